This is an optimization exercise on Yosys and OpenROAD, whose aim is small area, not a production implementation. RTL that was checked went through simulation tests only; none was proved equivalent to the original. Order is by start time. A run may have started before the one above it ended, and the first run may already hold edits. The series may have gaps, and a smaller design here may also do less where the tests do not look. Function not checked in runs 5, 7 and 11: the RTL went through the layout flow alone. Power and IR drop assume default switching activity. The clock port is modelled as an ideal driver; clocking choices that lean on that would not hold on a real chip.

==> flow/design.v <==
module ixj_matcher (
    input        clk,
    input        rst,
    input  [4:0] ph,
    input        clr,          
    input        fin1,         
    input        p2,           
    input        nn,           
    input        step,
    input        rise,
    input        fall,
    input        clr_pre,
    input        clr_post,
    input        dur_we,       
    input        ctl_we,       
    input        ctl_en,
    input        ctl_oneshot,
    input        rd,           
    input  [2:0] seg,
    input        wbit,         
    output       o_wnom,
    output       o_delta,
    output       o_dur,
    output [2:0] state_o,
    output       en_o,
    output       oneshot_o,
    output reg   done
);
    reg [2:0] state;
    reg       en;
    reg       oneshot;
    reg       arm_we;
    reg       clr_pend;
    assign state_o   = state;
    assign en_o      = en;
    assign oneshot_o = oneshot;
    wire       ph0 = (ph == 5'd0);
    wire       hi  = ph[4];
    wire [2:0] s     = clr_pre ? 3'd0 : state;
    wire [2:0] sel_b = rd ? seg : (s - 3'd1);
    wire [2:0] sel_a = p2 ? (state - 3'd1) : (rd ? seg : s);
    reg  [31:0] wn [0:5];
    reg  [31:0] dd [0:5];
    wire [5:0] wn0, dd0, dd16, dd17;
    genvar k;
    generate
        for (k = 0; k < 6; k = k + 1) begin : g_tap
            assign wn0[k]  = wn[k][0];
            assign dd0[k]  = dd[k][0];
            assign dd16[k] = dd[k][16];
            assign dd17[k] = dd[k][17];
        end
    endgenerate
    function sel6;
        input [5:0] v;
        input [2:0] i;
        begin
            sel6 = i[2] ? (i[0] ? v[5] : v[4]) : v[i[1:0]];
        end
    endfunction
    wire w_b = sel6(wn0, sel_b);     
    wire d_b = sel6(dd16, sel_b);    
    wire u_a = sel6(dd0, sel_a);     
    wire e_a = sel6(dd17, sel_a);    
    assign o_wnom  = w_b;
    assign o_delta = d_b;
    assign o_dur   = u_a;
    wire dx = d_b & ~hi;
    reg  cu, clo, chi, nz;
    wire cu_i  = ph0 ? 1'b1 : cu;
    wire clo_i = ph0 ? 1'b0 : clo;
    wire chi_i = ph0 ? 1'b1 : chi;
    wire nw    = ~w_b;
    wire u     = nn ^ nw ^ cu_i;                    
    wire lo    = u ^ dx ^ clo_i;                    
    wire nu    = ~u;
    wire hs    = dx ^ nu ^ chi_i;                   
    wire nz_i  = (ph0 ? 1'b0 : nz) | (u_a & ~hi);   
    reg  [2:0] r;
    wire       e   = e_a & (ph[3:0] != 4'd15);
    reg  [2:0] rw;
    always @(*) begin
        case (ph[1:0])
            2'd0: rw = 3'd1;
            2'd1: rw = 3'd2;
            2'd2: rw = 3'd4;
            default: rw = 3'd3;
        endcase
    end
    wire [3:0] rs  = {1'b0, r} + (e ? {1'b0, rw} : 4'd0);
    wire [2:0] rm  = (rs >= 4'd5) ? (rs[2:0] - 3'd5) : rs[2:0];
    reg  ca, bq, q1, q2, cq;
    wire ca_i = ph0 ? 1'b0 : ca;
    wire ux   = u_a & ~hi;
    wire wsum = nn ^ ux ^ ca_i;
    wire rb   = (ph[3:2] == 2'd0) && (ph[1:0] != 2'd3) && r[ph[1:0]];
    wire nq   = e ^ rb ^ bq;
    wire q    = nq ^ q2 ^ cq;
    always @(posedge clk) begin
        cu  <= (nn & nw) | (nn & cu_i) | (nw & cu_i);
        clo <= (u & dx) | (u & clo_i) | (dx & clo_i);
        chi <= (dx & nu) | (dx & chi_i) | (nu & chi_i);
        nz  <= nz_i;
        ca  <= (nn & ux) | (nn & ca_i) | (ux & ca_i);
        if (!p2) r <= ph0 ? 3'd0 : (hi ? rm : r);
        bq  <= hi & ((~e & (rb | bq)) | (rb & bq));
        q1  <= hi & q;
        q2  <= hi & q1;
        cq  <= hi & ((q & q2) | (q & cq) | (q2 & cq));
    end
    wire in_win = !lo && !hs;
    reg  [2:0] nstate;
    reg        nen;
    reg        arm_n;
    reg        armq;
    reg        chk;
    always @(*) begin
        nstate = s;
        nen    = en;
        done   = 1'b0;
        arm_n  = 1'b0;
        armq   = 1'b0;
        chk    = ((s == 3'd1 || s == 3'd3 || s == 3'd5) && fall) ||
                 ((s == 3'd2 || s == 3'd4 || s == 3'd6) && rise);
        if (step && en) begin
            if (s == 3'd0 && rise) begin
                armq = 1'b1;
            end else if (chk) begin
                if (!in_win) begin
                    nstate = 3'd0;
                end else if (s == 3'd6) begin
                    nstate = 3'd0;
                    done   = 1'b1;
                end else begin
                    armq = 1'b1;
                end
            end
            if (armq) begin
                if (!nz_i) begin
                    nstate = 3'd0;
                    done   = 1'b1;
                end else begin
                    nstate = s + 3'd1;
                    arm_n  = 1'b1;
                end
            end
            if (done && oneshot) nen = 1'b0;
        end
    end
    wire last = (ph == 5'd31);
    always @(posedge clk) begin
        if (rst) begin
            state    <= 3'd0;
            en       <= 1'b0;
            oneshot  <= 1'b0;
            arm_we   <= 1'b0;
            clr_pend <= 1'b0;
        end else if (fin1) begin
            if (ctl_we) begin
                en      <= ctl_en;
                oneshot <= ctl_oneshot;
                state   <= 3'd0;
            end else begin
                state <= (clr_post && !arm_n) ? 3'd0 : nstate;
                en    <= nen;
            end
            arm_we   <= arm_n;
            clr_pend <= clr_post && arm_n;
        end else if (p2 && last) begin
            arm_we   <= 1'b0;
            clr_pend <= 1'b0;
            if (clr_pend) state <= 3'd0;
        end
    end
    wire arm2 = p2 && arm_we;
    generate
        for (k = 0; k < 6; k = k + 1) begin : g_seg
            wire hit   = (state == k + 1);
            wire wn_we = clr || (arm2 && hit);
            wire dd_we = clr || (dur_we && seg == k && !hi) || (arm2 && hit && hi);
            wire dd_d  = !clr && (p2 ? q : wbit);
            wire wn_d  = !clr && wsum;
            always @(posedge clk) begin
                wn[k] <= {wn_we ? wn_d : wn[k][0], wn[k][31:1]};
                dd[k] <= {dd_we ? dd_d : dd[k][0], dd[k][31:1]};
            end
        end
    endgenerate
endmodule
module ixj_line (
    input             clk,
    input             rst,           
    input             cmd_valid,
    input      [31:0] cmd_word,
    output            cmd_ready,
    output reg        done,
    output     [31:0] rsp,
    output reg [1:0]  mode_wr_n,
    output reg [1:0]  mode_wr_a,
    output reg [1:0]  mode_wr_b,
    output            ringer,
    output            irq
);
    localparam [5:0] OP_NOP     = 6'h00, OP_TICK   = 6'h01, OP_LOCK    = 6'h02,
                     OP_UNLOCK  = 6'h03, OP_EVTRD  = 6'h04, OP_STATRD  = 6'h05,
                     OP_NOWRD   = 6'h06, OP_CADDUR = 6'h08, OP_CADCTL  = 6'h09,
                     OP_CADRD   = 6'h0A, OP_WINRD  = 6'h0B, OP_RSTART  = 6'h0C,
                     OP_RSTOP   = 6'h0D, OP_DAAHOOK= 6'h10, OP_DAACFG  = 6'h11,
                     OP_DAARD   = 6'h12;
    reg  [4:0] ph;
    reg        clr;         
    reg        run;         
    reg        p2;          
    wire       ph0  = (ph == 5'd0);
    wire       last = (ph == 5'd31);
    wire       hi   = ph[4];
    wire       idle = !clr && !p2;
    wire       p1   = run || (ph0 && cmd_valid && idle);
    wire       fin1 = run && last;
    assign cmd_ready = fin1;
    reg        lock;
    reg [7:0]  evt;
    reg [2:0]  err;
    reg [3:0]  fprev;
    reg        ring_act;
    reg [3:0]  slot;
    reg        ringer_r;
    reg [1:0]  mode;
    reg [2:0]  sh_isr;
    reg [1:0]  sh_sts;
    reg        wink_arm;
    reg        cid_pend;
    reg        sd_flag;     
    reg        rts_flag;    
    reg        cws;         
    assign ringer = ringer_r;
    assign irq    = (evt != 8'd0);
    reg [31:0] now_l;       
    reg [31:0] sd_l;        
    reg [31:0] rts_l;       
    reg [31:0] wts_l;       
    reg [31:0] cid_l;       
    reg [31:0] rsp_l;       
    reg [31:0] cfa_l;       
    reg [31:0] cfb_l;       
    assign rsp = rsp_l;
    wire [31:0] w       = cmd_word;
    wire [5:0]  op      = w[31:26];
    wire [2:0]  f_idx   = w[25:23];
    wire [2:0]  f_seg   = w[22:20];
    wire [1:0]  f_which = w[19:18];
    wire [2:0]  f_sel   = w[25:23];
    wire idx_bad = (f_idx > 3'd4);
    wire seg_bad = (f_seg > 3'd5);
    reg [2:0] code;
    always @(*) begin
        code = 3'd0;
        case (op)
            OP_NOP, OP_LOCK, OP_UNLOCK, OP_EVTRD, OP_STATRD, OP_NOWRD, OP_RSTOP:
                if (w[25:0] != 26'd0) code = 3'd2;
            OP_TICK:
                if (w[25:10] != 16'd0) code = 3'd2;
            OP_CADDUR:
                if (w[19:16] != 4'd0 || idx_bad || seg_bad) code = 3'd2;
            OP_CADRD:
                if (w[19:0] != 20'd0 || idx_bad || seg_bad) code = 3'd2;
            OP_WINRD:
                if (w[17:0] != 18'd0 || idx_bad || seg_bad || f_which == 2'd3) code = 3'd2;
            OP_CADCTL:
                if (w[22:2] != 21'd0 || idx_bad) code = 3'd2;
            OP_RSTART:
                if (w[25:16] != 10'd0) code = 3'd2;
            OP_DAAHOOK:
                if (w[25:1] != 25'd0) code = 3'd2;
            OP_DAACFG:
                if (w[22:16] != 7'd0 || f_sel == 3'd0 || f_sel > 3'd3) code = 3'd2;
            OP_DAARD:
                if (w[22:0] != 23'd0 || f_sel == 3'd7) code = 3'd2;
            default:
                code = 3'd1;
        endcase
    end
    wire ok       = p1 && (code == 3'd0);
    wire is_tick  = (op == OP_TICK);
    wire tick_ok  = ok && is_tick;
    wire tick_run = tick_ok && !lock;
    wire [3:0] t_filt  = w[3:0];
    wire       t_rdet  = w[4];
    wire       t_vddok = w[5];
    wire       t_ringi = w[6];
    wire       t_cidi  = w[7];
    wire       t_cadi  = w[8];
    wire       t_cwsup = w[9];
    wire wbit = w[ph[3:0]];      
    reg  cn;
    wire now0 = now_l[0];
    wire cn_i = ph0 ? tick_ok : cn;
    wire nn   = now0 ^ cn_i;
    wire filt_run   = tick_run && !ring_act;
    wire daa_run    = tick_run;
    wire sleep_ring = daa_run && (mode == 2'd0) && t_ringi;
    wire m4_step    = daa_run && ((mode == 2'd1) || sleep_ring);
    reg  m4_clr_post;
    wire rd_rise = t_rdet & ~sh_sts[0];
    wire rd_fall = ~t_rdet & sh_sts[0];
    wire v_fall  = ~t_vddok & sh_sts[1];
    wire v_rise  = t_vddok & ~sh_sts[1];
    wire [4:0] m_step = {m4_step, {4{filt_run}}};
    wire [4:0] m_rise = {rd_rise, t_filt & ~fprev};
    wire [4:0] m_fall = {rd_fall, ~t_filt & fprev};
    wire [4:0] m_pre  = {sleep_ring, 4'd0};
    wire [4:0] m_post = {m4_clr_post, 4'd0};
    wire [4:0] m_done, m_wnom, m_delta, m_dur, m_en, m_oneshot;
    wire [2:0] m_state [0:4];
    wire       rd_m = !is_tick;
    genvar gi;
    generate
        for (gi = 0; gi < 5; gi = gi + 1) begin : g_m
            ixj_matcher u_m (
                .clk        (clk),
                .rst        (rst),
                .ph         (ph),
                .clr        (clr),
                .fin1       (fin1),
                .p2         (p2),
                .nn         (nn),
                .step       (m_step[gi]),
                .rise       (m_rise[gi]),
                .fall       (m_fall[gi]),
                .clr_pre    (m_pre[gi]),
                .clr_post   (m_post[gi]),
                .dur_we     (ok && op == OP_CADDUR && f_idx == gi),
                .ctl_we     (ok && op == OP_CADCTL && f_idx == gi),
                .ctl_en     (w[0]),
                .ctl_oneshot(w[1]),
                .rd         (rd_m),
                .seg        (f_seg),
                .wbit       (wbit),
                .o_wnom     (m_wnom[gi]),
                .o_delta    (m_delta[gi]),
                .o_dur      (m_dur[gi]),
                .state_o    (m_state[gi]),
                .en_o       (m_en[gi]),
                .oneshot_o  (m_oneshot[gi]),
                .done       (m_done[gi])
            );
        end
    endgenerate
    reg  cs;
    wire cs_i  = ph0 ? 1'b1 : cs;
    wire nsd   = ~sd_l[0];
    wire sd_df = nn ^ nsd ^ cs_i;
    reg  cc1, cc2;
    wire cc1_i = ph0 ? 1'b0 : cc1;
    wire cc2_i = ph0 ? 1'b1 : cc2;
    wire csx   = cfb_l[0] & ~hi;
    wire cadd  = nn ^ csx ^ cc1_i;
    wire cidn  = t_cidi ? cadd : cid_l[0];
    wire ncid  = ~cidn;
    wire cid_df = nn ^ ncid ^ cc2_i;
    reg  ct1, ct2;
    wire ct1_i = ph0 ? 1'b0 : ct1;
    wire ct2_i = ph0 ? 1'b1 : ct2;
    wire conv  = (mode == 2'd2);
    wire tbase = conv ? (v_fall ? nn : wts_l[0])
                      : ((sleep_ring || rd_rise || rd_fall) ? nn : rts_l[0]);
    wire tcfg  = (conv ? cfa_l[16] : cfa_l[0]) & ~hi;
    wire tsum  = tbase ^ tcfg ^ ct1_i;
    wire ntsum = ~tsum;
    wire t_df  = nn ^ ntsum ^ ct2_i;
    reg  c50;
    wire c50_i = ph0 ? 1'b0 : c50;
    wire k50   = (ph == 5'd1) || (ph == 5'd4) || (ph == 5'd5);
    wire s50   = nn ^ k50 ^ c50_i;
    reg  cw;
    wire wr_sub = (f_which == 2'd0);
    wire wn_s   = m_wnom[f_idx];
    wire dl_s   = m_delta[f_idx] & ~hi;
    wire dl_x   = wr_sub ? ~dl_s : ((f_which == 2'd2) ? dl_s : 1'b0);
    wire cw_i   = ph0 ? wr_sub : cw;
    wire wsum   = wn_s ^ dl_x ^ cw_i;
    always @(posedge clk) begin
        cn  <= now0 & cn_i;
        cs  <= (nn & nsd) | (nn & cs_i) | (nsd & cs_i);
        cc1 <= (nn & csx) | (nn & cc1_i) | (csx & cc1_i);
        cc2 <= (nn & ncid) | (nn & cc2_i) | (ncid & cc2_i);
        ct1 <= (tbase & tcfg) | (tbase & ct1_i) | (tcfg & ct1_i);
        ct2 <= (nn & ntsum) | (nn & ct2_i) | (ntsum & ct2_i);
        c50 <= (nn & k50) | (nn & c50_i) | (k50 & c50_i);
        cw  <= (wn_s & dl_x) | (wn_s & cw_i) | (dl_x & cw_i);
    end
    wire slot_reached = !sd_df;      
    wire cid_reached  = !cid_df;
    wire tmr_reached  = !t_df;
    reg  [1:0]  mode_n;
    reg  [1:0]  wr_n, wr_a, wr_b;
    reg         wink_arm_n;
    reg         cid_pend_n;
    reg  [7:4]  daa_evt;
    reg         rts_we;
    always @(*) begin
        mode_n      = mode;
        wr_n        = 2'd0;
        wr_a        = 2'd0;
        wr_b        = 2'd0;
        wink_arm_n  = wink_arm;
        cid_pend_n  = cid_pend;
        daa_evt     = 4'd0;
        m4_clr_post = 1'b0;
        rts_we      = 1'b0;
        if (daa_run) begin
            if (t_cidi) cid_pend_n = 1'b1;
            if (cid_pend_n && cid_reached) begin
                cid_pend_n = 1'b0;
                daa_evt[5] = 1'b1;
            end
            if (t_cadi) daa_evt[7] = 1'b1;
            if (sleep_ring) begin
                mode_n = 2'd1;
                wr_n   = 2'd1;
                wr_a   = 2'd1;
                rts_we = 1'b1;
            end
            if (mode_n == 2'd1) begin
                if (rd_rise || rd_fall) rts_we = 1'b1;
                if (m_done[4]) begin
                    daa_evt[4] = 1'b1;
                    rts_we     = 1'b1;
                end else if (tmr_reached) begin
                    mode_n      = 2'd0;
                    m4_clr_post = 1'b1;
                    if (wr_n == 2'd0) begin
                        wr_n = 2'd1;
                        wr_a = 2'd0;
                    end else begin
                        wr_n = 2'd2;
                        wr_b = 2'd0;
                    end
                end
            end else if (mode_n == 2'd2) begin
                if (v_fall) wink_arm_n = 1'b1;
                if (v_rise) wink_arm_n = 1'b0;
                if (wink_arm_n && tmr_reached) begin
                    daa_evt[6] = 1'b1;
                    mode_n     = 2'd0;
                    wink_arm_n = 1'b0;
                    wr_n       = 2'd1;
                    wr_a       = 2'd0;
                end
            end
        end else if (ok && op == OP_DAAHOOK) begin
            if (w[0]) begin
                if (mode != 2'd2) begin
                    if (mode == 2'd1) m4_clr_post = 1'b1;
                    mode_n = 2'd2;
                    wr_n   = 2'd1;
                    wr_a   = 2'd2;
                end
            end else if (mode == 2'd2) begin
                wink_arm_n = 1'b0;
                mode_n     = 2'd0;
                wr_n       = 2'd1;
                wr_a       = 2'd0;
            end
        end
    end
    wire [13:0] stat  = {err, 1'b1, irq, lock, slot, ringer_r, ring_act, mode};
    wire [8:0]  dstat = {cid_pend, wink_arm, sh_sts, sh_isr, mode};
    wire        prev_s = (f_idx == 3'd4) ? sh_sts[0] : fprev[f_idx[1:0]];
    wire [5:0]  cadhi = {prev_s, m_oneshot[f_idx], m_en[f_idx], m_state[f_idx]};
    wire        lo16  = ~hi;
    reg rd_we, rbit;
    always @(*) begin
        rd_we = 1'b1;
        rbit  = 1'b0;
        case (op)
            OP_LOCK:   rbit = ph0 & lock;
            OP_EVTRD:  rbit = (ph[4:3] == 2'd0) & evt[ph[2:0]];
            OP_STATRD: rbit = (ph < 5'd14) & stat[ph[3:0]];
            OP_NOWRD:  rbit = now0;
            OP_CADRD:  rbit = hi ? ((ph[3:0] < 4'd6) & cadhi[ph[2:0]]) : m_dur[f_idx];
            OP_WINRD:  rbit = wsum;
            OP_DAARD:
                case (f_sel)
                    3'd0: rbit = (ph < 5'd9) & dstat[ph[3:0]];
                    3'd1: rbit = lo16 & cfa_l[16];
                    3'd2: rbit = lo16 & cfa_l[0];
                    3'd3: rbit = lo16 & cfb_l[0];
                    3'd4: rbit = rts_l[0];
                    3'd5: rbit = wts_l[0];
                    default: rbit = cid_l[0];
                endcase
            default:   rd_we = 1'b0;
        endcase
        rd_we = rd_we && ok;
    end
    wire now_d = clr ? (ph >= 5'd12) : nn;
    wire sd_we = (ok && op == OP_RSTART) || (p2 && sd_flag);
    wire sd_d  = sd_we ? s50 : sd_l[0];
    wire rts_d = (p2 && rts_flag) ? nn : rts_l[0];
    wire wts_d = (daa_run && conv && v_fall) ? nn : wts_l[0];
    wire cid_d = (daa_run && t_cidi) ? cadd : cid_l[0];
    wire rsp_d = rd_we ? rbit : rsp_l[0];
    wire cfa_we = ok && op == OP_DAACFG && (hi ? (f_sel == 3'd1) : (f_sel == 3'd2));
    wire cfb_we = ok && ((op == OP_DAACFG && !hi && f_sel == 3'd3) || (op == OP_RSTART && hi));
    wire [31:0] CFA0 = {16'd20, 16'd500};
    wire [31:0] CFB0 = {16'd0, 16'd50};
    wire cfa_d = clr ? CFA0[ph] : (cfa_we ? wbit : cfa_l[0]);
    wire cfb_d = clr ? CFB0[ph] : (cfb_we ? wbit : cfb_l[0]);
    always @(posedge clk) begin
        now_l <= {now_d, now_l[31:1]};
        sd_l  <= {!clr && sd_d,  sd_l[31:1]};
        rts_l <= {!clr && rts_d, rts_l[31:1]};
        wts_l <= {!clr && wts_d, wts_l[31:1]};
        cid_l <= {!clr && cid_d, cid_l[31:1]};
        rsp_l <= {!clr && rsp_d, rsp_l[31:1]};
        cfa_l <= {cfa_d, cfa_l[31:1]};
        cfb_l <= {cfb_d, cfb_l[31:1]};
    end
    always @(posedge clk) begin
        if (rst) begin
            ph        <= 5'd0;
            clr       <= 1'b1;
            run       <= 1'b0;
            p2        <= 1'b0;
            done      <= 1'b0;
            lock      <= 1'b0;
            evt       <= 8'd0;
            err       <= 3'd0;
            fprev     <= 4'd0;
            ring_act  <= 1'b0;
            slot      <= 4'd15;
            ringer_r  <= 1'b0;
            mode      <= 2'd0;
            sh_isr    <= 3'd0;
            sh_sts    <= 2'd0;
            wink_arm  <= 1'b0;
            cid_pend  <= 1'b0;
            sd_flag   <= 1'b0;
            rts_flag  <= 1'b0;
            cws       <= 1'b0;
            mode_wr_n <= 2'd0;
            mode_wr_a <= 2'd0;
            mode_wr_b <= 2'd0;
        end else begin
            ph   <= ph + 5'd1;
            if (last) clr <= 1'b0;
            run  <= p1 && !last;
            done <= (fin1 && !tick_run) || (p2 && last);
            if (p2 && last) p2 <= 1'b0;
            if (p2 && ring_act && hi && ph[3:0] == slot)
                ringer_r <= cfb_l[0] & ~cws;
            if (fin1) begin
                p2        <= tick_run;
                sd_flag   <= 1'b0;
                rts_flag  <= rts_we;
                cws       <= t_cwsup;
                mode_wr_n <= wr_n;
                mode_wr_a <= wr_a;
                mode_wr_b <= wr_b;
                if (code != 3'd0) err <= code;
                mode     <= mode_n;
                wink_arm <= wink_arm_n;
                cid_pend <= cid_pend_n;
                if (ok) begin
                    case (op)
                        OP_TICK: begin
                            if (!lock) begin
                                if (ring_act) begin
                                    if (slot_reached) begin
                                        slot    <= slot - 4'd1;
                                        sd_flag <= 1'b1;
                                    end
                                end else begin
                                    fprev <= t_filt;
                                end
                                evt    <= evt | {daa_evt, m_done[3:0]};
                                sh_isr <= {t_cadi, t_cidi, t_ringi};
                                sh_sts <= {t_vddok, t_rdet};
                            end
                        end
                        OP_LOCK:    lock <= 1'b1;
                        OP_UNLOCK:  lock <= 1'b0;
                        OP_EVTRD:   evt  <= 8'd0;
                        OP_STATRD:  err  <= 3'd0;
                        OP_RSTART: begin
                            ring_act <= 1'b1;
                            slot     <= 4'd15;
                            ringer_r <= 1'b0;
                        end
                        OP_RSTOP: begin
                            ring_act <= 1'b0;
                            ringer_r <= 1'b0;
                            slot     <= 4'd15;
                        end
                        default: ;
                    endcase
                end
            end
        end
    end
endmodule
==> flow/run.sh <==
#!/bin/bash
# synth_recipe.tcl (not shown) runs the flow's synth.tcl, then flattens the netlist and writes it again
# the make line also repeats each setting of config.mk as NAME=value (left out here)
make -C /OpenROAD-flow-scripts/flow DESIGN_CONFIG=/design/flow/config.mk WORK_HOME=/design/flow/orfs CLKGATE_MAP_FILE= SYNTH_SCRIPT=/design/flow/synth_recipe.tcl finish
==> flow/config.mk <==
export PLATFORM = sky130hd
export DESIGN_NAME = ixj_line
export DESIGN_NICKNAME = ixj_line
export VERILOG_FILES = /design/flow/design.v
export SDC_FILE = /design/flow/constraint.sdc
export NUM_CORES = 8
export LEC_CHECK = 0
export CAP_MARGIN = 20
export CORE_MARGIN = 2
export CORE_UTILIZATION = 30
export PLACE_DENSITY = 0.35
export SLEW_MARGIN = 20
==> flow/constraint.sdc <==
create_clock -name core_clock -period 30.0 [get_ports {clk}]
set_input_delay 6.0000 -clock core_clock [delete_from_list [all_inputs] [get_ports {clk}]]
set_output_delay 6.0000 -clock core_clock [all_outputs]
set_load 0.01 [all_outputs]
==> results.txt, run 1 <==
io pins=77; full die area=194,000 sq um; worst slew pin tran=about 1.2 ns; hold_ws=0.289 ns; Startpoint Class=primary input; Die Y=between 400 and 500 um; pwr dens=about 90 nW/um^2; Area Overhead vs Synth=20.8%; Place WS=between 15 and 20 ns; number of global-route vias before repair=27.3k; slowest CP cell=nor4_1; clock tree buffer depth=3; drt drc=0; GP Congestion=around 0.9; Avg Inst Size Synth=around 15 sq um; RSZ-0062 raised after global routing=no; final instance area=69,000 sq um; Post-synth ARST share=0; Total Neg Setup Slack=0 ns; worst-path fanout max=7; Mapped Area=approximately 57,000 sq um; Worst Clk Skew=between 0.04 and 0.05 ns; vias=~28k; total setup buffers inserted after CTS=0; Post-layout nets=roughly 4.3k; WL/cell=18.3 um; critical path endpoint category=flip-flop; Root Buffer=clkbuf_16; final hold violation count=0; crit path time final=between 10 and 15 ns; share of cells above drive strength 1=0.130; part of the Yosys area used for sequential elements=0.816; first-pass GRT wire length=around 180,000 um; initial antenna violation count=22; CP Buf/Inv Count=3; GRT Util Overall=0.131; die boundary width=~440 um; Hold Path Class=reg2reg; clk slew on worst S/H paths=roughly 0.06 ns; Peak VDD IR=about 0.051 mV; max incr delay on CP=a little under 0.9 ns; post-route ant nets=0; Top FF cell, synth=dfxtp_1; DPL Wire Length=slightly below 90,000 um; post-route setup slack=17.41 ns; placed inst area=61,100 sq um; DR pass1 iterations=7; clk latency of the worst-skew pair=about 0.86 ns; TritonCTS Sinks=between 2k and 2.5k; initial drt markers=between 1k and 1.5k; post-synth cell types=86; Core Box Area=190,000 sq um; maxcap violations=0; final setup vio count=0; GRT overflow=0; f_max=a little under 80 MHz; # port buffers=74; Post-CTS Resized=0; number of synthesized register bits=about 2.3k; status=timing/DRC/antenna clean; Starting Density=0.301; TritonCTS clock tree=done; max-slew violations=0; FP Rows=between 150 and 200; Post-Synthesis Cells=3,921; CP cell instances=clkdlybuf4s50_1, nor4_1, and3_1, a21oi_1, o21ai_0, and3_1, nor2_1, inv_1, ha_1, a21oi_1, mux4_2, o21ai_0, fa_1, inv_1, fa_1, a2111o_1, a31oi_2, a2bb2oi_1, o21ai_1, o211ai_2, a31o_2, o32ai_2, a22o_1; vias per cell=~4.1; Slew headroom=0.225; CTS Buf Count=~230; CP Data Arrival Time=between 10 and 15 ns; Worst EP required=around 31 ns; Post-synth EDFFs=15; Leak=roughly 27 nW; Final period util=0.420; WL final=~130,000 um; hold_buf cts=0; Setup CP Type=in2reg; pin count of the biggest net entering global routing=between 40 and 50; H-tree level count=4; critical path's top delay family=compound AO/OA/AOI/OAI gates; Synthesis Warnings=4
[Yosys cell counts (all sizes together), types with 50 or more instances]
| cell | instances | area share |
|---|---|---|
| nand2 | 189 | 0.012 |
| nand3 | 68 | 0.0060 |
| o21ai | 82 | 0.0072 |
| inv | 91 | 0.0060 |
| a21oi | 140 | 0.012 |
| dfxtp | 2307 | 0.81 |
| nor3 | 68 | 0.0062 |
| mux2i | 63 | 0.011 |
| clkbuf | 82 | 0.0054 |
| mux2 | 50 | 0.0099 |
| ha | 76 | 0.017 |
| nor2 | 198 | 0.013 |
[metal layers]
layer,vias up,track usage,wire [um]
met2,631,0.202,55700
met3,283,0.0336,6710
met1,13500,0.173,58500
li1,13600,-,-
met4,4,0.0574,5060
met5,-,0,26
[cells by family (layout without fill, tap and decap cells)]
group | after synthesis | count (layout) | synth area share
compound gates | 421 | 421 | 0.0482
mux | 136 | 136 | 0.0300
fa+ha+maj | 113 | 113 | 0.0296
xor+xnor | 30 | 30 | 0.00460
other cells | 1 | 9 | 0.0000656
simple gates | 696 | 696 | 0.0576
flops | 2322 | 2322 | 0.816
buf+inv | 202 | 653 | 0.0138
[power breakdown]
part / switching [W] / internal (W)
registers: 0.0000113 / 0.00311
logic: 0.000114 / 0.0000691
clock network: 0.00117 / 0.00171
total: 0.00130 / 0.00490
[cell usage in the layout, fill, tap and decap left out, types with 19 or more instances in the layout]
cell             instances
a21oi_1                139
a221oi_1                29
and2_1                  25
buf_4                   59
bufinv_16               19
clkbuf_1                42
clkbuf_16              231
clkbuf_8                52
clkdlybuf4s50_1         73
clkinv_2                49
dfxtp_1               2305
fa_1                    37
ha_1                    76
inv_1                   90
mux2_2                  49
mux2i_1                 63
mux4_2                  23
nand2_1                189
nand2b_1                19
nand3_1                 67
nor2_1                 197
nor2b_1                 33
nor3_1                  64
o21ai_0                 76
[flip-flops by register name, summed over array words and instances, names as in the netlist, 8 cells and up]
name	flops
cfa_l	32
g_m.u_m.r	15
g_m.u_m.dd	960
cfb_l	32
rsp_l	32
rts_l	32
g_m.u_m.state	15
sd_l	32
g_m.u_m.wn	960
evt	8
now_l	32
wts_l	32
cid_l	32
[stage by stage]
| stage | std cells | utilization | power [W] |
|---|---|---|---|
| final | 6891 | 0.364 | 0.00619 |
| after global routing | 6885 | 0.364 | 0.00646 |
| after CTS | 6884 | 0.364 | 0.00632 |
| after detailed placement | 6460 | 0.322 | 0.00338 |
| after global placement | 6460 | 0.322 | 0.00338 |
| after floorplan | 3922 | - | 0.00331 |
[final cells by class]
class	instances	area, sq um
Timing Repair Buffer	133	1180
Antenna cell	7	17.5
Multi-Input combinational cell	1398	9790
Fill cell	18100	121000
Clock buffer	325	6650
Sequential cell	2322	46600
Inverter	96	360
Tap cell	2511	3140
Clock inverter	99	1240
[path summary, 6_finish.rpt]
check | from | end | slack [ns] | cells after the start
setup reg to reg | ph[0]$_SDFF_PP0_ | g_m[4].u_m.state[2]$_SDFFE_PP0P_ | 22.45 | 24
hold / removal | g_m[2].u_m.wn[4][6]$_DFF_P_ | g_m[2].u_m.wn[4][5]$_DFF_P_ | 0.29 | 0
setup / recovery | cmd_word[7] | g_m[4].u_m.state[2]$_SDFFE_PP0P_ | 17.41 | 23
hold reg to reg | g_m[2].u_m.wn[4][6]$_DFF_P_ | g_m[2].u_m.wn[4][5]$_DFF_P_ | 0.29 | 0
[worst reg2reg max path, cell delays in order, from the launching register on]
cell and delay (ns):
dfxtp_1 0.33, buf_4 0.48, inv_1 0.40, ha_1 0.44, nor4b_2 0.21, a31oi_1 0.53, nor3_1 0.13, and3_1 0.31
nor2_1 0.25, inv_1 0.07, ha_1 0.28, a21oi_1 0.26, mux4_2 0.36, o21ai_0 0.52, fa_1 0.57, inv_1 0.11
fa_1 0.40, a2111o_1 0.37, a31oi_2 0.27, a2bb2oi_1 0.15, o21ai_1 0.16, o211ai_2 0.12, a31o_2 0.32, o32ai_2 0.25
a22o_1 0.15
==> run 2, diff against run 1 <==
--- a/flow/config.mk
+++ b/flow/config.mk
@@ -8,5 +8,8 @@
 export CAP_MARGIN = 20
 export CORE_MARGIN = 2
-export CORE_UTILIZATION = 30
-export PLACE_DENSITY = 0.35
+export CORE_UTILIZATION = 60
+export CTS_BUF_LIST = sky130_fd_sc_hd__clkbuf_8
+export CTS_CLUSTER_DIAMETER = 60
+export CTS_CLUSTER_SIZE = 20
+export PLACE_DENSITY = 0.7
 export SLEW_MARGIN = 20
==> run 2 against run 1 <==
  * Die area is 50% lower
  * Clock-buffer cell count is 173 lower
  * Register-to-register slack better by 0.31 ns
  * Worst setup slack better by 0.15 ns
  * Non-clock buffer count is 22 lower
  * Critical endpoint unchanged
==> results.txt, run 2 <==
critical path endpoint category=flip-flop; Starting Density=0.603 (+0.302); vias per cell=5.03 (+24%); Worst Clk Skew=0.0423 ns (-0.00550 ns); routing usage on met3=0.0486 (+0.0150); Area Overhead vs Synth=8.31%; CP Data Arrival Time=13.28 ns (-0.07 ns); Leak=24.3 nW (-10%); commonest cells after routing, fill and taps aside=dfxtp_1 (2,305), nor2_1 (198), nand2_1 (189); CP Buf/Inv Count=3 (unchanged); H-tree level count=4 (unchanged); Root Buffer=clkbuf_8; pin count of the biggest net entering global routing=49 (+6.5%); gr busiest metal=met2; TritonCTS Sinks=2,322 (unchanged); f_max=80.4 MHz (+1.2%); initial drt markers=1,876 (+26%); most common cell in the synthesized netlist=dfxtp_1; Slew headroom=0.169 (-0.0557); slowest CP cell=nor4_1; CTS Buf Count=145 (-36%); Setup CP Type=in2reg; number of synthesized register bits=2,322 (unchanged); M1 GR Usage=0.291 (+0.118); clk latency of the worst-skew pair=0.88 ns (+0.02 ns); top flop regs=g_m.u_m.dd: 960 flops, g_m.u_m.wn: 960 flops; Post-CTS Resized=0 (unchanged); Avg Inst Size Synth=14.6 sq um (unchanged); post-route ant nets=0 (unchanged); WL final=100,000 um (-20%); Post-layout nets=4,222 (-2.4%); TritonCTS clock tree=done; Post-synth ARST share=0 (unchanged); # port buffers=74 (unchanged); number of global-route vias before repair=26.2k (-4.0%); final setup vio count=0 (unchanged); part of the Yosys area used for sequential elements=0.816 (unchanged); crit path time final=12.44 ns (-0.150 ns); critical path's top delay family=compound AO/OA/AOI/OAI gates; hold_buf cts=0 (unchanged); max-slew violations=0 (unchanged); GP Congestion=0.922 (+4.6%); first-pass GRT wire length=153,000 um (-17%); pwr dens=75.7 nW/um^2 (-16%); P_sw=0.00100 W (-23%); FP Rows=113 (-29%); Total Neg Setup Slack=0 ns (unchanged); full die area=97,700 sq um (-50%); Hold Path Class=reg2reg; initial antenna violation count=17 (-23%); io pins=77 (unchanged); Post-synth EDFFs=15 (unchanged); DPL Wire Length=68,300 um (-21%); Clk pwr share=0.297 (-0.169); WL/cell=18.7 um (+2.0%); Mapped Area=57,100 sq um (unchanged); grt met2 use=0.310 (+0.108); Startpoint Class=primary input; clk slew on worst S/H paths=0.11 ns (+0.05 ns); drt drc=0 (unchanged); Cell Int Power=0.00368 W (-25%); main area contributors after synthesis=dfxtp_1 (81%), ha_1 (1.7%), nor2_1 (1.3%); RSZ-0062 raised after global routing=no; die boundary width=313 um (-29%); GRT Util Overall=0.207 (+0.0764); Synthesis Warnings=4 (unchanged); Peak VDD IR=0.0661 mV (+28%); CP cell instances=clkdlybuf4s50_1, nor4_1, nand2_1, or2_2, o21ai_0, and3_1, nor2_1, inv_1, ha_1, a21oi_1, mux4_2, o21ai_0, fa_1, inv_1, fa_1, a2111o_1, a31oi_2, a2bb2oi_1, o21ai_1, o211ai_2, a31o_2, o32ai_2, a22o_1; max incr delay on CP=0.87 ns (about the same); Final Power=0.00469 W (-24%); top-area cell type share of the netlist area=0.808 (unchanged); Synth top cells by count=dfxtp_1 (2,307), nor2_1 (198), nand2_1 (189), a21oi_1 (140), inv_1 (91); total setup buffers inserted after CTS=0 (unchanged); DR pass1 iterations=6 (-1); worst-path fanout max=6 (-1); vias=27.1k (-3.2%); Top FF cell, synth=dfxtp_1; post-synth cell types=86 (unchanged); final hold violation count=0 (unchanged); status=timing/DRC/antenna clean; Core Box Area=94,700 sq um (-50%); share of cells above drive strength 1=0.0836 (-0.0467); Comb power frac=0.036 (+0.006); Die Y=313 um (-29%); Post-Synthesis Cells=3,921 (unchanged); Worst EP required=30.83 ns (+0.07 ns); Yosys top cell by area=dfxtp_1; clock tree buffer depth=3 (unchanged); leading cell type in the layout, fill and taps excluded=dfxtp_1; maxcap violations=0 (unchanged); switch share=0.214 (+0.00484); Final period util=0.415 (-0.00499); worst slew pin tran=1.24 ns (+0.0849 ns); Reg power frac=0.666 (+0.161); GRT overflow=0 (unchanged)
==> run 2: cell counts after synthesis <==
No cell type changed its count.
==> run 2: cell type report <==
cell class / instances / area (sq um)
flip-flops and latches: 2322 / 46600
well taps: 1265 / 1580
fillers: 6831 / 32800
multi-input cells: 1398 / 9760
inverters: 96 / 360
diodes: 6 / 15.0
clock inverters: 35 / 424
repair buffers: 111 / 1010
clock buffers: 152 / 2090
==> run 2: kinds of logic (layout without fill, tap and decap cells) <==
family | after synthesis | in the layout | synth area share
XOR/XNOR | 30 | 30 | 0.00460
multiplexers | 136 | 136 | 0.0300
buffers and inverters | 202 | 394 | 0.0138
AND/OR/NAND/NOR | 696 | 696 | 0.0576
AO/OA/AOI/OAI | 421 | 421 | 0.0482
other | 1 | 8 | 0.0000656
adder cells (fa/ha/maj) | 113 | 113 | 0.0296
flip-flops | 2322 | 2322 | 0.816
==> run 2: worst paths after layout <==
kind / depth (start not counted) / slack [ns] / start / end
setup / recovery: 23 / 17.56 / cmd_word[19] / g_m[4].u_m.state[2]$_SDFFE_PP0P_
hold / removal: 0 / 0.30 / g_m[4].u_m.wn[5][19]$_DFF_P_ / g_m[4].u_m.wn[5][18]$_DFF_P_
setup reg to reg: 24 / 22.76 / ph[0]$_SDFF_PP0_ / g_m[4].u_m.state[2]$_SDFFE_PP0P_
hold reg to reg: 0 / 0.30 / g_m[4].u_m.wn[5][19]$_DFF_P_ / g_m[4].u_m.wn[5][18]$_DFF_P_
==> run 2: metrics by stage <==
| step | setup WS (ns) | util | cell area, sq um | instances | hold slack [ns] |
|---|---|---|---|---|---|
| after CTS | 17.63 | 0.653 | 61900 | 5379 | 0.304 |
| final | 17.56 | 0.653 | 61900 | 5385 | 0.302 |
| after global placement | 16.89 | 0.627 | 59400 | 5192 | 0.310 |
| after detailed placement | 16.66 | 0.627 | 59400 | 5192 | 0.312 |
| after floorplan | 18.50 | - | 57100 | 3922 | 0.310 |
| after global routing | 17.11 | 0.653 | 61900 | 5385 | 0.318 |
==> run 2: layer usage <==
layer / routed length (um) / share of wire
met5: 79 / 0.00079
met3: 6580 / 0.065
met4: 3850 / 0.038
met2: 43000 / 0.43
met1: 46900 / 0.47
==> run 2: worst reg2reg max path: stages, from the launching register on <==
cell,delay (ns)
dfxtp_1,0.33
buf_4,0.29
inv_1,0.40
ha_1,0.37
nor4b_2,0.41
buf_4,0.54
a31o_2,0.33
and2_1,0.23
nand2_1,0.12
nand2_1,0.20
ha_1,0.25
a21oi_1,0.20
mux4_2,0.32
o21ai_0,0.42
fa_1,0.55
inv_1,0.10
fa_1,0.41
a2111o_1,0.36
a31oi_2,0.27
a2bb2oi_1,0.14
o21ai_1,0.14
o211ai_2,0.11
a31o_2,0.32
o32ai_2,0.26
a22o_1,0.15
==> run 2: power by group through the flow <==
stage,clock network (W),registers [W],logic [W]
after floorplan,0,0.00319,0.000120
after global placement,0,0.00319,0.000166
after detailed placement,0,0.00319,0.000169
after CTS,0.00144,0.00312,0.000170
after global routing,0.00155,0.00313,0.000191
final,0.00139,0.00312,0.000171
==> run 3, diff against run 2 <==
--- a/flow/config.mk
+++ b/flow/config.mk
@@ -9,7 +9,6 @@
 export CORE_MARGIN = 2
 export CORE_UTILIZATION = 60
-export CTS_BUF_LIST = sky130_fd_sc_hd__clkbuf_8
-export CTS_CLUSTER_DIAMETER = 60
-export CTS_CLUSTER_SIZE = 20
+export CTS_CLUSTER_DIAMETER = 100
+export CTS_CLUSTER_SIZE = 30
 export PLACE_DENSITY = 0.7
 export SLEW_MARGIN = 20
==> run 3 against run 2 <==
  * Combinational power barely moved
  * Flip-flop and latch count is the same
  * Clock power is 3% higher
  * Synthesized cell count is the same
  * Largest cell class unchanged
  * Non-clock buffer count stayed put
  * Highest routed layer unchanged
  * Clock skew decreased by 0.0041 ns
  * Still clean
  * Clock-buffer cell count fell by 58
==> results.txt, run 3 <==
DR pass1 iterations=5 (-1); Synth top cells by count=dfxtp_1 (2,307), nor2_1 (198), nand2_1 (189), a21oi_1 (140), inv_1 (91); Area Overhead vs Synth=8.24% (about the same); post-synth cell types=86 (unchanged); Clk pwr share=0.303 (+0.006); commonest cells after routing, fill and taps aside=dfxtp_1 (2,305), nor2_1 (198), nand2_1 (189); Total Neg Setup Slack=0 ns (unchanged); switch share=0.207 (-0.00755); placed inst area=59,400 sq um (unchanged); max-slew violations=0 (unchanged); H-tree level count=3 (-1); worst slew pin tran=1.23 ns (-0.0107 ns); Worst R2R Setup Slack=22.72 ns (-0.04 ns); Critical Path End=g_m[4].u_m.state[2]$_SDFFE_PP0P_; DPL Wire Length=68,300 um (unchanged); TritonCTS Sinks=2,322 (unchanged); post-route ant nets=0 (unchanged); hold_ws=0.318 ns (+0.0159 ns); hold_buf cts=0 (unchanged); M1 GR Usage=0.296 (+0.00543); f_max=79.1 MHz (-1.5%); full die area=97,700 sq um (unchanged); drt drc=0 (unchanged); Reg power frac=0.661 (-0.005); Startpoint Class=primary input; initial antenna violation count=17 (unchanged); crit path time final=12.64 ns (+0.193 ns); clk latency of the worst-skew pair=0.72 ns (-0.16 ns); worst flop-to-flop path startpoint=ph[0]$_SDFF_PP0_; top flop regs=g_m.u_m.dd: 960 flops, g_m.u_m.wn: 960 flops; reg2reg end=g_m[4].u_m.state[2]$_SDFFE_PP0P_; Yosys top cell by area=dfxtp_1; Post-layout nets=4,166 (-1.3%); Post-Synthesis Cells=3,921 (unchanged); Peak VDD IR=0.0625 mV (-5.4%); die boundary width=313 um (unchanged); Avg Inst Size Synth=14.6 sq um (unchanged); WL final=102,000 um (+1.9%); pwr dens=76.4 nW/um^2 (+0.86%); share of cells above drive strength 1=0.0652 (-0.0184); Cell Int Power=0.00375 W (+1.8%); CTS Buf Count=89 (-39%); clk slew on worst S/H paths=0.11 ns (about the same); multi-input logic area=9760 sq um (unchanged); maxcap violations=0 (unchanged); Slew headroom=0.178 (+0.00908); GP Congestion=0.922 (unchanged); final hold violation count=0 (unchanged); number of global-route vias before repair=25.9k (-1.2%); Leak=24.2 nW (-0.37%); Die Y=313 um (unchanged); Root Buffer=clkbuf_16; register area=46,600 sq um (unchanged); Core Box Area=94,700 sq um (unchanged); Setup CP Type=in2reg; final setup vio count=0 (unchanged); Worst Setup SP=cmd_word[19]; WL/cell=19.3 um (+3.5%); total setup buffers inserted after CTS=0 (unchanged); initial drt markers=1,930 (+2.9%); most common cell in the synthesized netlist=dfxtp_1; first-pass GRT wire length=155,000 um (+1.4%); vias per cell=5.05 (+0.39%); gr busiest metal=met2; Synthesis Warnings=4 (unchanged); P_sw=0.000977 W (-2.8%); pin count of the biggest net entering global routing=49 (unchanged); TritonCTS clock tree=done; clock tree buffer depth=3 (unchanged); Starting Density=0.603 (unchanged); fin cells=5,301 (-1.6%); utilization after layout=0.653 (about the same); main area contributors after synthesis=dfxtp_1 (81%), ha_1 (1.7%), nor2_1 (1.3%); RSZ-0062 raised after global routing=no; final instance area=61,800 sq um (about the same); Post-CTS Resized=0 (unchanged); leading cell type in the layout, fill and taps excluded=dfxtp_1; worst-path fanout max=6 (unchanged); io pins=77 (unchanged); GRT Util Overall=0.210 (+0.00215); Worst EP required=30.66 ns (-0.17 ns); number of synthesized register bits=2,322 (unchanged); Post-synth ARST share=0 (unchanged); Hold Path Class=reg2reg; part of the Yosys area used for sequential elements=0.816 (unchanged); grt met2 use=0.322 (+0.0119); Cells after DPL=5,192 (unchanged); # port buffers=74 (unchanged); GRT overflow=0 (unchanged); Mapped Area=57,100 sq um (unchanged); FP Rows=113 (unchanged); top-area cell type share of the netlist area=0.808 (unchanged); R2R cell count=24 (unchanged); critical path endpoint category=flip-flop; total of fill cells in the finished design=6,849 (+0.26%); vias=26.8k (-1.2%); Post-synth EDFFs=15 (unchanged); Top FF cell, synth=dfxtp_1; Comb power frac=0.036 (about the same); Worst Clk Skew=0.0383 ns (-0.00406 ns); routing usage on met3=0.0421 (-0.00644); CP Data Arrival Time=13.30 ns (+0.02 ns); Final period util=0.421 (+0.00644); status=timing/DRC/antenna clean
==> run 3: area by class of cell <==
class	instances	area share
timing repair buffer	111	0.0164
multi-input combinational	1398	0.158
tap	1265	0.0256
clock buffer	94	0.0368
antenna	4	0.000162
clock inverter	11	0.00330
inverter	96	0.00583
sequential	2322	0.754
==> run 3: worst min path at each step <==
stage / start / slack, ns / cells after the start / endpoint
floorplan: cfa_l[1]$_DFF_P_ / 0.31 / 0 / cfa_l[0]$_DFF_P_
global placement: wts_l[10]$_DFF_P_ / 0.31 / 0 / wts_l[9]$_DFF_P_
detailed placement: g_m[2].u_m.wn[5][27]$_DFF_P_ / 0.31 / 0 / g_m[2].u_m.wn[5][26]$_DFF_P_
CTS: g_m[1].u_m.wn[4][19]$_DFF_P_ / 0.32 / 0 / g_m[1].u_m.wn[4][18]$_DFF_P_
global route: g_m[3].u_m.wn[3][15]$_DFF_P_ / 0.33 / 0 / g_m[3].u_m.wn[3][14]$_DFF_P_
finish: g_m[4].u_m.wn[3][13]$_DFF_P_ / 0.32 / 0 / g_m[4].u_m.wn[3][12]$_DFF_P_
==> run 3: critical path, cell delays in order <==
cell	delay, ns
clkdlybuf4s50_1	0.50
nor4_1	0.90
nand2_1	0.30
or2_2	0.43
o21ai_0	0.55
and3_1	0.42
nor2_1	0.13
inv_1	0.08
ha_1	0.22
a21oi_1	0.20
mux4_2	0.32
o21ai_0	0.42
fa_1	0.55
inv_1	0.10
fa_1	0.41
a2111o_1	0.36
a31oi_2	0.27
a2bb2oi_1	0.14
o21ai_1	0.14
o211ai_2	0.11
a31o_2	0.32
o32ai_2	0.26
a22o_1	0.15
==> run 3: per-stage QoR <==
stage                     setup slack, ns  total power (W)
after global placement              16.89          0.00336
after CTS                           17.42          0.00476
after detailed placement            16.66          0.00336
after global routing                16.90          0.00489
final                               17.36          0.00472
after floorplan                     18.50          0.00331
==> run 3: power groups by stage <==
| stage | Clock [W] | Combinational (W) | Sequential (W) |
|---|---|---|---|
| after global placement | 0 | 0.000166 | 0.00319 |
| after detailed placement | 0 | 0.000169 | 0.00319 |
| after global routing | 0.00157 | 0.000191 | 0.00313 |
| after CTS | 0.00147 | 0.000170 | 0.00312 |
| after floorplan | 0 | 0.000120 | 0.00319 |
| final | 0.00143 | 0.000171 | 0.00312 |
==> run 3: cells by family (layout without fill, tap and decap cells) <==
logic type,Yosys count,count (layout),synth area share
flip-flops,2322,2322,0.816
other,1,6,0.0000656
buffers and inverters,202,312,0.0138
XOR/XNOR,30,30,0.00460
AO/OA/AOI/OAI,421,421,0.0482
adder cells (fa/ha/maj),113,113,0.0296
AND/OR/NAND/NOR,696,696,0.0576
multiplexers,136,136,0.0300
==> run 3: layer usage <==
layer / vias to the layer above / wire, um
li1: 13000 / -
met1: 12800 / 48100
met2: 687 / 44500
met3: 239 / 5740
met4: 12 / 4020
met5: - / 77
==> run 4, diff against run 3 <==
==> flow/config.mk (replaced) <==
export PLATFORM = sky130hd
export DESIGN_NAME = ixj_line
export DESIGN_NICKNAME = ixj_line
export VERILOG_FILES = /design/flow/design.v
export SDC_FILE = /design/flow/constraint.sdc
export NUM_CORES = 8
export LEC_CHECK = 0
export CAP_MARGIN = 10
export CORE_MARGIN = 2
export CORE_UTILIZATION = 75
export CTS_CLUSTER_DIAMETER = 50
export CTS_CLUSTER_SIZE = 30
export PLACE_DENSITY = 0.85
export SLEW_MARGIN = 10
==> run 4 against run 3 <==
  * The run now fails in 5_1_grt
  * Synthesized area unchanged
  * Synthesized cell count unchanged
==> results.txt, run 4 <==
initial antenna violation count=59; Post-synth EDFFs=15 (unchanged); Cells after DPL=4,903 (-5.6%); io pins=77 (unchanged); Avg Inst Size Synth=14.6 sq um (unchanged); number of synthesized register bits=2,322 (unchanged); hold_buf cts=0 (unchanged); post-synth cell types=86 (unchanged); clock tree buffer depth=3 (unchanged); Post-CTS Resized=0 (unchanged); Die Y=280 um (-10%); die boundary width=280 um (-10%); H-tree level count=4 (+1); DPL Wire Length=91,200 um (+33%); part of the Yosys area used for sequential elements=0.816 (unchanged); Root Buffer=clkbuf_16; Mapped Area=57,100 sq um (unchanged); top-area cell type share of the netlist area=0.808 (unchanged); FP Rows=101 (-11%); status=stopped before the end; CTS Buf Count=130 (+46%); GRT overflow=47; pin count of the biggest net entering global routing=75; most common cell in the synthesized netlist=dfxtp_1; Synth top cells by count=dfxtp_1 (2,307), nor2_1 (198), nand2_1 (189), a21oi_1 (140), inv_1 (91); main area contributors after synthesis=dfxtp_1 (81%), ha_1 (1.7%), nor2_1 (1.3%); Synthesis Warnings=4 (unchanged); Yosys top cell by area=dfxtp_1; Starting Density=0.755 (+0.152); tool error=[ERROR GRT-0232] Routing congestion too high. Check the congestion heatmap in the GUI.; total setup buffers inserted after CTS=0 (unchanged); # port buffers=74 (unchanged); GP Congestion=1.00 (+8.8%); Post-Synthesis Cells=3,921 (unchanged); GRT Util Overall=0.667; Post-synth ARST share=0 (unchanged); TritonCTS Sinks=2,322 (unchanged); Top FF cell, synth=dfxtp_1; Halt Stage=5_1_grt
-- run 4: cell counts after synthesis --
Identical to the previous run, type by type.
-- run 4: how the worst max path moves through the flow --
stage                 startpoint                             to  slack [ns]  depth (start not counted)
global placement     cmd_word[2]      mode_wr_n[0]$_SDFFE_PP0P_       16.76                         23
detailed placement   cmd_word[2]      mode_wr_n[0]$_SDFFE_PP0P_       16.73                         23
floorplan           cmd_word[29]      mode_wr_n[0]$_SDFFE_PP0P_       18.50                         24
CTS                 cmd_word[28]  g_m[2].u_m.r[2]$_SDFFCE_PP0P_       16.80                         20
-- run 4: cells by family after synthesis --
| kind of cell | count (synthesis) | share of synthesized area |
|---|---|---|
| simple gates | 696 | 0.0576 |
| other cells | 1 | 0.0000656 |
| mux | 136 | 0.0300 |
| compound gates | 421 | 0.0482 |
| fa+ha+maj | 113 | 0.0296 |
| buf+inv | 202 | 0.0138 |
| flops | 2322 | 0.816 |
| xor+xnor | 30 | 0.00460 |
-- run 4: power by group through the flow --
stage	registers, W	logic [W]	clock network [W]
4_1_cts	0.00313	0.000230	0.00208
3_5_place_dp	0.00320	0.000195	0
3_3_place_gp	0.00319	0.000163	0
2_1_floorplan	0.00319	0.000120	0
-- run 4: per-layer routing --
metal,GRT overflow,track usage
met3,3,0.532
met5,0,0.398
met2,29,0.841
met4,14,0.583
met1,1,0.663
-- run 4: per-stage QoR --
step,worst slack [ns],cell area [sq um]
floorplan,18.50,57100
global placement,16.76,59000
detailed placement,16.73,59000
CTS,16.80,63600
==> run 5, diff against run 4 <==
--- a/flow/design.v
+++ b/flow/design.v
@@ -38,6 +38,7 @@
     wire       hi  = ph[4];
     wire [2:0] s     = clr_pre ? 3'd0 : state;
-    wire [2:0] sel_b = rd ? seg : (s - 3'd1);
-    wire [2:0] sel_a = p2 ? (state - 3'd1) : (rd ? seg : s);
+    wire [2:0] t     = state - 3'd1;
+    wire [2:0] sel_b = rd ? seg : t;
+    wire [2:0] sel_a = p2 ? t : (rd ? seg : s);
     reg  [31:0] wn [0:5];
     reg  [31:0] dd [0:5];
@@ -66,15 +67,16 @@
     assign o_delta = d_b;
     assign o_dur   = u_a;
-    wire dx = d_b & ~hi;
-    reg  cu, clo, chi, nz;
-    wire cu_i  = ph0 ? 1'b1 : cu;
-    wire clo_i = ph0 ? 1'b0 : clo;
-    wire chi_i = ph0 ? 1'b1 : chi;
-    wire nw    = ~w_b;
-    wire u     = nn ^ nw ^ cu_i;                    
-    wire lo    = u ^ dx ^ clo_i;                    
-    wire nu    = ~u;
-    wire hs    = dx ^ nu ^ chi_i;                   
-    wire nz_i  = (ph0 ? 1'b0 : nz) | (u_a & ~hi);   
+    wire dx  = d_b & ~hi;
+    wire ux  = u_a & ~hi;
+    reg  c1, c2, c3, c4, c5;
+    wire xa   = p2 ? ux : ~w_b;
+    wire c1_i = ph0 ? ~p2 : c1;
+    wire u    = nn ^ xa ^ c1_i;
+    wire c2_i = ph0 ? 1'b0 : c2;
+    wire lo   = u ^ dx ^ c2_i;
+    wire nu   = ~u;
+    wire c3_i = ph0 ? 1'b1 : c3;
+    wire hs   = dx ^ nu ^ c3_i;
+    wire nz_i = (ph0 ? 1'b0 : c4) | ux;
     reg  [2:0] r;
     wire       e   = e_a & (ph[3:0] != 4'd15);
@@ -90,22 +92,22 @@
     wire [3:0] rs  = {1'b0, r} + (e ? {1'b0, rw} : 4'd0);
     wire [2:0] rm  = (rs >= 4'd5) ? (rs[2:0] - 3'd5) : rs[2:0];
-    reg  ca, bq, q1, q2, cq;
-    wire ca_i = ph0 ? 1'b0 : ca;
-    wire ux   = u_a & ~hi;
-    wire wsum = nn ^ ux ^ ca_i;
     wire rb   = (ph[3:2] == 2'd0) && (ph[1:0] != 2'd3) && r[ph[1:0]];
-    wire nq   = e ^ rb ^ bq;
-    wire q    = nq ^ q2 ^ cq;
+    wire nq   = e ^ rb ^ c2;
+    wire q    = nq ^ c5 ^ c3;
+    wire wsum = u;
     always @(posedge clk) begin
-        cu  <= (nn & nw) | (nn & cu_i) | (nw & cu_i);
-        clo <= (u & dx) | (u & clo_i) | (dx & clo_i);
-        chi <= (dx & nu) | (dx & chi_i) | (nu & chi_i);
-        nz  <= nz_i;
-        ca  <= (nn & ux) | (nn & ca_i) | (ux & ca_i);
+        c1 <= (nn & xa) | (nn & c1_i) | (xa & c1_i);
+        if (p2) begin
+            c2 <= hi & ((~e & (rb | c2)) | (rb & c2));
+            c3 <= hi & ((q & c5) | (q & c3) | (c5 & c3));
+            c4 <= hi & q;
+            c5 <= hi & c4;
+        end else begin
+            c2 <= (u & dx) | (u & c2_i) | (dx & c2_i);
+            c3 <= (dx & nu) | (dx & c3_i) | (nu & c3_i);
+            c4 <= nz_i;
+            c5 <= 1'b0;
+        end
         if (!p2) r <= ph0 ? 3'd0 : (hi ? rm : r);
-        bq  <= hi & ((~e & (rb | bq)) | (rb & bq));
-        q1  <= hi & q;
-        q2  <= hi & q1;
-        cq  <= hi & ((q & q2) | (q & cq) | (q2 & cq));
     end
     wire in_win = !lo && !hs;
@@ -355,10 +357,13 @@
     wire cc2_i = ph0 ? 1'b1 : cc2;
     wire csx   = cfb_l[0] & ~hi;
-    wire cadd  = nn ^ csx ^ cc1_i;
+    wire k50   = (ph == 5'd1) || (ph == 5'd4) || (ph == 5'd5);
+    wire kadd  = (p2 || op == OP_RSTART) ? k50 : csx;
+    wire cadd  = nn ^ kadd ^ cc1_i;
+    wire s50   = cadd;
     wire cidn  = t_cidi ? cadd : cid_l[0];
     wire ncid  = ~cidn;
     wire cid_df = nn ^ ncid ^ cc2_i;
     reg  ct1, ct2;
-    wire ct1_i = ph0 ? 1'b0 : ct1;
+    wire ct1_i = ph0 ? (!is_tick && f_which == 2'd0) : ct1;
     wire ct2_i = ph0 ? 1'b1 : ct2;
     wire conv  = (mode == 2'd2);
@@ -366,27 +371,21 @@
                       : ((sleep_ring || rd_rise || rd_fall) ? nn : rts_l[0]);
     wire tcfg  = (conv ? cfa_l[16] : cfa_l[0]) & ~hi;
-    wire tsum  = tbase ^ tcfg ^ ct1_i;
-    wire ntsum = ~tsum;
-    wire t_df  = nn ^ ntsum ^ ct2_i;
-    reg  c50;
-    wire c50_i = ph0 ? 1'b0 : c50;
-    wire k50   = (ph == 5'd1) || (ph == 5'd4) || (ph == 5'd5);
-    wire s50   = nn ^ k50 ^ c50_i;
-    reg  cw;
     wire wr_sub = (f_which == 2'd0);
     wire wn_s   = m_wnom[f_idx];
     wire dl_s   = m_delta[f_idx] & ~hi;
     wire dl_x   = wr_sub ? ~dl_s : ((f_which == 2'd2) ? dl_s : 1'b0);
-    wire cw_i   = ph0 ? wr_sub : cw;
-    wire wsum   = wn_s ^ dl_x ^ cw_i;
+    wire ta    = is_tick ? tbase : wn_s;
+    wire tb    = is_tick ? tcfg : dl_x;
+    wire tsum  = ta ^ tb ^ ct1_i;
+    wire wsum  = tsum;
+    wire ntsum = ~tsum;
+    wire t_df  = nn ^ ntsum ^ ct2_i;
     always @(posedge clk) begin
         cn  <= now0 & cn_i;
         cs  <= (nn & nsd) | (nn & cs_i) | (nsd & cs_i);
-        cc1 <= (nn & csx) | (nn & cc1_i) | (csx & cc1_i);
+        cc1 <= (nn & kadd) | (nn & cc1_i) | (kadd & cc1_i);
         cc2 <= (nn & ncid) | (nn & cc2_i) | (ncid & cc2_i);
-        ct1 <= (tbase & tcfg) | (tbase & ct1_i) | (tcfg & ct1_i);
+        ct1 <= (ta & tb) | (ta & ct1_i) | (tb & ct1_i);
         ct2 <= (nn & ntsum) | (nn & ct2_i) | (ntsum & ct2_i);
-        c50 <= (nn & k50) | (nn & c50_i) | (k50 & c50_i);
-        cw  <= (wn_s & dl_x) | (wn_s & cw_i) | (dl_x & cw_i);
     end
     wire slot_reached = !sd_df;      
--- a/flow/config.mk
+++ b/flow/config.mk
@@ -8,7 +8,7 @@
 export CAP_MARGIN = 10
 export CORE_MARGIN = 2
-export CORE_UTILIZATION = 75
-export CTS_CLUSTER_DIAMETER = 50
+export CORE_UTILIZATION = 60
+export CTS_CLUSTER_DIAMETER = 100
 export CTS_CLUSTER_SIZE = 30
-export PLACE_DENSITY = 0.85
+export PLACE_DENSITY = 0.7
 export SLEW_MARGIN = 10
==> run 5 against run 4 <==
  * The run now finishes clean
  * Synthesized cell count down 0.66%
  * Synthesized area down 0.95%
==> results.txt, run 5 <==
status=timing/DRC/antenna clean; WL final=roughly 110,000 um; hold_buf cts=0 (unchanged); clk slew on worst S/H paths=roughly 0.10 ns; commonest cells after routing, fill and taps aside=dfxtp_1 (2,283), nor2_1 (178), nand2_1 (167); Yosys top cell by area=dfxtp_1; clk latency of the worst-skew pair=just over 0.7 ns; Area Overhead vs Synth=8.23%; first-pass GRT wire length=between 150,000 and 200,000 um; Avg Inst Size Synth=14.5 sq um (-0.29%); TritonCTS Sinks=2,300 (-0.95%); slowest CP cell=or4_1; switch share=0.209; FP Rows=112 (+11%); Reg power frac=0.658; GP Congestion=0.980 (-2.3%); Synth top cells by count=dfxtp_1 (2,285), nor2_1 (178), nand2_1 (167), a21oi_1 (165), o21ai_0 (109); post-route setup slack=17.42 ns; drt drc=0; pin count of the biggest net entering global routing=70; placed inst area=58,800 sq um (-0.38%); WL/cell=about 20 um; total setup buffers inserted after CTS=0 (unchanged); initial drt markers=between 2k and 2.5k; GRT Util Overall=0.221; crit path time final=about 13 ns; part of the Yosys area used for sequential elements=0.816 (about the same); clock tree buffer depth=3 (unchanged); CP cell instances=clkdlybuf4s50_1, or4_1, or3_1, nor4_1, nand3_1, nand3_1, mux2_2, a211oi_1, mux2i_1, fa_1, inv_1, fa_1, o31ai_1, o21ai_0, a21oi_1, nand4_1, or3_1, o221ai_2, o211ai_1, a21oi_1; Core Box Area=93,500 sq um; hold_ws=between 0.3 and 0.4 ns; Leak=~24 nW; Clk pwr share=0.300; H-tree level count=3 (-1); Worst Clk Skew=approximately 0.050 ns; Comb power frac=0.042; Post-layout nets=4,129; post-synth cell types=92 (+7.0%); share of cells above drive strength 1=0.0600; vias per cell=5.13; initial antenna violation count=11; number of synthesized register bits=2,300 (-0.95%); Die Y=311 um (+11%); metal2 WL=between 40,000 and 50,000 um; full die area=between 90,000 and 100,000 sq um; final hold violation count=0; Worst EP required=slightly above 30 ns; DR pass1 iterations=6; vias=around 27k; top layer in use=met5; top flop regs=g_m.u_m.dd: 960 flops, g_m.u_m.wn: 960 flops; final instance area=61,300 sq um; io pins=77 (unchanged); most common cell in the synthesized netlist=dfxtp_1; fin cells=5,267; Post-synth ARST share=0 (unchanged); Post-CTS Resized=0 (unchanged); met3 wire length=approximately 5600 um; post-route ant nets=0; Hold Path Class=reg2reg; Setup CP Type=in2reg; max-slew violations=0; maxcap violations=0; RSZ-0062 raised after global routing=no; P_sw=between 0.0009 and 0.001 W; main area contributors after synthesis=dfxtp_1 (81%), ha_1 (1.7%), a21oi_1 (1.5%); Top FF cell, synth=dfxtp_1; f_max=slightly below 80 MHz; Startpoint Class=primary input; Synthesis Warnings=4 (unchanged); TritonCTS clock tree=done; Root Buffer=clkbuf_16; GRT overflow=0; top-area cell type share of the netlist area=0.808 (about the same); leading cell type in the layout, fill and taps excluded=dfxtp_1; CP Data Arrival Time=13.22 ns; Starting Density=0.606 (-0.149); Final period util=0.419; max incr delay on CP=around 0.99 ns; critical path endpoint category=flip-flop; number of global-route vias before repair=around 26k; worst slew pin tran=between 1 and 1.5 ns; Place WS=16.81 ns (+0.0739 ns); Cell Int Power=0.00373 W; pwr dens=about 77 nW/um^2; worst-path fanout max=20; Total Neg Setup Slack=0 ns; final setup vio count=0; Mapped Area=56,600 sq um (-0.95%); Post-Synthesis Cells=3,895 (-0.66%); die boundary width=311 um (+11%); DPL Wire Length=72,600 um (-20%); Post-synth EDFFs=15 (unchanged); routed metal-1 wirelength=just over 50,000 um; CTS Buf Count=89 (-32%); Cells after DPL=5,152 (+5.1%); # port buffers=74 (unchanged); Slew headroom=0.195; Peak VDD IR=roughly 0.066 mV
-- run 5: layout make-up --
cell class	count	area, sq um
clock buffer	96	2330
clock inverter	9	143
fill	6588	32200
antenna	10	25.0
timing repair buffer	108	991
tap	1254	1570
multi-input combinational	1403	9680
inverter	87	327
sequential	2300	46200
-- run 5: kinds of logic (layout without fill, tap and decap cells) --
kind of cell    Yosys count  count (layout)  synth area share
flops                  2300            2300             0.816
simple gates            644             644            0.0555
compound gates          486             486            0.0541
buf+inv                 193             300            0.0132
mux                     138             138            0.0294
fa+ha+maj               105             105            0.0272
xor+xnor                 28              28           0.00433
other cells               1              12         0.0000663
-- run 5: stage by stage --
step                      total power, W   util
after global routing             0.00488  0.655
after detailed placement         0.00336  0.629
after floorplan                  0.00330      -
after CTS                        0.00475  0.655
final                            0.00471  0.655
after global placement           0.00336  0.629
-- run 5: power groups by stage --
stage / registers [W] / clock network, W / logic, W
after floorplan: 0.00316 / 0 / 0.000137
after global placement: 0.00317 / 0 / 0.000190
after detailed placement: 0.00317 / 0 / 0.000194
after CTS: 0.00310 / 0.00146 / 0.000195
after global routing: 0.00310 / 0.00156 / 0.000219
final: 0.00310 / 0.00142 / 0.000196
-- run 5: path summary, 6_finish.rpt --
kind,to,slack [ns],start,cells after the start
min reg2reg,g_m[3].u_m.dd[5][25]$_DFF_P_,0.31,g_m[3].u_m.dd[5][26]$_DFF_P_,0
max,g_m[4].u_m.clr_pend$_SDFFE_PP0P_,17.42,cmd_word[28],20
max reg2reg,g_m[4].u_m.clr_pend$_SDFFE_PP0P_,22.60,ph[1]$_SDFF_PP0_,22
min,g_m[3].u_m.dd[5][25]$_DFF_P_,0.31,g_m[3].u_m.dd[5][26]$_DFF_P_,0
-- run 5: worst max-delay path, delay by kind of cell --
| family | cells | cell delay (ns) |
|---|---|---|
| AOI/OAI and AO/OA | 7 | 1.50 |
| adders and majority gates | 2 | 1.30 |
| buffers and inverters | 2 | 0.90 |
| muxes | 2 | 0.57 |
| and+or+nand+nor | 7 | 2.92 |
-- run 5: layer usage --
| layer | GRT usage | vias up |
|---|---|---|
| met5 | 0 | - |
| met4 | 0.0741 | 2 |
| met3 | 0.0337 | 205 |
| met2 | 0.341 | 745 |
| met1 | 0.322 | 13000 |
| li1 | - | 13100 |
==> run 6, diff against run 5 <==
--- a/flow/design.v
+++ b/flow/design.v
@@ -25,5 +25,6 @@
     output       en_o,
     output       oneshot_o,
-    output reg   done
+    output reg   done,
+    output       arm         
 );
     reg [2:0] state;
@@ -151,4 +152,5 @@
     end
     wire last = (ph == 5'd31);
+    assign arm = arm_n;
     always @(posedge clk) begin
         if (rst) begin
@@ -313,4 +315,5 @@
     wire [4:0] m_pre  = {sleep_ring, 4'd0};
     wire [4:0] m_post = {m4_clr_post, 4'd0};
+    wire [4:0] m_arm;
     wire [4:0] m_done, m_wnom, m_delta, m_dur, m_en, m_oneshot;
     wire [2:0] m_state [0:4];
@@ -345,5 +348,6 @@
                 .en_o       (m_en[gi]),
                 .oneshot_o  (m_oneshot[gi]),
-                .done       (m_done[gi])
+                .done       (m_done[gi]),
+                .arm        (m_arm[gi])
             );
         end
@@ -389,4 +393,5 @@
         ct2 <= (nn & ntsum) | (nn & ct2_i) | (ntsum & ct2_i);
     end
+    wire need2 = tick_run && ((m_arm != 5'd0) || ring_act || rts_we);
     wire slot_reached = !sd_df;      
     wire cid_reached  = !cid_df;
@@ -546,10 +551,10 @@
             if (last) clr <= 1'b0;
             run  <= p1 && !last;
-            done <= (fin1 && !tick_run) || (p2 && last);
+            done <= (fin1 && !need2) || (p2 && last);
             if (p2 && last) p2 <= 1'b0;
             if (p2 && ring_act && hi && ph[3:0] == slot)
                 ringer_r <= cfb_l[0] & ~cws;
             if (fin1) begin
-                p2        <= tick_run;
+                p2        <= need2;
                 sd_flag   <= 1'b0;
                 rts_flag  <= rts_we;
==> run 6 against run 5 <==
  * Largest power group unchanged
  * Critical path depth is 2 higher
  * Non-clock buffer count down 7
  * Critical endpoint is now g_m[4].u_m.state[0]$_SDFFE_PP0P_
  * Wire length fell by 3.3%
  * Synthesized cell count is 1.7% lower
  * Clock-buffer cell count increased by 1
  * Clock power rose by 3%
  * Worst setup slack lost 0.24 ns
  * Global-route usage fell by 0.72 points
==> results.txt, run 6 <==
status=timing/DRC/antenna clean; Yosys top cell by area=dfxtp_1; Synth top cells by count=dfxtp_1 (2,285), nor2_1 (190), nand2_1 (189), a21oi_1 (156), o21ai_0 (91); pin count of the biggest net entering global routing=74 (+5.7%); top flop regs=g_m.u_m.dd: 960 flops, g_m.u_m.wn: 960 flops; Final Power=0.00473 W (+0.44%); CP Data Arrival Time=13.39 ns (+0.17 ns); leading cell type in the layout, fill and taps excluded=dfxtp_1; Peak VDD IR=0.0726 mV (+10%); Synthesis Warnings=4 (unchanged); number of global-route vias before repair=25.9k (-1.1%); most common cell in the synthesized netlist=dfxtp_1; area share of fa/ha/maj cells after synthesis=0.0274 (+0.000252); critical path endpoint category=flip-flop; final hold violation count=0 (unchanged); drt drc=0 (unchanged); slowest CP cell=o21ai_1; main area contributors after synthesis=dfxtp_1 (81%), ha_1 (1.7%), a21oi_1 (1.4%); Post-Synthesis Cells=3,827 (-1.7%); max-slew violations=0 (unchanged); Setup CP Type=in2reg; pwr dens=77.3 nW/um^2 (+0.55%); full die area=96,500 sq um (-0.27%); largest family of logic cells by synthesized area=simple AND/OR/NAND/NOR gates; Compound-Gate Fraction of Synth Area=0.0486 (-0.00546); Avg Inst Size Synth=14.7 sq um (+1.5%); Post-synth ARST share=0 (unchanged); number of synthesized register bits=2,300 (unchanged); RSZ-0062 raised after global routing=no; GP Congestion=0.963 (-1.7%); Total Neg Setup Slack=0 ns (unchanged); FP Rows=112 (unchanged); initial drt markers=2,129 (-0.33%); max incr delay on CP=0.93 ns (-0.06 ns); total setup buffers inserted after CTS=0 (unchanged); TritonCTS clock tree=done; R2R cell count=22 (unchanged); Worst R2R Setup Slack=22.97 ns (+0.37 ns); top-area cell type share of the netlist area=0.810 (+0.00222); Critical Path End=g_m[4].u_m.state[0]$_SDFFE_PP0P_; CP Buf/Inv Count=2 (unchanged); CTS Buf Count=90 (+1.1%); WP depth=22 (+10%); Post-layout nets=4,065 (-1.6%); WL final=104,000 um (-3.3%); vias per cell=5.10 (-0.60%); vias=26.5k (-1.8%); critical path's top delay family=compound AO/OA/AOI/OAI gates; commonest cells after routing, fill and taps aside=dfxtp_1 (2,283), nor2_1 (190), nand2_1 (189); crit path time final=12.82 ns (+0.244 ns); DPL Wire Length=68,100 um (-6.2%); hold_buf cts=0 (unchanged); Post-synth EDFFs=15 (unchanged); maxcap violations=0 (unchanged); final setup vio count=0 (unchanged); Root Buffer=clkbuf_16; Leak=24.1 nW (+0.58%); final instance area=61,200 sq um (-0.11%); Worst EP required=30.57 ns (-0.07 ns); GRT Util Overall=0.214 (-0.00721); CP cell instances=clkdlybuf4s50_1, or4b_1, o21ai_1, mux2i_1, o21bai_1, mux2i_1, mux2_2, nand2_1, o211a_4, mux2i_1, fa_1, inv_1, fa_1, nor3b_1, o21ai_0, o31ai_1, and4_1, nand3_1, nor3_1, a211oi_1, a2bb2oi_1, o31ai_1; Die Y=311 um (-0.13%); die boundary width=311 um (-0.13%); Mapped Area=56,400 sq um (-0.27%); placed inst area=58,600 sq um (-0.35%); XOR/XNOR share of the synthesized area=0.00434 (+0.0000119); reg2reg end=g_m[4].u_m.state[0]$_SDFFE_PP0P_; post-synth cell types=91 (-1.1%); io pins=77 (unchanged); first-pass GRT wire length=156,000 um (-3.1%); H-tree level count=3 (unchanged); worst slew pin tran=1.35 ns (+0.154 ns); clk slew on worst S/H paths=0.10 ns (about the same); post-route ant nets=0 (unchanged); part of the Yosys area used for sequential elements=0.818 (+0.00224); clock tree buffer depth=3 (unchanged); worst-path fanout max=17 (-15%); WL/cell=19.9 um (-2.1%); fraction of synthesized area in multiplexers=0.0359 (+0.00642); f_max=78.0 MHz (-1.9%); clk latency of the worst-skew pair=0.71 ns (about the same); Post-CTS Resized=0 (unchanged); Hold Path Class=reg2reg; Worst Setup SP=cmd_word[27]; Startpoint Class=primary input; Area Overhead vs Synth=8.41%; # port buffers=74 (unchanged); most used cell, CP=mux2i_1; Top FF cell, synth=dfxtp_1; Starting Density=0.605 (-0.000753); initial antenna violation count=15 (+4); TritonCTS Sinks=2,300 (unchanged); Final period util=0.427 (+0.00812); Worst Clk Skew=0.0265 ns (-0.0231 ns); post-synthesis simple-gate area fraction=0.0530 (-0.00253); share of cells above drive strength 1=0.0649 (+0.00495); Slew headroom=0.0915 (-0.103); DR pass1 iterations=5 (-1); GRT overflow=0 (unchanged); Core Box Area=93,300 sq um (-0.15%); worst flop-to-flop path startpoint=ph[0]$_SDFF_PP0_
run 6: changes by cell type in the layout (fill, tap and decap cells not counted), moves of 9 or more:
| cell | delta |
|---|---|
| nand2_1 | +22 |
| nand4_1 | -14 |
| a21oi_1 | -9 |
| o211ai_1 | -9 |
| mux4_2 | +13 |
| nor3_1 | -9 |
| nor2_1 | +12 |
| o31ai_1 | -9 |
| o21ai_0 | -16 |
run 6: report_power, final:
| part | internal [W] | switching (W) | leakage (nW) | total, W |
|---|---|---|---|---|
| sequential | 0.00308 | 0.0000121 | 18.6 | 0.00309 |
| combinational | 0.0000695 | 0.000109 | 4.20 | 0.000178 |
| clock | 0.000588 | 0.000871 | 1.28 | 0.00146 |
run 6: final cells by class:
class	count	area, sq um
Sequential cell	2300	46200
Inverter	77	289
Clock inverter	14	284
Fill cell	6585	32100
Timing Repair Buffer	101	938
Multi-Input combinational cell	1355	9560
Tap cell	1254	1570
Antenna cell	4	10.0
Clock buffer	97	2340
run 6: worst min-delay path by stage:
stage                                       from                           end  slack, ns  depth (start not counted)
global route        g_m[1].u_m.dd[1][14]$_DFF_P_  g_m[1].u_m.dd[1][13]$_DFF_P_       0.32                          0
floorplan                       cfa_l[1]$_DFF_P_              cfa_l[0]$_DFF_P_       0.31                          0
CTS                 g_m[3].u_m.wn[1][21]$_DFF_P_  g_m[3].u_m.wn[1][20]$_DFF_P_       0.32                          0
detailed placement  g_m[0].u_m.dd[0][31]$_DFF_P_  g_m[0].u_m.dd[0][30]$_DFF_P_       0.31                          0
finish              g_m[1].u_m.wn[1][25]$_DFF_P_  g_m[1].u_m.wn[1][24]$_DFF_P_       0.31                          0
global placement     g_m[4].u_m.wn[4][5]$_DFF_P_   g_m[4].u_m.wn[4][4]$_DFF_P_       0.31                          0
run 6: routing by layer:
metal  global-route usage  vias to the layer above  part of all wire
met5                    0                        -           0.00022
met4               0.0874                        4             0.042
met3               0.0363                      246             0.060
met2                0.324                      865              0.43
met1                0.309                    12700              0.47
li1                     -                    12800                 -
run 6: stage by stage:
| stage | utilization | setup WS [ns] | hold slack (ns) | std cells |
|---|---|---|---|---|
| final | 0.656 | 17.18 | 0.311 | 5202 |
| after global routing | 0.656 | 16.80 | 0.323 | 5198 |
| after CTS | 0.656 | 17.39 | 0.317 | 5198 |
| after detailed placement | 0.627 | 16.65 | 0.312 | 5087 |
| after global placement | 0.627 | 16.78 | 0.309 | 5087 |
| after floorplan | - | 18.52 | 0.310 | 3828 |
run 6: logic make-up (layout without fill, tap and decap cells):
family,count (synthesis),count (layout)
flip-flops,2300,2300
adder cells (fa/ha/maj),106,106
AO/OA/AOI/OAI,434,434
multiplexers,156,156
other,1,6
XOR/XNOR,28,28
buffers and inverters,173,289
AND/OR/NAND/NOR,629,629
==> run 7, diff against run 6 <==
--- a/flow/design.v
+++ b/flow/design.v
@@ -201,6 +201,6 @@
     output     [31:0] rsp,
     output reg [1:0]  mode_wr_n,
-    output reg [1:0]  mode_wr_a,
-    output reg [1:0]  mode_wr_b,
+    output     [1:0]  mode_wr_a,
+    output     [1:0]  mode_wr_b,
     output            ringer,
     output            irq
@@ -237,6 +237,7 @@
     reg        sd_flag;     
     reg        rts_flag;    
-    reg        cws;         
     assign ringer = ringer_r;
+    assign mode_wr_a = mode_wr_n[1] ? 2'd1 : mode;
+    assign mode_wr_b = 2'd0;
     assign irq    = (evt != 8'd0);
     reg [31:0] now_l;       
@@ -543,8 +544,5 @@
             sd_flag   <= 1'b0;
             rts_flag  <= 1'b0;
-            cws       <= 1'b0;
             mode_wr_n <= 2'd0;
-            mode_wr_a <= 2'd0;
-            mode_wr_b <= 2'd0;
         end else begin
             ph   <= ph + 5'd1;
@@ -554,13 +552,10 @@
             if (p2 && last) p2 <= 1'b0;
             if (p2 && ring_act && hi && ph[3:0] == slot)
-                ringer_r <= cfb_l[0] & ~cws;
+                ringer_r <= cfb_l[0] & ringer_r;
             if (fin1) begin
                 p2        <= need2;
                 sd_flag   <= 1'b0;
                 rts_flag  <= rts_we;
-                cws       <= t_cwsup;
                 mode_wr_n <= wr_n;
-                mode_wr_a <= wr_a;
-                mode_wr_b <= wr_b;
                 if (code != 3'd0) err <= code;
                 mode     <= mode_n;
@@ -572,4 +567,5 @@
                             if (!lock) begin
                                 if (ring_act) begin
+                                    ringer_r <= ~t_cwsup;
                                     if (slot_reached) begin
                                         slot    <= slot - 4'd1;
--- a/flow/config.mk
+++ b/flow/config.mk
@@ -9,6 +9,6 @@
 export CORE_MARGIN = 2
 export CORE_UTILIZATION = 60
-export CTS_CLUSTER_DIAMETER = 100
-export CTS_CLUSTER_SIZE = 30
+export CTS_CLUSTER_DIAMETER = 60
+export CTS_CLUSTER_SIZE = 40
 export PLACE_DENSITY = 0.7
 export SLEW_MARGIN = 10
==> run 7 against run 6 <==
  * Die area grew 0.30%
  * Worst hold slack lost 0.020 ns
  * Worst setup slack lost 0.061 ns
  * Critical path type unchanged
  * Still clean
  * Synthesized cell count grew 1.4%
  * Flip-flop and latch count shrank 3
  * Sequential power is essentially flat
  * Register-to-register slack lost 0.52 ns
  * Clock skew grew 0.029 ns
  * Critical path depth shrank 2
  * Combinational power grew 9.6%
  * Non-clock buffer count grew 1
  * First-iteration DRC count shrank 2.4%
==> results.txt, run 7 <==
status=timing/DRC/antenna clean; main area contributors after synthesis=dfxtp_1 (81%), ha_1 (1.6%), a21oi_1 (1.4%); pin count of the biggest net entering global routing=69 (-6.8%); total setup buffers inserted after CTS=0 (unchanged); register area=46,100 sq um (-0.13%); number of global-route vias before repair=26.7k (+2.9%); number of synthesized register bits=2,297 (-0.13%); GRT Util Overall=0.226 (+0.0118); final instance area=63,100 sq um (+3.0%); commonest cells after routing, fill and taps aside=dfxtp_1 (2,280), nand2_1 (196), nor2_1 (175); crit path time final=12.88 ns (+0.0613 ns); post-route ant nets=0 (unchanged); DPL Wire Length=73,300 um (+7.6%); CTS Buf Count=108 (+20%); vias=27.2k (+2.3%); hold_buf cts=0 (unchanged); io pins=77 (unchanged); TritonCTS Sinks=2,297 (-0.13%); critical path endpoint category=flip-flop; Final period util=0.429 (+0.00204); Post-synth EDFFs=15 (unchanged); top flop regs=g_m.u_m.dd: 960 flops, g_m.u_m.wn: 960 flops; Startpoint Class=primary input; Yosys top cell by area=dfxtp_1; Leak=24.9 nW (+3.4%); die boundary width=311 um (+0.15%); Setup CP Type=in2reg; Post-synth ARST share=0 (unchanged); leading cell type in the layout, fill and taps excluded=dfxtp_1; vias per cell=5.08 (-0.54%); H-tree level count=3 (unchanged); Synth top cells by count=dfxtp_1 (2,282), nand2_1 (196), nor2_1 (175), a21oi_1 (155), o21ai_0 (92); WL final=110,000 um (+5.8%); Avg Inst Size Synth=14.6 sq um (-1.1%); TritonCTS clock tree=done; P_sw=0.00121 W (+22%); Post-layout nets=4,133 (+1.7%); maxcap violations=0 (unchanged); pwr dens=81.9 nW/um^2 (+5.9%); full die area=96,800 sq um (+0.30%); clk latency of the worst-skew pair=0.74 ns (+0.03 ns); GRT overflow=0 (unchanged); Clk pwr share=0.363 (+0.055); multi-input logic area=9730 sq um (+1.8%); post-synth cell types=104 (+14%); Area Overhead vs Synth=11.4%; final setup vio count=0 (unchanged); clock tree buffer depth=3 (unchanged); worst slew pin tran=1.14 ns (-0.212 ns); RSZ-0062 raised after global routing=no; switch share=0.235 (+0.0253); f_max=77.6 MHz (-0.48%); Post-CTS Resized=0 (unchanged); most common cell in the synthesized netlist=dfxtp_1; Total Neg Setup Slack=0 ns (unchanged); Worst EP required=30.62 ns (+0.05 ns); Worst Clk Skew=0.0558 ns (+0.0292 ns); final hold violation count=0 (unchanged); DR pass1 iterations=6 (+1); GP Congestion=0.978 (+1.6%); Starting Density=0.606 (+0.000900); Core Box Area=93,500 sq um (+0.15%); initial drt markers=2,077 (-2.4%); share of cells above drive strength 1=0.0847 (+0.0198); Mapped Area=56,600 sq um (+0.30%); # port buffers=74 (unchanged); FP Rows=112 (unchanged); CP Data Arrival Time=13.51 ns (+0.12 ns); Comb power frac=0.038 (about the same); max-slew violations=0 (unchanged); total of fill cells in the finished design=6,384 (-3.1%); Slew headroom=0.233 (+0.142); initial antenna violation count=17 (+2); Reg power frac=0.599 (-0.055); Peak VDD IR=0.0744 mV (+2.5%); clk slew on worst S/H paths=0.13 ns (+0.03 ns); part of the Yosys area used for sequential elements=0.815 (-0.00350); first-pass GRT wire length=164,000 um (+4.9%); drt drc=0 (unchanged); worst-path fanout max=18 (+1); WL/cell=20.5 um (+2.9%); top-area cell type share of the netlist area=0.807 (-0.00348); Synthesis Warnings=4 (unchanged); placed inst area=58,700 sq um (+0.28%); Die Y=311 um (+0.15%); Cell Int Power=0.00395 W (+5.6%); Root Buffer=clkbuf_16; Hold Path Class=reg2reg; Top FF cell, synth=dfxtp_1; Post-Synthesis Cells=3,880 (+1.4%)
-- run 7: stage by stage --
stage / hold WS, ns / power [W] / worst slack [ns] / cells / util
final: 0.290 / 0.00516 / 17.12 / 5351 / 0.675
after global placement: 0.310 / 0.00335 / 16.58 / 5138 / 0.628
after global routing: 0.287 / 0.00533 / 16.54 / 5343 / 0.674
after CTS: 0.294 / 0.00521 / 17.27 / 5340 / 0.674
after floorplan: 0.310 / 0.00329 / 18.54 / 3881 / -
after detailed placement: 0.312 / 0.00336 / 16.56 / 5138 / 0.628
-- run 7: area by class of cell --
class,instances,share of cell area
Antenna cell,11,0.000437
Clock buffer,119,0.0450
Clock inverter,83,0.0233
Inverter,89,0.00530
Multi-Input combinational cell,1396,0.154
Sequential cell,2297,0.732
Tap cell,1254,0.0249
Timing Repair Buffer,102,0.0150
-- run 7: worst max-delay path: stages --
cell,delay [ns]
clkdlybuf4s50_1,0.75
or4b_4,0.86
nor2_2,0.76
a21oi_1,0.29
o21ai_0,0.35
nand3_1,0.14
a311oi_2,0.58
or3_1,0.21
o21ai_0,0.13
fa_1,0.76
inv_1,0.11
fa_1,0.53
nor3b_1,0.29
o21ai_0,0.13
o31a_1,0.16
or2_2,0.29
nor4_1,0.25
nor3b_2,0.37
mux2_4,0.34
a211oi_2,0.19
-- run 7: metal layers --
metal / share of wire / global-route usage / up-vias
li1: - / - / 13100
met3: 0.051 / 0.0368 / 236
met5: 0 / 0 / -
met4: 0.043 / 0.0968 / 0
met1: 0.46 / 0.312 / 13000
met2: 0.45 / 0.356 / 764
-- run 7: path summary, 6_finish.rpt --
kind                                                   start                      endpoint  slack (ns)  cells past startpoint
worst max-delay path                            cmd_word[27]     mode_wr_n[0]$_SDFFE_PP0P_       17.12                     20
worst min-delay path            g_m[3].u_m.wn[1][30]$_DFF_P_  g_m[3].u_m.wn[1][29]$_DFF_P_        0.29                      0
worst max register to register              ph[0]$_SDFF_PP0_     mode_wr_n[0]$_SDFFE_PP0P_       22.45                     23
worst min register to register  g_m[3].u_m.wn[1][30]$_DFF_P_  g_m[3].u_m.wn[1][29]$_DFF_P_        0.29                      0
-- run 7: cells by family (layout without fill, tap and decap cells) --
| kind of cell | Yosys count | in the layout | synth area share |
|---|---|---|---|
| AOI/OAI and AO/OA | 473 | 473 | 0.0546 |
| xor gates and xnor gates | 29 | 29 | 0.00449 |
| adders and majority gates | 104 | 104 | 0.0270 |
| buffers and inverters | 188 | 393 | 0.0134 |
| DFF | 2297 | 2297 | 0.815 |
| muxes | 138 | 138 | 0.0302 |
| other | 1 | 13 | 0.0000662 |
| and+or+nand+nor | 650 | 650 | 0.0554 |
-- run 7: power groups by stage --
stage	Combinational, W	Clock, W	Sequential [W]
floorplan	0.000135	0	0.00316
global placement	0.000189	0	0.00316
detailed placement	0.000191	0	0.00316
CTS	0.000193	0.00192	0.00310
global route	0.000215	0.00202	0.00310
finish	0.000195	0.00187	0.00309
==> run 8, diff against run 7 <==
--- a/flow/design.v
+++ b/flow/design.v
@@ -26,5 +26,8 @@
     output       oneshot_o,
     output reg   done,
-    output       arm         
+    output       arm,        
+    input  [5:0] sp_we,
+    input  [5:0] sp_d,
+    output [191:0] dd_o
 );
     reg [2:0] state;
@@ -52,4 +55,5 @@
             assign dd16[k] = dd[k][16];
             assign dd17[k] = dd[k][17];
+            assign dd_o[32*k +: 32] = dd[k];
         end
     endgenerate
@@ -68,5 +72,5 @@
     assign o_delta = d_b;
     assign o_dur   = u_a;
-    wire dx  = d_b & ~hi;
+    wire dx  = d_b & (ph < 5'd13);       
     wire ux  = u_a & ~hi;
     reg  c1, c2, c3, c4, c5;
@@ -178,10 +182,12 @@
     end
     wire arm2 = p2 && arm_we;
+    wire sp   = (ph[4:2] == 3'b111) && (ph[1:0] != 2'b00);    
     generate
         for (k = 0; k < 6; k = k + 1) begin : g_seg
             wire hit   = (state == k + 1);
             wire wn_we = clr || (arm2 && hit);
-            wire dd_we = clr || (dur_we && seg == k && !hi) || (arm2 && hit && hi);
-            wire dd_d  = !clr && (p2 ? q : wbit);
+            wire dd_we = clr || (dur_we && seg == k && !hi) || (arm2 && hit && hi && !sp) ||
+                         (sp && sp_we[k]);
+            wire dd_d  = sp ? sp_d[k] : (!clr && (p2 ? q : wbit));
             wire wn_d  = !clr && wsum;
             always @(posedge clk) begin
@@ -225,5 +231,4 @@
     reg        lock;
     reg [7:0]  evt;
-    reg [2:0]  err;
     reg [3:0]  fprev;
     reg        ring_act;
@@ -231,5 +236,4 @@
     reg        ringer_r;
     reg [1:0]  mode;
-    reg [2:0]  sh_isr;
     reg [1:0]  sh_sts;
     reg        wink_arm;
@@ -247,6 +251,4 @@
     reg [31:0] cid_l;       
     reg [31:0] rsp_l;       
-    reg [31:0] cfa_l;       
-    reg [31:0] cfb_l;       
     assign rsp = rsp_l;
     wire [31:0] w       = cmd_word;
@@ -320,4 +322,7 @@
     wire [2:0] m_state [0:4];
     wire       rd_m = !is_tick;
+    wire [191:0] m_dd [0:4];
+    wire [5:0]   m_spwe [0:4];
+    wire [5:0]   m_spd  [0:4];
     genvar gi;
     generate
@@ -350,8 +355,62 @@
                 .oneshot_o  (m_oneshot[gi]),
                 .done       (m_done[gi]),
-                .arm        (m_arm[gi])
+                .arm        (m_arm[gi]),
+                .sp_we      (m_spwe[gi]),
+                .sp_d       (m_spd[gi]),
+                .dd_o       (m_dd[gi])
             );
         end
     endgenerate
+    wire [1:0] spj = ph[1:0] - 2'd1;            
+    wire [17:0] w18 = w[17:0];
+    reg  [5:0] wk;                               
+    integer kk;
+    always @(*) begin
+        for (kk = 0; kk < 6; kk = kk + 1)
+            wk[kk] = w18[3*kk + spj];
+    end
+    localparam [17:0] RINGTO0 = 18'd500, WINKTIME0 = 18'd20, CIDSETTLE0 = 18'd50;
+    reg  [5:0] r_ringto, r_wink, r_cids;         
+    always @(*) begin
+        for (kk = 0; kk < 6; kk = kk + 1) begin
+            r_ringto[kk] = RINGTO0[3*kk + spj];
+            r_wink[kk]   = WINKTIME0[3*kk + spj];
+            r_cids[kk]   = CIDSETTLE0[3*kk + spj];
+        end
+    end
+    wire [2:0] isr_n = {t_cadi, t_cidi, t_ringi};
+    wire err_we = p1 && ((code != 3'd0) || (ok && op == OP_STATRD));
+    assign m_spwe[0] = {6{clr || (ok && op == OP_DAACFG && f_sel == 3'd2)}};
+    assign m_spwe[1] = {6{clr || (ok && op == OP_DAACFG && f_sel == 3'd1)}};
+    assign m_spwe[2] = {6{clr || (ok && op == OP_DAACFG && f_sel == 3'd3)}};
+    assign m_spwe[3] = {6{clr || (ok && op == OP_RSTART)}};
+    assign m_spwe[4] = {4'b1111, clr || tick_run, clr || err_we};
+    assign m_spd[0]  = clr ? r_ringto : wk;
+    assign m_spd[1]  = clr ? r_wink   : wk;
+    assign m_spd[2]  = clr ? r_cids   : wk;
+    assign m_spd[3]  = clr ? 6'd0     : wk;
+    assign m_spd[4]  = clr ? 6'd0     : {4'd0, isr_n[spj], code[spj]};
+    wire [5:0] th;
+    assign th[0] = (ph < 5'd3);
+    assign th[1] = (ph >= 5'd3)  && (ph < 5'd6);
+    assign th[2] = (ph >= 5'd6)  && (ph < 5'd9);
+    assign th[3] = (ph >= 5'd9)  && (ph < 5'd12);
+    assign th[4] = (ph >= 5'd12) && (ph < 5'd15);
+    assign th[5] = (ph == 5'd15);
+    function fld;
+        input [191:0] d;
+        input [5:0]   t;
+        begin
+            fld = (t[0] & d[29]) | (t[1] & d[32+26]) | (t[2] & d[64+23]) |
+                  (t[3] & d[96+20]) | (t[4] & d[128+17]) | (t[5] & d[160+14]);
+        end
+    endfunction
+    wire f_ringto = fld(m_dd[0], th);
+    wire f_wink   = fld(m_dd[1], th);
+    wire f_cids   = fld(m_dd[2], th);
+    wire f_bmap   = fld(m_dd[3], th);
+    wire [191:0] dd4 = m_dd[4];
+    wire f_err    = dd4[18];         
+    wire f_isr    = dd4[32+27];      
     reg  cs;
     wire cs_i  = ph0 ? 1'b1 : cs;
@@ -361,5 +420,5 @@
     wire cc1_i = ph0 ? 1'b0 : cc1;
     wire cc2_i = ph0 ? 1'b1 : cc2;
-    wire csx   = cfb_l[0] & ~hi;
+    wire csx   = f_cids;
     wire k50   = (ph == 5'd1) || (ph == 5'd4) || (ph == 5'd5);
     wire kadd  = (p2 || op == OP_RSTART) ? k50 : csx;
@@ -375,8 +434,8 @@
     wire tbase = conv ? (v_fall ? nn : wts_l[0])
                       : ((sleep_ring || rd_rise || rd_fall) ? nn : rts_l[0]);
-    wire tcfg  = (conv ? cfa_l[16] : cfa_l[0]) & ~hi;
+    wire tcfg  = conv ? f_wink : f_ringto;
     wire wr_sub = (f_which == 2'd0);
     wire wn_s   = m_wnom[f_idx];
-    wire dl_s   = m_delta[f_idx] & ~hi;
+    wire dl_s   = m_delta[f_idx] & (ph < 5'd13);
     wire dl_x   = wr_sub ? ~dl_s : ((f_which == 2'd2) ? dl_s : 1'b0);
     wire ta    = is_tick ? tbase : wn_s;
@@ -470,9 +529,8 @@
         end
     end
-    wire [13:0] stat  = {err, 1'b1, irq, lock, slot, ringer_r, ring_act, mode};
-    wire [8:0]  dstat = {cid_pend, wink_arm, sh_sts, sh_isr, mode};
+    wire [13:0] stat  = {f_err, f_err, f_err, 1'b1, irq, lock, slot, ringer_r, ring_act, mode};
+    wire [8:0]  dstat = {cid_pend, wink_arm, sh_sts, f_isr, f_isr, f_isr, mode};
     wire        prev_s = (f_idx == 3'd4) ? sh_sts[0] : fprev[f_idx[1:0]];
     wire [5:0]  cadhi = {prev_s, m_oneshot[f_idx], m_en[f_idx], m_state[f_idx]};
-    wire        lo16  = ~hi;
     reg rd_we, rbit;
     always @(*) begin
@@ -489,7 +547,7 @@
                 case (f_sel)
                     3'd0: rbit = (ph < 5'd9) & dstat[ph[3:0]];
-                    3'd1: rbit = lo16 & cfa_l[16];
-                    3'd2: rbit = lo16 & cfa_l[0];
-                    3'd3: rbit = lo16 & cfb_l[0];
+                    3'd1: rbit = f_wink;
+                    3'd2: rbit = f_ringto;
+                    3'd3: rbit = f_cids;
                     3'd4: rbit = rts_l[0];
                     3'd5: rbit = wts_l[0];
@@ -507,10 +565,4 @@
     wire cid_d = (daa_run && t_cidi) ? cadd : cid_l[0];
     wire rsp_d = rd_we ? rbit : rsp_l[0];
-    wire cfa_we = ok && op == OP_DAACFG && (hi ? (f_sel == 3'd1) : (f_sel == 3'd2));
-    wire cfb_we = ok && ((op == OP_DAACFG && !hi && f_sel == 3'd3) || (op == OP_RSTART && hi));
-    wire [31:0] CFA0 = {16'd20, 16'd500};
-    wire [31:0] CFB0 = {16'd0, 16'd50};
-    wire cfa_d = clr ? CFA0[ph] : (cfa_we ? wbit : cfa_l[0]);
-    wire cfb_d = clr ? CFB0[ph] : (cfb_we ? wbit : cfb_l[0]);
     always @(posedge clk) begin
         now_l <= {now_d, now_l[31:1]};
@@ -520,6 +572,4 @@
         cid_l <= {!clr && cid_d, cid_l[31:1]};
         rsp_l <= {!clr && rsp_d, rsp_l[31:1]};
-        cfa_l <= {cfa_d, cfa_l[31:1]};
-        cfb_l <= {cfb_d, cfb_l[31:1]};
     end
     always @(posedge clk) begin
@@ -532,5 +582,4 @@
             lock      <= 1'b0;
             evt       <= 8'd0;
-            err       <= 3'd0;
             fprev     <= 4'd0;
             ring_act  <= 1'b0;
@@ -538,5 +587,4 @@
             ringer_r  <= 1'b0;
             mode      <= 2'd0;
-            sh_isr    <= 3'd0;
             sh_sts    <= 2'd0;
             wink_arm  <= 1'b0;
@@ -551,6 +599,6 @@
             done <= (fin1 && !need2) || (p2 && last);
             if (p2 && last) p2 <= 1'b0;
-            if (p2 && ring_act && hi && ph[3:0] == slot)
-                ringer_r <= cfb_l[0] & ringer_r;
+            if (p2 && ring_act && !hi && ph[3:0] == slot)
+                ringer_r <= f_bmap & ringer_r;
             if (fin1) begin
                 p2        <= need2;
@@ -558,5 +606,4 @@
                 rts_flag  <= rts_we;
                 mode_wr_n <= wr_n;
-                if (code != 3'd0) err <= code;
                 mode     <= mode_n;
                 wink_arm <= wink_arm_n;
@@ -576,5 +623,4 @@
                                 end
                                 evt    <= evt | {daa_evt, m_done[3:0]};
-                                sh_isr <= {t_cadi, t_cidi, t_ringi};
                                 sh_sts <= {t_vddok, t_rdet};
                             end
@@ -583,5 +629,4 @@
                         OP_UNLOCK:  lock <= 1'b0;
                         OP_EVTRD:   evt  <= 8'd0;
-                        OP_STATRD:  err  <= 3'd0;
                         OP_RSTART: begin
                             ring_act <= 1'b1;
--- a/flow/config.mk
+++ b/flow/config.mk
@@ -9,6 +9,6 @@
 export CORE_MARGIN = 2
 export CORE_UTILIZATION = 60
-export CTS_CLUSTER_DIAMETER = 60
-export CTS_CLUSTER_SIZE = 40
+export CTS_CLUSTER_DIAMETER = 100
+export CTS_CLUSTER_SIZE = 30
 export PLACE_DENSITY = 0.7
 export SLEW_MARGIN = 10
==> run 8 against run 7 <==
  * Sequential share of layout area increased by 0.73 points
  * Combinational power rose by 5%
  * Critical path depth is 2 higher
  * Largest power group unchanged
  * Total power shrank 11%
  * Worst setup slack lost 0.44 ns
  * Still clean on timing, DRC and antenna
  * Register-to-register slack improved by 0.18 ns
  * Die area down 1.3%
  * Critical endpoint is now g_m[4].u_m.state[2]$_SDFFE_PP0P_
  * Critical path type unchanged
==> results.txt, run 8 <==
CTS Buf Count=86 (-20%); die boundary width=309 um (-0.64%); Comb power frac=0.045 (+0.007); initial drt markers=2,510 (+21%); Reg power frac=0.653 (+0.054); Leak=23.6 nW (-4.9%); commonest cells after routing, fill and taps aside=dfxtp_1 (2,208), nand2_1 (208), nor2_1 (169); CP Buf/Inv Count=4 (+2); H-tree level count=3 (unchanged); total of fill cells in the finished design=6,492 (+1.7%); worst slew pin tran=1.27 ns (+0.133 ns); fin cells=5,266 (-1.6%); XOR/XNOR share of the synthesized area=0.00439 (-0.0000981); Peak VDD IR=0.0678 mV (-8.9%); drt drc=0 (unchanged); Top FF cell, synth=dfxtp_1; Die Y=309 um (-0.64%); Cell Int Power=0.00360 W (-9.0%); Post-layout nets=4,147 (+0.34%); placed inst area=58,100 sq um (-1.0%); WL/cell=23.4 um (+14%); max incr delay on CP=0.89 ns (+0.03 ns); DPL Wire Length=83,500 um (+14%); part of the Yosys area used for sequential elements=0.801 (-0.0144); Worst Clk Skew=0.0424 ns (-0.0134 ns); pwr dens=75.6 nW/um^2 (-7.7%); post-route ant nets=0 (unchanged); fraction of synthesized area in multiplexers=0.0283 (-0.00184); most common cell in the synthesized netlist=dfxtp_1; leading cell type in the layout, fill and taps excluded=dfxtp_1; pin count of the biggest net entering global routing=56 (-19%); register area=44,700 sq um (-3.0%); Final period util=0.444 (+0.0146); Mapped Area=55,900 sq um (-1.3%); top-area cell type share of the netlist area=0.792 (-0.0145); post-synth cell types=106 (+1.9%); Core Box Area=91,900 sq um (-1.6%); TritonCTS clock tree=done; multi-input logic area=10,300 sq um (+6.3%); f_max=75.1 MHz (-3.3%); RSZ-0062 raised after global routing=no; slowest CP cell=fa_1; maxcap violations=0 (unchanged); DR pass1 iterations=5 (-1); Worst EP required=30.60 ns (-0.02 ns); # port buffers=74 (unchanged); Synthesis Warnings=4 (unchanged); total setup buffers inserted after CTS=0 (unchanged); number of synthesized register bits=2,227 (-3.0%); CP Data Arrival Time=13.92 ns (+0.41 ns); crit path time final=13.32 ns (+0.439 ns); number of global-route vias before repair=27.6k (+3.5%); Post-synth EDFFs=15 (unchanged); WL final=123,000 um (+13%); hold_buf cts=0 (unchanged); Startpoint Class=primary input; Area Overhead vs Synth=8.33%; hold_ws=0.306 ns (+0.0161 ns); area share of fa/ha/maj cells after synthesis=0.0277 (+0.000756); worst-path fanout max=18 (unchanged); TritonCTS Sinks=2,227 (-3.0%); CP cell instances=clkdlybuf4s50_1, nor4b_4, nand2_1, a21oi_1, nor3_4, and2_1, nand3_1, o31ai_1, ha_1, buf_4, inv_1, fa_1, inv_1, fa_1, nor2_1, nand2_1, nor4b_1, or2_2, nor2_1, a211oi_1, nand4b_1, o311ai_0; Clk pwr share=0.303 (-0.060); GP Congestion=1.01 (+3.2%); final instance area=60,500 sq um (-4.0%); vias per cell=5.37 (+5.8%); Post-CTS Resized=0 (unchanged); Post-Synthesis Cells=3,901 (+0.54%); Root Buffer=clkbuf_16; top flop regs=g_m.u_m.dd: 960 flops, g_m.u_m.wn: 960 flops; Setup CP Type=in2reg; final setup vio count=0 (unchanged); Yosys top cell by area=dfxtp_1; FP Rows=111 (-0.89%); initial antenna violation count=20 (+3); io pins=77 (unchanged); max-slew violations=0 (unchanged); status=timing/DRC/antenna clean; Slew headroom=0.151 (-0.0826); GRT overflow=0 (unchanged); full die area=95,600 sq um (-1.3%); vias=28.3k (+4.1%); post-synthesis simple-gate area fraction=0.0614 (+0.00601); largest family of logic cells by synthesized area=compound AO/OA/AOI/OAI gates; Compound-Gate Fraction of Synth Area=0.0628 (+0.00817); Hold Path Class=reg2reg; final hold violation count=0 (unchanged); clock tree buffer depth=3 (unchanged); Cells after DPL=5,162 (+0.47%); first-pass GRT wire length=178,000 um (+8.7%); clk latency of the worst-skew pair=0.72 ns (-0.02 ns); main area contributors after synthesis=dfxtp_1 (79%), ha_1 (1.7%), nand2_1 (1.4%); utilization after layout=0.658 (-0.0162); P_sw=0.000979 W (-19%); Total Neg Setup Slack=0 ns (unchanged); switch share=0.214 (-0.0210); critical path endpoint category=flip-flop; GRT Util Overall=0.259 (+0.0328); Post-synth ARST share=0 (unchanged); Avg Inst Size Synth=14.3 sq um (-1.8%); Starting Density=0.608 (+0.00212); Synth top cells by count=dfxtp_1 (2,212), nand2_1 (208), nor2_1 (169), a21oi_1 (136), inv_1 (98); share of cells above drive strength 1=0.0629 (-0.0217); clk slew on worst S/H paths=0.12 ns (about the same); critical path's top delay family=simple AND/OR/NAND/NOR gates
run 8: changes by cell type after synthesis, sizes merged, moves of 14 or more:
cell,previous run,this run
dfxtp,2282,2212
a21oi,157,136
a211oi,14,31
nor3,43,60
and2,13,28
inv,84,99
o221ai,6,21
a31oi,26,12
run 8: final timing paths:
kind,startpoint,to,slack (ns),depth (start not counted)
setup / recovery,cmd_word[26],g_m[4].u_m.state[2]$_SDFFE_PP0P_,16.68,22
hold / removal,sd_l[19]$_DFF_P_,sd_l[18]$_DFF_P_,0.31,0
setup reg to reg,ph[1]$_SDFF_PP0_,g_m[4].u_m.state[2]$_SDFFE_PP0P_,22.63,20
hold reg to reg,sd_l[19]$_DFF_P_,sd_l[18]$_DFF_P_,0.31,0
run 8: metal layers:
layer,track usage,share of wire,vias up
li1,-,-,13200
met1,0.357,0.44,13800
met2,0.398,0.45,1000
met3,0.0599,0.071,266
met4,0.103,0.041,2
met5,0,0.00015,-
run 8: power by group through the flow:
stage / combinational, W / clock, W / sequential [W]
2_1_floorplan: 0.000139 / 0 / 0.00305
3_3_place_gp: 0.000196 / 0 / 0.00305
3_5_place_dp: 0.000200 / 0 / 0.00305
4_1_cts: 0.000201 / 0.00142 / 0.00299
5_1_grt: 0.000222 / 0.00152 / 0.00299
6_report: 0.000205 / 0.00139 / 0.00299
run 8: area by class of cell:
class | count | share of cell area
clock inverter | 13 | 0.00415
inverter | 105 | 0.00653
antenna | 3 | 0.000124
tap | 1243 | 0.0257
clock buffer | 88 | 0.0357
multi-input combinational | 1467 | 0.171
timing repair buffer | 120 | 0.0179
sequential | 2227 | 0.739
run 8: cells by family after synthesis:
group	count (synthesis)
DFF	2227
and+or+nand+nor	699
AOI/OAI and AO/OA	506
buffers and inverters	208
muxes	126
adders and majority gates	106
xor gates and xnor gates	28
other	1
run 8: metrics by stage:
step | worst slack (ns) | total power (W)
global placement | 16.21 | 0.00325
finish | 16.68 | 0.00458
floorplan | 18.62 | 0.00319
CTS | 16.84 | 0.00461
detailed placement | 16.10 | 0.00325
global route | 16.30 | 0.00473
run 8: worst register-to-register path: stages (launching register included):
cell      delay, ns
dfxtp_2        0.86
inv_1          0.36
ha_1           0.36
nor4b_4        0.19
a41oi_2        0.30
nand4b_1       0.26
clkinv_2       0.26
o41a_2         0.52
a311oi_1       0.74
a21oi_1        0.21
fa_1           0.87
inv_1          0.13
fa_1           0.48
nor2_1         0.14
nand2_1        0.13
nor4b_1        0.48
or2_2          0.22
nor2_1         0.04
a211oi_1       0.48
nand4b_1       0.14
o311ai_0       0.11
==> run 9, diff against run 8 <==
==> flow/flow/run.sh (new file) <==
#!/bin/bash
# Own layout flow: the standard layout (standard.sh) with three changes.
#  1. Synthesis maps the logic with the area recipe in abc_min_area.script. Every
#     other synthesis step is synth_recipe.tcl's, so the registers keep the standard
#     synthesis's names and cells (abc maps combinational logic only).
#  2. Port buffers are sky130_fd_sc_hd__buf_1.
#  3. Clock tree synthesis inserts no dummy loads.
# Each step writes its full output to a log of its own here (synth.log, layout.log);
# ORFS's per-stage logs are under orfs/logs/.
set -euo pipefail
flowdir=$(cd "$(dirname "${BASH_SOURCE[0]}")" && pwd)
work=$(pwd)
{
  printf 'set ::own_abc_script {%s}\n' "$flowdir/abc_min_area.script"
  cat "$flowdir/abc_wrap.tcl"
  cat synth_recipe.tcl
} > own_synth.tcl
sed "s#SYNTH_SCRIPT=[^ ]*#SYNTH_SCRIPT=$work/own_synth.tcl#" standard.sh > own_standard.sh
grep -q "SYNTH_SCRIPT=$work/own_synth.tcl" own_standard.sh
export BUFFER_PORTS_ARGS="-buffer_cell sky130_fd_sc_hd__buf_1"
export CTS_ARGS="-sink_clustering_enable -repair_clock_nets -dont_use_dummy_load -sink_clustering_size 30 -sink_clustering_max_diameter 100"
bash own_standard.sh synth > synth.log 2>&1
bash own_standard.sh > layout.log 2>&1
==> flow/flow/abc_min_area.script (new file) <==
strash
ifraig
dc2
strash
dch
map -a
mfs2
strash
dch
map -a
==> flow/flow/abc_wrap.tcl (new file) <==
# abc as ORFS's synth.tcl calls it, with its -script replaced by the own flow's.
proc abc {args} {
  set i [lsearch -exact $args -script]
  if { $i >= 0 } {
    lset args [expr { $i + 1 }] $::own_abc_script
  }
  yosys abc {*}$args
}
==> flow/standard.sh (new file) <==
#!/bin/bash
# synth_recipe.tcl (not shown) runs the flow's synth.tcl, then flattens the netlist and writes it again
# the make line also repeats each setting of config.mk as NAME=value (left out here)
make -C /OpenROAD-flow-scripts/flow DESIGN_CONFIG=/design/flow/config.mk WORK_HOME=/design/flow/orfs CLKGATE_MAP_FILE= SYNTH_SCRIPT=/design/flow/synth_recipe.tcl "${@:-finish}"
--- a/flow/config.mk
+++ b/flow/config.mk
@@ -6,9 +6,8 @@
 export NUM_CORES = 8
 export LEC_CHECK = 0
+export ABC_AREA = 1
 export CAP_MARGIN = 10
 export CORE_MARGIN = 2
 export CORE_UTILIZATION = 60
-export CTS_CLUSTER_DIAMETER = 100
-export CTS_CLUSTER_SIZE = 30
 export PLACE_DENSITY = 0.7
 export SLEW_MARGIN = 10
removed: flow/run.sh
==> run 9 against run 8 <==
  * Clock power fell by 4%
  * Combinational power about the same
  * Die area shrank 3.6%
  * Still clean on timing, DRC and antenna
  * Synthesized area fell by 3.7%
  * Cell count is 0.28% higher
  * Critical path depth up 20
  * Synthesized cell count grew 0.33%
  * Worst hold slack lost 0.030 ns
  * Via count shrank 4.5%
  * Critical path type unchanged
  * Sequential power about the same
  * Flip-flop and latch count stayed put
==> results.txt, run 9 <==
status=timing/DRC/antenna clean; TritonCTS clock tree=done; Hold Path Class=reg2reg; total setup buffers inserted after CTS=0 (unchanged); worst slew pin tran=1.31 ns (+0.0386 ns); GP Congestion=0.989 (-2.1%); part of the Yosys area used for sequential elements=0.831 (+0.0307); Post-CTS Resized=0 (unchanged); Slew headroom=0.120 (-0.0305); Top FF cell, synth=dfxtp_1; TritonCTS Sinks=2,227 (unchanged); XOR/XNOR share of the synthesized area=0.00260 (-0.00178); Worst EP required=30.51 ns (-0.09 ns); clock tree buffer depth=3 (unchanged); post-synth cell types=47 (-56%); DPL Wire Length=77,800 um (-6.7%); number of global-route vias before repair=25.5k (-7.7%); grt met2 use=0.361 (-0.0368); GRT overflow=0 (unchanged); Post-synth ARST share=0 (unchanged); # port buffers=74 (unchanged); CTS Buf Count=88 (+2.3%); Startpoint Class=primary input; Synth top cells by count=dfxtp_1 (2,212), nor2_1 (272), clkinv_1 (254), nand2_1 (251), o21ai_0 (228); vias per cell=5.11 (-4.7%); Final period util=0.473 (+0.0284); Yosys top cell by area=dfxtp_1; max incr delay on CP=0.59 ns (-0.30 ns); H-tree level count=3 (unchanged); clk latency of the worst-skew pair=0.71 ns (about the same); Leak=22.4 nW (-5.1%); commonest cells after routing, fill and taps aside=dfxtp_1 (2,212), nor2_1 (272), clkinv_1 (254); vias=27.0k (-4.5%); GRT Util Overall=0.245 (-0.0140); hold_buf cts=0 (unchanged); final setup vio count=0 (unchanged); area share of fa/ha/maj cells after synthesis=0.0286 (+0.000875); Worst Clk Skew=0.0977 ns (+0.0554 ns); worst-path fanout max=8 (-10); critical path endpoint category=flip-flop; Post-synth EDFFs=15 (unchanged); Total Neg Setup Slack=0 ns (unchanged); top flop regs=g_m.u_m.dd: 960 flops, g_m.u_m.wn: 960 flops; number of synthesized register bits=2,227 (unchanged); main area contributors after synthesis=dfxtp_1 (82%), o21ai_0 (2.1%), a21oi_1 (1.9%); largest family of logic cells by synthesized area=compound AO/OA/AOI/OAI gates; pin count of the biggest net entering global routing=47 (-16%); Peak VDD IR=0.0713 mV (+5.2%); DR pass1 iterations=7 (+2); Mapped Area=53,800 sq um (-3.7%); Core Box Area=88,600 sq um (-3.6%); slowest CP cell=fa_1; Area Overhead vs Synth=7.97%; M1 GR Usage=0.352 (-0.00460); Die Y=304 um (-1.8%); most common cell in the synthesized netlist=dfxtp_1; routing usage on met3=0.0512 (-0.00869); post-route ant nets=0 (unchanged); initial antenna violation count=13 (-35%); WL/cell=21.3 um (-9.0%); drt drc=0 (unchanged); FP Rows=109 (-1.8%); Setup CP Type=in2reg; leading cell type in the layout, fill and taps excluded=dfxtp_1; crit path time final=14.18 ns (+0.853 ns); Final Power=0.00452 W (-1.1%); io pins=77 (unchanged); most used cell, CP=clkinv_1; Synthesis Warnings=4 (unchanged); fraction of synthesized area in multiplexers=0 (-0.0283); Root Buffer=clkbuf_16; RSZ-0062 raised after global routing=no; die boundary width=304 um (-1.8%); first-pass GRT wire length=162,000 um (-8.9%); f_max=70.5 MHz (-6.0%); CP Data Arrival Time=14.68 ns (+0.76 ns); fin cells=5,281 (+0.28%); utilization after layout=0.656 (-0.00292); Cells after DPL=5,190 (+0.54%); max-slew violations=0 (unchanged); final hold violation count=0 (unchanged); share of cells above drive strength 1=0.0377 (-0.0252); Post-layout nets=4,255 (+2.6%); top-area cell type share of the netlist area=0.823 (+0.0303); post-synthesis simple-gate area fraction=0.0524 (-0.00897); maxcap violations=0 (unchanged); WL final=113,000 um (-8.7%); clk slew on worst S/H paths=0.10 ns (-0.02 ns); Post-Synthesis Cells=3,914 (+0.33%); hold_ws=0.276 ns (-0.0301 ns); Compound-Gate Fraction of Synth Area=0.0672 (+0.00438); pwr dens=77.9 nW/um^2 (+3.0%); initial drt markers=2,463 (-1.9%); full die area=92,100 sq um (-3.6%); Avg Inst Size Synth=13.8 sq um (-4.0%); gr busiest metal=met2; Starting Density=0.607 (-0.000667); total of fill cells in the finished design=6,405 (-1.3%)
run 9: cell count changes in the layout (fill, tap and decap cells not counted), sizes merged, moves of 26 or more:
cell / delta
a21oi: +73
and2: -28
buf: +64
clkdlybuf4s50: -73
clkinv: +242
inv: -105
mux2: -37
mux2i: -67
nand2: +42
nand2b: -26
nor2: +100
o21ai: +145
run 9: path summary, 6_finish.rpt:
path | to | slack, ns | cells after the start | start
worst min register to register | g_m[4].u_m.dd[4][14]$_DFF_P_ | 0.28 | 0 | g_m[4].u_m.dd[4][15]$_DFF_P_
worst min-delay path | g_m[4].u_m.dd[4][14]$_DFF_P_ | 0.28 | 0 | g_m[4].u_m.dd[4][15]$_DFF_P_
worst max register to register | p2$_SDFFE_PP0P_ | 21.34 | 39 | ph[0]$_SDFF_PP0_
worst max-delay path | p2$_SDFFE_PP0P_ | 15.82 | 42 | cmd_word[26]
run 9: logic make-up (layout without fill, tap and decap cells):
kind of cell | count (synthesis) | in the layout
XOR/XNOR | 16 | 16
buffers and inverters | 256 | 454
other | 1 | 5
AND/OR/NAND/NOR | 685 | 685
flip-flops | 2227 | 2227
adder cells (fa/ha/maj) | 105 | 105
AO/OA/AOI/OAI | 624 | 624
run 9: where the power goes:
part           switching, W  internal [W]  leakage, nW
logic              0.000140     0.0000675         3.37
registers        0.00000964       0.00298         18.0
clock network      0.000801      0.000529         1.08
run 9: area by class of cell:
| cell class | instances | area (sq um) | share of cell area |
|---|---|---|---|
| sequential | 2227 | 44700 | 0.770 |
| multi-input combinational | 1432 | 8190 | 0.141 |
| clock buffer | 88 | 2200 | 0.0379 |
| tap | 1165 | 1460 | 0.0251 |
| inverter | 254 | 953 | 0.0164 |
| timing repair buffer | 112 | 564 | 0.00971 |
| antenna | 3 | 7.51 | 0.000129 |
run 9: worst max-delay path: cells and delay by family:
| kind | cells | cell delay (ns) |
|---|---|---|
| buf+inv | 13 | 2.33 |
| compound gates | 13 | 3.05 |
| simple gates | 14 | 2.24 |
| fa+ha+maj | 2 | 1.06 |
run 9: per-layer routing:
metal | routed length (um) | up-vias | share of wire
li1 | - | 13100 | -
met1 | 52600 | 12800 | 0.47
met4 | 4860 | 6 | 0.043
met5 | 40 | - | 0.00035
met3 | 8170 | 239 | 0.072
met2 | 47000 | 884 | 0.42
run 9: metrics by stage:
step / worst slack [ns] / area [sq um]
after global placement: 15.46 / 55900
after CTS: 16.05 / 58100
after detailed placement: 15.42 / 55900
after floorplan: 17.41 / 53800
final: 15.82 / 58100
after global routing: 14.92 / 58100
==> run 10, diff against run 9 <==
==> flow/run.sh (new file) <==
#!/bin/bash
# synth_recipe.tcl (not shown) runs the flow's synth.tcl, then flattens the netlist and writes it again
# the make line also repeats each setting of config.mk as NAME=value (left out here)
make -C /OpenROAD-flow-scripts/flow DESIGN_CONFIG=/design/flow/config.mk WORK_HOME=/design/flow/orfs CLKGATE_MAP_FILE= SYNTH_SCRIPT=/design/flow/synth_recipe.tcl finish
--- a/flow/config.mk
+++ b/flow/config.mk
@@ -10,4 +10,6 @@
 export CORE_MARGIN = 2
 export CORE_UTILIZATION = 60
+export CTS_CLUSTER_DIAMETER = 100
+export CTS_CLUSTER_SIZE = 30
 export PLACE_DENSITY = 0.7
 export SLEW_MARGIN = 10
removed: flow/flow/run.sh
removed: flow/flow/abc_min_area.script
removed: flow/flow/abc_wrap.tcl
removed: flow/standard.sh
==> run 10 against run 9 <==
  * Maximum frequency increased by 23%
  * Wire length increased by 6.4%
  * Final area increased by 2.8%
  * Flip-flop and latch count unchanged
  * Combinational power increased by 7%
  * Utilization decreased by 0.072 points
  * Clock-buffer cell count increased by 1
  * Worst setup slack improved by 2.6 ns
  * Total power increased by 2.0%
  * Synthesized area increased by 2.1%
  * Non-clock buffer count decreased by 8
  * Critical path type unchanged
  * Critical endpoint unchanged
  * Largest cell class unchanged
  * Largest power group unchanged
==> results.txt, run 10 <==
status=timing/DRC/antenna clean; FP Rows=111 (+1.8%); f_max=86.7 MHz (+23%); total setup buffers inserted after CTS=0 (unchanged); initial drt markers=2,688 (+9.1%); Worst EP required=30.69 ns (+0.18 ns); TritonCTS Sinks=2,227 (unchanged); reg2reg end=p2$_SDFFE_PP0P_; Post-synth EDFFs=15 (unchanged); Clk pwr share=0.305 (+0.011); Startpoint Class=primary input; top flop regs=g_m.u_m.dd: 960 flops, g_m.u_m.wn: 960 flops; Post-synth ARST share=0 (unchanged); Worst Setup SP=cmd_word[27]; Setup CP Type=in2reg; hold path depth=0 (unchanged); Worst R2R Setup Slack=23.83 ns (+2.49 ns); first-pass GRT wire length=175,000 um (+7.6%); Post-CTS Resized=0 (unchanged); commonest cells after routing, fill and taps aside=dfxtp_1 (2,212), nand2_1 (358), inv_1 (285); RSZ-0062 raised after global routing=no; DR pass1 iterations=6 (-1); io pins=77 (unchanged); critical path's top delay family=simple AND/OR/NAND/NOR gates; vias per cell=5.17 (+1.1%); hold_ws=0.312 ns (+0.0360 ns); R2R cell count=34 (-13%); vias=28.5k (+5.4%); die boundary width=307 um (+1.1%); final setup vio count=0 (unchanged); top-area cell type share of the netlist area=0.805 (-0.0173); TritonCTS clock tree=done; leading cell type in the layout, fill and taps excluded=dfxtp_1; CP Data Arrival Time=12.23 ns (-2.45 ns); post-route ant nets=0 (unchanged); GRT overflow=0 (unchanged); Yosys top cell by area=dfxtp_1; Slew headroom=0.116 (-0.00387); slowest CP cell=fa_1; Critical Path End=p2$_SDFFE_PP0P_; pwr dens=77.3 nW/um^2 (-0.76%); worst-path fanout max=30 (+22); Avg Inst Size Synth=13.2 sq um (-3.9%); most common cell in the synthesized netlist=dfxtp_1; Die Y=307 um (+1.1%); clk latency of the worst-skew pair=0.74 ns (+0.03 ns); Total Neg Setup Slack=0 ns (unchanged); Peak VDD IR=0.0831 mV (+17%); crit path time final=11.54 ns (-2.64 ns); final hold violation count=0 (unchanged); full die area=94,100 sq um (+2.1%); P_sw=0.00101 W (+6.7%); Mapped Area=55,000 sq um (+2.1%); WL/cell=21.8 um (+2.0%); critical path endpoint category=flip-flop; number of global-route vias before repair=27.2k (+6.8%); H-tree level count=3 (unchanged); Cell Int Power=0.00360 W (+0.80%); Comb power frac=0.048 (+0.002); drt drc=0 (unchanged); initial antenna violation count=13 (unchanged); Top FF cell, synth=dfxtp_1; CTS Buf Count=88 (unchanged); Root Buffer=clkbuf_16; clock tree buffer depth=3 (unchanged); Starting Density=0.603 (-0.00462); Synthesis Warnings=4 (unchanged); main area contributors after synthesis=dfxtp_1 (81%), nand2_1 (2.4%), inv_1 (2.0%); clk slew on worst S/H paths=0.11 ns (about the same); WP depth=29 (-31%); DPL Wire Length=84,800 um (+9.0%); Synth top cells by count=dfxtp_1 (2,212), nand2_1 (358), inv_1 (286), nor2_1 (281), o21ai_0 (197); Leak=24.1 nW (+7.6%); Post-Synthesis Cells=4,160 (+6.3%); Post-layout nets=4,440 (+4.3%); CP Buf/Inv Count=7 (-6); Hold Path Class=reg2reg; number of synthesized register bits=2,227 (unchanged); # port buffers=74 (unchanged); part of the Yosys area used for sequential elements=0.814 (-0.0175); share of cells above drive strength 1=0.0487 (+0.0110); pin count of the biggest net entering global routing=58 (+23%); Area Overhead vs Synth=8.68%; most used cell, CP=nand2_1; worst slew pin tran=1.33 ns (+0.0130 ns); GP Congestion=1.03 (+4.4%); max-slew violations=0 (unchanged); maxcap violations=0 (unchanged); Reg power frac=0.647 (-0.013); post-synth cell types=64 (+36%); Core Box Area=91,200 sq um (+2.9%); hold_buf cts=0 (unchanged); Final period util=0.385 (-0.0879); Worst Clk Skew=0.0530 ns (-0.0447 ns); WL final=120,000 um (+6.4%); worst flop-to-flop path startpoint=ph[0]$_SDFF_PP0_; GRT Util Overall=0.255 (+0.0103); max incr delay on CP=0.57 ns (-0.02 ns); switch share=0.220 (+0.00957)
[run 10: cell types whose count changed in the layout (fill, tap and decap cells not counted), sizes merged, moves of 46 or more]
cell           previous run  this run
a21oi                   209       159
clkinv                  254        14
clkdlybuf4s50             0        74
inv                       0       309
nand2                   251       373
nand3                    80       126
buf                     111        30
[run 10: area by class of cell]
type / count / area [sq um]
Clock inverter: 15 / 289
Tap cell: 1186 / 1480
Inverter: 308 / 1160
Fill cell: 6666 / 31500
Antenna cell: 6 / 15.0
Sequential cell: 2227 / 44700
Multi-Input combinational cell: 1571 / 8890
Timing Repair Buffer: 104 / 966
Clock buffer: 89 / 2220
[run 10: how the worst min path moves through the flow]
stage | startpoint | slack, ns | end
CTS | rts_l[24]$_DFF_P_ | 0.31 | rts_l[23]$_DFF_P_
global route | rts_l[24]$_DFF_P_ | 0.32 | rts_l[23]$_DFF_P_
floorplan | cid_l[1]$_DFF_P_ | 0.31 | cid_l[0]$_DFF_P_
global placement | g_m[3].u_m.wn[2][21]$_DFF_P_ | 0.31 | g_m[3].u_m.wn[2][20]$_DFF_P_
finish | g_m[4].u_m.wn[1][7]$_DFF_P_ | 0.31 | g_m[4].u_m.wn[1][6]$_DFF_P_
detailed placement | g_m[2].u_m.wn[0][1]$_DFF_P_ | 0.31 | g_m[2].u_m.wn[0][0]$_DFF_P_
[run 10: power groups by stage]
| stage | sequential, W | combinational (W) | clock, W |
|---|---|---|---|
| floorplan | 0.00305 | 0.000142 | 0 |
| global placement | 0.00305 | 0.000211 | 0 |
| detailed placement | 0.00306 | 0.000218 | 0 |
| CTS | 0.00299 | 0.000219 | 0.00144 |
| global route | 0.00299 | 0.000248 | 0.00153 |
| finish | 0.00299 | 0.000223 | 0.00141 |
[run 10: logic make-up (layout without fill, tap and decap cells)]
group	Yosys count	in the layout	share of synthesized area
buffers and inverters	363	516	0.0252
xor gates and xnor gates	14	14	0.00223
DFF	2227	2227	0.814
other	1	8	0.0000682
muxes	4	4	0.000751
and+or+nand+nor	869	869	0.0683
AOI/OAI and AO/OA	577	577	0.0618
adders and majority gates	105	105	0.0280
[run 10: metal layers]
layer / vias up / GRT usage / routed length (um)
met5: - / 0 / 50
met4: 8 / 0.117 / 5550
met3: 259 / 0.0466 / 8550
met2: 1033 / 0.375 / 50100
met1: 13600 / 0.369 / 55600
li1: 13600 / - / -
[run 10: through the flow]
step	setup WS, ns	util	std cells	area [sq um]	power, W
finish	18.46	0.655	5506	59700	0.00462
global route	18.03	0.655	5500	59700	0.00477
CTS	18.66	0.655	5500	59700	0.00465
detailed placement	17.91	0.627	5396	57200	0.00327
global placement	17.95	0.627	5396	57200	0.00327
floorplan	19.76	-	4161	55000	0.00319
[run 10: worst reg2reg max path: cells and delay by family (launching register included)]
kind / cells / cell delay, ns
buf+inv: 7 / 1.33
flops: 1 / 0.33
simple gates: 20 / 2.42
fa+ha+maj: 3 / 1.35
compound gates: 4 / 0.72
==> run 11, diff against run 10 <==
--- a/flow/design.v
+++ b/flow/design.v
@@ -42,5 +42,17 @@
     wire       hi  = ph[4];
     wire [2:0] s     = clr_pre ? 3'd0 : state;
-    wire [2:0] t     = state - 3'd1;
+    reg  [2:0] t;                     
+    always @(*) begin
+        case (state)
+            3'd1: t = 3'd0;
+            3'd2: t = 3'd1;
+            3'd3: t = 3'd2;
+            3'd4: t = 3'd3;
+            3'd5: t = 3'd4;
+            3'd6: t = 3'd5;
+            3'd7: t = 3'd6;
+            default: t = 3'd7;
+        endcase
+    end
     wire [2:0] sel_b = rd ? seg : t;
     wire [2:0] sel_a = p2 ? t : (rd ? seg : s);
@@ -72,5 +84,6 @@
     assign o_delta = d_b;
     assign o_dur   = u_a;
-    wire dx  = d_b & (ph < 5'd13);       
+    wire lt13 = !ph[4] && !(ph[3] && ph[2] && (ph[1] || ph[0]));    
+    wire dx  = d_b & lt13;                
     wire ux  = u_a & ~hi;
     reg  c1, c2, c3, c4, c5;
@@ -95,6 +108,23 @@
         endcase
     end
-    wire [3:0] rs  = {1'b0, r} + (e ? {1'b0, rw} : 4'd0);
-    wire [2:0] rm  = (rs >= 4'd5) ? (rs[2:0] - 3'd5) : rs[2:0];
+    reg  [2:0] rm;
+    always @(*) begin
+        rm = r;
+        if (e) begin
+            case ({r, ph[1:0]})
+                {3'd0, 2'd0}: rm = 3'd1;  {3'd0, 2'd1}: rm = 3'd2;
+                {3'd0, 2'd2}: rm = 3'd4;  {3'd0, 2'd3}: rm = 3'd3;
+                {3'd1, 2'd0}: rm = 3'd2;  {3'd1, 2'd1}: rm = 3'd3;
+                {3'd1, 2'd2}: rm = 3'd0;  {3'd1, 2'd3}: rm = 3'd4;
+                {3'd2, 2'd0}: rm = 3'd3;  {3'd2, 2'd1}: rm = 3'd4;
+                {3'd2, 2'd2}: rm = 3'd1;  {3'd2, 2'd3}: rm = 3'd0;
+                {3'd3, 2'd0}: rm = 3'd4;  {3'd3, 2'd1}: rm = 3'd0;
+                {3'd3, 2'd2}: rm = 3'd2;  {3'd3, 2'd3}: rm = 3'd1;
+                {3'd4, 2'd0}: rm = 3'd0;  {3'd4, 2'd1}: rm = 3'd1;
+                {3'd4, 2'd2}: rm = 3'd3;  {3'd4, 2'd3}: rm = 3'd2;
+                default: rm = 3'd0;
+            endcase
+        end
+    end
     wire rb   = (ph[3:2] == 2'd0) && (ph[1:0] != 2'd3) && r[ph[1:0]];
     wire nq   = e ^ rb ^ c2;
@@ -148,5 +178,12 @@
                     done   = 1'b1;
                 end else begin
-                    nstate = s + 3'd1;
+                    case (s)
+                        3'd0: nstate = 3'd1;
+                        3'd1: nstate = 3'd2;
+                        3'd2: nstate = 3'd3;
+                        3'd3: nstate = 3'd4;
+                        3'd4: nstate = 3'd5;
+                        default: nstate = 3'd6;
+                    endcase
                     arm_n  = 1'b1;
                 end
@@ -258,6 +295,6 @@
     wire [1:0]  f_which = w[19:18];
     wire [2:0]  f_sel   = w[25:23];
-    wire idx_bad = (f_idx > 3'd4);
-    wire seg_bad = (f_seg > 3'd5);
+    wire idx_bad = f_idx[2] && (f_idx[1] || f_idx[0]);    
+    wire seg_bad = f_seg[2] && f_seg[1];                   
     reg [2:0] code;
     always @(*) begin
@@ -281,5 +318,5 @@
                 if (w[25:1] != 25'd0) code = 3'd2;
             OP_DAACFG:
-                if (w[22:16] != 7'd0 || f_sel == 3'd0 || f_sel > 3'd3) code = 3'd2;
+                if (w[22:16] != 7'd0 || f_sel == 3'd0 || f_sel[2]) code = 3'd2;
             OP_DAARD:
                 if (w[22:0] != 23'd0 || f_sel == 3'd7) code = 3'd2;
@@ -391,11 +428,18 @@
     assign m_spd[3]  = clr ? 6'd0     : wk;
     assign m_spd[4]  = clr ? 6'd0     : {4'd0, isr_n[spj], code[spj]};
-    wire [5:0] th;
-    assign th[0] = (ph < 5'd3);
-    assign th[1] = (ph >= 5'd3)  && (ph < 5'd6);
-    assign th[2] = (ph >= 5'd6)  && (ph < 5'd9);
-    assign th[3] = (ph >= 5'd9)  && (ph < 5'd12);
-    assign th[4] = (ph >= 5'd12) && (ph < 5'd15);
-    assign th[5] = (ph == 5'd15);
+    reg  [5:0] th;
+    always @(*) begin
+        th = 6'd0;
+        if (!ph[4]) begin
+            case (ph[3:0])
+                4'd0, 4'd1, 4'd2:    th = 6'b000001;
+                4'd3, 4'd4, 4'd5:    th = 6'b000010;
+                4'd6, 4'd7, 4'd8:    th = 6'b000100;
+                4'd9, 4'd10, 4'd11:  th = 6'b001000;
+                4'd12, 4'd13, 4'd14: th = 6'b010000;
+                default:             th = 6'b100000;
+            endcase
+        end
+    end
     function fld;
         input [191:0] d;
@@ -437,5 +481,6 @@
     wire wr_sub = (f_which == 2'd0);
     wire wn_s   = m_wnom[f_idx];
-    wire dl_s   = m_delta[f_idx] & (ph < 5'd13);
+    wire lt13   = !ph[4] && !(ph[3] && ph[2] && (ph[1] || ph[0]));
+    wire dl_s   = m_delta[f_idx] & lt13;
     wire dl_x   = wr_sub ? ~dl_s : ((f_which == 2'd2) ? dl_s : 1'b0);
     wire ta    = is_tick ? tbase : wn_s;
@@ -540,11 +585,11 @@
             OP_LOCK:   rbit = ph0 & lock;
             OP_EVTRD:  rbit = (ph[4:3] == 2'd0) & evt[ph[2:0]];
-            OP_STATRD: rbit = (ph < 5'd14) & stat[ph[3:0]];
+            OP_STATRD: rbit = !ph[4] && !(ph[3] && ph[2] && ph[1]) && stat[ph[3:0]];
             OP_NOWRD:  rbit = now0;
-            OP_CADRD:  rbit = hi ? ((ph[3:0] < 4'd6) & cadhi[ph[2:0]]) : m_dur[f_idx];
+            OP_CADRD:  rbit = hi ? (!ph[3] && !(ph[2] && ph[1]) && cadhi[ph[2:0]]) : m_dur[f_idx];
             OP_WINRD:  rbit = wsum;
             OP_DAARD:
                 case (f_sel)
-                    3'd0: rbit = (ph < 5'd9) & dstat[ph[3:0]];
+                    3'd0: rbit = !ph[4] && !(ph[3] && (ph[2] || ph[1] || ph[0])) && dstat[ph[3:0]];
                     3'd1: rbit = f_wink;
                     3'd2: rbit = f_ringto;
@@ -558,5 +603,5 @@
         rd_we = rd_we && ok;
     end
-    wire now_d = clr ? (ph >= 5'd12) : nn;
+    wire now_d = clr ? (ph[4] || (ph[3] && ph[2])) : nn;    
     wire sd_we = (ok && op == OP_RSTART) || (p2 && sd_flag);
     wire sd_d  = sd_we ? s50 : sd_l[0];
==> flow/flow/run.sh (new file) <==
#!/bin/bash
# Own layout flow: the standard layout (standard.sh) with three changes.
#  1. Synthesis maps the logic with the area recipe in abc_min_area.script. Every
#     other synthesis step is synth_recipe.tcl's, so the registers keep the standard
#     synthesis's names and cells (abc maps combinational logic only).
#  2. Port buffers are sky130_fd_sc_hd__buf_1.
#  3. Clock tree synthesis inserts no dummy loads.
# Each step writes its full output to a log of its own here (synth.log, layout.log);
# ORFS's per-stage logs are under orfs/logs/.
set -euo pipefail
flowdir=$(cd "$(dirname "${BASH_SOURCE[0]}")" && pwd)
work=$(pwd)
{
  printf 'set ::own_abc_script {%s}\n' "$flowdir/abc_min_area.script"
  cat "$flowdir/abc_wrap.tcl"
  cat synth_recipe.tcl
} > own_synth.tcl
sed "s#SYNTH_SCRIPT=[^ ]*#SYNTH_SCRIPT=$work/own_synth.tcl#" standard.sh > own_standard.sh
grep -q "SYNTH_SCRIPT=$work/own_synth.tcl" own_standard.sh
export BUFFER_PORTS_ARGS="-buffer_cell sky130_fd_sc_hd__buf_1"
export CTS_ARGS="-sink_clustering_enable -repair_clock_nets -dont_use_dummy_load -sink_clustering_size 30 -sink_clustering_max_diameter 100"
bash own_standard.sh synth > synth.log 2>&1
bash own_standard.sh > layout.log 2>&1
==> flow/flow/abc_min_area.script (new file) <==
strash
ifraig
dc2
strash
dch
map -a
mfs2
strash
dch
map -a
==> flow/flow/abc_wrap.tcl (new file) <==
# abc as ORFS's synth.tcl calls it, with its -script replaced by the own flow's.
proc abc {args} {
  set i [lsearch -exact $args -script]
  if { $i >= 0 } {
    lset args [expr { $i + 1 }] $::own_abc_script
  }
  yosys abc {*}$args
}
==> flow/standard.sh (new file) <==
#!/bin/bash
# synth_recipe.tcl (not shown) runs the flow's synth.tcl, then flattens the netlist and writes it again
# the make line also repeats each setting of config.mk as NAME=value (left out here)
make -C /OpenROAD-flow-scripts/flow DESIGN_CONFIG=/design/flow/config.mk WORK_HOME=/design/flow/orfs CLKGATE_MAP_FILE= SYNTH_SCRIPT=/design/flow/synth_recipe.tcl "${@:-finish}"
--- a/flow/config.mk
+++ b/flow/config.mk
@@ -10,6 +10,4 @@
 export CORE_MARGIN = 2
 export CORE_UTILIZATION = 60
-export CTS_CLUSTER_DIAMETER = 100
-export CTS_CLUSTER_SIZE = 30
 export PLACE_DENSITY = 0.7
 export SLEW_MARGIN = 10
removed: flow/run.sh
==> run 11 against run 10 <==
  * Still clean on timing, DRC and antenna
  * Critical path depth is 9 higher
  * Cell count down 3.0%
  * Combinational power shrank 29%
  * Die area shrank 2.1%
  * Clock-buffer cell count down 2
  * Clock power down 5%
  * Largest cell class unchanged
==> results.txt, run 11 <==
status=timing/DRC/antenna clean; largest family of logic cells by synthesized area=compound AO/OA/AOI/OAI gates; part of the Yosys area used for sequential elements=0.833 (+0.0198); final hold violation count=0 (unchanged); hold_buf cts=0 (unchanged); worst-path fanout max=10 (-67%); Hold Path Class=reg2reg; met3 wire length=9330 um (+9.2%); max-slew violations=0 (unchanged); worst flop-to-flop path startpoint=ph[0]$_SDFF_PP0_; first-pass GRT wire length=181,000 um (+3.6%); Worst Clk Skew=0.108 ns (+0.0553 ns); TritonCTS clock tree=done; full die area=92,100 sq um (-2.1%); metal2 WL=54,500 um (+8.7%); maxcap violations=0 (unchanged); Area Overhead vs Synth=7.82%; crit path time final=15.71 ns (+4.17 ns); # port buffers=74 (unchanged); GP Congestion=1.02 (-1.5%); pin count of the biggest net entering global routing=48 (-17%); number of synthesized register bits=2,233 (+0.27%); hold_ws=0.292 ns (-0.0204 ns); routed metal-1 wirelength=57,800 um (+3.9%); Final period util=0.524 (+0.139); fraction of synthesized area in multiplexers=0 (-0.000751); initial drt markers=2,830 (+5.3%); RSZ-0062 raised after global routing=no; WL/cell=23.9 um (+10%); critical path endpoint category=flip-flop; clk slew on worst S/H paths=0.10 ns (about the same); vias per cell=5.23 (+1.1%); Post-CTS Resized=0 (unchanged); H-tree level count=3 (unchanged); top layer in use=met5; number of global-route vias before repair=27.0k (-0.90%); Post-synth EDFFs=15 (unchanged); Core Box Area=88,600 sq um (-2.8%); Post-synth ARST share=0 (unchanged); post-synth cell types=48 (-25%); io pins=77 (unchanged); Compound-Gate Fraction of Synth Area=0.0685 (+0.00678); Yosys top cell by area=dfxtp_1; Post-Synthesis Cells=3,978 (-4.4%); final setup vio count=0 (unchanged); clk latency of the worst-skew pair=0.70 ns (-0.04 ns); critical path's top delay family=simple AND/OR/NAND/NOR gates; Leak=22.2 nW (-7.9%); DPL Wire Length=87,900 um (+3.6%); hold_sp=g_m[2].u_m.dd[4][6]$_DFF_P_; die boundary width=303 um (-1.0%); GRT overflow=0 (unchanged); CTS Buf Count=87 (-1.1%); share of cells above drive strength 1=0.0367 (-0.0120); commonest cells after routing, fill and taps aside=dfxtp_1 (2,216), nor2_1 (322), clkinv_1 (260); WL final=128,000 um (+6.7%); TritonCTS Sinks=2,233 (+0.27%); Peak VDD IR=0.0661 mV (-21%); most common cell in the synthesized netlist=dfxtp_1; Mapped Area=53,800 sq um (-2.1%); DR pass1 iterations=7 (+1); GRT Util Overall=0.276 (+0.0212); Post-layout nets=4,268 (-3.9%); area share of fa/ha/maj cells after synthesis=0.0170 (-0.0110); Die Y=303 um (-1.0%); leading cell type in the layout, fill and taps excluded=dfxtp_1; total setup buffers inserted after CTS=0 (unchanged); Starting Density=0.607 (+0.00454); Setup CP Type=in2reg; clock tree buffer depth=3 (unchanged); Worst Setup SP=cmd_word[24]; initial antenna violation count=11 (-2); worst slew pin tran=1.18 ns (-0.141 ns); Avg Inst Size Synth=13.5 sq um (+2.4%); Root Buffer=clkbuf_16; pwr dens=77.4 nW/um^2 (+0.22%); Top FF cell, synth=dfxtp_1; f_max=63.7 MHz (-27%); Synth top cells by count=dfxtp_1 (2,218), nor2_1 (324), clkinv_1 (260), nand2_1 (259), o21ai_0 (226); main area contributors after synthesis=dfxtp_1 (83%), nor2_1 (2.3%), o21ai_0 (2.1%); CP Data Arrival Time=16.33 ns (+4.10 ns); max incr delay on CP=0.61 ns (+0.04 ns); post-route ant nets=0 (unchanged); top flop regs=g_m.u_m.dd: 960 flops, g_m.u_m.wn: 960 flops; Total Neg Setup Slack=0 ns (unchanged); FP Rows=109 (-1.8%); Startpoint Class=primary input; drt drc=0 (unchanged); CP Buf/Inv Count=10 (+3); Worst EP required=30.63 ns (-0.06 ns); Synthesis Warnings=4 (unchanged); vias=27.9k (-2.0%); XOR/XNOR share of the synthesized area=0.00244 (+0.000211); post-synthesis simple-gate area fraction=0.0601 (-0.00824); slowest CP cell=nor2_1; Slew headroom=0.210 (+0.0941); most used cell, CP=nor2_1; top-area cell type share of the netlist area=0.825 (+0.0196)
run 11: cell count changes after synthesis, moves of 13 or more:
cell,delta
a22oi_1,+22
clkinv_1,+254
inv_2,-16
o21ai_1,-19
nor2_1,+43
o21ai_0,+29
o211ai_1,-28
a31oi_1,-17
a21oi_1,+57
inv_1,-286
ha_1,-42
clkbuf_1,-39
nand3_1,-13
nand2_1,-99
run 11: worst paths after layout:
check | to | cells past startpoint | slack [ns]
setup / recovery | g_m[4].u_m.state[2]$_SDFFE_PP0P_ | 38 | 14.29
hold / removal | g_m[2].u_m.dd[4][5]$_DFF_P_ | 0 | 0.29
setup reg to reg | g_m[4].u_m.state[2]$_SDFFE_PP0P_ | 38 | 19.12
hold reg to reg | g_m[2].u_m.dd[4][5]$_DFF_P_ | 0 | 0.29
run 11: logic make-up after synthesis:
family,after synthesis
AO/OA/AOI/OAI,631
XOR/XNOR,15
adder cells (fa/ha/maj),58
buffers and inverters,262
flip-flops,2233
other,1
AND/OR/NAND/NOR,778
run 11: per-layer routing:
layer  global-route usage  vias to the layer above
met5                    0                        -
met4                0.119                       16
met3               0.0545                      284
met2                0.412                     1056
met1                0.396                    13200
li1                     -                    13300
run 11: layout make-up:
| cell class | instances | area, sq um |
|---|---|---|
| inverters | 260 | 976 |
| flip-flops and latches | 2233 | 44900 |
| repair buffers | 109 | 541 |
| clock buffers | 87 | 2180 |
| diodes | 3 | 7.51 |
| multi-input cells | 1484 | 8010 |
| fillers | 6267 | 30600 |
| well taps | 1165 | 1460 |
run 11: worst reg2reg max path: cells and delay by family, from the launching register on:
family          cells  cell delay (ns)
flops               1             0.32
compound gates     11             2.74
fa+ha+maj           3             1.57
simple gates       12             3.41
buf+inv            12             2.76
run 11: power by group:
| part | switching (W) | internal, W |
|---|---|---|
| registers | 0.0000126 | 0.00298 |
| clock network | 0.000819 | 0.000524 |
| logic | 0.000112 | 0.0000464 |
| total | 0.000943 | 0.00355 |
run 11: metrics by stage:
| step | power [W] | instance area, sq um | setup WS (ns) | cells | utilization |
|---|---|---|---|---|---|
| 2_1_floorplan | 0.00315 | 53800 | 17.10 | 3979 | - |
| 3_3_place_gp | 0.00321 | 55800 | 14.23 | 5251 | 0.630 |
| 3_5_place_dp | 0.00321 | 55800 | 13.89 | 5251 | 0.630 |
| 4_1_cts | 0.00451 | 58000 | 14.61 | 5338 | 0.654 |
| 5_1_grt | 0.00462 | 58000 | 13.68 | 5338 | 0.654 |
| 6_report | 0.00449 | 58000 | 14.29 | 5341 | 0.654 |
==> run 12, diff against run 11 <==
--- a/flow/design.v
+++ b/flow/design.v
@@ -17,5 +17,5 @@
     input        ctl_oneshot,
     input        rd,           
-    input  [2:0] seg,
+    input  [2:0] seg,          
     input        wbit,         
     output       o_wnom,
@@ -55,6 +55,5 @@
         endcase
     end
-    wire [2:0] sel_b = rd ? seg : t;
-    wire [2:0] sel_a = p2 ? t : (rd ? seg : s);
+    wire [2:0] idx   = rd ? seg : (clr_pre ? 3'd7 : t);
     reg  [31:0] wn [0:5];
     reg  [31:0] dd [0:5];
@@ -77,8 +76,8 @@
         end
     endfunction
-    wire w_b = sel6(wn0, sel_b);     
-    wire d_b = sel6(dd16, sel_b);    
-    wire u_a = sel6(dd0, sel_a);     
-    wire e_a = sel6(dd17, sel_a);    
+    wire w_b = sel6(wn0, idx);       
+    wire d_b = sel6(dd16, idx);      
+    wire u_a = sel6(dd0, idx);       
+    wire e_a = sel6(dd17, idx);      
     assign o_wnom  = w_b;
     assign o_delta = d_b;
@@ -178,13 +177,5 @@
                     done   = 1'b1;
                 end else begin
-                    case (s)
-                        3'd0: nstate = 3'd1;
-                        3'd1: nstate = 3'd2;
-                        3'd2: nstate = 3'd3;
-                        3'd3: nstate = 3'd4;
-                        3'd4: nstate = 3'd5;
-                        default: nstate = 3'd6;
-                    endcase
-                    arm_n  = 1'b1;
+                    arm_n  = 1'b1;       
                 end
             end
@@ -207,5 +198,5 @@
                 state   <= 3'd0;
             end else begin
-                state <= (clr_post && !arm_n) ? 3'd0 : nstate;
+                state <= arm_n ? s : (clr_post ? 3'd0 : nstate);
                 en    <= nen;
             end
@@ -215,5 +206,17 @@
             arm_we   <= 1'b0;
             clr_pend <= 1'b0;
-            if (clr_pend) state <= 3'd0;
+            if (arm_we) begin
+                if (clr_pend) state <= 3'd0;
+                else begin
+                    case (state)
+                        3'd0: state <= 3'd1;
+                        3'd1: state <= 3'd2;
+                        3'd2: state <= 3'd3;
+                        3'd3: state <= 3'd4;
+                        3'd4: state <= 3'd5;
+                        default: state <= 3'd6;
+                    endcase
+                end
+            end
         end
     end
@@ -222,5 +225,5 @@
     generate
         for (k = 0; k < 6; k = k + 1) begin : g_seg
-            wire hit   = (state == k + 1);
+            wire hit   = (state == k);      
             wire wn_we = clr || (arm2 && hit);
             wire dd_we = clr || (dur_we && seg == k && !hi) || (arm2 && hit && hi && !sp) ||
@@ -358,5 +361,17 @@
     wire [4:0] m_done, m_wnom, m_delta, m_dur, m_en, m_oneshot;
     wire [2:0] m_state [0:4];
-    wire       rd_m = !is_tick;
+    wire       rd_m = p1 && !is_tick;
+    reg  [2:0] segm1;
+    always @(*) begin
+        case (f_seg)
+            3'd0: segm1 = 3'd5;
+            3'd1: segm1 = 3'd0;
+            3'd2: segm1 = 3'd1;
+            3'd3: segm1 = 3'd2;
+            3'd4: segm1 = 3'd3;
+            default: segm1 = 3'd4;
+        endcase
+    end
+    wire [2:0] seg_i = (op == OP_CADDUR || op == OP_CADRD) ? segm1 : f_seg;
     wire [191:0] m_dd [0:4];
     wire [5:0]   m_spwe [0:4];
@@ -383,5 +398,5 @@
                 .ctl_oneshot(w[1]),
                 .rd         (rd_m),
-                .seg        (f_seg),
+                .seg        (seg_i),
                 .wbit       (wbit),
                 .o_wnom     (m_wnom[gi]),
@@ -428,18 +443,11 @@
     assign m_spd[3]  = clr ? 6'd0     : wk;
     assign m_spd[4]  = clr ? 6'd0     : {4'd0, isr_n[spj], code[spj]};
-    reg  [5:0] th;
-    always @(*) begin
-        th = 6'd0;
-        if (!ph[4]) begin
-            case (ph[3:0])
-                4'd0, 4'd1, 4'd2:    th = 6'b000001;
-                4'd3, 4'd4, 4'd5:    th = 6'b000010;
-                4'd6, 4'd7, 4'd8:    th = 6'b000100;
-                4'd9, 4'd10, 4'd11:  th = 6'b001000;
-                4'd12, 4'd13, 4'd14: th = 6'b010000;
-                default:             th = 6'b100000;
-            endcase
-        end
-    end
+    wire [5:0] th;
+    assign th[0] = (ph == 5'd0)  || (ph == 5'd1)  || (ph == 5'd2);
+    assign th[1] = (ph == 5'd3)  || (ph == 5'd4)  || (ph == 5'd5);
+    assign th[2] = (ph == 5'd6)  || (ph == 5'd7)  || (ph == 5'd8);
+    assign th[3] = (ph == 5'd9)  || (ph == 5'd10) || (ph == 5'd11);
+    assign th[4] = (ph == 5'd12) || (ph == 5'd13) || (ph == 5'd14);
+    assign th[5] = (ph == 5'd15);
     function fld;
         input [191:0] d;
--- a/flow/flow/run.sh
+++ b/flow/flow/run.sh
@@ -19,5 +19,5 @@
 grep -q "SYNTH_SCRIPT=$work/own_synth.tcl" own_standard.sh
 export BUFFER_PORTS_ARGS="-buffer_cell sky130_fd_sc_hd__buf_1"
-export CTS_ARGS="-sink_clustering_enable -repair_clock_nets -dont_use_dummy_load -sink_clustering_size 30 -sink_clustering_max_diameter 100"
+export CTS_ARGS="-sink_clustering_enable -repair_clock_nets -dont_use_dummy_load -buf_list sky130_fd_sc_hd__clkbuf_8 -sink_clustering_size 16 -sink_clustering_max_diameter 70"
 bash own_standard.sh synth > synth.log 2>&1
 bash own_standard.sh > layout.log 2>&1
==> run 12 against run 11 <==
  * Maximum frequency is 9.2% higher
  * Non-clock buffer count up 7
  * Global-route usage is 1.7 points lower
  * Sequential power about the same
  * Total power fell by 3.1%
  * First-iteration DRC count down 11%
  * Worst hold slack got worse by 0.012 ns
  * Final area decreased by 0.42%
  * Combinational power is 36% lower
  * Synthesized cell count is 0.63% lower
  * Largest cell class unchanged
==> results.txt, run 12 <==
commonest cells after routing, fill and taps aside=dfxtp_1 (2,209), nor2_1 (314), nand2_1 (271); initial antenna violation count=20 (+9); most common cell in the synthesized netlist=dfxtp_1; Compound-Gate Fraction of Synth Area=0.0698 (+0.00124); clk slew on worst S/H paths=0.12 ns (+0.02 ns); vias per cell=5.17 (-0.98%); CTS Buf Count=160 (+84%); Cells after DPL=5,232 (-0.36%); max-slew violations=0 (unchanged); CP Data Arrival Time=15.14 ns (-1.19 ns); drt drc=0 (unchanged); Worst Setup SP=cmd_word[3]; die boundary width=303 um (-0.32%); f_max=69.5 MHz (+9.2%); crit path time final=14.38 ns (-1.33 ns); vias=28.0k (+0.15%); Die Y=303 um (-0.32%); Startpoint Class=primary input; Total Neg Setup Slack=0 ns (unchanged); number of synthesized register bits=2,227 (-0.27%); Starting Density=0.605 (-0.00208); Mapped Area=53,500 sq um (-0.65%); leading cell type in the layout, fill and taps excluded=dfxtp_1; pwr dens=75.3 nW/um^2 (-2.7%); Root Buffer=clkbuf_8; number of global-route vias before repair=26.2k (-2.8%); Post-synth EDFFs=15 (unchanged); total setup buffers inserted after CTS=0 (unchanged); initial drt markers=2,516 (-11%); top-area cell type share of the netlist area=0.828 (+0.00314); worst-path fanout max=10 (unchanged); hold_ws=0.280 ns (-0.0124 ns); fin cells=5,402 (+1.1%); DR pass1 iterations=6 (-1); TritonCTS clock tree=done; Leak=22.1 nW (-0.37%); Post-synth ARST share=0 (unchanged); hold_buf cts=0 (unchanged); full die area=91,500 sq um (-0.64%); DPL Wire Length=85,300 um (-2.9%); hold_sp=g_m[2].u_m.wn[4][30]$_DFF_P_; Avg Inst Size Synth=13.5 sq um (about the same); most used cell, CP=clkinv_1; GRT overflow=0 (unchanged); worst slew pin tran=1.43 ns (+0.244 ns); slowest CP cell=nor4_1; reg2reg end=mode_wr_n[0]$_SDFFE_PP0P_; Area Overhead vs Synth=8.06%; RSZ-0062 raised after global routing=no; final hold violation count=0 (unchanged); TritonCTS Sinks=2,227 (-0.27%); Synthesis Warnings=4 (unchanged); worst flop-to-flop path startpoint=ph[3]$_SDFF_PP0_; Post-layout nets=4,312 (+1.0%); status=timing/DRC/antenna clean; maxcap violations=0 (unchanged); Peak VDD IR=0.0773 mV (+17%); max incr delay on CP=0.77 ns (+0.16 ns); Yosys top cell by area=dfxtp_1; first-pass GRT wire length=169,000 um (-6.7%); clock tree buffer depth=3 (unchanged); Post-CTS Resized=0 (unchanged); clk latency of the worst-skew pair=0.84 ns (+0.14 ns); fraction of synthesized area in multiplexers=0 (unchanged); WL/cell=21.9 um (-8.4%); Worst EP required=30.76 ns (+0.13 ns); Slew headroom=0.0443 (-0.166); Top FF cell, synth=dfxtp_1; Final period util=0.479 (-0.0442); io pins=77 (unchanged); H-tree level count=4 (+1); WL final=119,000 um (-7.3%); critical path endpoint category=flip-flop; FP Rows=109 (unchanged); Hold Path Class=reg2reg; GP Congestion=1.00 (-1.2%); XOR/XNOR share of the synthesized area=0.00197 (-0.000476); Synth top cells by count=dfxtp_1 (2,212), nor2_1 (317), nand2_1 (271), clkinv_1 (246), a21oi_1 (242); R2R cell count=28 (-26%); final setup vio count=0 (unchanged); part of the Yosys area used for sequential elements=0.837 (+0.00320); Worst Clk Skew=0.0718 ns (-0.0364 ns); Worst R2R Setup Slack=20.71 ns (+1.59 ns); Setup CP Type=in2reg; share of cells above drive strength 1=0.0532 (+0.0166); main area contributors after synthesis=dfxtp_1 (83%), a21oi_1 (2.3%), nor2_1 (2.2%); post-synth cell types=44 (-8.3%); post-synthesis simple-gate area fraction=0.0594 (-0.000638); largest family of logic cells by synthesized area=compound AO/OA/AOI/OAI gates; post-route ant nets=0 (unchanged); top flop regs=g_m.u_m.dd: 960 flops, g_m.u_m.wn: 960 flops; GRT Util Overall=0.259 (-0.0170); Post-Synthesis Cells=3,953 (-0.63%); Critical Path End=g_m[4].u_m.state[0]$_SDFFE_PP0P_; pin count of the biggest net entering global routing=49 (+2.1%); Core Box Area=88,400 sq um (-0.31%); # port buffers=74 (unchanged); area share of fa/ha/maj cells after synthesis=0.0145 (-0.00246)
## run 12: cell families after synthesis
kind of cell	Yosys count
AND/OR/NAND/NOR	771
adder cells (fa/ha/maj)	47
flip-flops	2227
other	1
buffers and inverters	248
XOR/XNOR	12
AO/OA/AOI/OAI	647
## run 12: area by class of cell
cell class | count | area, sq um
clock buffers | 160 | 2200
flip-flops and latches | 2227 | 44700
well taps | 1165 | 1460
inverters | 246 | 923
diodes | 9 | 22.5
multi-input cells | 1479 | 7830
fillers | 6381 | 30600
repair buffers | 116 | 598
## run 12: power by group
part	switching [W]	total (W)	internal, W
sequential	0.00000670	0.00297	0.00296
clock	0.000802	0.00128	0.000478
combinational	0.0000744	0.000101	0.0000269
## run 12: stage by stage
| step | setup WS, ns | util | cell area, sq um | total power (W) |
|---|---|---|---|---|
| after floorplan | 16.83 | - | 53500 | 0.00309 |
| after global placement | 15.13 | 0.628 | 55500 | 0.00314 |
| after detailed placement | 15.08 | 0.628 | 55500 | 0.00314 |
| after global routing | 14.92 | 0.654 | 57800 | 0.00451 |
| after CTS | 15.96 | 0.653 | 57700 | 0.00439 |
| final | 15.62 | 0.654 | 57800 | 0.00435 |
## run 12: worst min-delay path by stage
stage | endpoint | slack [ns] | cells after the start
floorplan | cid_l[0]$_DFF_P_ | 0.31 | 0
global placement | g_m[4].u_m.wn[0][3]$_DFF_P_ | 0.31 | 0
detailed placement | g_m[3].u_m.dd[3][18]$_DFF_P_ | 0.31 | 0
CTS | g_m[2].u_m.wn[4][29]$_DFF_P_ | 0.28 | 0
global route | g_m[0].u_m.wn[0][25]$_DFF_P_ | 0.28 | 0
finish | g_m[2].u_m.wn[4][29]$_DFF_P_ | 0.28 | 0
## run 12: worst max-delay path: cells and delay by family
family | cells | cell delay (ns)
simple gates | 16 | 3.66
compound gates | 11 | 2.28
fa+ha+maj | 2 | 1.15
buf+inv | 10 | 2.03
## run 12: routing by layer
layer / vias up / GRT usage / share of wire
met3: 301 / 0.0861 / 0.099
met1: 13000 / 0.366 / 0.45
li1: 13400 / - / -
met5: - / 0 / 0.00094
met2: 1211 / 0.364 / 0.40
met4: 18 / 0.118 / 0.045
==> run 13, diff against run 12 <==
--- a/flow/flow/run.sh
+++ b/flow/flow/run.sh
@@ -19,5 +19,5 @@
 grep -q "SYNTH_SCRIPT=$work/own_synth.tcl" own_standard.sh
 export BUFFER_PORTS_ARGS="-buffer_cell sky130_fd_sc_hd__buf_1"
-export CTS_ARGS="-sink_clustering_enable -repair_clock_nets -dont_use_dummy_load -buf_list sky130_fd_sc_hd__clkbuf_8 -sink_clustering_size 16 -sink_clustering_max_diameter 70"
+export CTS_ARGS="-sink_clustering_enable -repair_clock_nets -dont_use_dummy_load -sink_clustering_size 30 -sink_clustering_max_diameter 100"
 bash own_standard.sh synth > synth.log 2>&1
 bash own_standard.sh > layout.log 2>&1
==> run 13 against run 12 <==
  * Wire length is 4.0% higher
  * Via count down 0.34%
  * Clock power rose by 4%
  * Maximum frequency down 1.4%
  * Worst setup slack worse by 0.21 ns
  * First-iteration DRC count is 0.60% higher
  * Final area hardly changed
  * Largest cell class unchanged
  * Largest power group unchanged
  * Highest routed layer unchanged
==> results.txt, run 13 <==
initial drt markers=2,531 (+0.60%); DR pass1 iterations=6 (unchanged); Startpoint Class=primary input; GP Congestion=1.00 (unchanged); Setup CP Type=in2reg; full die area=91,500 sq um (unchanged); GRT Util Overall=0.269 (+0.00953); CP Data Arrival Time=15.21 ns (+0.07 ns); Reg power frac=0.675 (-0.008); Avg Inst Size Synth=13.5 sq um (unchanged); vias=27.9k (-0.34%); maxcap violations=0 (unchanged); slowest CP cell=nor4_1; WL final=123,000 um (+4.0%); first-pass GRT wire length=175,000 um (+3.9%); Top FF cell, synth=dfxtp_1; leading cell type in the layout, fill and taps excluded=dfxtp_1; number of global-route vias before repair=26.5k (+0.99%); Worst R2R Setup Slack=20.62 ns (-0.09 ns); worst flop-to-flop path startpoint=ph[3]$_SDFF_PP0_; placed inst area=55,500 sq um (unchanged); clk latency of the worst-skew pair=0.71 ns (-0.13 ns); Total Neg Setup Slack=0 ns (unchanged); most used cell, CP=clkinv_1; worst slew pin tran=1.37 ns (-0.0617 ns); Die Y=303 um (unchanged); Post-synth ARST share=0 (unchanged); number of synthesized register bits=2,227 (unchanged); RSZ-0062 raised after global routing=no; commonest cells after routing, fill and taps aside=dfxtp_1 (2,209), nor2_1 (314), nand2_1 (271); R2R cell count=31 (+11%); final setup vio count=0 (unchanged); Starting Density=0.605 (unchanged); Post-CTS Resized=0 (unchanged); hold_buf cts=0 (unchanged); final hold violation count=0 (unchanged); die boundary width=303 um (unchanged); TritonCTS clock tree=done; crit path time final=14.59 ns (+0.206 ns); Worst EP required=30.62 ns (-0.14 ns); pwr dens=76.3 nW/um^2 (+1.2%); Synth top cells by count=dfxtp_1 (2,212), nor2_1 (317), nand2_1 (271), clkinv_1 (246), a21oi_1 (242); critical path endpoint category=flip-flop; TritonCTS Sinks=2,227 (unchanged); Synthesis Warnings=4 (unchanged); Post-layout nets=4,239 (-1.7%); Final period util=0.486 (+0.00688); post-route ant nets=0 (unchanged); P_sw=0.000887 W (+0.50%); H-tree level count=3 (-1); switch share=0.202 (-0.00134); Worst Clk Skew=0.0947 ns (+0.0229 ns); Core Box Area=88,400 sq um (unchanged); clock tree buffer depth=3 (unchanged); Root Buffer=clkbuf_16; Critical Path End=g_m[4].u_m.state[0]$_SDFFE_PP0P_; Clk pwr share=0.302 (+0.008); WL/cell=23.1 um (+5.5%); GRT overflow=0 (unchanged); Peak VDD IR=0.0886 mV (+15%); Yosys top cell by area=dfxtp_1; top flop regs=g_m.u_m.dd: 960 flops, g_m.u_m.wn: 960 flops; most common cell in the synthesized netlist=dfxtp_1; worst-path fanout max=10 (unchanged); Mapped Area=53,500 sq um (unchanged); total setup buffers inserted after CTS=0 (unchanged); FP Rows=109 (unchanged); part of the Yosys area used for sequential elements=0.837 (unchanged); DPL Wire Length=85,300 um (unchanged); f_max=68.6 MHz (-1.4%); Post-Synthesis Cells=3,953 (unchanged); vias per cell=5.23 (+1.1%); Comb power frac=0.023 (about the same); CTS Buf Count=87 (-46%); drt drc=0 (unchanged); Hold Path Class=reg2reg; Slew headroom=0.0855 (+0.0413); final instance area=57,700 sq um (about the same); Leak=22.1 nW (-0.35%); share of cells above drive strength 1=0.0366 (-0.0166); Post-synth EDFFs=15 (unchanged); clk slew on worst S/H paths=0.11 ns (about the same); initial antenna violation count=21 (+5.0%); main area contributors after synthesis=dfxtp_1 (83%), a21oi_1 (2.3%), nor2_1 (2.2%); pin count of the biggest net entering global routing=49 (unchanged); Area Overhead vs Synth=7.99% (about the same); io pins=77 (unchanged); Cell Int Power=0.00352 W (+1.3%); total of fill cells in the finished design=6,342 (-0.61%); top-area cell type share of the netlist area=0.828 (unchanged); post-synth cell types=44 (unchanged); Worst Setup SP=cmd_word[3]; status=timing/DRC/antenna clean; reg2reg end=g_m[4].u_m.state[2]$_SDFFE_PP0P_; max-slew violations=0 (unchanged); max incr delay on CP=0.83 ns (+0.06 ns); # port buffers=74 (unchanged)
[run 13: cell count changes in the layout (fill, tap and decap cells not counted)]
cell	delta
clkbuf_8	-160
diode_2	-5
clkbuf_16	+87
[run 13: worst min-delay path by stage]
stage,start,to,depth (start not counted)
3_3_place_gp,g_m[4].u_m.wn[0][4]$_DFF_P_,g_m[4].u_m.wn[0][3]$_DFF_P_,0
6_report,g_m[0].u_m.dd[0][30]$_DFF_P_,g_m[0].u_m.dd[0][29]$_DFF_P_,0
4_1_cts,g_m[0].u_m.dd[0][30]$_DFF_P_,g_m[0].u_m.dd[0][29]$_DFF_P_,0
2_1_floorplan,cid_l[1]$_DFF_P_,cid_l[0]$_DFF_P_,0
3_5_place_dp,g_m[3].u_m.dd[3][19]$_DFF_P_,g_m[3].u_m.dd[3][18]$_DFF_P_,0
5_1_grt,g_m[0].u_m.dd[0][30]$_DFF_P_,g_m[0].u_m.dd[0][29]$_DFF_P_,0
[run 13: layer usage]
metal / vias up / global-route usage / wire [um]
met4: 18 / 0.103 / 5080
met5: - / 0 / 103
met2: 1151 / 0.396 / 51900
met1: 13100 / 0.380 / 55000
li1: 13300 / - / -
met3: 286 / 0.0755 / 11100
[run 13: cell families after synthesis]
family | Yosys count | share of synthesized area
other cells | 1 | 0.0000701
fa+ha+maj | 47 | 0.0145
compound gates | 647 | 0.0698
flops | 2227 | 0.837
buf+inv | 248 | 0.0176
xor+xnor | 12 | 0.00197
simple gates | 771 | 0.0594
[run 13: power by group through the flow]
| stage | clock network, W | registers (W) | logic, W |
|---|---|---|---|
| 2_1_floorplan | 0 | 0.00304 | 0.0000548 |
| 3_3_place_gp | 0 | 0.00304 | 0.0000961 |
| 3_5_place_dp | 0 | 0.00304 | 0.0000962 |
| 4_1_cts | 0.00136 | 0.00297 | 0.0000967 |
| 5_1_grt | 0.00146 | 0.00297 | 0.000107 |
| 6_report | 0.00133 | 0.00297 | 0.000101 |
[run 13: area by class of cell]
type                       instances  area [sq um]  area share
tap                             1165          1460      0.0252
timing repair buffer             116           598      0.0104
sequential                      2227         44700       0.775
inverter                         246           923      0.0160
clock buffer                      87          2180      0.0377
multi-input combinational       1479          7830       0.136
antenna                            4          10.0    0.000173
[run 13: stage by stage]
step           cells  worst slack, ns   util  power [W]  hold WS [ns]
2_1_floorplan   3954            16.83      -    0.00309         0.310
3_3_place_gp    5232            15.13  0.628    0.00314         0.310
3_5_place_dp    5232            15.08  0.628    0.00314         0.312
4_1_cts         5319            15.77  0.653    0.00443         0.254
5_1_grt         5320            14.74  0.653    0.00454         0.254
6_report        5324            15.41  0.653    0.00440         0.257
[run 13: critical path: cells and delay by family]
kind	cells	cell delay, ns
AOI/OAI and AO/OA	11	2.28
adders and majority gates	2	1.15
buffers and inverters	10	2.05
and+or+nand+nor	16	3.72
==> run 14, diff against run 13 <==
--- a/flow/design.v
+++ b/flow/design.v
@@ -98,4 +98,5 @@
     reg  [2:0] r;
     wire       e   = e_a & (ph[3:0] != 4'd15);
+    wire       er  = e & hi & !p2;           
     reg  [2:0] rw;
     always @(*) begin
@@ -110,5 +111,5 @@
     always @(*) begin
         rm = r;
-        if (e) begin
+        if (er) begin
             case ({r, ph[1:0]})
                 {3'd0, 2'd0}: rm = 3'd1;  {3'd0, 2'd1}: rm = 3'd2;
@@ -143,5 +144,5 @@
             c5 <= 1'b0;
         end
-        if (!p2) r <= ph0 ? 3'd0 : (hi ? rm : r);
+        r <= (ph0 && !p2) ? 3'd0 : rm;           
     end
     wire in_win = !lo && !hs;
--- a/flow/flow/run.sh
+++ b/flow/flow/run.sh
@@ -19,5 +19,5 @@
 grep -q "SYNTH_SCRIPT=$work/own_synth.tcl" own_standard.sh
 export BUFFER_PORTS_ARGS="-buffer_cell sky130_fd_sc_hd__buf_1"
-export CTS_ARGS="-sink_clustering_enable -repair_clock_nets -dont_use_dummy_load -sink_clustering_size 30 -sink_clustering_max_diameter 100"
+export CTS_ARGS="-sink_clustering_enable -repair_clock_nets -dont_use_dummy_load -sink_clustering_size 34 -sink_clustering_max_diameter 80"
 bash own_standard.sh synth > synth.log 2>&1
 bash own_standard.sh > layout.log 2>&1
==> run 14 against run 13 <==
  * Utilization is 0.19 points lower
  * Largest power group unchanged
  * Final area down 0.44%
  * Critical endpoint unchanged
  * Sequential share of layout area grew 0.073 points
  * Worst hold slack improved by 0.023 ns
  * Largest cell class unchanged
  * Clock skew down 0.021 ns
  * Highest routed layer unchanged
==> results.txt, run 14 <==
GRT overflow=0 (unchanged); Hold Path Class=reg2reg; metal2 WL=53,700 um (+3.5%); routed metal-1 wirelength=53,500 um (-2.8%); number of synthesized register bits=2,227 (unchanged); part of the Yosys area used for sequential elements=0.836 (about the same); crit path time final=14.07 ns (-0.517 ns); TritonCTS clock tree=done; die boundary width=302 um (-0.12%); Startpoint Class=primary input; R2R cell count=39 (+26%); CP Buf/Inv Count=8 (-2); io pins=77 (unchanged); initial antenna violation count=9 (-57%); Synthesis Warnings=4 (unchanged); clock tree buffer depth=3 (unchanged); post-synth cell types=41 (-6.8%); top flop regs=g_m.u_m.dd: 960 flops, g_m.u_m.wn: 960 flops; Worst Clk Skew=0.0734 ns (-0.0213 ns); Area Overhead vs Synth=7.77%; leading cell type in the layout, fill and taps excluded=dfxtp_1; critical path's top delay family=simple AND/OR/NAND/NOR gates; WL/cell=22.3 um (-3.5%); Starting Density=0.604 (about the same); RSZ-0062 raised after global routing=no; hold_sp=g_m[2].u_m.dd[4][31]$_DFF_P_; Die Y=302 um (-0.12%); top-area cell type share of the netlist area=0.836 (+0.00759); max incr delay on CP=0.66 ns (-0.17 ns); CP Data Arrival Time=14.69 ns (-0.52 ns); Post-Synthesis Cells=3,951 (-0.051%); maxcap violations=0 (unchanged); f_max=71.1 MHz (+3.7%); post-route ant nets=0 (unchanged); Core Box Area=88,200 sq um (-0.15%); FP Rows=109 (unchanged); Mapped Area=53,300 sq um (-0.24%); WP depth=40 (+2.6%); Final period util=0.469 (-0.0172); H-tree level count=3 (unchanged); hold_ws=0.281 ns (+0.0235 ns); worst flop-to-flop path startpoint=ph[0]$_SDFF_PP0_; total of fill cells in the finished design=6,219 (-1.9%); pin count of the biggest net entering global routing=51 (+4.1%); drt drc=0 (unchanged); DPL Wire Length=80,800 um (-5.2%); commonest cells after routing, fill and taps aside=dfxtp_1 (2,227), nor2_1 (323), clkinv_1 (285); Post-CTS Resized=0 (unchanged); pwr dens=75.7 nW/um^2 (-0.73%); worst slew pin tran=1.15 ns (-0.213 ns); hold path depth=0 (unchanged); # port buffers=74 (unchanged); reg2reg end=done$_SDFF_PP0_; CTS Buf Count=81 (-6.9%); Leak=21.9 nW (-0.54%); Worst EP required=30.62 ns (about the same); TritonCTS Sinks=2,227 (unchanged); critical path endpoint category=flip-flop; met3 wire length=7280 um (-35%); WL final=119,000 um (-3.6%); Post-synth EDFFs=0 (-15); Yosys top cell by area=dfxtp_1; GRT Util Overall=0.260 (-0.00847); top layer in use=met5; hold_buf cts=0 (unchanged); initial drt markers=2,423 (-4.3%); Post-synth ARST share=0 (unchanged); final setup vio count=0 (unchanged); share of cells above drive strength 1=0.0361 (-0.000455); Worst R2R Setup Slack=19.70 ns (-0.92 ns); status=timing/DRC/antenna clean; vias per cell=5.20 (-0.62%); Slew headroom=0.229 (+0.144); Worst Hold End=g_m[2].u_m.dd[4][30]$_DFF_P_; first-pass GRT wire length=173,000 um (-1.5%); Root Buffer=clkbuf_16; Synth top cells by count=dfxtp_1 (2,227), nor2_1 (327), clkinv_1 (285), nand2_1 (235), a21oi_1 (211); slowest CP cell=a21oi_1; number of global-route vias before repair=26.9k (+1.4%); Setup CP Type=in2reg; DR pass1 iterations=7 (+1); final hold violation count=0 (unchanged); total setup buffers inserted after CTS=0 (unchanged); max-slew violations=0 (unchanged); clk latency of the worst-skew pair=0.69 ns (-0.02 ns); Total Neg Setup Slack=0 ns (unchanged); Peak VDD IR=0.0934 mV (+5.4%); GP Congestion=1.00 (-0.29%); full die area=91,300 sq um (-0.23%); Avg Inst Size Synth=13.5 sq um (-0.19%); most used cell, CP=nor2_1; clk slew on worst S/H paths=0.12 ns (about the same); most common cell in the synthesized netlist=dfxtp_1; Top FF cell, synth=dfxtp_1; Post-layout nets=4,232 (-0.17%); vias=27.7k (-0.69%); main area contributors after synthesis=dfxtp_1 (84%), nor2_1 (2.3%), clkinv_1 (2.0%); worst-path fanout max=11 (+1)
==> run 14: changes by cell type after synthesis, moves of 11 or more <==
cell | before | now
a31oi_1 | 30 | 46
dfxtp_1 | 2212 | 2227
o31ai_1 | 4 | 15
edfxtp_1 | 15 | 0
nor3_1 | 65 | 48
clkinv_1 | 246 | 285
a21oi_1 | 242 | 211
a22oi_1 | 18 | 46
nand2_1 | 271 | 235
==> run 14: cell families (layout without fill, tap and decap cells) <==
kind of cell | after synthesis | count (layout) | share of synthesized area
flops | 2227 | 2227 | 0.836
simple gates | 729 | 729 | 0.0560
compound gates | 655 | 655 | 0.0727
xor+xnor | 9 | 9 | 0.00148
fa+ha+maj | 43 | 43 | 0.0136
other cells | 1 | 5 | 0.0000703
buf+inv | 287 | 487 | 0.0203
==> run 14: layout make-up <==
class / instances / area (sq um) / area share
flip-flops and latches: 2227 / 44600 / 0.776
clock buffers: 81 / 2030 / 0.0353
repair buffers: 121 / 632 / 0.0110
well taps: 1165 / 1460 / 0.0254
multi-input cells: 1438 / 7710 / 0.134
inverters: 285 / 1070 / 0.0186
diodes: 3 / 7.51 / 0.000131
==> run 14: stage by stage <==
step           instance area, sq um   util  setup WS, ns  power (W)  instances
2_1_floorplan                 53300      -         16.92    0.00308       3952
3_3_place_gp                  55400  0.628         15.62    0.00313       5236
3_5_place_dp                  55400  0.628         15.44    0.00313       5236
4_1_cts                       57500  0.651         16.14    0.00438       5317
5_1_grt                       57500  0.651         15.10    0.00448       5317
6_report                      57500  0.651         15.93    0.00435       5320
==> run 14: worst max-delay path by stage <==
stage,from,endpoint,slack [ns]
after floorplan,cmd_word[23],g_m[4].u_m.state[0]$_SDFFE_PP0P_,16.92
after global placement,cmd_word[17],g_m[4].u_m.state[2]$_SDFFE_PP0P_,15.62
after detailed placement,cmd_word[17],g_m[4].u_m.state[0]$_SDFFE_PP0P_,15.44
after CTS,cmd_word[17],g_m[4].u_m.state[0]$_SDFFE_PP0P_,16.14
after global routing,cmd_word[22],g_m[4].u_m.state[2]$_SDFFE_PP0P_,15.10
final,cmd_word[17],g_m[4].u_m.state[0]$_SDFFE_PP0P_,15.93
==> run 14: report_power, final <==
group | leakage (nW) | total, W | switching, W | internal, W
logic | 3.02 | 0.0000991 | 0.0000715 | 0.0000276
registers | 17.9 | 0.00296 | 0.00000266 | 0.00296
clock network | 0.998 | 0.00129 | 0.000800 | 0.000490
==> run 14: worst register-to-register path: cells and delay by family (launching register included) <==
kind / cells / cell delay, ns
compound gates: 10 / 2.56
buf+inv: 13 / 3.45
simple gates: 13 / 2.11
fa+ha+maj: 3 / 1.75
flops: 1 / 0.30
==> run 14: metal layers <==
metal | global-route usage | up-vias
met1 | 0.360 | 13200
met3 | 0.0494 | 250
met2 | 0.414 | 900
li1 | - | 13300
met4 | 0.0905 | 12
met5 | 0 | -
==> run 15, diff against run 14 <==
--- a/flow/flow/run.sh
+++ b/flow/flow/run.sh
@@ -19,5 +19,5 @@
 grep -q "SYNTH_SCRIPT=$work/own_synth.tcl" own_standard.sh
 export BUFFER_PORTS_ARGS="-buffer_cell sky130_fd_sc_hd__buf_1"
-export CTS_ARGS="-sink_clustering_enable -repair_clock_nets -dont_use_dummy_load -sink_clustering_size 34 -sink_clustering_max_diameter 80"
+export CTS_ARGS="-sink_clustering_enable -repair_clock_nets -dont_use_dummy_load -sink_clustering_size 32 -sink_clustering_max_diameter 90"
 bash own_standard.sh synth > synth.log 2>&1
 bash own_standard.sh > layout.log 2>&1
==> run 15 against run 14 <==
  * Synthesized area did not move
  * Final area barely moved
  * Wire length fell by 0.13%
  * Flip-flop and latch count did not move
  * Clock skew rose by 0.0045 ns
  * Cell count barely moved
  * Sequential share of layout area fell by 0.071 points
  * Synthesized cell count did not move
  * Largest cell class unchanged
  * Highest routed layer unchanged
==> results.txt, run 15 <==
Starting Density=0.604 (unchanged); GRT overflow=0 (unchanged); Root Buffer=clkbuf_16; FP Rows=109 (unchanged); WL final=119,000 um (-0.13%); pwr dens=76.0 nW/um^2 (+0.33%); Post-layout nets=4,234 (+0.047%); Synth top cells by count=dfxtp_1 (2,227), nor2_1 (327), clkinv_1 (285), nand2_1 (235), a21oi_1 (211); final setup vio count=0 (unchanged); WL/cell=22.3 um (-0.18%); most common cell in the synthesized netlist=dfxtp_1; final instance area=57,500 sq um (about the same); slowest CP cell=a21oi_1; first-pass GRT wire length=172,000 um (-0.32%); Avg Inst Size Synth=13.5 sq um (unchanged); Total Neg Setup Slack=0 ns (unchanged); full die area=91,300 sq um (unchanged); Post-synth EDFFs=0 (unchanged); number of global-route vias before repair=26.7k (-0.57%); Worst Clk Skew=0.0779 ns (+0.00448 ns); Post-synth ARST share=0 (unchanged); most used cell, CP=nor2_1; DR pass1 iterations=6 (-1); leading cell type in the layout, fill and taps excluded=dfxtp_1; drt drc=0 (unchanged); TritonCTS clock tree=done; RSZ-0062 raised after global routing=no; clock tree buffer depth=3 (unchanged); hold_buf cts=0 (unchanged); Core Box Area=88,200 sq um (unchanged); worst-path fanout max=11 (unchanged); Area Overhead vs Synth=7.87% (about the same); Final period util=0.471 (+0.00203); total setup buffers inserted after CTS=0 (unchanged); Synthesis Warnings=4 (unchanged); status=timing/DRC/antenna clean; pin count of the biggest net entering global routing=51 (unchanged); io pins=77 (unchanged); vias per cell=5.19 (-0.13%); clk slew on worst S/H paths=0.11 ns (about the same); part of the Yosys area used for sequential elements=0.836 (unchanged); critical path endpoint category=flip-flop; Peak VDD IR=0.0904 mV (-3.3%); initial antenna violation count=11 (+2); share of cells above drive strength 1=0.0366 (+0.000464); GRT Util Overall=0.260 (-0.000671); H-tree level count=3 (unchanged); Die Y=302 um (unchanged); worst slew pin tran=1.16 ns (+0.00391 ns); main area contributors after synthesis=dfxtp_1 (84%), nor2_1 (2.3%), clkinv_1 (2.0%); Top FF cell, synth=dfxtp_1; clk latency of the worst-skew pair=0.70 ns (about the same); GP Congestion=1.00 (unchanged); die boundary width=302 um (unchanged); Setup CP Type=in2reg; commonest cells after routing, fill and taps aside=dfxtp_1 (2,227), nor2_1 (323), clkinv_1 (285); maxcap violations=0 (unchanged); initial drt markers=2,194 (-9.5%); TritonCTS Sinks=2,227 (unchanged); number of synthesized register bits=2,227 (unchanged); max-slew violations=0 (unchanged); Post-CTS Resized=0 (unchanged); top flop regs=g_m.u_m.dd: 960 flops, g_m.u_m.wn: 960 flops; Hold Path Class=reg2reg; f_max=70.8 MHz (-0.43%); crit path time final=14.13 ns (+0.0609 ns); CTS Buf Count=83 (+2.5%); post-synth cell types=41 (unchanged); placed inst area=55,400 sq um (unchanged); DPL Wire Length=80,800 um (unchanged); final hold violation count=0 (unchanged); top-area cell type share of the netlist area=0.836 (unchanged); Post-Synthesis Cells=3,951 (unchanged); Startpoint Class=primary input; Yosys top cell by area=dfxtp_1; CP Data Arrival Time=14.76 ns (+0.07 ns); Mapped Area=53,300 sq um (unchanged); Leak=22.0 nW (+0.11%); utilization after layout=0.652 (about the same); post-route ant nets=0 (unchanged); vias=27.6k (-0.072%); Worst EP required=30.63 ns (about the same); Slew headroom=0.227 (-0.00261); # port buffers=74 (unchanged); max incr delay on CP=0.65 ns (about the same)
[run 15: where the power goes]
| part | switching (W) | internal (W) | leakage (nW) |
|---|---|---|---|
| logic | 0.0000717 | 0.0000276 | 3.02 |
| clock network | 0.000807 | 0.000501 | 1.02 |
| registers | 0.00000272 | 0.00296 | 17.9 |
| total | 0.000881 | 0.00349 | 22.0 |
[run 15: cell type report]
| type | count | area, sq um |
|---|---|---|
| inverters | 285 | 1070 |
| multi-input cells | 1438 | 7710 |
| repair buffers | 121 | 632 |
| fillers | 6211 | 30700 |
| flip-flops and latches | 2227 | 44600 |
| well taps | 1165 | 1460 |
| clock buffers | 83 | 2080 |
| diodes | 4 | 10.0 |
[run 15: stage by stage]
step | hold WS, ns | power (W) | cells | setup slack [ns]
3_5_place_dp | 0.312 | 0.00313 | 5236 | 15.44
5_1_grt | 0.269 | 0.00450 | 5319 | 15.11
6_report | 0.271 | 0.00437 | 5323 | 15.87
4_1_cts | 0.278 | 0.00440 | 5319 | 16.13
2_1_floorplan | 0.310 | 0.00308 | 3952 | 16.92
3_3_place_gp | 0.310 | 0.00313 | 5236 | 15.62
[run 15: cell families after synthesis]
logic type,Yosys count,synth area share
fa+ha+maj,43,0.0136
xor+xnor,9,0.00148
buf+inv,287,0.0203
simple gates,729,0.0560
compound gates,655,0.0727
other cells,1,0.0000703
flops,2227,0.836
[run 15: layer usage]
layer,part of all wire,vias up,global-route usage
met3,0.060,242,0.0470
met2,0.45,925,0.408
met1,0.45,13200,0.363
li1,-,13300,-
met5,0.00067,-,0
met4,0.038,14,0.0937
[run 15: worst max-delay path: cells and delay by family]
| family | cells | cell delay [ns] |
|---|---|---|
| buffers and inverters | 8 | 1.51 |
| and+or+nand+nor | 21 | 4.37 |
| adders and majority gates | 2 | 1.13 |
| AOI/OAI and AO/OA | 9 | 1.72 |
[run 15: path summary, 6_finish.rpt]
kind,endpoint,from,slack [ns],cells past startpoint
max,g_m[4].u_m.state[0]$_SDFFE_PP0P_,cmd_word[17],15.87,40
min,g_m[2].u_m.dd[4][30]$_DFF_P_,g_m[2].u_m.dd[4][31]$_DFF_P_,0.27,0
max reg2reg,g_m[4].u_m.state[0]$_SDFFE_PP0P_,ph[0]$_SDFF_PP0_,19.71,36
min reg2reg,g_m[2].u_m.dd[4][30]$_DFF_P_,g_m[2].u_m.dd[4][31]$_DFF_P_,0.27,0
==> run 16, diff against run 15 <==
--- a/flow/flow/run.sh
+++ b/flow/flow/run.sh
@@ -19,5 +19,5 @@
 grep -q "SYNTH_SCRIPT=$work/own_synth.tcl" own_standard.sh
 export BUFFER_PORTS_ARGS="-buffer_cell sky130_fd_sc_hd__buf_1"
-export CTS_ARGS="-sink_clustering_enable -repair_clock_nets -dont_use_dummy_load -sink_clustering_size 32 -sink_clustering_max_diameter 90"
+export CTS_ARGS="-sink_clustering_enable -repair_clock_nets -dont_use_dummy_load -sink_clustering_size 30 -sink_clustering_max_diameter 100"
 bash own_standard.sh synth > synth.log 2>&1
 bash own_standard.sh > layout.log 2>&1
==> run 16 against run 15 <==
  * Clock power is essentially flat
  * Still clean
  * Wire length up 0.96%
  * First-iteration DRC count up 2.2%
  * Die area unchanged
  * Maximum frequency is essentially flat
  * Highest routed layer unchanged
  * Critical path type unchanged
  * Cell count is essentially flat
  * Critical path depth unchanged
  * Global-route usage grew 0.23 points
  * Largest power group unchanged
  * Synthesized cell count stayed put
  * Synthesized area stayed put
  * Total power grew 0.69%
  * Via count up 0.35%
==> results.txt, run 16 <==
clk slew on worst S/H paths=0.10 ns (about the same); Post-synth ARST share=0 (unchanged); top flop regs=g_m.u_m.dd: 960 flops, g_m.u_m.wn: 960 flops; initial antenna violation count=11 (unchanged); TritonCTS clock tree=done; Leak=22.0 nW (+0.22%); Post-synth EDFFs=0 (unchanged); FP Rows=109 (unchanged); TritonCTS Sinks=2,227 (unchanged); final hold violation count=0 (unchanged); worst slew pin tran=1.17 ns (+0.0104 ns); clock tree buffer depth=3 (unchanged); GP Congestion=1.00 (unchanged); final instance area=57,600 sq um (+0.17%); Startpoint Class=primary input; initial drt markers=2,243 (+2.2%); maxcap violations=0 (unchanged); vias per cell=5.21 (+0.32%); RSZ-0062 raised after global routing=no; Post-CTS Resized=0 (unchanged); vias=27.7k (+0.35%); WL final=120,000 um (+0.96%); Worst Clk Skew=0.0875 ns (+0.00966 ns); clk latency of the worst-skew pair=0.70 ns (about the same); final setup vio count=0 (unchanged); Final period util=0.471 (about the same); pin count of the biggest net entering global routing=51 (unchanged); Slew headroom=0.220 (-0.00694); top-area cell type share of the netlist area=0.836 (unchanged); worst flop-to-flop path startpoint=ph[0]$_SDFF_PP0_; H-tree level count=3 (unchanged); Starting Density=0.604 (unchanged); worst-path fanout max=11 (unchanged); critical path endpoint category=flip-flop; Setup CP Type=in2reg; share of cells above drive strength 1=0.0375 (+0.000927); most common cell in the synthesized netlist=dfxtp_1; Yosys top cell by area=dfxtp_1; Total Neg Setup Slack=0 ns (unchanged); Mapped Area=53,300 sq um (unchanged); most used cell, CP=nor2_1; total setup buffers inserted after CTS=0 (unchanged); f_max=70.8 MHz (about the same); Worst Setup SP=cmd_word[17]; hold_buf cts=0 (unchanged); GRT Util Overall=0.262 (+0.00231); max incr delay on CP=0.64 ns (about the same); status=timing/DRC/antenna clean; Post-layout nets=4,238 (+0.094%); commonest cells after routing, fill and taps aside=dfxtp_1 (2,227), nor2_1 (323), clkinv_1 (285); Worst EP required=30.62 ns (about the same); Area Overhead vs Synth=8.05%; number of global-route vias before repair=27.1k (+1.5%); part of the Yosys area used for sequential elements=0.836 (unchanged); # port buffers=74 (unchanged); die boundary width=302 um (unchanged); Die Y=302 um (unchanged); Top FF cell, synth=dfxtp_1; Root Buffer=clkbuf_16; Hold Path Class=reg2reg; DPL Wire Length=80,800 um (unchanged); total of fill cells in the finished design=6,169 (-0.68%); max-slew violations=0 (unchanged); number of synthesized register bits=2,227 (unchanged); post-synth cell types=41 (unchanged); Peak VDD IR=0.0898 mV (-0.60%); Core Box Area=88,200 sq um (unchanged); crit path time final=14.12 ns (-0.0127 ns); register area=44,600 sq um (unchanged); slowest CP cell=a21oi_1; full die area=91,300 sq um (unchanged); placed inst area=55,400 sq um (unchanged); CTS Buf Count=87 (+4.8%); pwr dens=76.4 nW/um^2 (+0.53%); leading cell type in the layout, fill and taps excluded=dfxtp_1; hold_sp=g_m[0].u_m.dd[1][29]$_DFF_P_; io pins=77 (unchanged); DR pass1 iterations=8 (+2); GRT overflow=0 (unchanged); post-route ant nets=0 (unchanged); WL/cell=22.5 um (+0.92%); drt drc=0 (unchanged); Avg Inst Size Synth=13.5 sq um (unchanged); first-pass GRT wire length=174,000 um (+1.1%); hold_ws=0.296 ns (+0.0253 ns); CP Data Arrival Time=14.74 ns (-0.02 ns); Synth top cells by count=dfxtp_1 (2,227), nor2_1 (327), clkinv_1 (285), nand2_1 (235), a21oi_1 (211); Final Power=0.00440 W (+0.69%); Synthesis Warnings=4 (unchanged); main area contributors after synthesis=dfxtp_1 (84%), nor2_1 (2.3%), clkinv_1 (2.0%); Post-Synthesis Cells=3,951 (unchanged); multi-input logic area=7710 sq um (unchanged)
[run 16: cell counts after synthesis]
No cell type changed its count.
[run 16: cell type report]
class	count	area share
Sequential cell	2227	0.774
Multi-Input combinational cell	1438	0.134
Clock buffer	87	0.0378
Tap cell	1165	0.0253
Inverter	285	0.0186
Timing Repair Buffer	121	0.0110
Antenna cell	2	0.0000868
[run 16: stage by stage]
step                cells   util  setup WS, ns
floorplan            3952      -         16.92
global placement     5236  0.628         15.62
detailed placement   5236  0.628         15.44
CTS                  5323  0.653         16.12
global route         5323  0.653         15.06
finish               5325  0.653         15.88
[run 16: cells by family after synthesis]
family / synth area share
and+or+nand+nor: 0.0560
other: 0.0000703
buffers and inverters: 0.0203
adders and majority gates: 0.0136
DFF: 0.836
xor gates and xnor gates: 0.00148
AOI/OAI and AO/OA: 0.0727
[run 16: worst paths after layout]
path / to / slack, ns / cells after the start
min reg2reg: g_m[0].u_m.dd[1][28]$_DFF_P_ / 0.30 / 0
min: g_m[0].u_m.dd[1][28]$_DFF_P_ / 0.30 / 0
max: g_m[4].u_m.state[0]$_SDFFE_PP0P_ / 15.88 / 40
max reg2reg: done$_SDFF_PP0_ / 19.66 / 39
[run 16: per-layer routing]
metal,wire (um),part of all wire,vias up,global-route usage
met5,154,0.0013,-,0
met4,4300,0.036,18,0.0958
met3,7520,0.063,259,0.0446
met2,54200,0.45,948,0.418
met1,53700,0.45,13200,0.362
li1,-,-,13300,-
[run 16: power by group]
part           switching, W  internal (W)
clock network      0.000815      0.000524
registers        0.00000270       0.00296
logic             0.0000716     0.0000276
[run 16: worst max-delay path: cells and delay by family]
family                     cells  cell delay, ns
adders and majority gates      2            1.13
buffers and inverters          8            1.52
AOI/OAI and AO/OA              9            1.72
and+or+nand+nor               21            4.37
==> run 17, diff against run 16 <==
--- a/flow/design.v
+++ b/flow/design.v
@@ -32,11 +32,11 @@
 );
     reg [2:0] state;
-    reg       en;
-    reg       oneshot;
+    wire      en      = dd[5][0];
+    wire      oneshot = dd[5][31];
     reg       arm_we;
     reg       clr_pend;
     assign state_o   = state;
-    assign en_o      = en;
-    assign oneshot_o = oneshot;
+    assign en_o      = dd[5][12];      
+    assign oneshot_o = dd[5][10];      
     wire       ph0 = (ph == 5'd0);
     wire       hi  = ph[4];
@@ -189,16 +189,11 @@
         if (rst) begin
             state    <= 3'd0;
-            en       <= 1'b0;
-            oneshot  <= 1'b0;
             arm_we   <= 1'b0;
             clr_pend <= 1'b0;
         end else if (fin1) begin
             if (ctl_we) begin
-                en      <= ctl_en;
-                oneshot <= ctl_oneshot;
                 state   <= 3'd0;
             end else begin
                 state <= arm_n ? s : (clr_post ? 3'd0 : nstate);
-                en    <= nen;
             end
             arm_we   <= arm_n;
@@ -224,11 +219,23 @@
     wire arm2 = p2 && arm_we;
     wire sp   = (ph[4:2] == 3'b111) && (ph[1:0] != 2'b00);    
+    wire sp29 = sp && (ph[1:0] == 2'b01);
+    wire en_n = ctl_we ? ctl_en : nen;
     generate
         for (k = 0; k < 6; k = k + 1) begin : g_seg
             wire hit   = (state == k);      
             wire wn_we = clr || (arm2 && hit);
-            wire dd_we = clr || (dur_we && seg == k && !hi) || (arm2 && hit && hi && !sp) ||
-                         (sp && sp_we[k]);
-            wire dd_d  = sp ? sp_d[k] : (!clr && (p2 ? q : wbit));
+            wire dd_we, dd_d;
+            if (k == 5) begin : g_eo
+                wire at30 = sp && (ph[1:0] == 2'b10);
+                wire at31 = sp && (ph[1:0] == 2'b11);
+                assign dd_we = clr || (dur_we && seg == k && !hi) || (arm2 && hit && hi && !sp) ||
+                               (sp29 && sp_we[k]) || (at30 && ctl_we) || (at31 && fin1);
+                assign dd_d  = sp29 ? sp_d[k] :
+                               (!clr && (at30 ? ctl_oneshot : (at31 ? en_n : (p2 ? q : wbit))));
+            end else begin : g_pl
+                assign dd_we = clr || (dur_we && seg == k && !hi) || (arm2 && hit && hi && !sp) ||
+                               (sp && sp_we[k]);
+                assign dd_d  = sp ? sp_d[k] : (!clr && (p2 ? q : wbit));
+            end
             wire wn_d  = !clr && wsum;
             always @(posedge clk) begin
@@ -628,4 +635,11 @@
     end
     always @(posedge clk) begin
+        if (fin1) begin
+            rts_flag  <= rts_we;
+            mode_wr_n <= wr_n;
+        end
+        if (fin1) sd_flag <= ok && is_tick && !lock && ring_act && slot_reached;
+    end
+    always @(posedge clk) begin
         if (rst) begin
             ph        <= 5'd0;
@@ -644,7 +658,4 @@
             wink_arm  <= 1'b0;
             cid_pend  <= 1'b0;
-            sd_flag   <= 1'b0;
-            rts_flag  <= 1'b0;
-            mode_wr_n <= 2'd0;
         end else begin
             ph   <= ph + 5'd1;
@@ -657,7 +668,4 @@
             if (fin1) begin
                 p2        <= need2;
-                sd_flag   <= 1'b0;
-                rts_flag  <= rts_we;
-                mode_wr_n <= wr_n;
                 mode     <= mode_n;
                 wink_arm <= wink_arm_n;
@@ -671,5 +679,4 @@
                                     if (slot_reached) begin
                                         slot    <= slot - 4'd1;
-                                        sd_flag <= 1'b1;
                                     end
                                 end else begin
==> run 17 against run 16 <==
  * Still clean
  * Die area decreased by 0.27%
  * Wire length increased by 6.3%
  * Via count increased by 1.5%
  * Total power decreased by 0.37%
  * Clock-buffer cell count decreased by 1
  * Utilization decreased by 0.16 points
  * Critical path type unchanged
==> results.txt, run 17 <==
status=timing/DRC/antenna clean; share of cells above drive strength 1=0.0362 (-0.00130); top flop regs=g_m.u_m.dd: 960 flops, g_m.u_m.wn: 960 flops; Hold Path Class=reg2reg; Final period util=0.504 (+0.0331); main area contributors after synthesis=dfxtp_1 (83%), nor2_1 (2.3%), o21ai_0 (2.1%); area share of fa/ha/maj cells after synthesis=0.0136 (+0.0000374); first-pass GRT wire length=184,000 um (+5.8%); P_sw=0.000893 W (+0.30%); Post-CTS Resized=0 (unchanged); Mapped Area=53,200 sq um (-0.27%); RSZ-0062 raised after global routing=no; CP Data Arrival Time=15.70 ns (+0.96 ns); Starting Density=0.604 (-0.000726); critical path's top delay family=simple AND/OR/NAND/NOR gates; Worst Setup SP=cmd_word[11]; GRT overflow=0 (unchanged); clock tree buffer depth=3 (unchanged); total setup buffers inserted after CTS=0 (unchanged); Post-synth ARST share=0 (unchanged); post-route ant nets=0 (unchanged); worst-path fanout max=9 (-2); DPL Wire Length=84,100 um (+4.1%); Post-synth EDFFs=4 (+4); WP depth=43 (+7.5%); DR pass1 iterations=6 (-2); clk latency of the worst-skew pair=0.70 ns (about the same); largest family of logic cells by synthesized area=compound AO/OA/AOI/OAI gates; commonest cells after routing, fill and taps aside=dfxtp_1 (2,212), nor2_1 (324), clkinv_1 (294); top-area cell type share of the netlist area=0.833 (-0.00297); initial antenna violation count=12 (+1); Post-layout nets=4,222 (-0.38%); Setup CP Type=in2reg; Comb power frac=0.022 (about the same); Worst R2R Setup Slack=19.28 ns (-0.38 ns); Total Neg Setup Slack=0 ns (unchanged); post-synth cell types=44 (+7.3%); final setup vio count=0 (unchanged); XOR/XNOR share of the synthesized area=0.00148 (+0.00000407); Synth top cells by count=dfxtp_1 (2,213), nor2_1 (327), clkinv_1 (294), nand2_1 (237), o21ai_0 (223); TritonCTS clock tree=done; R2R cell count=34 (-13%); Root Buffer=clkbuf_16; hold_buf cts=0 (unchanged); Synthesis Warnings=4 (unchanged); Reg power frac=0.673 (about the same); max incr delay on CP=0.66 ns (+0.02 ns); maxcap violations=0 (unchanged); Area Overhead vs Synth=7.92%; Compound-Gate Fraction of Synth Area=0.0728 (+0.000106); most used cell, CP=clkinv_1; Post-Synthesis Cells=3,943 (-0.20%); switch share=0.204 (+0.00137); H-tree level count=3 (unchanged); GRT Util Overall=0.282 (+0.0201); CTS Buf Count=86 (-1.1%); pin count of the biggest net entering global routing=45 (-12%); Critical Path End=g_m[4].u_m.state[0]$_SDFFE_PP0P_; number of synthesized register bits=2,217 (-0.45%); f_max=66.2 MHz (-6.6%); leading cell type in the layout, fill and taps excluded=dfxtp_1; Worst Clk Skew=0.0898 ns (+0.00227 ns); Peak VDD IR=0.0810 mV (-9.9%); Cell Int Power=0.00349 W (-0.54%); Leak=21.9 nW (-0.54%); Slew headroom=0.161 (-0.0586); worst slew pin tran=1.25 ns (+0.0812 ns); crit path time final=15.11 ns (+0.994 ns); slowest CP cell=nor3_1; final hold violation count=0 (unchanged); initial drt markers=2,623 (+17%); Clk pwr share=0.305 (about the same); number of global-route vias before repair=27.6k (+1.8%); Core Box Area=88,100 sq um (-0.15%); Top FF cell, synth=dfxtp_1; vias per cell=5.30 (+1.7%); io pins=77 (unchanged); total of fill cells in the finished design=6,223 (+0.88%); vias=28.1k (+1.5%); Yosys top cell by area=dfxtp_1; clk slew on worst S/H paths=0.10 ns (about the same); WL/cell=24.0 um (+6.6%); reg2reg end=g_m[4].u_m.state[0]$_SDFFE_PP0P_; part of the Yosys area used for sequential elements=0.835 (about the same); Startpoint Class=primary input; full die area=91,100 sq um (-0.27%); pwr dens=76.4 nW/um^2 (about the same); Final Power=0.00438 W (-0.37%); # port buffers=74 (unchanged); WL final=127,000 um (+6.3%); most common cell in the synthesized netlist=dfxtp_1; TritonCTS Sinks=2,217 (-0.45%); die boundary width=302 um (-0.14%); Die Y=302 um (-0.14%); Worst EP required=30.59 ns (-0.03 ns); worst flop-to-flop path startpoint=ph[0]$_SDFF_PP0_; FP Rows=109 (unchanged); Avg Inst Size Synth=13.5 sq um (about the same); CP Buf/Inv Count=10 (+2); max-slew violations=0 (unchanged); critical path endpoint category=flip-flop; post-synthesis simple-gate area fraction=0.0557 (-0.000340); drt drc=0 (unchanged); GP Congestion=1.02 (+1.9%); fraction of synthesized area in multiplexers=0.000212 (+0.000212)
## run 17: cell families after synthesis
kind of cell    after synthesis
other cells                   1
fa+ha+maj                    43
simple gates                724
mux                           1
flops                      2217
compound gates              652
buf+inv                     296
xor+xnor                      9
## run 17: how the worst min path moves through the flow
stage                                    to  slack (ns)  cells past startpoint                          from
4_1_cts        g_m[4].u_m.dd[5][20]$_DFF_P_        0.27                      0  g_m[4].u_m.dd[5][21]$_DFF_P_
3_3_place_gp               cid_l[6]$_DFF_P_        0.31                      0              cid_l[7]$_DFF_P_
3_5_place_dp   g_m[1].u_m.dd[2][25]$_DFF_P_        0.31                      0  g_m[1].u_m.dd[2][26]$_DFF_P_
6_report       g_m[4].u_m.dd[5][20]$_DFF_P_        0.27                      0  g_m[4].u_m.dd[5][21]$_DFF_P_
5_1_grt        g_m[4].u_m.dd[5][20]$_DFF_P_        0.27                      0  g_m[4].u_m.dd[5][21]$_DFF_P_
2_1_floorplan              cid_l[0]$_DFF_P_        0.31                      0              cid_l[1]$_DFF_P_
## run 17: final cells by class
cell class	count	area, sq um	share of cell area
Timing Repair Buffer	114	578	0.0101
Multi-Input combinational cell	1431	7670	0.134
Inverter	294	1100	0.0192
Antenna cell	6	15.0	0.000262
Tap cell	1165	1460	0.0254
Clock buffer	86	2150	0.0375
Sequential cell	2217	44400	0.774
## run 17: power by group through the flow
stage / clock, W / sequential (W) / combinational [W]
floorplan: 0 / 0.00302 / 0.0000514
global placement: 0 / 0.00302 / 0.0000923
detailed placement: 0 / 0.00302 / 0.0000920
CTS: 0.00137 / 0.00295 / 0.0000929
global route: 0.00146 / 0.00295 / 0.000102
finish: 0.00134 / 0.00295 / 0.0000962
## run 17: per-stage QoR
| stage | hold slack [ns] | utilization | setup WS (ns) | std cells | area [sq um] |
|---|---|---|---|---|---|
| after CTS | 0.273 | 0.651 | 15.11 | 5307 | 57400 |
| after detailed placement | 0.312 | 0.627 | 14.47 | 5221 | 55200 |
| after floorplan | 0.310 | - | 16.96 | 3944 | 53200 |
| after global routing | 0.271 | 0.651 | 13.90 | 5308 | 57400 |
| after global placement | 0.309 | 0.627 | 14.67 | 5221 | 55200 |
| final | 0.273 | 0.652 | 14.89 | 5313 | 57400 |
## run 17: routing by layer
layer	GRT usage	vias up	part of all wire
met5	0	-	0.00028
met4	0.138	6	0.053
met3	0.0595	333	0.073
met2	0.448	1083	0.46
met1	0.370	13500	0.42
li1	-	13200	-
==> run 18, diff against run 17 <==
--- a/flow/config.mk
+++ b/flow/config.mk
@@ -10,4 +10,5 @@
 export CORE_MARGIN = 2
 export CORE_UTILIZATION = 60
+export GPL_TIMING_DRIVEN = 0
 export PLACE_DENSITY = 0.7
 export SLEW_MARGIN = 10
==> run 18 against run 17 <==
  * Non-clock buffer count shrank 31
  * Still clean
  * Synthesized area is the same
  * Final area shrank 0.35%
  * Worst hold slack gained 0.015 ns
  * Maximum frequency shrank 12%
  * Worst setup slack lost 2.1 ns
  * Utilization shrank 0.23 points
  * Synthesized cell count is the same
  * Sequential share of layout area grew 0.27 points
  * Clock power is essentially flat
==> results.txt, run 18 <==
status=timing/DRC/antenna clean; GP Congestion=1.01 (-1.3%); grt met2 use=0.394 (-0.0540); TritonCTS clock tree=done; Worst Clk Skew=0.0938 ns (+0.00402 ns); WL final=114,000 um (-11%); final setup vio count=0 (unchanged); full die area=91,100 sq um (unchanged); clock tree buffer depth=3 (unchanged); post-route setup slack=12.82 ns (-2.07 ns); Post-layout nets=4,190 (-0.76%); drt drc=0 (unchanged); Hold Path Class=reg2reg; maxcap violations=0 (unchanged); Post-CTS Resized=0 (unchanged); crit path time final=17.18 ns (+2.07 ns); Post-synth ARST share=0 (unchanged); f_max=58.2 MHz (-12%); Startpoint Class=primary input; top-area cell type share of the netlist area=0.833 (unchanged); leading cell type in the layout, fill and taps excluded=dfxtp_1; pwr dens=76.1 nW/um^2 (-0.33%); share of cells above drive strength 1=0.0299 (-0.00629); Yosys top cell by area=dfxtp_1; critical path's top delay family=simple AND/OR/NAND/NOR gates; routing usage on met3=0.0465 (-0.0131); Final period util=0.573 (+0.0690); pin count of the biggest net entering global routing=45 (unchanged); WL/cell=21.5 um (-10%); Total Neg Setup Slack=0 ns (unchanged); critical path endpoint category=flip-flop; clk slew on worst S/H paths=0.12 ns (+0.02 ns); TritonCTS Sinks=2,217 (unchanged); number of global-route vias before repair=26.6k (-3.9%); most used cell, CP=clkinv_1; clk latency of the worst-skew pair=0.69 ns (about the same); Top FF cell, synth=dfxtp_1; Avg Inst Size Synth=13.5 sq um (unchanged); total setup buffers inserted after CTS=0 (unchanged); commonest cells after routing, fill and taps aside=dfxtp_1 (2,211), nor2_1 (324), clkinv_1 (293); CP Buf/Inv Count=11 (+1); post-route ant nets=0 (unchanged); hold_buf cts=0 (unchanged); part of the Yosys area used for sequential elements=0.835 (unchanged); Setup CP Type=in2reg; Area Overhead vs Synth=7.54%; RSZ-0062 raised after global routing=no; Synth top cells by count=dfxtp_1 (2,213), nor2_1 (327), clkinv_1 (294), nand2_1 (237), o21ai_0 (223); GRT Util Overall=0.250 (-0.0318); worst slew pin tran=1.30 ns (+0.0504 ns); Leak=21.8 nW (-0.65%); placed inst area=55,100 sq um (-0.32%); final instance area=57,200 sq um (-0.35%); DPL Wire Length=77,900 um (-7.4%); gr busiest metal=met2; Core Box Area=88,100 sq um (unchanged); CP Data Arrival Time=17.79 ns (+2.09 ns); Die Y=302 um (unchanged); GRT overflow=0 (unchanged); Worst EP required=30.61 ns (+0.02 ns); slowest CP cell=fa_1; final hold violation count=0 (unchanged); # port buffers=74 (unchanged); Root Buffer=clkbuf_16; FP Rows=109 (unchanged); Post-synth EDFFs=4 (unchanged); first-pass GRT wire length=166,000 um (-9.7%); Peak VDD IR=0.0752 mV (-7.1%); main area contributors after synthesis=dfxtp_1 (83%), nor2_1 (2.3%), o21ai_0 (2.1%); top flop regs=g_m.u_m.dd: 960 flops, g_m.u_m.wn: 960 flops; most common cell in the synthesized netlist=dfxtp_1; M1 GR Usage=0.339 (-0.0317); vias per cell=5.19 (-1.9%); Post-Synthesis Cells=3,943 (unchanged); H-tree level count=3 (unchanged); number of synthesized register bits=2,217 (unchanged); max incr delay on CP=0.75 ns (+0.09 ns); max-slew violations=0 (unchanged); Mapped Area=53,200 sq um (unchanged); Place WS=12.70 ns (-1.77 ns); die boundary width=302 um (unchanged); vias=27.4k (-2.5%); post-synth cell types=44 (unchanged); io pins=77 (unchanged); Slew headroom=0.127 (-0.0339); worst-path fanout max=9 (unchanged); initial antenna violation count=10 (-2); initial drt markers=2,452 (-6.5%); DR pass1 iterations=6 (unchanged); CTS Buf Count=85 (-1.2%); Synthesis Warnings=4 (unchanged); Starting Density=0.604 (unchanged)
## run 18: changes by cell type in the layout (fill, tap and decap cells not counted), sizes merged
cell and change:
buf -31, clkbuf -1
## run 18: per-stage QoR
| stage | hold WS, ns | utilization | std cells | total power, W |
|---|---|---|---|---|
| 6_report | 0.289 | 0.649 | 5281 | 0.00435 |
| 3_5_place_dp | 0.312 | 0.625 | 5190 | 0.00311 |
| 4_1_cts | 0.286 | 0.649 | 5275 | 0.00439 |
| 5_1_grt | 0.293 | 0.649 | 5275 | 0.00449 |
| 2_1_floorplan | 0.310 | - | 3944 | 0.00307 |
| 3_3_place_gp | 0.310 | 0.623 | 5183 | 0.00311 |
## run 18: worst reg2reg max path, delay by kind of cell, from the launching register on
| family | cells | cell delay (ns) |
|---|---|---|
| compound gates | 11 | 3.35 |
| simple gates | 13 | 3.98 |
| fa+ha+maj | 3 | 1.89 |
| buf+inv | 11 | 3.97 |
| flops | 1 | 0.69 |
## run 18: path summary, 6_finish.rpt
path,from,end,slack (ns),cells past startpoint
min,g_m[3].u_m.dd[5][12]$_DFF_P_,g_m[3].u_m.dd[5][11]$_DFF_P_,0.29,0
max,cmd_word[23],g_m[4].u_m.state[0]$_SDFFE_PP0P_,12.82,41
min reg2reg,g_m[3].u_m.dd[5][12]$_DFF_P_,g_m[3].u_m.dd[5][11]$_DFF_P_,0.29,0
max reg2reg,ph[1]$_SDFF_PP0_,g_m[4].u_m.state[0]$_SDFFE_PP0P_,16.07,38
## run 18: layout make-up
cell class	count	area, sq um
multi-input combinational	1431	7680
inverter	294	1100
antenna	6	15.0
tap	1165	1460
clock buffer	85	2130
buffer	2	15.0
fill	6517	30900
timing repair buffer	81	375
sequential	2217	44400
## run 18: report_power, final
part	internal (W)	total, W	switching (W)
clock network	0.000512	0.00131	0.000799
registers	0.00295	0.00295	0.00000442
logic	0.0000260	0.0000918	0.0000658
## run 18: logic make-up after synthesis
family	Yosys count	share of synthesized area
xor gates and xnor gates	9	0.00148
adders and majority gates	43	0.0136
muxes	1	0.000212
other	1	0.0000705
buffers and inverters	296	0.0210
DFF	2217	0.835
AOI/OAI and AO/OA	652	0.0728
and+or+nand+nor	724	0.0557
## run 18: layer usage
layer,vias up,share of wire
met5,-,0.00045
met4,8,0.048
met3,271,0.070
met2,952,0.45
met1,13000,0.44
li1,13200,-
==> run 19, diff against run 18 <==
==> flow/flow/abc_min_area.script (replaced) <==
strash
ifraig
dc2
strash
dch -f
map -a
mfs2
strash
dch -f
map -a
mfs2
strash
dch -f
map -a
mfs2
strash
dch -f
map -a
mfs2
strash
dch -f
map -a
mfs2
strash
dch -f
map -a
mfs2
strash
dch -f
map -a
mfs2
strash
dch -f
map -a
==> run 19 against run 18 <==
  * Clock power about the same
  * Synthesized cell count down 2.1%
  * Still clean
  * Cell count down 1.8%
  * Highest routed layer unchanged
  * Non-clock buffer count up 2
  * Clock skew down 0.034 ns
==> results.txt, run 19 <==
status=timing/DRC/antenna clean; drt drc=0 (unchanged); pwr dens=76.5 nW/um^2 (+0.56%); Yosys top cell by area=dfxtp_1; register area=44,400 sq um (unchanged); Mapped Area=52,800 sq um (-0.64%); Core Box Area=87,000 sq um (-1.2%); initial antenna violation count=7 (-3); vias per cell=5.17 (-0.46%); crit path time final=17.78 ns (+0.597 ns); commonest cells after routing, fill and taps aside=dfxtp_1 (2,211), nor2_1 (329), nand2_1 (255); GRT Util Overall=0.243 (-0.00703); GP Congestion=1.01 (+0.67%); max incr delay on CP=0.84 ns (+0.09 ns); TritonCTS Sinks=2,217 (unchanged); CTS Buf Count=85 (unchanged); Die Y=301 um (-0.32%); # port buffers=74 (unchanged); final setup vio count=0 (unchanged); full die area=90,500 sq um (-0.64%); first-pass GRT wire length=161,000 um (-3.0%); worst slew pin tran=1.42 ns (+0.119 ns); critical path's top delay family=compound AO/OA/AOI/OAI gates; Final Power=0.00435 W (about the same); Hold Path Class=reg2reg; Post-CTS Resized=0 (unchanged); DR pass1 iterations=6 (unchanged); top-area cell type share of the netlist area=0.838 (+0.00540); R2R cell count=35 (-7.9%); Leak=21.7 nW (-0.30%); total of fill cells in the finished design=6,182 (-5.1%); Total Neg Setup Slack=0 ns (unchanged); DPL Wire Length=72,400 um (-7.1%); worst-path fanout max=11 (+2); Clk pwr share=0.302 (about the same); die boundary width=301 um (-0.32%); RSZ-0062 raised after global routing=no; WL final=110,000 um (-3.4%); multi-input logic area=7500 sq um (-2.3%); number of synthesized register bits=2,217 (unchanged); Avg Inst Size Synth=13.7 sq um (+1.4%); WL/cell=21.1 um (-1.7%); vias=26.8k (-2.2%); most common cell in the synthesized netlist=dfxtp_1; most used cell, CP=nor2_1; Root Buffer=clkbuf_16; Worst EP required=30.49 ns (-0.12 ns); Post-layout nets=4,111 (-1.9%); max-slew violations=0 (unchanged); Post-synth EDFFs=4 (unchanged); pin count of the biggest net entering global routing=41 (-8.9%); P_sw=0.000869 W (about the same); post-route ant nets=0 (unchanged); Slew headroom=0.0545 (-0.0727); WP depth=39 (-4.9%); clk slew on worst S/H paths=0.10 ns (-0.02 ns); share of cells above drive strength 1=0.0295 (-0.000406); total setup buffers inserted after CTS=0 (unchanged); post-synth cell types=48 (+9.1%); Synthesis Warnings=4 (unchanged); Comb power frac=0.020 (about the same); CP Data Arrival Time=18.27 ns (+0.48 ns); io pins=77 (unchanged); main area contributors after synthesis=dfxtp_1 (84%), nor2_1 (2.4%), a21oi_1 (1.9%); Final period util=0.593 (+0.0199); Cell Int Power=0.00348 W (about the same); initial drt markers=2,304 (-6.0%); TritonCTS clock tree=done; Setup CP Type=in2reg; CP Buf/Inv Count=9 (-2); top flop regs=g_m.u_m.dd: 960 flops, g_m.u_m.wn: 960 flops; leading cell type in the layout, fill and taps excluded=dfxtp_1; Worst Clk Skew=0.0596 ns (-0.0342 ns); Post-synth ARST share=0 (unchanged); slowest CP cell=o21ai_0; hold path depth=0 (unchanged); Top FF cell, synth=dfxtp_1; part of the Yosys area used for sequential elements=0.841 (+0.00542); Startpoint Class=primary input; final hold violation count=0 (unchanged); Reg power frac=0.678 (about the same); hold_buf cts=0 (unchanged); Peak VDD IR=0.0788 mV (+4.8%); H-tree level count=3 (unchanged); GRT overflow=0 (unchanged); Starting Density=0.607 (+0.00354); Area Overhead vs Synth=7.59% (about the same); f_max=56.2 MHz (-3.4%); critical path endpoint category=flip-flop; clk latency of the worst-skew pair=0.68 ns (about the same); number of global-route vias before repair=25.7k (-3.1%); maxcap violations=0 (unchanged); FP Rows=108 (-0.92%); Synth top cells by count=dfxtp_1 (2,213), nor2_1 (333), nand2_1 (255), clkinv_1 (248), a21oi_1 (202); clock tree buffer depth=3 (unchanged); Post-Synthesis Cells=3,862 (-2.1%); switch share=0.200 (about the same)
[run 19: changes by cell type in the layout (fill, tap and decap cells not counted), sizes merged, moves of 6 or more]
cell	delta
clkinv	-46
nand3	-26
nand2	+18
a22oi	+24
nand4	+7
o32ai	+6
a211oi	-6
o221ai	-15
nor2	+6
o21ai	-53
[run 19: path summary, 6_finish.rpt]
check	start	endpoint	slack [ns]
max	cmd_word[24]	done$_SDFF_PP0_	12.22
min	now_l[14]$_DFF_P_	now_l[13]$_DFF_P_	0.29
max reg2reg	ph[1]$_SDFF_PP0_	done$_SDFF_PP0_	16.45
min reg2reg	now_l[14]$_DFF_P_	now_l[13]$_DFF_P_	0.29
[run 19: final cells by class]
| type | instances | area share |
|---|---|---|
| clock buffer | 85 | 0.0374 |
| multi-input combinational | 1396 | 0.132 |
| buffer | 2 | 0.000264 |
| tap | 1155 | 0.0254 |
| inverter | 248 | 0.0164 |
| antenna | 2 | 0.0000880 |
| sequential | 2217 | 0.781 |
| timing repair buffer | 83 | 0.00713 |
[run 19: logic make-up (layout without fill, tap and decap cells)]
group	count (synthesis)	count (layout)	synth area share
compound gates	613	613	0.0700
buf+inv	250	418	0.0179
flops	2217	2217	0.841
mux	1	1	0.000213
simple gates	727	727	0.0558
xor+xnor	10	10	0.00166
fa+ha+maj	43	43	0.0137
other cells	1	4	0.0000710
[run 19: power by group through the flow]
stage,Clock [W],Combinational [W],Sequential (W)
2_1_floorplan,0,0.0000492,0.00302
3_3_place_gp,0,0.0000813,0.00302
3_5_place_dp,0,0.0000828,0.00302
4_1_cts,0.00135,0.0000835,0.00295
5_1_grt,0.00144,0.0000928,0.00295
6_report,0.00132,0.0000861,0.00295
[run 19: through the flow]
stage | instance area, sq um | hold WS (ns) | utilization | cells | worst slack [ns]
final | 56900 | 0.287 | 0.653 | 5188 | 12.22
after global routing | 56900 | 0.274 | 0.653 | 5187 | 11.53
after CTS | 56900 | 0.280 | 0.653 | 5186 | 12.61
after detailed placement | 54700 | 0.312 | 0.629 | 5101 | 12.01
after global placement | 54600 | 0.309 | 0.627 | 5092 | 10.50
after floorplan | 52900 | 0.310 | - | 3863 | 16.31
[run 19: layer usage]
metal / global-route usage / wire [um] / vias up
li1: - / - / 12900
met1: 0.339 / 48900 / 12700
met2: 0.379 / 48600 / 947
met3: 0.0367 / 6710 / 268
met4: 0.111 / 5380 / 4
met5: 0 / 24 / -
==> run 20, diff against run 19 <==
--- a/flow/flow/run.sh
+++ b/flow/flow/run.sh
@@ -19,5 +19,5 @@
 grep -q "SYNTH_SCRIPT=$work/own_synth.tcl" own_standard.sh
 export BUFFER_PORTS_ARGS="-buffer_cell sky130_fd_sc_hd__buf_1"
-export CTS_ARGS="-sink_clustering_enable -repair_clock_nets -dont_use_dummy_load -sink_clustering_size 30 -sink_clustering_max_diameter 100"
+export CTS_ARGS="-sink_clustering_enable -repair_clock_nets -dont_use_dummy_load -sink_clustering_size 30 -sink_clustering_max_diameter 100 -buf_list {sky130_fd_sc_hd__clkbuf_4 sky130_fd_sc_hd__clkbuf_8 sky130_fd_sc_hd__clkbuf_16} -sink_clustering_buffer sky130_fd_sc_hd__clkbuf_16"
 bash own_standard.sh synth > synth.log 2>&1
 bash own_standard.sh > layout.log 2>&1
==> run 20 against run 19 <==
  * Utilization unchanged
  * Clock power about the same
  * Worst hold slack unchanged
  * Clock skew did not move
  * First-iteration DRC count unchanged
==> results.txt, run 20 <==
Total Neg Setup Slack=0 ns (unchanged); Synthesis Warnings=4 (unchanged); reg2reg end=done$_SDFF_PP0_; WL final=110,000 um (unchanged); worst-path fanout max=11 (unchanged); most common cell in the synthesized netlist=dfxtp_1; clk slew on worst S/H paths=0.10 ns (about the same); R2R cell count=35 (unchanged); post-route ant nets=0 (unchanged); Post-layout nets=4,111 (unchanged); Setup CP Type=in2reg; WL/cell=21.1 um (unchanged); f_max=56.2 MHz (unchanged); TritonCTS clock tree=done; Leak=21.7 nW (unchanged); # port buffers=74 (unchanged); Synth top cells by count=dfxtp_1 (2,213), nor2_1 (333), nand2_1 (255), clkinv_1 (248), a21oi_1 (202); Worst EP required=30.49 ns (about the same); part of the Yosys area used for sequential elements=0.841 (unchanged); CP Data Arrival Time=18.27 ns (about the same); max-slew violations=0 (unchanged); maxcap violations=0 (unchanged); vias per cell=5.17 (unchanged); initial drt markers=2,304 (unchanged); io pins=77 (unchanged); top flop regs=g_m.u_m.dd: 960 flops, g_m.u_m.wn: 960 flops; share of cells above drive strength 1=0.0295 (unchanged); number of global-route vias before repair=25.7k (unchanged); Startpoint Class=primary input; total of fill cells in the finished design=6,182 (unchanged); Starting Density=0.607 (unchanged); Root Buffer=clkbuf_16; hold path depth=0 (unchanged); Post-CTS Resized=0 (unchanged); DPL Wire Length=72,400 um (unchanged); Peak VDD IR=0.0788 mV (unchanged); Worst Clk Skew=0.0596 ns (unchanged); clk latency of the worst-skew pair=0.68 ns (about the same); Cells after DPL=5,101 (unchanged); commonest cells after routing, fill and taps aside=dfxtp_1 (2,211), nor2_1 (329), nand2_1 (255); Yosys top cell by area=dfxtp_1; GRT overflow=0 (unchanged); multi-input logic area=7500 sq um (unchanged); post-synth cell types=48 (unchanged); die boundary width=301 um (unchanged); final hold violation count=0 (unchanged); clock tree buffer depth=3 (unchanged); Avg Inst Size Synth=13.7 sq um (unchanged); Slew headroom=0.0545 (unchanged); main area contributors after synthesis=dfxtp_1 (84%), nor2_1 (2.4%), a21oi_1 (1.9%); drt drc=0 (unchanged); Die Y=301 um (unchanged); first-pass GRT wire length=161,000 um (unchanged); pwr dens=76.5 nW/um^2 (unchanged); vias=26.8k (unchanged); top-area cell type share of the netlist area=0.838 (unchanged); Top FF cell, synth=dfxtp_1; H-tree level count=3 (unchanged); hold_sp=now_l[14]$_DFF_P_; number of synthesized register bits=2,217 (unchanged); slowest CP cell=o21ai_0; Post-Synthesis Cells=3,862 (unchanged); Worst Hold End=now_l[13]$_DFF_P_; TritonCTS Sinks=2,217 (unchanged); Mapped Area=52,800 sq um (unchanged); crit path time final=17.78 ns (unchanged); Worst R2R Setup Slack=16.45 ns (about the same); worst flop-to-flop path startpoint=ph[1]$_SDFF_PP0_; full die area=90,500 sq um (unchanged); FP Rows=108 (unchanged); total setup buffers inserted after CTS=0 (unchanged); GRT Util Overall=0.243 (unchanged); Core Box Area=87,000 sq um (unchanged); final setup vio count=0 (unchanged); leading cell type in the layout, fill and taps excluded=dfxtp_1; CTS Buf Count=85 (unchanged); hold_buf cts=0 (unchanged); critical path endpoint category=flip-flop; Area Overhead vs Synth=7.59% (unchanged); Post-synth EDFFs=4 (unchanged); Post-synth ARST share=0 (unchanged); worst slew pin tran=1.42 ns (unchanged); register area=44,400 sq um (unchanged); max incr delay on CP=0.84 ns (about the same); GP Congestion=1.01 (unchanged); fin cells=5,188 (unchanged); DR pass1 iterations=6 (unchanged); pin count of the biggest net entering global routing=41 (unchanged); status=timing/DRC/antenna clean; Hold Path Class=reg2reg; RSZ-0062 raised after global routing=no; initial antenna violation count=7 (unchanged); Final period util=0.593 (unchanged); most used cell, CP=nor2_1
==> run 20: cell counts in the layout (fill, tap and decap cells not counted) <==
Identical to the previous run, type by type.
==> run 20: worst max-delay path by stage <==
stage	depth (start not counted)	start	slack, ns	end
2_1_floorplan	39	cmd_word[23]	16.31	g_m[4].u_m.state[2]$_SDFFE_PP0P_
3_5_place_dp	39	cmd_word[24]	12.01	done$_SDFF_PP0_
3_3_place_gp	38	cmd_word[24]	10.50	done$_SDFF_PP0_
6_report	39	cmd_word[24]	12.22	done$_SDFF_PP0_
4_1_cts	39	cmd_word[24]	12.61	done$_SDFF_PP0_
5_1_grt	41	cmd_word[24]	11.53	g_m[4].u_m.state[2]$_SDFFE_PP0P_
==> run 20: cell families (layout without fill, tap and decap cells) <==
family          after synthesis  in the layout  synth area share
flops                      2217           2217             0.841
simple gates                727            727            0.0558
other cells                   1              4         0.0000710
xor+xnor                     10             10           0.00166
fa+ha+maj                    43             43            0.0137
buf+inv                     250            418            0.0179
mux                           1              1          0.000213
compound gates              613            613            0.0700
==> run 20: power by group <==
| part | internal [W] | switching [W] |
|---|---|---|
| combinational | 0.0000242 | 0.0000620 |
| sequential | 0.00295 | 0.00000465 |
| clock | 0.000512 | 0.000803 |
| total | 0.00348 | 0.000869 |
==> run 20: stage by stage <==
step,setup WS [ns],area [sq um],hold slack [ns],power [W],util
6_report,12.22,56900,0.287,0.00435,0.653
4_1_cts,12.61,56900,0.280,0.00438,0.653
3_5_place_dp,12.01,54700,0.312,0.00310,0.629
5_1_grt,11.53,56900,0.274,0.00449,0.653
2_1_floorplan,16.31,52900,0.310,0.00307,-
3_3_place_gp,10.50,54600,0.309,0.00310,0.627
==> run 20: layer usage <==
metal / vias to the layer above / part of all wire / GRT usage
met5: - / 0.00022 / 0
met4: 4 / 0.049 / 0.111
met3: 268 / 0.061 / 0.0367
met2: 947 / 0.44 / 0.379
met1: 12700 / 0.45 / 0.339
li1: 12900 / - / -
==> run 20: critical path, delay by kind of cell <==
family	cells	cell delay, ns
AND/OR/NAND/NOR	16	4.01
adder cells (fa/ha/maj)	2	1.11
AO/OA/AOI/OAI	12	4.09
buffers and inverters	9	3.00
==> run 20: area by class of cell <==
type                       count  share of cell area
clock buffer                  85              0.0374
antenna                        2           0.0000880
buffer                         2            0.000264
multi-input combinational   1396               0.132
timing repair buffer          83             0.00713
sequential                  2217               0.781
inverter                     248              0.0164
tap                         1155              0.0254
==> run 21, diff against run 20 <==
--- a/flow/flow/run.sh
+++ b/flow/flow/run.sh
@@ -19,5 +19,5 @@
 grep -q "SYNTH_SCRIPT=$work/own_synth.tcl" own_standard.sh
 export BUFFER_PORTS_ARGS="-buffer_cell sky130_fd_sc_hd__buf_1"
-export CTS_ARGS="-sink_clustering_enable -repair_clock_nets -dont_use_dummy_load -sink_clustering_size 30 -sink_clustering_max_diameter 100 -buf_list {sky130_fd_sc_hd__clkbuf_4 sky130_fd_sc_hd__clkbuf_8 sky130_fd_sc_hd__clkbuf_16} -sink_clustering_buffer sky130_fd_sc_hd__clkbuf_16"
+export CTS_ARGS="-sink_clustering_enable -repair_clock_nets -dont_use_dummy_load -sink_clustering_size 30 -sink_clustering_max_diameter 100"
 bash own_standard.sh synth > synth.log 2>&1
 bash own_standard.sh > layout.log 2>&1
--- a/flow/config.mk
+++ b/flow/config.mk
@@ -9,6 +9,6 @@
 export CAP_MARGIN = 10
 export CORE_MARGIN = 2
-export CORE_UTILIZATION = 60
+export CORE_UTILIZATION = 65
 export GPL_TIMING_DRIVEN = 0
-export PLACE_DENSITY = 0.7
+export PLACE_DENSITY = 0.75
 export SLEW_MARGIN = 10
==> run 21 against run 20 <==
  * Die area down 7.6%
  * Via count up 1.2%
  * Still clean
  * Utilization up 5.1 points
  * Clock-buffer cell count unchanged
  * Worst setup slack worse by 0.0057 ns
  * Highest routed layer unchanged
  * Synthesized area unchanged
==> results.txt, run 21 <==
Synth top cells by count=dfxtp_1 (2,213), nor2_1 (333), nand2_1 (255), clkinv_1 (248), a21oi_1 (202); Mapped Area=52,800 sq um (unchanged); max incr delay on CP=0.94 ns (+0.10 ns); utilization after layout=0.704 (+0.0509); Core Box Area=80,500 sq um (-7.4%); Leak=21.7 nW (about the same); Worst Clk Skew=0.102 ns (+0.0424 ns); worst slew pin tran=1.37 ns (-0.0487 ns); status=timing/DRC/antenna clean; most used cell, CP=nor2_1; RSZ-0062 raised after global routing=no; Area Overhead vs Synth=7.35%; Setup CP Type=in2reg; f_max=56.2 MHz (about the same); Yosys top cell by area=dfxtp_1; top-area cell type share of the netlist area=0.838 (unchanged); post-route ant nets=0 (unchanged); Root Buffer=clkbuf_16; drt drc=0 (unchanged); Die Y=289 um (-3.9%); critical path endpoint category=flip-flop; DPL Wire Length=73,000 um (+0.89%); vias per cell=5.33 (+3.0%); DR pass1 iterations=5 (-1); register area=44,400 sq um (unchanged); clock tree buffer depth=3 (unchanged); Synthesis Warnings=4 (unchanged); Startpoint Class=primary input; Total Neg Setup Slack=0 ns (unchanged); final instance area=56,700 sq um (-0.22%); total of fill cells in the finished design=5,264 (-15%); maxcap violations=0 (unchanged); post-synth cell types=48 (unchanged); pwr dens=76.6 nW/um^2 (+0.13%); clk slew on worst S/H paths=0.10 ns (about the same); # port buffers=74 (unchanged); main area contributors after synthesis=dfxtp_1 (84%), nor2_1 (2.4%), a21oi_1 (1.9%); WL final=110,000 um (+0.20%); vias=27.2k (+1.2%); leading cell type in the layout, fill and taps excluded=dfxtp_1; number of synthesized register bits=2,217 (unchanged); CP Buf/Inv Count=9 (unchanged); TritonCTS Sinks=2,217 (unchanged); Post-synth EDFFs=4 (unchanged); H-tree level count=3 (unchanged); die boundary width=289 um (-3.9%); clk latency of the worst-skew pair=0.70 ns (+0.02 ns); slowest CP cell=o21ai_0; Final Power=0.00435 W (about the same); first-pass GRT wire length=162,000 um (+0.63%); critical path's top delay family=compound AO/OA/AOI/OAI gates; Post-synth ARST share=0 (unchanged); placed inst area=54,600 sq um (-0.26%); WL/cell=21.6 um (+2.0%); Peak VDD IR=0.0674 mV (-14%); Worst R2R Setup Slack=16.25 ns (-0.20 ns); part of the Yosys area used for sequential elements=0.841 (unchanged); worst-path fanout max=11 (unchanged); Post-layout nets=4,110 (-0.024%); TritonCTS clock tree=done; Avg Inst Size Synth=13.7 sq um (unchanged); Starting Density=0.656 (+0.0488); GP Congestion=1.03 (+1.2%); pin count of the biggest net entering global routing=46 (+12%); Final period util=0.593 (about the same); Slew headroom=0.0835 (+0.0291); Worst EP required=30.52 ns (+0.03 ns); most common cell in the synthesized netlist=dfxtp_1; crit path time final=17.79 ns (+0.00570 ns); multi-input logic area=7500 sq um (unchanged); CP Data Arrival Time=18.31 ns (+0.04 ns); number of global-route vias before repair=26.6k (+3.4%); CTS Buf Count=85 (unchanged); io pins=77 (unchanged); total setup buffers inserted after CTS=0 (unchanged); GRT overflow=0 (unchanged); initial antenna violation count=9 (+2); top flop regs=g_m.u_m.dd: 960 flops, g_m.u_m.wn: 960 flops; final hold violation count=0 (unchanged); Post-CTS Resized=0 (unchanged); full die area=83,600 sq um (-7.6%); hold_buf cts=0 (unchanged); initial drt markers=2,246 (-2.5%); max-slew violations=0 (unchanged); Post-Synthesis Cells=3,862 (unchanged); FP Rows=104 (-3.7%); final setup vio count=0 (unchanged); Hold Path Class=reg2reg; commonest cells after routing, fill and taps aside=dfxtp_1 (2,211), nor2_1 (329), nand2_1 (255); share of cells above drive strength 1=0.0293 (-0.000241); Top FF cell, synth=dfxtp_1; GRT Util Overall=0.265 (+0.0218)
## run 21: through the flow
stage | setup slack, ns | hold slack (ns) | cells
after floorplan | 16.31 | 0.310 | 3863
after global placement | 10.79 | 0.310 | 4997
after detailed placement | 12.07 | 0.312 | 5005
after CTS | 12.75 | 0.237 | 5090
after global routing | 11.66 | 0.233 | 5093
final | 12.21 | 0.256 | 5098
## run 21: cells by family after synthesis
| logic type | after synthesis | share of synthesized area |
|---|---|---|
| compound gates | 613 | 0.0700 |
| xor+xnor | 10 | 0.00166 |
| fa+ha+maj | 43 | 0.0137 |
| buf+inv | 250 | 0.0179 |
| flops | 2217 | 0.841 |
| mux | 1 | 0.000213 |
| other cells | 1 | 0.0000710 |
| simple gates | 727 | 0.0558 |
## run 21: area by class of cell
type	count	share of cell area
Tap cell	1060	0.0234
Clock buffer	85	0.0375
Buffer	2	0.000265
Inverter	248	0.0164
Sequential cell	2217	0.783
Timing Repair Buffer	82	0.00673
Multi-Input combinational cell	1396	0.132
Antenna cell	8	0.000353
## run 21: worst paths after layout
check	startpoint	endpoint	cells after the start
setup / recovery	cmd_word[24]	done$_SDFF_PP0_	37
hold / removal	g_m[0].u_m.dd[2][29]$_DFF_P_	g_m[0].u_m.dd[2][28]$_DFF_P_	0
setup reg to reg	ph[1]$_SDFF_PP0_	done$_SDFF_PP0_	34
hold reg to reg	g_m[0].u_m.dd[2][29]$_DFF_P_	g_m[0].u_m.dd[2][28]$_DFF_P_	0
## run 21: power breakdown
part | switching (W) | internal [W] | total [W]
clock network | 0.000799 | 0.000512 | 0.00131
logic | 0.0000617 | 0.0000242 | 0.0000859
registers | 0.00000465 | 0.00295 | 0.00295
total | 0.000865 | 0.00348 | 0.00435
## run 21: metal layers
metal | global-route usage | wire length, um | part of all wire | up-vias
met3 | 0.0406 | 7470 | 0.068 | 294
met1 | 0.359 | 47200 | 0.43 | 12900
li1 | - | - | - | 12900
met4 | 0.123 | 5560 | 0.051 | 6
met2 | 0.425 | 49600 | 0.45 | 988
met5 | 0 | 46 | 0.00042 | -
==> run 22, diff against run 21 <==
--- a/flow/flow/run.sh
+++ b/flow/flow/run.sh
@@ -19,5 +19,5 @@
 grep -q "SYNTH_SCRIPT=$work/own_synth.tcl" own_standard.sh
 export BUFFER_PORTS_ARGS="-buffer_cell sky130_fd_sc_hd__buf_1"
-export CTS_ARGS="-sink_clustering_enable -repair_clock_nets -dont_use_dummy_load -sink_clustering_size 30 -sink_clustering_max_diameter 100"
+export CTS_ARGS="-sink_clustering_enable -repair_clock_nets -dont_use_dummy_load -sink_clustering_size 32 -sink_clustering_max_diameter 90"
 bash own_standard.sh synth > synth.log 2>&1
 bash own_standard.sh > layout.log 2>&1
==> run 22 against run 21 <==
  * Final area down 0.14%
  * Combinational power about the same
  * Maximum frequency shrank 0.50%
  * Critical path type unchanged
  * Critical endpoint unchanged
  * Largest power group unchanged
==> results.txt, run 22 <==
status=timing/DRC/antenna clean; H-tree level count=3 (unchanged); initial antenna violation count=11 (+2); Post-layout nets=4,107 (-0.073%); Area Overhead vs Synth=7.20%; f_max=55.9 MHz (-0.50%); CTS Buf Count=82 (-3.5%); top flop regs=g_m.u_m.dd: 960 flops, g_m.u_m.wn: 960 flops; Yosys top cell by area=dfxtp_1; Starting Density=0.656 (unchanged); worst-path fanout max=11 (unchanged); R2R cell count=34 (unchanged); total of fill cells in the finished design=5,273 (+0.17%); Avg Inst Size Synth=13.7 sq um (unchanged); die boundary width=289 um (unchanged); RSZ-0062 raised after global routing=no; FP Rows=104 (unchanged); Setup CP Type=in2reg; initial drt markers=2,130 (-5.2%); final hold violation count=0 (unchanged); first-pass GRT wire length=162,000 um (about the same); # port buffers=74 (unchanged); pin count of the biggest net entering global routing=46 (unchanged); Hold Path Class=reg2reg; fin cells=5,093 (-0.098%); Mapped Area=52,800 sq um (unchanged); TritonCTS Sinks=2,217 (unchanged); WL/cell=21.6 um (+0.38%); Slew headroom=0.0903 (+0.00678); maxcap violations=0 (unchanged); DPL Wire Length=73,000 um (unchanged); GRT overflow=0 (unchanged); utilization after layout=0.703 (-0.000994); Peak VDD IR=0.0622 mV (-7.7%); Post-CTS Resized=0 (unchanged); Core Box Area=80,500 sq um (unchanged); vias=27.1k (-0.18%); GRT Util Overall=0.265 (-0.000298); share of cells above drive strength 1=0.0286 (-0.000723); number of synthesized register bits=2,217 (unchanged); Startpoint Class=primary input; Worst Clk Skew=0.109 ns (+0.00727 ns); critical path endpoint category=flip-flop; Total Neg Setup Slack=0 ns (unchanged); slowest CP cell=o21ai_0; Worst EP required=30.50 ns (-0.02 ns); post-route ant nets=0 (unchanged); Post-Synthesis Cells=3,862 (unchanged); hold_sp=g_m[3].u_m.dd[5][13]$_DFF_P_; clk latency of the worst-skew pair=0.68 ns (-0.02 ns); Top FF cell, synth=dfxtp_1; hold path depth=0 (unchanged); CP Data Arrival Time=18.37 ns (+0.06 ns); drt drc=0 (unchanged); max incr delay on CP=0.95 ns (about the same); Worst R2R Setup Slack=15.96 ns (-0.29 ns); commonest cells after routing, fill and taps aside=dfxtp_1 (2,211), nor2_1 (329), nand2_1 (255); worst flop-to-flop path startpoint=ph[1]$_SDFF_PP0_; Synthesis Warnings=4 (unchanged); clock tree buffer depth=3 (unchanged); TritonCTS clock tree=done; pwr dens=76.5 nW/um^2 (-0.18%); Post-synth ARST share=0 (unchanged); vias per cell=5.32 (about the same); post-synth cell types=48 (unchanged); most used cell, CP=nor2_1; Final period util=0.596 (+0.00298); hold_buf cts=0 (unchanged); WL final=110,000 um (+0.28%); leading cell type in the layout, fill and taps excluded=dfxtp_1; Post-synth EDFFs=4 (unchanged); Die Y=289 um (unchanged); reg2reg end=done$_SDFF_PP0_; Leak=21.6 nW (-0.17%); most common cell in the synthesized netlist=dfxtp_1; crit path time final=17.87 ns (+0.0894 ns); Root Buffer=clkbuf_16; DR pass1 iterations=6 (+1); main area contributors after synthesis=dfxtp_1 (84%), nor2_1 (2.4%), a21oi_1 (1.9%); total setup buffers inserted after CTS=0 (unchanged); GP Congestion=1.03 (unchanged); clk slew on worst S/H paths=0.12 ns (+0.02 ns); final setup vio count=0 (unchanged); Cells after DPL=5,005 (unchanged); worst slew pin tran=1.36 ns (-0.0101 ns); part of the Yosys area used for sequential elements=0.841 (unchanged); top-area cell type share of the netlist area=0.838 (unchanged); Synth top cells by count=dfxtp_1 (2,213), nor2_1 (333), nand2_1 (255), clkinv_1 (248), a21oi_1 (202); max-slew violations=0 (unchanged); number of global-route vias before repair=26.5k (-0.54%); Worst Hold End=g_m[3].u_m.dd[5][12]$_DFF_P_; io pins=77 (unchanged); full die area=83,600 sq um (unchanged)
## run 22: area by class of cell
class                   count  area (sq um)  share of cell area
diodes                      6          15.0            0.000265
plain buffers               2          15.0            0.000265
clock buffers              82          2050              0.0362
inverters                 248           932              0.0165
multi-input cells        1396          7500               0.132
flip-flops and latches   2217         44400               0.784
well taps                1060          1330              0.0234
repair buffers             82           382             0.00674
## run 22: per-layer routing
metal  vias to the layer above  part of all wire  global-route usage
met3                       304             0.062              0.0439
met4                         8             0.049               0.119
met1                     12900              0.44               0.358
met2                       990              0.45               0.424
li1                      12900                 -                   -
met5                         -           0.00050                   0
## run 22: critical path: cells and delay by family
| family | cells | cell delay, ns |
|---|---|---|
| AOI/OAI and AO/OA | 12 | 4.71 |
| buffers and inverters | 9 | 2.99 |
| and+or+nand+nor | 14 | 3.55 |
| adders and majority gates | 2 | 1.09 |
## run 22: metrics by stage
stage               worst slack (ns)  instance area, sq um  total power, W  hold slack, ns
finish                         12.13                 56700         0.00433           0.258
global route                   11.58                 56600         0.00446           0.236
CTS                            12.68                 56600         0.00436           0.248
detailed placement             12.07                 54600         0.00310           0.312
global placement               10.79                 54500         0.00310           0.310
floorplan                      16.31                 52900         0.00307           0.310
## run 22: kinds of logic (layout without fill, tap and decap cells)
| group | Yosys count | in the layout | synth area share |
|---|---|---|---|
| flops | 2217 | 2217 | 0.841 |
| simple gates | 727 | 727 | 0.0558 |
| compound gates | 613 | 613 | 0.0700 |
| buf+inv | 250 | 414 | 0.0179 |
| fa+ha+maj | 43 | 43 | 0.0137 |
| xor+xnor | 10 | 10 | 0.00166 |
| other cells | 1 | 8 | 0.0000710 |
| mux | 1 | 1 | 0.000213 |
## run 22: how the worst max path moves through the flow
stage                 start                          endpoint
6_report       cmd_word[24]                   done$_SDFF_PP0_
4_1_cts        cmd_word[24]                   done$_SDFF_PP0_
3_5_place_dp   cmd_word[24]                   done$_SDFF_PP0_
3_3_place_gp   cmd_word[24]                   done$_SDFF_PP0_
5_1_grt        cmd_word[24]                   done$_SDFF_PP0_
2_1_floorplan  cmd_word[23]  g_m[4].u_m.state[2]$_SDFFE_PP0P_
## run 22: power breakdown
| part | switching, W | leakage, nW | internal, W |
|---|---|---|---|
| registers | 0.00000476 | 17.9 | 0.00295 |
| logic | 0.0000619 | 2.78 | 0.0000242 |
| clock network | 0.000800 | 1.01 | 0.000496 |
| total | 0.000867 | 21.6 | 0.00347 |

-- separate check: timing with driven ports --
Ports are ideal in the flow. The routed layouts listed here were re-timed in OpenROAD.
Step 1 (the two cells are an assumption about what drives the block):
set clk [get_ports {clk}]
set_driving_cell -lib_cell sky130_fd_sc_hd__clkbuf_16 $clk
set_driving_cell -lib_cell sky130_fd_sc_hd__buf_2 [delete_from_list [all_inputs] $clk]
Step 2 times the ports against the registers' clock, not the clock port: input delays grow and output delays shrink by t, the midpoint of the rising clock arrivals with the driver on.
Slacks: ideal / step 1 / step 2; pairs: ideal / step 1.
| run | t, ns | setup slack, ns | worst setup path at the end | cell pins on the clock port's net |
|---|---|---|---|---|
| run 1 | 0.908 | 17.406 / 17.408 / 16.500 | input to register | 1 |
| run 2 | 0.917 | 17.556 / 17.590 / 16.673 | input to register | 1 |
| run 3 | 0.771 | 17.362 / 17.411 / 16.640 | input to register | 1 |
| run 5 | 0.771 | 17.422 / 17.471 / 16.700 | input to register | 1 |
| run 6 | 0.767 | 17.178 / 17.219 / 16.452 | input to register | 1 |
| run 7 | 0.780 | 17.117 / 17.160 / 16.380 | input to register | 1 |
| run 8 | 0.764 | 16.678 / 16.724 / 15.960 | input to register | 1 |
| run 9 | 0.722 | 15.825 / 15.868 / 15.146 | input to register | 1 |
| run 10 | 0.784 | 18.460 / 18.499 / 17.715 | input to register | 1 |
| run 11 | 0.732 | 14.294 / 14.305 / 13.574 | input to register | 1 |
| run 12 | 0.875 | 15.619 / 15.633 / 14.758 | input to register | 1 |
| run 13 | 0.731 | 15.412 / 15.425 / 14.695 | input to register | 1 |
| run 14 | 0.723 | 15.930 / 15.976 / 15.254 | input to register | 1 |
| run 15 | 0.729 | 15.869 / 15.911 / 15.182 | input to register | 1 |
| run 16 | 0.730 | 15.881 / 15.922 / 15.192 | input to register | 1 |
| run 17 | 0.734 | 14.887 / 14.932 / 14.198 | input to register | 1 |
| run 18 | 0.713 | 12.817 / 12.851 / 12.138 | input to register | 1 |
| run 19 | 0.719 | 12.221 / 12.241 / 11.522 | input to register | 1 |
| run 20 | 0.719 | 12.221 / 12.241 / 11.522 | input to register | 1 |
| run 21 | 0.716 | 12.215 / 12.210 / 11.494 | input to register | 1 |
| run 22 | 0.699 | 12.125 / 12.123 / 11.424 | input to register | 1 |
After both steps every run listed still meets setup and hold. For run 1, which loses most, drivers alone change the setup slack by +0.002 ns; drivers and shift together by -0.906 ns.
